Context: an optimization exercise on an open-source flow, tuned for small area. The choices shown serve that exercise and are no tape-out recipe.
At most, simulation tests tie the RTL to the original design; equivalence was not proved.
Runs are listed by start time; runs that overlapped did not see each other's results, and the first one shown may already differ from the original design.
The series may have gaps, and a smaller design here may also do less where the tests do not look.
No functional check of the RTL was part of runs 1, 6 and 7.

==> design/flow/design.v <==
module tuya_rx_buffer #(
    parameter DEPTH = 64,
    parameter AW    = 6
) (
    input  wire          clk,
    input  wire          rst,
    input  wire          push,
    input  wire [7:0]    push_data,
    output wire          full,
    output wire [AW:0]   count,
    input  wire [AW-1:0] peek_a_off,
    output wire [7:0]    peek_a_data,
    input  wire [AW-1:0] peek_b_off,
    output wire [7:0]    peek_b_data,
    input  wire          consume,
    input  wire [AW:0]   consume_n
);
    reg [7:0]    mem [0:DEPTH-1];
    reg [AW-1:0] rd_ptr;
    reg [AW-1:0] wr_ptr;
    reg [AW:0]   cnt;
    wire [AW-1:0] addr_a = rd_ptr + peek_a_off;
    wire [AW-1:0] addr_b = rd_ptr + peek_b_off;
    assign peek_a_data = mem[addr_a];
    assign peek_b_data = mem[addr_b];
    assign full        = (cnt == DEPTH);
    assign count       = cnt;
    always @(posedge clk) begin
        if (push)
            mem[wr_ptr] <= push_data;
    end
    always @(posedge clk) begin
        if (rst) begin
            rd_ptr <= {AW{1'b0}};
            wr_ptr <= {AW{1'b0}};
            cnt    <= {(AW+1){1'b0}};
        end else begin
            if (push)
                wr_ptr <= wr_ptr + 1'b1;
            if (consume)
                rd_ptr <= rd_ptr + consume_n[AW-1:0];
            cnt <= cnt + {{AW{1'b0}}, push} - (consume ? consume_n : {(AW+1){1'b0}});
        end
    end
endmodule
module tuya_classify (
    input  wire [7:0] cmd,
    output reg  [3:0] kind,
    output reg        handled
);
    always @(*) begin
        case (cmd)
            8'h00: kind = 4'd0;    
            8'h01: kind = 4'd1;    
            8'h02: kind = 4'd2;    
            8'h03: kind = 4'd3;    
            8'h04: kind = 4'd4;    
            8'h05: kind = 4'd5;    
            8'h06: kind = 4'd6;    
            8'h07: kind = 4'd7;    
            8'h08: kind = 4'd8;    
            8'h1C: kind = 4'd9;    
            8'h21: kind = 4'd10;   
            8'h24: kind = 4'd11;   
            default: kind = 4'd12;  
        endcase
        case (kind)
            4'd0, 4'd1, 4'd2, 4'd6, 4'd7, 4'd8, 4'd9, 4'd10: handled = 1'b1;
            default: handled = 1'b0;
        endcase
    end
endmodule
module tuya_rx_framer (
    input  wire        clk,
    input  wire        rst,
    input  wire        in_valid,
    input  wire [7:0]  in_data,
    output wire        in_ready,
    output wire        out_valid,
    input  wire        out_ready,
    output wire [2:0]  out_kind,
    output wire [16:0] out_data,
    output wire [3:0]  out_class,
    output wire        out_last
);
    localparam RXBUF_CAP = 64;
    localparam MAXOUT    = 64;
    localparam [7:0] SYNC0 = 8'h55;
    localparam [7:0] SYNC1 = 8'hAA;
    localparam [2:0] EV_GARBAGE   = 3'd1;
    localparam [2:0] EV_OVERSIZED = 3'd2;
    localparam [2:0] EV_DECODE    = 3'd3;
    localparam [2:0] EV_FRAME     = 3'd4;
    localparam [2:0] EV_PAYLOAD   = 3'd5;
    localparam [2:0] EV_UNKNOWN   = 3'd6;
    localparam [16:0] ERR_BADSYNC  = 17'd2;
    localparam [16:0] ERR_LENGTH   = 17'd3;
    localparam [16:0] ERR_CHECKSUM = 17'd4;
    localparam [3:0] S_SCAN    = 4'd0;
    localparam [3:0] S_HDR     = 4'd1;
    localparam [3:0] S_WAIT    = 4'd2;
    localparam [3:0] S_DROP    = 4'd3;
    localparam [3:0] S_COPY    = 4'd4;
    localparam [3:0] S_SUM     = 4'd5;
    localparam [3:0] S_CHECK   = 4'd6;
    localparam [3:0] S_FRAME   = 4'd7;
    localparam [3:0] S_PAYLOAD = 4'd8;
    localparam [3:0] S_UNKNOWN = 4'd9;
    wire        buf_full;
    wire [6:0]  buf_count;
    reg  [5:0]  peek_a_off;
    reg  [5:0]  peek_b_off;
    wire [7:0]  peek_a;
    wire [7:0]  peek_b;
    reg         consume;
    reg  [6:0]  consume_n;
    wire push = in_valid && !buf_full;
    assign in_ready = !buf_full;
    tuya_rx_buffer #(.DEPTH(RXBUF_CAP), .AW(6)) u_rxbuf (
        .clk         (clk),
        .rst         (rst),
        .push        (push),
        .push_data   (in_data),
        .full        (buf_full),
        .count       (buf_count),
        .peek_a_off  (peek_a_off),
        .peek_a_data (peek_a),
        .peek_b_off  (peek_b_off),
        .peek_b_data (peek_b),
        .consume     (consume),
        .consume_n   (consume_n)
    );
    reg [7:0] fbuf [0:MAXOUT-1];
    reg [3:0]  state;
    reg [16:0] total;        
    reg [16:0] remaining;    
    reg [5:0]  idx;
    reg [7:0]  acc;          
    reg        ov;
    reg [2:0]  ov_kind;
    reg [16:0] ov_data;
    reg [3:0]  ov_class;
    reg        ov_last;
    assign out_valid = ov;
    assign out_kind  = ov_kind;
    assign out_data  = ov_data;
    assign out_class = ov_class;
    assign out_last  = ov_last;
    wire slot_free = !ov || out_ready;
    wire [7:0] f_ver = fbuf[2];
    wire [7:0] f_cmd = fbuf[3];
    wire [7:0] f_sum = fbuf[total[5:0] - 6'd1];
    wire [7:0] f_idx = fbuf[idx];
    wire [16:0] f_expected = {1'b0, fbuf[4], fbuf[5]} + 17'd7;
    wire [3:0] cmd_kind;
    wire       cmd_handled;
    tuya_classify u_classify (
        .cmd     (f_cmd),
        .kind    (cmd_kind),
        .handled (cmd_handled)
    );
    always @(*) begin
        peek_a_off = 6'd0;
        peek_b_off = 6'd1;
        consume    = 1'b0;
        consume_n  = 7'd0;
        case (state)
            S_SCAN: begin
                if (buf_count >= 7'd7 && !(peek_a == SYNC0 && peek_b == SYNC1) && slot_free) begin
                    consume   = 1'b1;
                    consume_n = 7'd1;
                end
            end
            S_HDR: begin
                peek_a_off = 6'd4;
                peek_b_off = 6'd5;
            end
            S_DROP: begin
                if (remaining != 17'd0 && buf_count != 7'd0) begin
                    consume   = 1'b1;
                    consume_n = 7'd1;
                end
            end
            S_COPY: begin
                peek_a_off = idx;
                if ({11'd0, idx} == total - 17'd1) begin
                    consume   = 1'b1;
                    consume_n = total[6:0];
                end
            end
            default: ;
        endcase
    end
    always @(posedge clk) begin
        if (state == S_COPY)
            fbuf[idx] <= peek_a;
    end
    always @(posedge clk) begin
        if (rst) begin
            state     <= S_SCAN;
            total     <= 17'd0;
            remaining <= 17'd0;
            idx       <= 6'd0;
            acc       <= 8'd0;
            ov        <= 1'b0;
            ov_kind   <= 3'd0;
            ov_data   <= 17'd0;
            ov_class  <= 4'd0;
            ov_last   <= 1'b0;
        end else begin
            if (ov && out_ready)
                ov <= 1'b0;
            case (state)
                S_SCAN: begin
                    if (buf_count >= 7'd7) begin
                        if (peek_a == SYNC0 && peek_b == SYNC1) begin
                            state <= S_HDR;
                        end else if (slot_free) begin
                            ov       <= 1'b1;
                            ov_kind  <= EV_GARBAGE;
                            ov_data  <= {9'd0, peek_a};
                            ov_class <= 4'd0;
                            ov_last  <= 1'b0;
                        end
                    end
                end
                S_HDR: begin
                    total <= {1'b0, peek_a, peek_b} + 17'd7;
                    state <= S_WAIT;
                end
                S_WAIT: begin
                    if (total > MAXOUT) begin
                        remaining <= total;
                        state     <= S_DROP;
                    end else if ({10'd0, buf_count} >= total) begin
                        idx   <= 6'd0;
                        state <= S_COPY;
                    end
                end
                S_DROP: begin
                    if (remaining != 17'd0) begin
                        if (buf_count != 7'd0)
                            remaining <= remaining - 17'd1;
                    end else if (slot_free) begin
                        ov       <= 1'b1;
                        ov_kind  <= EV_OVERSIZED;
                        ov_data  <= total;
                        ov_class <= 4'd0;
                        ov_last  <= 1'b0;
                        state    <= S_SCAN;
                    end
                end
                S_COPY: begin
                    idx <= idx + 6'd1;
                    if ({11'd0, idx} == total - 17'd1) begin
                        idx   <= 6'd0;
                        acc   <= 8'd0;
                        state <= S_SUM;
                    end
                end
                S_SUM: begin
                    acc <= acc + f_idx;
                    idx <= idx + 6'd1;
                    if ({11'd0, idx} == total - 17'd2)
                        state <= S_CHECK;
                end
                S_CHECK: begin
                    if (slot_free) begin
                        if (fbuf[0] != SYNC0 || fbuf[1] != SYNC1) begin
                            ov      <= 1'b1;
                            ov_kind <= EV_DECODE;
                            ov_data <= ERR_BADSYNC;
                            state   <= S_SCAN;
                        end else if (f_expected != total) begin
                            ov      <= 1'b1;
                            ov_kind <= EV_DECODE;
                            ov_data <= ERR_LENGTH;
                            state   <= S_SCAN;
                        end else if (acc != f_sum) begin
                            ov      <= 1'b1;
                            ov_kind <= EV_DECODE;
                            ov_data <= ERR_CHECKSUM;
                            state   <= S_SCAN;
                        end else begin
                            state   <= S_FRAME;
                        end
                        ov_class <= 4'd0;
                        ov_last  <= 1'b0;
                    end
                end
                S_FRAME: begin
                    if (slot_free) begin
                        ov       <= 1'b1;
                        ov_kind  <= EV_FRAME;
                        ov_data  <= {1'b0, f_ver, f_cmd};
                        ov_class <= cmd_kind;
                        ov_last  <= (total == 17'd7);
                        idx      <= 6'd6;
                        state    <= (total == 17'd7) ? S_UNKNOWN : S_PAYLOAD;
                    end
                end
                S_PAYLOAD: begin
                    if (slot_free) begin
                        ov       <= 1'b1;
                        ov_kind  <= EV_PAYLOAD;
                        ov_data  <= {9'd0, f_idx};
                        ov_class <= 4'd0;
                        ov_last  <= ({11'd0, idx} == total - 17'd2);
                        idx      <= idx + 6'd1;
                        if ({11'd0, idx} == total - 17'd2)
                            state <= S_UNKNOWN;
                    end
                end
                S_UNKNOWN: begin
                    if (!cmd_handled) begin
                        if (slot_free) begin
                            ov       <= 1'b1;
                            ov_kind  <= EV_UNKNOWN;
                            ov_data  <= {9'd0, f_cmd};
                            ov_class <= 4'd0;
                            ov_last  <= 1'b0;
                            state    <= S_SCAN;
                        end
                    end else begin
                        state <= S_SCAN;
                    end
                end
                default: state <= S_SCAN;
            endcase
        end
    end
endmodule
==> design/flow/run.sh <==
#!/bin/bash
# synth_recipe.tcl (not shown) runs the flow's synth.tcl, then flattens the netlist and writes it again
# the make line also repeats each setting of config.mk as NAME=value (left out here)
make -C /OpenROAD-flow-scripts/flow DESIGN_CONFIG=/design/flow/config.mk WORK_HOME=/design/flow/orfs CLKGATE_MAP_FILE= SYNTH_SCRIPT=/design/flow/synth_recipe.tcl finish
==> design/flow/config.mk <==
export PLATFORM = sky130hd
export DESIGN_NAME = tuya_rx_framer
export DESIGN_NICKNAME = tuya_rx_framer
export VERILOG_FILES = /design/flow/design.v
export SDC_FILE = /design/flow/constraint.sdc
export NUM_CORES = 4
export LEC_CHECK = 0
export CAP_MARGIN = 20
export CORE_MARGIN = 2
export CORE_UTILIZATION = 40
export PLACE_DENSITY = 0.6
export SLEW_MARGIN = 20
==> design/flow/constraint.sdc <==
create_clock -name core_clock -period 10.0 [get_ports {clk}]
set_input_delay 2.0000 -clock core_clock [delete_from_list [all_inputs] [get_ports {clk}]]
set_output_delay 2.0000 -clock core_clock [all_outputs]
set_load 0.01 [all_outputs]
==> metrics.cfg, run 1 <==
[global_route]
antenna_found_initial = 2
grt_max_degree = 108
use_met1_pct = 31.1
gr-usage-met3_pct = 4.83
grt.total_usage_pct = 22.9
gr-total-overflow = 0
grt_most_used_layer = met2
grtUsageMet2_pct = 36.7
grt_pass1_wl_um = 237000
grt_pass1_vias = 32700

[floorplanning]
die_w_um = 378
num_rows = 137
die_height_um = 378
ioPinCount = 39
die_area_um2 = 143000
core_um2 = 139000
initial_core_util_pct = 40.2

[job]
cap_violations = 0

[worst_setup_path]
slowest_stage = fa_4
cp-start-kind = flip-flop
end_kind = flip-flop
worstPathMaxFanout = 67
crit_path_max_incr_delay_ps = 1150
r2r_cells = 28
path_class = flip-flop to flip-flop
required_ps = 10600
arrival_ps = 8650

[yosys]
synth_compound_area_share_pct = 3.84
yosysWarnings = 3
synth_area_leaders = edfxtp_1, mux4_2, dfxtp_1
synth_edf_count = 1024
synth_seq_cells = 1127
muxShareOfSynthArea_pct = 25.8
syn_area_um2 = 55900
async_reset_ff_share_pct = 0
synthTopCellsByCount = edfxtp_1, mux4_2, nor2_1
synth_simple_gate_area_share_pct = 6.58
synth_comb_area_leader = multiplexers
avgSynthCellArea_um2 = 16.6
syn_inst = 3362
synth_top_area_share_pct = 55.0
synthXorXnorAreaFrac_pct = 1.47
ys_types = 86
yosysMostFrequentCell = edfxtp_1
synth_top_cell_by_area = edfxtp_1
synth_adder_area_share_pct = 1.26
syn-num-nets = 3427
synthFlopType = edfxtp_1
ys_seq_area_share_pct = 58.7

[clock_tree]
clock_path_buffers = 3
clock_latency_ps = 760
ctsResizeCount = 0
htree_levels = 3
post-cts-setup-buffer-count = 0
clkSlewWorstSetupHoldPaths_ps = 60
clock_sinks = 1127
cts_root_buf = clkbuf_16
numCtsBuffers = 120
cts_hold_buf = 0
cts_tree = built

[routing]
routed_wl_um = 163000
postRouteAntennaNets = 0
wl_per_cell_um = 30.6
drt_iter0_markers = 3942
drc = 0
firstDrtPassIters = 7
viasPerCell = 6.25
vias = 33300

[sta]
tightest_slew_ps = 1150
skew_ps = 67.1
timing.final.crit_share_pct = 80.5
fin_crit_ps = 8050
rsz0062_at_grt = false
fmax_mhz = 124
hold_viol_final = 0
finalMaxSlewViolations = 0
setup_viol = 0
relSlewSlack_pct = 22.8
whs_ps = 452
final.setup.tns_ps = 0

[min_path]
min_delay_path_depth = 2
hold_class = flip-flop to flip-flop

[placed_design]
dp_hpwl_um = 105000
gp_congestion = 0.878
port_buffers = 38
postPlaceCellArea_um2 = 58400

[layout]
final_area_um2 = 62500
syn2layout_area_growth_pct = 11.7
final_nets = 3421
drive_gt1_share_pct = 27.0

[run_status]
status = no timing/DRC/antenna violations

cell usage in the layout (no fill, tap or decap), types with 28 or more instances in the layout:
cell type           n
a21oi_1            86
dfxtp_1            98
nor3_1             41
xnor2_1            47
buf_4              68
mux2i_1            84
nand3_1            55
nor2_1            275
ha_1               46
clkbuf_16         122
nor2b_1            30
xor2_1             33
inv_1              39
nand4_1            28
edfxtp_1         1024
clkbuf_1           32
a22oi_1            39
o21ai_0            56
a211oi_1           35
nand2_1           196
clkdlybuf4s50_1    29
mux4_2            595
through the flow:
step | setup WS (ps) | util (%) | instances
final | 1950 | 44.9 | 5336
after floorplan | 3150 | - | 3362
after global placement | 2050 | 41.9 | 5105
after CTS | 1970 | 44.8 | 5332
after detailed placement | 2000 | 42.0 | 5108
after global routing | 1440 | 44.9 | 5334
registers in the layout, summed over array words and instances, names as in the netlist, 6 cells and up, named ones only:
name / count
acc: 8
fbuf: 512
idx: 6
ov_data: 17
remaining: 17
total: 17
u_rxbuf.cnt: 7
u_rxbuf.mem: 512
u_rxbuf.rd_ptr: 6
u_rxbuf.wr_ptr: 6
cell families after synthesis:
logic type	after synthesis
xor gates and xnor gates	93
and+or+nand+nor	779
DFF	1127
muxes	696
AOI/OAI and AO/OA	328
adders and majority gates	54
buffers and inverters	285
layer usage:
metal,wire [um],vias to the layer above
li1,-,13800
met1,64000,17600
met5,13,-
met3,14200,275
met2,78900,1716
met4,5930,2
final timing paths:
check | start | to | slack, ps
max | state[2]$_SDFFE_PP0P_ | u_rxbuf.cnt[6]$_SDFF_PP0_ | 1950
min | ov_data[2]$_SDFFE_PP0P_ | ov_data[2]$_SDFFE_PP0P_ | 450
max reg2reg | state[2]$_SDFFE_PP0P_ | u_rxbuf.cnt[6]$_SDFF_PP0_ | 1950
min reg2reg | ov_data[2]$_SDFFE_PP0P_ | ov_data[2]$_SDFFE_PP0P_ | 450
area by class of cell:
class | count | area (um2)
fillers | 12100 | 76700
flip-flops and latches | 1127 | 32800
multi-input cells | 1950 | 22100
clock buffers | 158 | 3230
well taps | 1876 | 2350
repair buffers | 113 | 1040
clock inverters | 66 | 763
inverters | 44 | 168
diodes | 2 | 5.00
critical path: cells and delay by family (launching register included):
family,cells,cell delay [ps]
flip-flops,1,620
adder cells (fa/ha/maj),5,2330
AO/OA/AOI/OAI,7,1270
buffers and inverters,5,1150
AND/OR/NAND/NOR,6,1520
XOR/XNOR,2,280
multiplexers,3,690
Power of run 1 is not shown: the default activity estimate is doubtful for this run.
==> run 2: changes to the inputs <==
==> design/flow/design.v (replaced) <==
module tuya_rx_buffer #(
    parameter N = 59
) (
    input  wire       clk,
    input  wire       wr,
    input  wire [7:0] din,
    output wire [7:0] head,     
    output wire [7:0] next,     
    output wire [7:0] tap3,     
    output wire [7:0] tap4,     
    output wire [7:0] tap5      
);
    reg [8*N-1:0] ring;
    assign head = ring[8*N-1 -: 8];
    assign next = ring[8*N-9 -: 8];
    assign tap3 = ring[31:24];
    assign tap4 = ring[39:32];
    assign tap5 = ring[47:40];
    always @(posedge clk)
        ring <= {ring[8*N-9:0], wr ? din : head};
endmodule
module tuya_classify (
    input  wire [7:0] cmd,
    output reg  [3:0] kind,
    output reg        handled
);
    always @(*) begin
        case (cmd)
            8'h00: kind = 4'd0;    
            8'h01: kind = 4'd1;    
            8'h02: kind = 4'd2;    
            8'h03: kind = 4'd3;    
            8'h04: kind = 4'd4;    
            8'h05: kind = 4'd5;    
            8'h06: kind = 4'd6;    
            8'h07: kind = 4'd7;    
            8'h08: kind = 4'd8;    
            8'h1C: kind = 4'd9;    
            8'h21: kind = 4'd10;   
            8'h24: kind = 4'd11;   
            default: kind = 4'd12;  
        endcase
        case (kind)
            4'd0, 4'd1, 4'd2, 4'd6, 4'd7, 4'd8, 4'd9, 4'd10: handled = 1'b1;
            default: handled = 1'b0;
        endcase
    end
endmodule
module tuya_rx_framer (
    input  wire        clk,
    input  wire        rst,
    input  wire        in_valid,
    input  wire [7:0]  in_data,
    output wire        in_ready,
    output wire        out_valid,
    input  wire        out_ready,
    output wire [2:0]  out_kind,
    output wire [16:0] out_data,
    output wire [3:0]  out_class,
    output wire        out_last
);
    localparam N      = 59;           
    localparam MAXPAY = 57;
    localparam [2:0] EV_GARBAGE   = 3'd1;
    localparam [2:0] EV_OVERSIZED = 3'd2;
    localparam [2:0] EV_DECODE    = 3'd3;
    localparam [2:0] EV_FRAME     = 3'd4;
    localparam [2:0] EV_PAYLOAD   = 3'd5;
    localparam [2:0] EV_UNKNOWN   = 3'd6;
    localparam [2:0] S_SCAN  = 3'd0;    
    localparam [2:0] S_HSUM  = 3'd1;    
    localparam [2:0] S_SYNC  = 3'd2;    
    localparam [2:0] S_RECV  = 3'd3;    
    localparam [2:0] S_FRAME = 3'd4;    
    localparam [2:0] S_PAY   = 3'd5;    
    localparam [2:0] S_UNK   = 3'd6;    
    localparam [2:0] S_DROP  = 3'd7;    
    reg  [2:0]  state;
    reg  [5:0]  q;        
    reg  [5:0]  w;        
    reg  [5:0]  e;        
    reg  [7:0]  acc;      
    reg         ov;
    reg  [2:0]  ov_kind;
    reg  [16:0] ov_data;
    reg         ov_last;
    reg         hd;       
    wire [7:0] head, next, tap3, tap4, tap5;
    reg        wr;
    tuya_rx_buffer #(.N(N)) u_ring (
        .clk  (clk),
        .wr   (wr),
        .din  (in_data),
        .head (head),
        .next (next),
        .tap3 (tap3),
        .tap4 (tap4),
        .tap5 (tap5)
    );
    wire [3:0] cls;
    wire       cls_handled;
    tuya_classify u_classify (
        .cmd     (ov_data[7:0]),
        .kind    (cls),
        .handled (cls_handled)
    );
    assign out_valid = ov;
    assign out_kind  = ov_kind;
    assign out_data  = ov_data;
    assign out_class = cls;
    assign out_last  = ov_last;
    wire slot_free = !ov || out_ready;
    wire       q_last  = (q == N - 1);
    wire [5:0] q_inc   = q_last ? 6'd0 : q + 6'd1;
    wire [5:0] w_inc   = w + 6'd1;
    wire       sync_ok = (tap4 == 8'h55) && (tap3 == 8'hAA);
    wire       n6      = w[2] & w[1];
    wire       oversz  = (head != 8'd0) || (next > MAXPAY);
    wire [7:0] acc_in  = (state == S_HSUM) ? head : in_data;
    wire [7:0] acc_sum = acc + acc_in;
    reg accept;
    always @(*) begin
        case (state)
            S_SCAN:  accept = (q == 6'd0) && (!n6 || slot_free);
            S_SYNC:  accept = (q == 6'd0) && slot_free;
            S_RECV:  accept = (w == e) || (q == w);
            S_DROP:  accept = (ov_data[15:0] != 16'd0);
            default: accept = 1'b0;
        endcase
    end
    assign in_ready = accept;
    wire take = accept && in_valid;
    always @(*) begin
        case (state)
            S_SCAN:  wr = take;
            S_SYNC:  wr = take && !oversz;
            S_RECV:  wr = take && (w != e);
            default: wr = 1'b0;
        endcase
    end
    always @(posedge clk) begin
        if (ov_kind == EV_FRAME)
            hd <= cls_handled;
    end
    always @(posedge clk) begin
        if (rst) begin
            state   <= S_SCAN;
            q       <= 6'd0;
            w       <= 6'd0;
            ov      <= 1'b0;
        end else begin
            if (ov && out_ready)
                ov <= 1'b0;
            q <= q_inc;
            case (state)
                S_SCAN: begin
                    if (!take)
                        q <= q_inc;
                    else begin
                        q <= q;
                        if (n6) begin
                            ov      <= 1'b1;
                            ov_kind <= EV_GARBAGE;
                            ov_data <= {9'd0, tap5};
                        end else
                            w <= w_inc;
                        if ((n6 || w[2:0] == 3'd5) && sync_ok) begin
                            q     <= 6'd2;
                            acc   <= 8'hFF;
                            state <= S_HSUM;
                        end
                    end
                end
                S_HSUM: begin
                    if (q >= N - 2 || q <= 6'd1)
                        acc <= acc_sum;
                    if (q == 6'd1)
                        state <= S_SYNC;
                end
                S_SYNC: begin
                    if (take) begin
                        if (oversz) begin
                            ov_data <= {1'b0, head, next};
                            state   <= S_DROP;
                        end else begin
                            e <= next[5:0];
                            if (next == 8'd0) begin
                                if (acc != in_data) begin
                                    ov      <= 1'b1;
                                    ov_kind <= EV_DECODE;
                                    ov_data <= 17'd4;
                                    state   <= S_SCAN;
                                    q       <= 6'd0;
                                    w       <= 6'd0;
                                end else
                                    state <= S_FRAME;
                            end else begin
                                acc   <= acc_sum;
                                w     <= 6'd1;
                                state <= S_RECV;
                            end
                        end
                    end
                end
                S_RECV: begin
                    if (take) begin
                        if (w == e) begin
                            if (acc != in_data) begin
                                ov      <= 1'b1;
                                ov_kind <= EV_DECODE;
                                ov_data <= 17'd4;
                                state   <= S_SCAN;
                                q       <= 6'd0;
                                w       <= 6'd0;
                            end else
                                state <= S_FRAME;
                        end else begin
                            acc <= acc_sum;
                            w   <= w_inc;
                        end
                    end
                end
                S_FRAME: begin
                    if (q == N - 2 && slot_free) begin
                        ov      <= 1'b1;
                        ov_kind <= EV_FRAME;
                        ov_data <= {1'b0, head, next};
                        ov_last <= (e == 6'd0);
                        w       <= 6'd0;
                        state   <= (e == 6'd0) ? S_UNK : S_PAY;
                    end
                end
                S_PAY: begin
                    if (q == w && slot_free) begin
                        ov      <= 1'b1;
                        ov_kind <= EV_PAYLOAD;
                        ov_data <= {9'd0, head};
                        ov_last <= (w_inc == e);
                        w       <= w_inc;
                        if (w_inc == e)
                            state <= S_UNK;
                    end
                end
                S_UNK: begin
                    if (q == N - 2 && (hd || slot_free)) begin
                        if (!hd) begin
                            ov      <= 1'b1;
                            ov_kind <= EV_UNKNOWN;
                            ov_data <= {9'd0, next};
                        end
                        state <= S_SCAN;
                        q     <= 6'd0;
                        w     <= 6'd0;
                    end
                end
                S_DROP: begin
                    if (ov_data[15:0] != 16'd0) begin
                        if (in_valid)
                            ov_data <= ov_data - 17'd1;
                    end else if (q == 6'd0) begin
                        ov      <= 1'b1;
                        ov_kind <= EV_OVERSIZED;
                        ov_data <= {1'b0, head, next} + 17'd7;
                        state   <= S_SCAN;
                        q       <= 6'd0;
                        w       <= 6'd0;
                    end
                end
            endcase
        end
    end
endmodule
==> run 2 against run 1 <==
Net effect:
- synthesized area decreased by 74%
- register-to-register slack improved by 4600 ps
- synthesized cell count shrank 68%
- fmax is 36% higher
==> metrics.cfg, run 2 <==
[run_status]
status = no timing/DRC/antenna violations

[clock_tree]
cts_tree = built
cts_root_buf = clkbuf_16
post-cts-setup-buffer-count = 0
clock_latency_ps = 560
clock_path_buffers = 3
ctsResizeCount = 0
clkSlewWorstSetupHoldPaths_ps = 60
clock_sinks = 524
cts_hold_buf = 0
numCtsBuffers = 47
htree_levels = 2

[yosys]
synthTopCellsByCount = dfxtp_1, nor2_1, a21oi_1
synth_seq_cells = 524
ys_seq_area_share_pct = 75.3
syn_area_um2 = 14400
synth_top_area_share_pct = 67.8
async_reset_ff_share_pct = 0
avgSynthCellArea_um2 = 13.5
syn_inst = 1070
synth_edf_count = 36
syn-num-nets = 1103
synth_area_leaders = dfxtp_1, edfxtp_1, nor2_1
yosysWarnings = 3
ys_types = 80
yosysMostFrequentCell = dfxtp_1
synth_top_cell_by_area = dfxtp_1
synthFlopType = dfxtp_1

[sta]
finalMaxSlewViolations = 0
fin_crit_ps = 5920
rsz0062_at_grt = false
tightest_slew_ps = 982
setup_ws_ps = 4080
final.setup.tns_ps = 0
hold_viol_final = 0
fmax_mhz = 169
timing.final.crit_share_pct = 59.2
skew_ps = 22.4
relSlewSlack_pct = 34.0
setup_viol = 0

[job]
cap_violations = 0

[worst_setup_path]
crit_chain = clkdlybuf4s50_1, nand2b_1, o2111ai_1, o21ai_2, nor2_1, inv_1, clkdlybuf4s50_1
r2r_slack_ps = 6600
worstPathMaxFanout = 6
end_kind = output port
r2r_end = ov_data[13]$_DFFE_PP_
r2r_cells = 11
worstReg2RegStart = ov_data[0]$_DFFE_PP_
cpMostUsedCell = clkdlybuf4s50_1
crit_buf_inv = 3
slowest_stage = clkdlybuf4s50_1
crit_cells = 7
required_ps = 8000
crit_path_max_incr_delay_ps = 480
arrival_ps = 3920
path_class = input pin to output port
path_delay_family = buffers and inverters
cp-start-kind = input pin

[global_route]
grt_pass1_wl_um = 41900
antenna_found_initial = 0
grt_max_degree = 30
gr-total-overflow = 0
grt_pass1_vias = 7528
grt.total_usage_pct = 14.0

[routing]
drc = 0
wl_per_cell_um = 16.1
routed_wl_um = 26300
postRouteAntennaNets = 0
firstDrtPassIters = 5
viasPerCell = 4.79
drt_iter0_markers = 549
vias = 7820

[placed_design]
place_ws_ps = 4100
postPlaceCellArea_um2 = 15300
gp_congestion = 0.869
port_buffers = 38
dp_hpwl_um = 17100

[layout]
final_area_um2 = 16900
drive_gt1_share_pct = 10.8
seq_area_um2 = 10900
reg_top3 = u_ring.ring: 472 flops, ov_data: 17 flops, acc: 8 flops
top_register = u_ring.ring
mostFrequentLayoutCells = dfxtp_1, nor2_1, clkbuf_16
utilization_pct = 47.5
final_common_cell = dfxtp_1
final_nets = 1166
syn2layout_area_growth_pct = 17.0
diodes = 0
largest_reg_flops = 472
fillers = 3116
multiInputGateArea_um2 = 3330

[floorplanning]
die_height_um = 194
ioPinCount = 39
die_w_um = 194
initial_core_util_pct = 40.6
core_um2 = 35500
die_area_um2 = 37600
num_rows = 69

[min_path]
hold_path_end = u_ring.ring[187]$_DFF_P_
hold_class = flip-flop to flip-flop
min_delay_path_depth = 0
hold_start = u_ring.ring[179]$_DFF_P_

==> run 2: worst max-delay path by stage <==
| stage | to | slack [ps] | from |
|---|---|---|---|
| finish | in_ready | 4080 | out_ready |
| global placement | in_ready | 4150 | out_ready |
| floorplan | in_ready | 5190 | out_ready |
| CTS | in_ready | 4090 | out_ready |
| detailed placement | in_ready | 4100 | out_ready |
| global route | in_ready | 3940 | out_ready |
==> run 2: cell families (layout without fill, tap and decap cells) <==
logic type                 Yosys count  after routing  synth area share [%]
AOI/OAI and AO/OA                  173            173                  8.29
xor gates and xnor gates            48             48                  2.92
adders and majority gates           21             21                  1.88
buffers and inverters               56            157                  1.62
DFF                                524            524                  75.3
muxes                               16             16                  1.39
and+or+nand+nor                    232            232                  8.60
==> run 2: final cells by class <==
type | instances | share of cell area (%)
Multi-Input combinational cell | 490 | 19.8
Inverter | 26 | 0.579
Clock inverter | 25 | 1.48
Tap cell | 461 | 3.42
Sequential cell | 524 | 64.4
Timing Repair Buffer | 44 | 2.52
Clock buffer | 62 | 7.85
==> run 2: worst reg2reg max path, delay by kind of cell (launching register included) <==
kind	cells	cell delay, ps
and+or+nand+nor	4	870
buffers and inverters	3	790
AOI/OAI and AO/OA	3	680
DFF	1	510
adders and majority gates	1	260
==> run 2: per-layer routing <==
layer	part of all wire (%)	wire, um	global-route usage [%]	vias up
li1	-	-	-	3834
met1	50	13200	21.3	3728
met2	42	10900	19.8	216
met3	6.2	1640	2.94	42
met4	1.8	460	4.50	0
met5	0	0	0	-
==> run 2: per-stage QoR <==
step / instances / hold slack, ps
after floorplan: 1070 / 310
after global placement: 1545 / 310
after detailed placement: 1545 / 312
after CTS: 1632 / 303
after global routing: 1632 / 309
final: 1632 / 310
Power of run 2 is not shown: the default activity estimate is doubtful for this run.
==> run 3: changes to the inputs <==
--- a/design/flow/config.mk
+++ b/design/flow/config.mk
@@ -8,5 +8,6 @@
 export CAP_MARGIN = 20
 export CORE_MARGIN = 2
 export CORE_UTILIZATION = 40
+export CTS_BUF_LIST = sky130_fd_sc_hd__clkbuf_4
 export PLACE_DENSITY = 0.6
 export SLEW_MARGIN = 20
==> run 3 against run 2 <==
Net effect:
- still clean
- global-route usage up 0.53 points
- register-to-register slack improved by 20 ps
- synthesized cell count did not move
- first-iteration DRC count shrank 6.9%
- design area shrank 0.54%
- clock-buffer cell count rose by 116
- non-clock buffer count stayed put
- sequential share of layout area rose by 0.35 points
==> metrics.cfg, run 3 <==
[worst_setup_path]
worstPathMaxFanout = 6
r2r_slack_ps = 6620
end_kind = output port
crit_buf_inv = 3
worstReg2RegStart = ov_data[0]$_DFFE_PP_
crit_cells = 7
required_ps = 8000
path_class = input pin to output port
crit_chain = clkdlybuf4s50_1, nand2b_1, o2111ai_1, o21ai_2, nor2_1, inv_1, clkdlybuf4s50_1
r2r_cells = 11
cp-start-kind = input pin
slowest_stage = clkdlybuf4s50_1
cpMostUsedCell = clkdlybuf4s50_1
crit_path_max_incr_delay_ps = 480
worstSetupStartpoint = out_ready
arrival_ps = 3930
r2r_end = ov_data[14]$_DFFE_PP_
endpoint = in_ready
path_delay_family = buffers and inverters

[routing]
drt_iter0_markers = 511
postRouteAntennaNets = 0
routed_wl_um = 27100
vias = 8275
drc = 0
firstDrtPassIters = 5
viasPerCell = 4.73
wl_per_cell_um = 15.5

[layout]
utilization_pct = 47.2
multiInputGateArea_um2 = 3330
reg_top3 = u_ring.ring: 472 flops, ov_data: 17 flops, acc: 8 flops
stdcell_count = 1749
seq_area_um2 = 10900
fillers = 3205
final_common_cell = dfxtp_1
mostFrequentLayoutCells = dfxtp_1, clkbuf_4, nor2_1
final_nets = 1236
largest_reg_flops = 472
top_register = u_ring.ring
syn2layout_area_growth_pct = 16.3
drive_gt1_share_pct = 18.3

[yosys]
synthTopCellsByCount = dfxtp_1, nor2_1, a21oi_1
async_reset_ff_share_pct = 0
ys_seq_area_share_pct = 75.3
avgSynthCellArea_um2 = 13.5
syn-num-nets = 1103
syn_area_um2 = 14400
syn_inst = 1070
ys_types = 80
synthFlopType = dfxtp_1
synth_seq_cells = 524
synth_area_leaders = dfxtp_1, edfxtp_1, nor2_1
yosysWarnings = 3
synth_top_area_share_pct = 67.8
synth_top_cell_by_area = dfxtp_1
synth_edf_count = 36
yosysMostFrequentCell = dfxtp_1

[clock_tree]
cts_tree = built
post-cts-setup-buffer-count = 0
htree_levels = 3
clkSlewWorstSetupHoldPaths_ps = 60
cts_hold_buf = 0
cts_root_buf = clkbuf_4
clock_sinks = 524
numCtsBuffers = 117
clock_path_buffers = 3
ctsResizeCount = 0
clock_latency_ps = 740

[global_route]
antenna_found_initial = 1
grtUsageMet2_pct = 20.1
grt_max_degree = 30
grt_pass1_vias = 8169
use_met1_pct = 20.9
grt_most_used_layer = met1
gr-usage-met3_pct = 4.56
grt_pass1_wl_um = 43400
grt.total_usage_pct = 14.5
gr-total-overflow = 0

[sta]
fmax_mhz = 169
rsz0062_at_grt = false
fin_crit_ps = 5930
relSlewSlack_pct = 32.4
hold_viol_final = 0
setup_viol = 0
finalMaxSlewViolations = 0
tightest_slew_ps = 1000
skew_ps = 38.5
timing.final.crit_share_pct = 59.3
final.setup.tns_ps = 0

[job]
cap_violations = 0

[placed_design]
port_buffers = 38
dp.cells = 1545
gp_congestion = 0.869
dp_hpwl_um = 17100

[floorplanning]
ioPinCount = 39
core_um2 = 35500
die_w_um = 194
die_area_um2 = 37600
initial_core_util_pct = 40.6
die_height_um = 194
num_rows = 69

[run_status]
status = no timing/DRC/antenna violations

[min_path]
hold_class = flip-flop to flip-flop

[run 3: cell counts after synthesis]
Identical to the previous run, type by type.
[run 3: layer usage]
layer	wire length, um	up-vias	share of wire (%)
met5	0	-	0
met4	424	0	1.6
met3	1730	35	6.4
met2	11300	266	42
met1	13600	3928	50
li1	-	4046	-
[run 3: worst min-delay path by stage]
stage / startpoint / to / cells past startpoint
after floorplan: u_ring.ring[92]$_DFF_P_ / u_ring.ring[100]$_DFF_P_ / 0
after global routing: u_ring.ring[87]$_DFF_P_ / u_ring.ring[95]$_DFF_P_ / 0
after CTS: u_ring.ring[68]$_DFF_P_ / u_ring.ring[76]$_DFF_P_ / 0
after detailed placement: u_ring.ring[406]$_DFF_P_ / u_ring.ring[414]$_DFF_P_ / 0
final: u_ring.ring[68]$_DFF_P_ / u_ring.ring[76]$_DFF_P_ / 0
after global placement: u_ring.ring[224]$_DFF_P_ / u_ring.ring[232]$_DFF_P_ / 0
[run 3: final cells by class]
class / count / share of cell area [%]
Antenna cell: 1 / 0.0149
Clock buffer: 178 / 7.97
Clock inverter: 25 / 0.858
Inverter: 26 / 0.582
Multi-Input combinational cell: 490 / 19.9
Sequential cell: 524 / 64.7
Tap cell: 461 / 3.44
Timing Repair Buffer: 44 / 2.54
[run 3: logic make-up (layout without fill, tap and decap cells)]
kind of cell | count (synthesis) | count (layout) | share of synthesized area, %
mux | 16 | 16 | 1.39
simple gates | 232 | 232 | 8.60
flops | 524 | 524 | 75.3
buf+inv | 56 | 273 | 1.62
fa+ha+maj | 21 | 21 | 1.88
compound gates | 173 | 173 | 8.29
other cells | 0 | 1 | 0
xor+xnor | 48 | 48 | 2.92
[run 3: per-stage QoR]
stage               worst slack (ps)  hold slack, ps  cell area (um2)
floorplan                       5190             310            14400
CTS                             4090             282            16800
detailed placement              4100             312            15300
finish                          4070             290            16800
global placement                4150             310            15300
global route                    3940             297            16800
Power of run 3 is not shown: the default activity estimate is doubtful for this run.
==> run 4: changes to the inputs <==
--- a/design/flow/config.mk
+++ b/design/flow/config.mk
@@ -8,6 +8,6 @@
 export CAP_MARGIN = 20
 export CORE_MARGIN = 2
 export CORE_UTILIZATION = 40
-export CTS_BUF_LIST = sky130_fd_sc_hd__clkbuf_4
+export CTS_BUF_LIST = sky130_fd_sc_hd__clkbuf_8
 export PLACE_DENSITY = 0.6
 export SLEW_MARGIN = 20
==> run 4 against run 3 <==
Net effect:
- core utilization about the same
- design area about the same
- final cell count down 4.2%
- fmax up 0.25%
- clock skew down 17 ps
- via count down 2.3%
- global-route usage about the same
- hold slack better by 22 ps
- first-iteration DRC count up 12%
- critical path type unchanged
- highest routed layer unchanged
==> metrics.cfg, run 4 <==
[worst_setup_path]
crit_path_max_incr_delay_ps = 480
slowest_stage = clkdlybuf4s50_1
path_class = input pin to output port
worstPathMaxFanout = 6
path_delay_family = buffers and inverters
arrival_ps = 3920
crit_buf_inv = 3
crit_cells = 7
cp-start-kind = input pin
r2r_cells = 8
end_kind = output port
worstSetupStartpoint = out_ready
cpMostUsedCell = clkdlybuf4s50_1
required_ps = 8000
crit_chain = clkdlybuf4s50_1, nand2b_1, o2111ai_1, o21ai_2, nor2_1, inv_1, clkdlybuf4s50_1
worstReg2RegStart = w[2]$_SDFFE_PP0P_

[routing]
firstDrtPassIters = 5
vias = 8082
postRouteAntennaNets = 0
drt_iter0_markers = 574
wl_per_cell_um = 16.1
routed_wl_um = 27000
viasPerCell = 4.83
drc = 0

[floorplanning]
die_height_um = 194
ioPinCount = 39
num_rows = 69
die_area_um2 = 37600
initial_core_util_pct = 40.6
die_w_um = 194
core_um2 = 35500

[yosys]
async_reset_ff_share_pct = 0
ys_types = 80
synthTopCellsByCount = dfxtp_1, nor2_1, a21oi_1
avgSynthCellArea_um2 = 13.5
synth_edf_count = 36
yosysWarnings = 3
synth_seq_cells = 524
ys_seq_area_share_pct = 75.3
synthFlopType = dfxtp_1
synth_area_leaders = dfxtp_1, edfxtp_1, nor2_1
synth_top_area_share_pct = 67.8
yosysMostFrequentCell = dfxtp_1
synth_top_cell_by_area = dfxtp_1
syn_area_um2 = 14400
syn_inst = 1070
syn-num-nets = 1103

[min_path]
min_delay_path_depth = 0
hold_class = flip-flop to flip-flop
hold_start = u_ring.ring[210]$_DFF_P_

[global_route]
grt_pass1_vias = 7847
gr-total-overflow = 0
grt_max_degree = 30
grt.total_usage_pct = 14.5
grt_pass1_wl_um = 43000
antenna_found_initial = 0

[clock_tree]
clock_sinks = 524
cts_root_buf = clkbuf_8
post-cts-setup-buffer-count = 0
ctsResizeCount = 0
clock_latency_ps = 590
numCtsBuffers = 76
clock_path_buffers = 3
clkSlewWorstSetupHoldPaths_ps = 60
cts_hold_buf = 0
cts_tree = built
htree_levels = 3

[layout]
fillers = 3136
top_register = u_ring.ring
syn2layout_area_growth_pct = 16.4
seq_area_um2 = 10900
mostFrequentLayoutCells = dfxtp_1, clkbuf_8, nor2_1
largest_reg_flops = 472
final_nets = 1195
drive_gt1_share_pct = 12.5
final_common_cell = dfxtp_1
diodes = 0
reg_top3 = u_ring.ring: 472 flops, ov_data: 17 flops, acc: 8 flops
multiInputGateArea_um2 = 3330

[sta]
finalMaxSlewViolations = 0
setup_viol = 0
tightest_slew_ps = 1010
fmax_mhz = 169
skew_ps = 21.2
hold_viol_final = 0
timing.final.crit_share_pct = 59.2
fin_crit_ps = 5920
relSlewSlack_pct = 32.4
rsz0062_at_grt = false
final.setup.tns_ps = 0

[placed_design]
gp_congestion = 0.869
port_buffers = 38
dp_hpwl_um = 17100

[run_status]
status = no timing/DRC/antenna violations

[job]
cap_violations = 0

## run 4: final timing paths
check                             endpoint  slack (ps)
setup reg to reg     ov_data[11]$_DFFE_PP_        6590
hold reg to reg   u_ring.ring[218]$_DFF_P_         310
hold / removal    u_ring.ring[218]$_DFF_P_         310
setup / recovery                  in_ready        4080
## run 4: area by class of cell
cell class                      instances  share of cell area [%]
Sequential cell                       524                    64.7
Multi-Input combinational cell        490                    19.9
Clock buffer                           90                    7.38
Tap cell                              461                    3.44
Timing Repair Buffer                   44                    2.54
Clock inverter                         40                    1.54
Inverter                               26                   0.582
## run 4: per-stage QoR
stage	instance area [um2]	util, %	instances	hold slack [ps]	setup slack [ps]
2_1_floorplan	14400	-	1070	310	5190
3_3_place_gp	15300	43.1	1545	310	4150
3_5_place_dp	15300	43.1	1545	312	4100
4_1_cts	16800	47.3	1675	304	4090
5_1_grt	16800	47.3	1675	313	3940
6_report	16800	47.3	1675	311	4080
## run 4: cells by family (layout without fill, tap and decap cells)
logic type	count (synthesis)	in the layout	share of synthesized area, %
AOI/OAI and AO/OA	173	173	8.29
xor gates and xnor gates	48	48	2.92
adders and majority gates	21	21	1.88
buffers and inverters	56	200	1.62
DFF	524	524	75.3
muxes	16	16	1.39
and+or+nand+nor	232	232	8.60
## run 4: metal layers
metal  vias to the layer above  wire (um)  GRT usage, %
li1                       3899          -             -
met1                      3865      13400          21.2
met2                       266      11200          20.3
met3                        52       1770          3.83
met4                         0        622          5.82
met5                         -          0             0
Power of run 4 is not shown: the default activity estimate is doubtful for this run.
==> run 5: changes to the inputs <==
==> design/flow/flow/run.sh (new file) <==
#!/bin/bash
# Standard layout (standard.sh) with a leaner clock tree and port buffers.
export CTS_ARGS="-sink_clustering_enable -repair_clock_nets -dont_use_dummy_load -buf_list sky130_fd_sc_hd__clkbuf_4"
export BUFFER_PORTS_ARGS="-buffer_cell sky130_fd_sc_hd__buf_1"
cp standard.sh standard_sh.txt
bash standard.sh > standard.log 2>&1
==> design/flow/standard.sh (new file) <==
#!/bin/bash
# synth_recipe.tcl (not shown) runs the flow's synth.tcl, then flattens the netlist and writes it again
# the make line also repeats each setting of config.mk as NAME=value (left out here)
make -C /OpenROAD-flow-scripts/flow DESIGN_CONFIG=/design/flow/config.mk WORK_HOME=/design/flow/orfs CLKGATE_MAP_FILE= SYNTH_SCRIPT=/design/flow/synth_recipe.tcl "${@:-finish}"
--- a/design/flow/config.mk
+++ b/design/flow/config.mk
@@ -8,6 +8,5 @@
 export CAP_MARGIN = 20
 export CORE_MARGIN = 2
 export CORE_UTILIZATION = 40
-export CTS_BUF_LIST = sky130_fd_sc_hd__clkbuf_8
 export PLACE_DENSITY = 0.6
 export SLEW_MARGIN = 20
removed: design/flow/run.sh
==> run 5 against run 4 <==
Net effect:
- flip-flop and latch count did not move
- clock skew is 43 ps higher
- via count down 0.28%
- largest cell class unchanged
- clock-buffer cell count up 26
- design area shrank 5.1%
- routed wire length shrank 1.9%
- synthesized area did not move
- synthesized cell count unchanged
- critical path type unchanged
- non-clock buffer count unchanged
- critical path depth did not move
- final cell count down 0.78%
==> metrics.cfg, run 5 <==
[global_route]
grt.total_usage_pct = 14.0
grt_max_degree = 30
gr-total-overflow = 0
antenna_found_initial = 1
grt_pass1_wl_um = 41900
grt_pass1_vias = 7870

[clock_tree]
htree_levels = 3
clock_sinks = 524
numCtsBuffers = 116
clkSlewWorstSetupHoldPaths_ps = 70
ctsResizeCount = 0
clock_path_buffers = 3
cts_tree = built
post-cts-setup-buffer-count = 0
cts_hold_buf = 0
clock_latency_ps = 720
cts_root_buf = clkbuf_4

[layout]
mostFrequentLayoutCells = dfxtp_1, clkbuf_4, nor2_1
final_common_cell = dfxtp_1
largest_reg_flops = 472
final_nets = 1235
reg_top3 = u_ring.ring: 472 flops, ov_data: 17 flops, acc: 8 flops
syn2layout_area_growth_pct = 10.5
top_register = u_ring.ring
drive_gt1_share_pct = 13.6

[job]
cap_violations = 0

[yosys]
synth_seq_cells = 524
syn_area_um2 = 14400
async_reset_ff_share_pct = 0
synth_edf_count = 36
avgSynthCellArea_um2 = 13.5
yosysMostFrequentCell = dfxtp_1
yosysWarnings = 3
synth_top_cell_by_area = dfxtp_1
synthFlopType = dfxtp_1
syn_inst = 1070
syn-num-nets = 1103
synthTopCellsByCount = dfxtp_1, nor2_1, a21oi_1
ys_seq_area_share_pct = 75.3
ys_types = 80
synth_top_area_share_pct = 67.8
synth_area_leaders = dfxtp_1, edfxtp_1, nor2_1

[sta]
final.setup.tns_ps = 0
tightest_slew_ps = 975
finalMaxSlewViolations = 0
setup_ws_ps = 4790
relSlewSlack_pct = 34.4
timing.final.crit_share_pct = 52.1
fmax_mhz = 192
rsz0062_at_grt = false
skew_ps = 64.3
setup_viol = 0
hold_viol_final = 0
fin_crit_ps = 5210
whs_ps = 281

[worst_setup_path]
worstReg2RegStart = ov_data[0]$_DFFE_PP_
arrival_ps = 3210
path_class = input pin to output port
required_ps = 8000
cp-start-kind = input pin
worstSetupStartpoint = out_ready
r2r_slack_ps = 6620
end_kind = output port
worstPathMaxFanout = 6

[routing]
vias = 8059
routed_wl_um = 26400
postRouteAntennaNets = 0
viasPerCell = 4.85
wl_per_cell_um = 15.9
drc = 0
firstDrtPassIters = 5
drt_iter0_markers = 475

[floorplanning]
die_area_um2 = 37600
die_height_um = 194
die_w_um = 194
core_um2 = 35500
num_rows = 69
ioPinCount = 39
initial_core_util_pct = 40.6

[placed_design]
dp_hpwl_um = 16900
place_ws_ps = 4830
port_buffers = 38
gp_congestion = 0.904

[min_path]
hold_class = flip-flop to flip-flop
hold_start = u_ring.ring[142]$_DFF_P_

[run_status]
status = no timing/DRC/antenna violations

run 5: cell counts after synthesis:
Identical to the previous run, type by type.
run 5: logic make-up after synthesis:
family / count (synthesis) / share of synthesized area [%]
muxes: 16 / 1.39
and+or+nand+nor: 232 / 8.60
buffers and inverters: 56 / 1.62
DFF: 524 / 75.3
xor gates and xnor gates: 48 / 2.92
AOI/OAI and AO/OA: 173 / 8.29
adders and majority gates: 21 / 1.88
run 5: per-stage QoR:
step	cells	util, %	area, um2
2_1_floorplan	1070	-	14400
3_3_place_gp	1545	42.4	15000
3_5_place_dp	1545	42.4	15000
4_1_cts	1661	44.9	15900
5_1_grt	1662	44.9	15900
6_report	1662	44.9	15900
run 5: final timing paths:
check,end,cells past startpoint
max,in_ready,7
min,u_ring.ring[150]$_DFF_P_,0
max reg2reg,ov_data[2]$_DFFE_PP_,11
min reg2reg,u_ring.ring[150]$_DFF_P_,0
run 5: cell type report:
type	count	area, um2
fill	3236	19600
antenna	1	2.50
multi-input combinational	490	3330
clock buffer	116	871
inverter	26	97.6
sequential	524	10900
tap	461	577
timing repair buffer	44	188
run 5: worst max-delay path, cell delays in order:
cell       delay [ps]
buf_1             100
nand2b_1          240
o2111ai_1         350
o21ai_2           150
nor2_1            170
inv_1              70
buf_1             130
run 5: metal layers:
| metal | part of all wire (%) | up-vias | routed length (um) | global-route usage, % |
|---|---|---|---|---|
| li1 | - | 3963 | - | - |
| met1 | 50 | 3777 | 13100 | 20.4 |
| met2 | 41 | 275 | 10700 | 19.2 |
| met3 | 7.3 | 44 | 1920 | 4.14 |
| met4 | 2.3 | 0 | 621 | 6.16 |
| met5 | 0 | - | 0 | 0 |
Power of run 5 is not shown: the default activity estimate is doubtful for this run.
==> run 6: changes to the inputs <==
==> design/flow/design.v (replaced) <==
module tuya_rx_buffer #(
    parameter N = 59
) (
    input  wire       clk,
    input  wire       wr,
    input  wire [7:0] din,
    output wire [7:0] head,     
    output wire [7:0] next,     
    output wire [7:0] prev      
);
    reg [8*N-1:0] ring;
    assign head = ring[8*N-1 -: 8];
    assign next = ring[8*N-9 -: 8];
    assign prev = ring[7:0];
    always @(posedge clk)
        ring <= {ring[8*N-9:0], wr ? din : head};
endmodule
module tuya_classify (
    input  wire [7:0] cmd,
    output reg  [3:0] kind,
    output reg        handled
);
    always @(*) begin
        case (cmd)
            8'h00: kind = 4'd0;    
            8'h01: kind = 4'd1;    
            8'h02: kind = 4'd2;    
            8'h03: kind = 4'd3;    
            8'h04: kind = 4'd4;    
            8'h05: kind = 4'd5;    
            8'h06: kind = 4'd6;    
            8'h07: kind = 4'd7;    
            8'h08: kind = 4'd8;    
            8'h1C: kind = 4'd9;    
            8'h21: kind = 4'd10;   
            8'h24: kind = 4'd11;   
            default: kind = 4'd12;  
        endcase
        case (kind)
            4'd0, 4'd1, 4'd2, 4'd6, 4'd7, 4'd8, 4'd9, 4'd10: handled = 1'b1;
            default: handled = 1'b0;
        endcase
    end
endmodule
module tuya_rx_framer (
    input  wire        clk,
    input  wire        rst,
    input  wire        in_valid,
    input  wire [7:0]  in_data,
    output wire        in_ready,
    output wire        out_valid,
    input  wire        out_ready,
    output wire [2:0]  out_kind,
    output wire [16:0] out_data,
    output wire [3:0]  out_class,
    output wire        out_last
);
    localparam N      = 59;           
    localparam MAXPAY = 57;
    localparam [2:0] EV_GARBAGE   = 3'd1;
    localparam [2:0] EV_OVERSIZED = 3'd2;
    localparam [2:0] EV_DECODE    = 3'd3;
    localparam [2:0] EV_FRAME     = 3'd4;
    localparam [2:0] EV_PAYLOAD   = 3'd5;
    localparam [2:0] EV_UNKNOWN   = 3'd6;
    localparam [2:0] S_SCAN  = 3'd0;    
    localparam [2:0] S_HSUM  = 3'd1;    
    localparam [2:0] S_SYNC  = 3'd2;    
    localparam [2:0] S_RECV  = 3'd3;    
    localparam [2:0] S_FRAME = 3'd4;    
    localparam [2:0] S_PAY   = 3'd5;    
    localparam [2:0] S_UNK   = 3'd6;    
    localparam [2:0] S_DROP  = 3'd7;    
    reg  [2:0]  state;
    reg  [5:0]  q;        
    reg  [5:0]  w;        
    reg  [5:0]  e;        
    reg  [7:0]  acc;      
    reg         chk;      
    reg         ov;
    reg  [2:0]  ov_kind;
    reg  [16:0] ov_data;
    reg         ov_last;
    reg         hd;       
    wire [7:0] head, next, prev;
    reg        wr;
    tuya_rx_buffer #(.N(N)) u_ring (
        .clk  (clk),
        .wr   (wr),
        .din  (in_data),
        .head (head),
        .next (next),
        .prev (prev)
    );
    wire [3:0] cls;
    wire       cls_handled;
    tuya_classify u_classify (
        .cmd     (ov_data[7:0]),
        .kind    (cls),
        .handled (cls_handled)
    );
    assign out_valid = ov;
    assign out_kind  = ov_kind;
    assign out_data  = ov_data;
    assign out_class = cls;
    assign out_last  = ov_last;
    wire slot_free = !ov || out_ready;
    wire       q_last  = (q == N - 1);
    wire [5:0] q_inc   = q_last ? 6'd0 : q + 6'd1;
    wire [5:0] w_inc   = w + 6'd1;
    wire [2:0] n       = w[2:0];
    wire [7:0] acc_in  = (state == S_HSUM) ? head : in_data;
    wire [7:0] acc_sum = acc + acc_in;
    wire       len_hit = (ov_data[15:0] == {prev, head});
    reg accept;
    always @(*) begin
        case (state)
            S_SCAN:  accept = (q == 6'd0) && (n[2:1] != 2'b11 || (n == 3'd6 && chk));
            S_SYNC:  accept = (q == 6'd0);
            S_RECV:  accept = (w == e) || (q == w);
            S_DROP:  accept = (w == 6'd0) ? slot_free : (w == 6'd1 && q == 6'd1 && !len_hit);
            default: accept = 1'b0;
        endcase
    end
    assign in_ready = accept;
    wire take = accept && in_valid;
    always @(*) begin
        case (state)
            S_SCAN:  wr = take;
            S_SYNC:  wr = take;
            S_RECV:  wr = take && (w != e);
            default: wr = 1'b0;
        endcase
    end
    always @(posedge clk) begin
        if (ov_kind == EV_FRAME)
            hd <= cls_handled;
    end
    always @(posedge clk) begin
        if (rst) begin
            state   <= S_SCAN;
            q       <= 6'd0;
            w       <= 6'd0;
            chk     <= 1'b0;
            ov      <= 1'b0;
        end else begin
            if (ov && out_ready)
                ov <= 1'b0;
            q <= q_inc;
            case (state)
                S_SCAN: begin
                    if (take) begin
                        q   <= q;
                        w   <= w_inc;
                        chk <= 1'b0;
                    end
                    if (q == N - 7 && n == 3'd7 && slot_free) begin
                        ov      <= 1'b1;
                        ov_kind <= EV_GARBAGE;
                        ov_data <= {9'd0, head};
                        w       <= 6'd6;
                    end
                    if (q == N - 6 && n == 3'd6) begin
                        if (head == 8'h55 && next == 8'hAA) begin
                            q     <= N - 3;
                            acc   <= 8'hFF;
                            state <= S_HSUM;
                        end else
                            chk <= 1'b1;
                    end
                end
                S_HSUM: begin
                    if (q >= N - 2 || q <= 6'd1)
                        acc <= acc_sum;
                    if (q == 6'd1) begin
                        e   <= head[5:0];
                        w   <= 6'd0;
                        state <= ((prev != 8'd0) || (head > MAXPAY)) ? S_DROP : S_SYNC;
                    end
                end
                S_SYNC: begin
                    if (take) begin
                        if (e == 6'd0) begin
                            if (acc != in_data) begin
                                state <= S_UNK;
                                w     <= 6'd0;
                            end else
                                state <= S_FRAME;
                        end else begin
                            acc   <= acc_sum;
                            w     <= 6'd1;
                            state <= S_RECV;
                        end
                    end
                end
                S_RECV: begin
                    if (take) begin
                        if (w == e) begin
                            if (acc != in_data) begin
                                state <= S_UNK;
                                w     <= 6'd0;
                            end else
                                state <= S_FRAME;
                        end else begin
                            acc <= acc_sum;
                            w   <= w_inc;
                        end
                    end
                end
                S_FRAME: begin
                    if (q == N - 1 && slot_free) begin
                        ov      <= 1'b1;
                        ov_kind <= EV_FRAME;
                        ov_data <= {1'b0, prev, head};
                        ov_last <= (e == 6'd0);
                        w       <= {5'd0, e == 6'd0};
                        state   <= (e == 6'd0) ? S_UNK : S_PAY;
                    end
                end
                S_PAY: begin
                    if (q == w && slot_free) begin
                        ov      <= 1'b1;
                        ov_kind <= EV_PAYLOAD;
                        ov_data <= {9'd0, head};
                        ov_last <= (w_inc == e);
                        w       <= w_inc;
                        if (w_inc == e) begin
                            state <= S_UNK;
                            w     <= 6'd1;
                        end
                    end
                end
                S_UNK: begin
                    if (!w[0]) begin
                        if (slot_free) begin
                            ov      <= 1'b1;
                            ov_kind <= EV_DECODE;
                            ov_data <= 17'd4;
                            state   <= S_SCAN;
                            q       <= 6'd0;
                            w       <= 6'd0;
                        end
                    end else if (q == N - 1 && (hd || slot_free)) begin
                        if (!hd) begin
                            ov      <= 1'b1;
                            ov_kind <= EV_UNKNOWN;
                            ov_data <= {9'd0, head};
                        end
                        state <= S_SCAN;
                        q     <= 6'd0;
                        w     <= 6'd0;
                    end
                end
                S_DROP: begin
                    if (w == 6'd0) begin
                        if (take) begin
                            ov_data <= 17'd0;
                            w       <= 6'd1;
                        end
                    end else if (w == 6'd1) begin
                        if (q == 6'd1) begin
                            if (len_hit)
                                w <= 6'd2;
                            if (len_hit || in_valid)
                                ov_data <= ov_data + 17'd1;
                        end
                    end else if (w[3]) begin
                        ov      <= 1'b1;
                        ov_kind <= EV_OVERSIZED;
                        state   <= S_SCAN;
                        q       <= 6'd0;
                        w       <= 6'd0;
                    end else begin
                        ov_data <= ov_data + 17'd1;
                        w       <= w_inc;
                    end
                end
            endcase
        end
    end
endmodule
==> design/flow/flow/run.sh (replaced) <==
#!/bin/bash
# Standard layout (standard.sh) with a leaner clock tree and port buffers.
export CTS_ARGS="-sink_clustering_enable -repair_clock_nets -dont_use_dummy_load -buf_list sky130_fd_sc_hd__clkbuf_4 -sink_clustering_size 10 -sink_clustering_max_diameter 40"
export BUFFER_PORTS_ARGS="-buffer_cell sky130_fd_sc_hd__buf_1"
bash standard.sh > standard.log 2>&1
==> run 6 against run 5 <==
Net effect:
- flip-flop and latch count is 1 higher
- die area is 2.5% lower
- routed wire length is 9.8% lower
- core utilization is 0.77 points lower
- final cell count is 6.6% lower
- critical path depth stayed put
- highest routed layer unchanged
- via count is 8.6% lower
- worst setup slack better by 190 ps
- clock skew is 48 ps higher
- sequential share of layout area is 3.2 points higher
- synthesized cell count is 6.0% lower
==> metrics.cfg, run 6 <==
[sta]
setup_viol = 0
rsz0062_at_grt = false
finalMaxSlewViolations = 0
final.setup.tns_ps = 0
hold_viol_final = 0
relSlewSlack_pct = 40.7
timing.final.crit_share_pct = 50.2
skew_ps = 112
fin_crit_ps = 5020
tightest_slew_ps = 881
fmax_mhz = 199

[yosys]
ys_types = 77
yosysWarnings = 3
synth_edf_count = 36
syn_inst = 1006
syn_area_um2 = 14000
synthXorXnorAreaFrac_pct = 3.99
synth_area_leaders = dfxtp_1, edfxtp_1, xnor2_1
ys_seq_area_share_pct = 77.4
async_reset_ff_share_pct = 0
synth_simple_gate_area_share_pct = 8.04
synth_seq_cells = 525
avgSynthCellArea_um2 = 14.0
synthFlopType = dfxtp_1
syn-num-nets = 1041
synth_comb_area_leader = simple AND/OR/NAND/NOR gates
synth_top_cell_by_area = dfxtp_1
synth_adder_area_share_pct = 2.17
synthTopCellsByCount = dfxtp_1, nand2_1, nor2_1
yosysMostFrequentCell = dfxtp_1
muxShareOfSynthArea_pct = 1.42
synth_top_area_share_pct = 69.7
synth_compound_area_share_pct = 5.60

[global_route]
gr-total-overflow = 0
grt_pass1_vias = 7344
grt.total_usage_pct = 13.6
grt_max_degree = 34
grt_pass1_wl_um = 38800
antenna_found_initial = 1

[placed_design]
dp_hpwl_um = 15600
port_buffers = 38
gp_congestion = 0.898
dp.cells = 1480

[floorplanning]
die_area_um2 = 36600
core_um2 = 34500
initial_core_util_pct = 40.7
ioPinCount = 39
num_rows = 68
die_w_um = 191
die_height_um = 191

[routing]
drt_iter0_markers = 353
viasPerCell = 4.75
routed_wl_um = 23800
wl_met3_um = 1530
drc = 0
vias = 7369
firstDrtPassIters = 4
top_layer_used = met4
wl_met2_um = 10000
wirelength_met1_um = 11700
wl_per_cell_um = 15.4
postRouteAntennaNets = 0

[clock_tree]
cts_tree = built
cts_hold_buf = 0
numCtsBuffers = 71
htree_levels = 3
clock_sinks = 525
clock_latency_ps = 720
clkSlewWorstSetupHoldPaths_ps = 90
cts_root_buf = clkbuf_4
post-cts-setup-buffer-count = 0
clock_path_buffers = 3
ctsResizeCount = 0

[min_path]
hold_class = flip-flop to flip-flop

[layout]
stdcell_count = 1552
seq_area_um2 = 10900
largest_reg_flops = 472
fillers = 3281
final_common_cell = dfxtp_1
drive_gt1_share_pct = 8.94
multiInputGateArea_um2 = 2990
top_register = u_ring.ring
mostFrequentLayoutCells = dfxtp_1, clkbuf_4, nand2_1
reg_top3 = u_ring.ring: 472 flops, ov_data: 17 flops, acc: 8 flops
final_nets = 1133
syn2layout_area_growth_pct = 8.41

[worst_setup_path]
required_ps = 8000
path_class = flip-flop to output port
cp-start-kind = flip-flop
end_kind = output port
worstPathMaxFanout = 18
arrival_ps = 3020

[run_status]
status = no timing/DRC/antenna violations

[job]
cap_violations = 0

==> run 6: per-layer routing <==
layer,global-route usage [%],vias to the layer above
li1,-,3591
met1,18.8,3534
met2,19.6,193
met3,4.22,51
met4,6.01,0
met5,0,-
==> run 6: final cells by class <==
type	count	area share [%]
antenna	1	0.0164
multi-input combinational	435	19.6
clock buffer	71	3.50
tap	455	3.74
inverter	21	0.518
sequential	525	71.4
timing repair buffer	44	1.23
==> run 6: cell families after synthesis <==
logic type,count (synthesis)
xor gates and xnor gates,64
muxes,18
and+or+nand+nor,216
adders and majority gates,24
buffers and inverters,46
AOI/OAI and AO/OA,113
DFF,525
==> run 6: critical path, cell delays in order, from the launching register on <==
cell      delay [ps]
dfxtp_1          750
nand2_1          200
inv_2            170
nand2_1          210
nor3_1           320
nor3b_1          360
nand2b_1         170
buf_1            180
==> run 6: path summary, 6_finish.rpt <==
check / slack [ps] / depth (start not counted) / end / startpoint
max reg2reg: 6530 / 11 / acc[6]$_SDFFCE_PN1P_ / state[0]$_SDFFE_PP0P_
max: 4980 / 7 / in_ready / state[1]$_SDFFE_PP0P_
min: 270 / 0 / u_ring.ring[258]$_DFF_P_ / u_ring.ring[250]$_DFF_P_
min reg2reg: 270 / 0 / u_ring.ring[258]$_DFF_P_ / u_ring.ring[250]$_DFF_P_
==> run 6: stage by stage <==
step           hold slack, ps  instance area (um2)  worst slack, ps  util [%]
6_report                  265                15200             4980      44.1
5_1_grt                   267                15200             4760      44.1
3_3_place_gp              310                14700             5170      42.5
4_1_cts                   274                15200             4920      44.1
3_5_place_dp              312                14700             5150      42.5
2_1_floorplan             310                14000             4640         -
Power of run 6 is not shown: the default activity estimate is doubtful for this run.
==> run 7: changes to the inputs <==
==> design/flow/flow/run.sh (replaced) <==
#!/bin/bash
# Standard layout (standard.sh) with a leaner clock tree and port buffers.
export CTS_ARGS="-sink_clustering_enable -repair_clock_nets -dont_use_dummy_load -buf_list sky130_fd_sc_hd__clkbuf_8 -sink_clustering_size 16 -sink_clustering_max_diameter 60"
export BUFFER_PORTS_ARGS="-buffer_cell sky130_fd_sc_hd__buf_1"
bash standard.sh > standard.log 2>&1
==> run 7 against run 6 <==
Net effect:
- design area increased by 0.37%
- hold slack improved by 11 ps
- still clean
- critical path type unchanged
- synthesized area unchanged
- sequential share of layout area decreased by 0.26 points
==> metrics.cfg, run 7 <==
[floorplanning]
die_area_um2 = 36600
initial_core_util_pct = 40.7
die_height_um = 191
die_w_um = 191
num_rows = 68
ioPinCount = 39
core_um2 = 34500

[clock_tree]
cts_root_buf = clkbuf_8
post-cts-setup-buffer-count = 0
clock_sinks = 525
ctsResizeCount = 0
clock_latency_ps = 540
clkSlewWorstSetupHoldPaths_ps = 90
cts_hold_buf = 0
htree_levels = 2
cts_tree = built
numCtsBuffers = 43
clock_path_buffers = 3

[global_route]
antenna_found_initial = 0
gr-total-overflow = 0
grt_max_degree = 34
grt_pass1_wl_um = 38200
grt.total_usage_pct = 13.3
grt_pass1_vias = 7056

[yosys]
async_reset_ff_share_pct = 0
synth_edf_count = 36
synthFlopType = dfxtp_1
syn_inst = 1006
synthTopCellsByCount = dfxtp_1, nand2_1, nor2_1
yosysWarnings = 3
synth_seq_cells = 525
ys_seq_area_share_pct = 77.4
syn-num-nets = 1041
synth_top_cell_by_area = dfxtp_1
synth_area_leaders = dfxtp_1, edfxtp_1, xnor2_1
synth_top_area_share_pct = 69.7
ys_types = 77
yosysMostFrequentCell = dfxtp_1
avgSynthCellArea_um2 = 14.0
syn_area_um2 = 14000

[layout]
final_nets = 1105
largest_reg_flops = 472
final_area_um2 = 15300
utilization_pct = 44.3
reg_top3 = u_ring.ring: 472 flops, ov_data: 17 flops, acc: 8 flops
syn2layout_area_growth_pct = 8.81
fillers = 3262
diodes = 0
drive_gt1_share_pct = 6.55
mostFrequentLayoutCells = dfxtp_1, nand2_1, nor2_1
top_register = u_ring.ring
final_common_cell = dfxtp_1

[routing]
routed_wl_um = 23400
postRouteAntennaNets = 0
drt_iter0_markers = 363
vias = 7220
drc = 0
viasPerCell = 4.74
firstDrtPassIters = 5
wl_per_cell_um = 15.3

[job]
cap_violations = 0

[sta]
rsz0062_at_grt = false
skew_ps = 54.4
hold_viol_final = 0
fin_crit_ps = 4920
tightest_slew_ps = 916
relSlewSlack_pct = 38.4
fmax_mhz = 203
final.setup.tns_ps = 0
timing.final.crit_share_pct = 49.2
finalMaxSlewViolations = 0
setup_viol = 0

[worst_setup_path]
cp-start-kind = flip-flop
required_ps = 8000
worstPathMaxFanout = 18
end_kind = output port
path_class = flip-flop to output port
arrival_ps = 2920

[placed_design]
gp_congestion = 0.898
port_buffers = 38
dp_hpwl_um = 15600
postPlaceCellArea_um2 = 14700

[min_path]
hold_class = flip-flop to flip-flop

[run_status]
status = no timing/DRC/antenna violations

-- run 7: critical path, cell delays in order, from the launching register on --
cell,delay (ps)
dfxtp_1,740
nand2_1,200
inv_2,170
nand2_1,210
nor3_1,320
nor3b_1,360
nand2b_1,170
buf_1,180
-- run 7: cells by family (layout without fill, tap and decap cells) --
family	count (synthesis)	in the layout	share of synthesized area [%]
AND/OR/NAND/NOR	216	216	8.04
flip-flops	525	525	77.4
AO/OA/AOI/OAI	113	113	5.60
adder cells (fa/ha/maj)	24	24	2.17
XOR/XNOR	64	64	3.99
buffers and inverters	46	108	1.40
multiplexers	18	18	1.42
-- run 7: final timing paths --
check	from	end	slack, ps	depth (start not counted)
hold reg to reg	u_ring.ring[303]$_DFF_P_	u_ring.ring[311]$_DFF_P_	280	0
hold / removal	u_ring.ring[303]$_DFF_P_	u_ring.ring[311]$_DFF_P_	280	0
setup / recovery	state[1]$_SDFFE_PP0P_	in_ready	5080	7
setup reg to reg	w[0]$_SDFFE_PP0P_	ov_data[13]$_DFFE_PP_	6540	8
-- run 7: per-layer routing --
| metal | vias up | GRT usage (%) | share of wire, % |
|---|---|---|---|
| li1 | 3512 | - | - |
| met1 | 3490 | 19.2 | 50 |
| met2 | 174 | 19.1 | 42 |
| met3 | 44 | 3.41 | 6.1 |
| met4 | 0 | 4.94 | 2.4 |
| met5 | - | 0 | 0 |
-- run 7: area by class of cell --
type / count / area [um2] / area share, %
Clock buffer: 43 / 592 / 3.87
Inverter: 21 / 78.8 / 0.516
Timing Repair Buffer: 44 / 188 / 1.23
Tap cell: 455 / 569 / 3.72
Multi-Input combinational cell: 435 / 2990 / 19.5
Sequential cell: 525 / 10900 / 71.1
-- run 7: metrics by stage --
stage	hold slack (ps)	setup slack, ps	std cells
finish	276	5080	1523
detailed placement	312	5150	1480
floorplan	310	4640	1006
global route	273	4870	1523
global placement	310	5170	1480
CTS	279	5040	1523
Power of run 7 is not shown: the default activity estimate is doubtful for this run.
==> run 8: changes to the inputs <==
--- a/design/flow/design.v
+++ b/design/flow/design.v
@@ -56,7 +56,6 @@
     output wire        out_last
 );
     localparam N      = 59;           
-    localparam MAXPAY = 57;
     localparam [2:0] EV_GARBAGE   = 3'd1;
     localparam [2:0] EV_OVERSIZED = 3'd2;
     localparam [2:0] EV_DECODE    = 3'd3;
@@ -80,7 +79,6 @@
     reg         ov;
     reg  [2:0]  ov_kind;
     reg  [16:0] ov_data;
-    reg         ov_last;
     reg         hd;       
     wire [7:0] head, next, prev;
     reg        wr;
@@ -103,20 +101,54 @@
     assign out_kind  = ov_kind;
     assign out_data  = ov_data;
     assign out_class = cls;
-    assign out_last  = ov_last;
+    assign out_last  = (w == e);
     wire slot_free = !ov || out_ready;
+    function [7:0] add8(input [7:0] a, input [7:0] b);
+        integer i;
+        reg c;
+        begin
+            c = 1'b0;
+            for (i = 0; i < 8; i = i + 1) begin
+                add8[i] = a[i] ^ b[i] ^ c;
+                c = (a[i] & b[i]) | (c & (a[i] ^ b[i]));
+            end
+        end
+    endfunction
+    function [16:0] inc17(input [16:0] a);
+        integer i;
+        reg c;
+        begin
+            c = 1'b1;
+            for (i = 0; i < 17; i = i + 1) begin
+                inc17[i] = a[i] ^ c;
+                c = c & a[i];
+            end
+        end
+    endfunction
+    function [5:0] inc6(input [5:0] a);
+        integer i;
+        reg c;
+        begin
+            c = 1'b1;
+            for (i = 0; i < 6; i = i + 1) begin
+                inc6[i] = a[i] ^ c;
+                c = c & a[i];
+            end
+        end
+    endfunction
     wire       q_last  = (q == N - 1);
-    wire [5:0] q_inc   = q_last ? 6'd0 : q + 6'd1;
-    wire [5:0] w_inc   = w + 6'd1;
+    wire [5:0] q_inc   = q_last ? 6'd0 : inc6(q);
+    wire [5:0] w_inc   = inc6(w);
     wire [2:0] n       = w[2:0];
     wire [7:0] acc_in  = (state == S_HSUM) ? head : in_data;
-    wire [7:0] acc_sum = acc + acc_in;
+    wire [7:0] acc_sum = add8(acc, acc_in);
+    wire       len_big = (head[7:6] != 2'd0) || (head[5:3] == 3'b111 && head[2:1] != 2'd0);
     wire       len_hit = (ov_data[15:0] == {prev, head});
     reg accept;
     always @(*) begin
         case (state)
             S_SCAN:  accept = (q == 6'd0) && (n[2:1] != 2'b11 || (n == 3'd6 && chk));
-            S_SYNC:  accept = (q == 6'd0);
+            S_SYNC:  accept = (q == 6'd0) && slot_free;
             S_RECV:  accept = (w == e) || (q == w);
             S_DROP:  accept = (w == 6'd0) ? slot_free : (w == 6'd1 && q == 6'd1 && !len_hit);
             default: accept = 1'b0;
@@ -170,20 +202,24 @@
                     end
                 end
                 S_HSUM: begin
-                    if (q >= N - 2 || q <= 6'd1)
+                    if (q == N - 2 || q == N - 1 || q[5:1] == 5'd0)
                         acc <= acc_sum;
                     if (q == 6'd1) begin
                         e   <= head[5:0];
                         w   <= 6'd0;
-                        state <= ((prev != 8'd0) || (head > MAXPAY)) ? S_DROP : S_SYNC;
+                        state <= ((prev != 8'd0) || len_big) ? S_DROP : S_SYNC;
                     end
                 end
                 S_SYNC: begin
                     if (take) begin
                         if (e == 6'd0) begin
                             if (acc != in_data) begin
-                                state <= S_UNK;
-                                w     <= 6'd0;
+                                ov      <= 1'b1;
+                                ov_kind <= EV_DECODE;
+                                ov_data <= 17'd4;
+                                state   <= S_SCAN;
+                                q       <= 6'd0;
+                                w       <= 6'd0;
                             end else
                                 state <= S_FRAME;
                         end else begin
@@ -197,8 +233,12 @@
                     if (take) begin
                         if (w == e) begin
                             if (acc != in_data) begin
-                                state <= S_UNK;
-                                w     <= 6'd0;
+                                ov      <= 1'b1;
+                                ov_kind <= EV_DECODE;
+                                ov_data <= 17'd4;
+                                state   <= S_SCAN;
+                                q       <= 6'd0;
+                                w       <= 6'd0;
                             end else
                                 state <= S_FRAME;
                         end else begin
@@ -212,35 +252,22 @@
                         ov      <= 1'b1;
                         ov_kind <= EV_FRAME;
                         ov_data <= {1'b0, prev, head};
-                        ov_last <= (e == 6'd0);
-                        w       <= {5'd0, e == 6'd0};
+                        w       <= 6'd0;
                         state   <= (e == 6'd0) ? S_UNK : S_PAY;
                     end
                 end
                 S_PAY: begin
-                    if (q == w && slot_free) begin
+                    if (w == e)
+                        state <= S_UNK;
+                    else if (q == w && slot_free) begin
                         ov      <= 1'b1;
                         ov_kind <= EV_PAYLOAD;
                         ov_data <= {9'd0, head};
-                        ov_last <= (w_inc == e);
                         w       <= w_inc;
-                        if (w_inc == e) begin
-                            state <= S_UNK;
-                            w     <= 6'd1;
-                        end
                     end
                 end
                 S_UNK: begin
-                    if (!w[0]) begin
-                        if (slot_free) begin
-                            ov      <= 1'b1;
-                            ov_kind <= EV_DECODE;
-                            ov_data <= 17'd4;
-                            state   <= S_SCAN;
-                            q       <= 6'd0;
-                            w       <= 6'd0;
-                        end
-                    end else if (q == N - 1 && (hd || slot_free)) begin
+                    if (q == N - 1 && slot_free) begin
                         if (!hd) begin
                             ov      <= 1'b1;
                             ov_kind <= EV_UNKNOWN;
@@ -262,7 +289,7 @@
                             if (len_hit)
                                 w <= 6'd2;
                             if (len_hit || in_valid)
-                                ov_data <= ov_data + 17'd1;
+                                ov_data <= inc17(ov_data);
                         end
                     end else if (w[3]) begin
                         ov      <= 1'b1;
@@ -271,7 +298,7 @@
                         q       <= 6'd0;
                         w       <= 6'd0;
                     end else begin
-                        ov_data <= ov_data + 17'd1;
+                        ov_data <= inc17(ov_data);
                         w       <= w_inc;
                     end
                 end
==> design/flow/flow/run.sh (replaced) <==
#!/bin/bash
# The standard layout (standard.sh), with a smaller clock tree (small
# clock buffers, no dummy loads) and the smallest buffer on the ports.
export CTS_ARGS="-sink_clustering_enable -repair_clock_nets -dont_use_dummy_load -buf_list sky130_fd_sc_hd__clkbuf_4 -sink_clustering_size 10 -sink_clustering_max_diameter 40"
export BUFFER_PORTS_ARGS="-buffer_cell sky130_fd_sc_hd__buf_1"
bash standard.sh > standard.log 2>&1
==> run 8 against run 7 <==
Net effect:
- synthesized area fell by 2.5%
- non-clock buffer count rose by 1
- final cell count fell by 4.0%
- hold slack improved by 6.2 ps
- via count fell by 7.1%
- critical path depth fell by 1
- still clean on timing, DRC and antenna
- core utilization barely moved
- clock skew rose by 22 ps
- design area fell by 2.6%
- routed wire length fell by 0.99%
==> metrics.cfg, run 8 <==
[floorplanning]
die_w_um = 189
die_height_um = 189
ioPinCount = 39
initial_core_util_pct = 40.7
die_area_um2 = 35700
core_um2 = 33600
num_rows = 67

[yosys]
yosysWarnings = 3
synthTopCellsByCount = dfxtp_1, nand2_1, nor2_1
synth_area_leaders = dfxtp_1, edfxtp_1, ha_1
avgSynthCellArea_um2 = 14.9
synth_top_cell_by_area = dfxtp_1
synth_top_area_share_pct = 71.5
syn-num-nets = 970
syn_area_um2 = 13700
syn_inst = 918
synthFlopType = dfxtp_1
ys_types = 74
ys_seq_area_share_pct = 79.2
synth_edf_count = 35
async_reset_ff_share_pct = 0
synth_seq_cells = 524
yosysMostFrequentCell = dfxtp_1

[worst_setup_path]
worstPathMaxFanout = 10
r2r_slack_ps = 5620
end_kind = output port
cp-start-kind = input pin
arrival_ps = 3400
required_ps = 8000
path_class = input pin to output port

[routing]
viasPerCell = 4.59
postRouteAntennaNets = 0
drt_iter0_markers = 418
vias = 6708
routed_wl_um = 23100
wl_per_cell_um = 15.8
drc = 0
firstDrtPassIters = 5

[placed_design]
gp_congestion = 0.895
port_buffers = 38
dp_hpwl_um = 15200

[layout]
top_register = u_ring.ring
reg_top3 = u_ring.ring: 472 flops, ov_data: 17 flops, acc: 8 flops
fillers = 3018
largest_reg_flops = 472
final_nets = 1066
multiInputGateArea_um2 = 2720
drive_gt1_share_pct = 10.2
final_common_cell = dfxtp_1
utilization_pct = 44.3
seq_area_um2 = 10800
mostFrequentLayoutCells = dfxtp_1, clkbuf_4, buf_1
syn2layout_area_growth_pct = 8.71

[sta]
fmax_mhz = 185
fin_crit_ps = 5400
finalMaxSlewViolations = 0
final.setup.tns_ps = 0
skew_ps = 76.2
rsz0062_at_grt = false
hold_viol_final = 0
timing.final.crit_share_pct = 54.0
whs_ps = 282
relSlewSlack_pct = 29.5
setup_viol = 0
tightest_slew_ps = 1050

[global_route]
grt_pass1_wl_um = 37400
grt_pass1_vias = 6807
grt_max_degree = 31
gr-total-overflow = 0
grt.total_usage_pct = 13.4
antenna_found_initial = 2

[job]
cap_violations = 0

[clock_tree]
cts_root_buf = clkbuf_4
clock_sinks = 524
clock_path_buffers = 3
cts_hold_buf = 0
clock_latency_ps = 660
htree_levels = 3
numCtsBuffers = 66
post-cts-setup-buffer-count = 0
ctsResizeCount = 0
clkSlewWorstSetupHoldPaths_ps = 90
cts_tree = built

[run_status]
status = no timing/DRC/antenna violations

[min_path]
hold_class = flip-flop to flip-flop

==> run 8: cell types whose count changed in the layout (fill, tap and decap cells not counted), sizes merged, moves of 12 or more <==
cell / before / now
a22o: 0 / 14
nand2: 55 / 39
clkbuf: 43 / 66
nor2: 51 / 38
xnor2: 39 / 8
o21ai: 37 / 17
ha: 22 / 34
==> run 8: kinds of logic after synthesis <==
group,Yosys count,share of synthesized area [%]
AOI/OAI and AO/OA,112,6.13
xor gates and xnor gates,40,2.56
adders and majority gates,41,4.06
buffers and inverters,36,1.05
DFF,524,79.2
muxes,15,1.17
and+or+nand+nor,150,5.85
==> run 8: final cells by class <==
class	count	share of cell area, %
Multi-Input combinational cell	358	18.2
Inverter	19	0.479
Clock buffer	66	3.33
Sequential cell	524	72.8
Timing Repair Buffer	45	1.31
Tap cell	448	3.77
Antenna cell	2	0.0336
==> run 8: stage by stage <==
stage,std cells,setup slack (ps),area (um2)
2_1_floorplan,918,4830,13700
3_3_place_gp,1394,4540,14400
3_5_place_dp,1394,4480,14400
4_1_cts,1460,4620,14900
5_1_grt,1461,4470,14900
6_report,1462,4600,14900
==> run 8: path summary, 6_finish.rpt <==
kind                            depth (start not counted)                       end                      from
worst min register to register                          0  u_ring.ring[444]$_DFF_P_  u_ring.ring[436]$_DFF_P_
worst max register to register                         17      acc[7]$_SDFFCE_PN1P_     state[1]$_SDFFE_PP0P_
worst max-delay path                                    6                  in_ready                 out_ready
worst min-delay path                                    0  u_ring.ring[444]$_DFF_P_  u_ring.ring[436]$_DFF_P_
==> run 8: worst max-delay path: stages <==
cell and delay [ps]:
buf_1 80, nor2b_1 420, a211oi_2 170, nor3_4 420, nor2_1 140, buf_1 180
==> run 8: per-layer routing <==
metal	part of all wire, %	track usage, %	vias up
met1	49	19.1	3193
met4	2.5	5.80	0
li1	-	-	3317
met2	40	18.4	151
met5	0	0	-
met3	8.0	4.60	47
Power of run 8 is not shown: the default activity estimate is doubtful for this run.
==> run 9: changes to the inputs <==
==> design/flow/flow/run.sh (replaced) <==
#!/bin/bash
# The standard layout (standard.sh), with a smaller clock tree (small
# clock buffers, no dummy loads) and the smallest buffer on the ports.
export CTS_ARGS="-sink_clustering_enable -repair_clock_nets -dont_use_dummy_load -buf_list sky130_fd_sc_hd__clkbuf_4 -sink_clustering_size 12 -sink_clustering_max_diameter 40"
export BUFFER_PORTS_ARGS="-buffer_cell sky130_fd_sc_hd__buf_1"
bash standard.sh > standard.log 2>&1
==> run 9 against run 8 <==
Net effect:
- global-route usage is 0.13 points lower
- die area is the same
- hold slack improved by 4.1 ps
- largest cell class unchanged
- highest routed layer is now met5
- register-to-register slack improved by 20 ps
- clock-buffer cell count decreased by 11
- clock skew increased by 39 ps
- synthesized cell count unchanged
==> metrics.cfg, run 9 <==
[floorplanning]
num_rows = 67
ioPinCount = 39
die_w_um = 189
die_area_um2 = 35700
die_height_um = 189
core_um2 = 33600
initial_core_util_pct = 40.7

[placed_design]
gp_congestion = 0.895
place_ws_ps = 4480
port_buffers = 38
dp_hpwl_um = 15200

[yosys]
yosysWarnings = 3
synthTopCellsByCount = dfxtp_1, nand2_1, nor2_1
avgSynthCellArea_um2 = 14.9
ys_types = 74
syn_inst = 918
synth_seq_cells = 524
syn-num-nets = 970
ys_seq_area_share_pct = 79.2
synth_edf_count = 35
yosysMostFrequentCell = dfxtp_1
syn_area_um2 = 13700
async_reset_ff_share_pct = 0
synthFlopType = dfxtp_1
synth_top_area_share_pct = 71.5
synth_top_cell_by_area = dfxtp_1
synth_area_leaders = dfxtp_1, edfxtp_1, ha_1

[layout]
syn2layout_area_growth_pct = 8.09
multiInputGateArea_um2 = 2720
final_common_cell = dfxtp_1
top_register = u_ring.ring
final_nets = 1055
utilization_pct = 44.0
largest_reg_flops = 472
drive_gt1_share_pct = 9.19
seq_area_um2 = 10800
mostFrequentLayoutCells = dfxtp_1, clkbuf_4, buf_1
reg_top3 = u_ring.ring: 472 flops, ov_data: 17 flops, acc: 8 flops
fillers = 3032

[clock_tree]
cts_hold_buf = 0
clkSlewWorstSetupHoldPaths_ps = 120
cts_root_buf = clkbuf_4
numCtsBuffers = 55
ctsResizeCount = 0
cts_tree = built
post-cts-setup-buffer-count = 0
clock_sinks = 524
clock_path_buffers = 3
clock_latency_ps = 700
htree_levels = 2

[worst_setup_path]
required_ps = 8000
path_class = input pin to output port
cp-start-kind = input pin
worstPathMaxFanout = 10
end_kind = output port
arrival_ps = 3390

[sta]
final.setup.tns_ps = 0
fin_crit_ps = 5390
finalMaxSlewViolations = 0
hold_viol_final = 0
skew_ps = 115
rsz0062_at_grt = false
tightest_slew_ps = 1020
setup_ws_ps = 4610
setup_viol = 0
fmax_mhz = 185
relSlewSlack_pct = 31.5
timing.final.crit_share_pct = 53.9

[global_route]
grt_pass1_vias = 6691
antenna_found_initial = 2
grt_max_degree = 31
grt_pass1_wl_um = 37300
gr-total-overflow = 0
grt.total_usage_pct = 13.3

[routing]
drc = 0
routed_wl_um = 23100
vias = 6643
drt_iter0_markers = 397
postRouteAntennaNets = 0
wl_per_cell_um = 15.9
firstDrtPassIters = 5
viasPerCell = 4.58

[run_status]
status = no timing/DRC/antenna violations

[min_path]
hold_class = flip-flop to flip-flop

[job]
cap_violations = 0

==> run 9: cell counts after synthesis <==
No cell type changed its count.
==> run 9: worst paths after layout <==
kind / cells past startpoint / endpoint / slack [ps] / start
setup reg to reg: 17 / acc[7]$_SDFFCE_PN1P_ / 5640 / state[1]$_SDFFE_PP0P_
hold reg to reg: 0 / u_ring.ring[75]$_DFF_P_ / 290 / u_ring.ring[67]$_DFF_P_
setup / recovery: 6 / in_ready / 4610 / out_ready
hold / removal: 0 / u_ring.ring[75]$_DFF_P_ / 290 / u_ring.ring[67]$_DFF_P_
==> run 9: worst max-delay path, stage by stage <==
cell and delay [ps]:
buf_1 80, nor2b_1 410, a211oi_2 170, nor3_4 420, nor2_1 130, buf_1 170
==> run 9: metrics by stage <==
step                std cells  area [um2]  hold slack [ps]
floorplan                 918       13700              310
detailed placement       1394       14400              312
global placement         1394       14400              310
CTS                      1449       14800              279
global route             1450       14800              277
finish                   1450       14800              286
==> run 9: area by class of cell <==
class | instances | share of cell area [%]
tap | 448 | 3.79
multi-input combinational | 358 | 18.3
sequential | 524 | 73.3
clock buffer | 55 | 2.79
timing repair buffer | 45 | 1.32
inverter | 19 | 0.482
antenna | 1 | 0.0169
==> run 9: layer usage <==
metal / up-vias / track usage, % / wire [um]
li1: 3290 / - / -
met1: 3137 / 19.2 / 11300
met2: 156 / 18.4 / 9210
met3: 58 / 4.24 / 1860
met4: 2 / 5.20 / 676
met5: - / 0 / 13
==> run 9: logic make-up (layout without fill, tap and decap cells) <==
kind of cell,count (synthesis),count (layout),synth area share (%)
flops,524,524,79.2
simple gates,150,150,5.85
compound gates,112,112,6.13
fa+ha+maj,41,41,4.06
xor+xnor,40,40,2.56
buf+inv,36,119,1.05
mux,15,15,1.17
other cells,0,1,0
Power of run 9 is not shown: the default activity estimate is doubtful for this run.
==> run 10: changes to the inputs <==
--- a/design/flow/design.v
+++ b/design/flow/design.v
@@ -74,7 +74,6 @@
     reg  [5:0]  q;        
     reg  [5:0]  w;        
     reg  [5:0]  e;        
-    reg  [7:0]  acc;      
     reg         chk;      
     reg         ov;
     reg  [2:0]  ov_kind;
@@ -141,6 +140,7 @@
     wire [5:0] w_inc   = inc6(w);
     wire [2:0] n       = w[2:0];
     wire [7:0] acc_in  = (state == S_HSUM) ? head : in_data;
+    wire [7:0] acc     = ov_data[7:0];    
     wire [7:0] acc_sum = add8(acc, acc_in);
     wire       len_big = (head[7:6] != 2'd0) || (head[5:3] == 3'b111 && head[2:1] != 2'd0);
     wire       len_hit = (ov_data[15:0] == {prev, head});
@@ -148,9 +148,9 @@
     always @(*) begin
         case (state)
             S_SCAN:  accept = (q == 6'd0) && (n[2:1] != 2'b11 || (n == 3'd6 && chk));
-            S_SYNC:  accept = (q == 6'd0) && slot_free;
+            S_SYNC:  accept = (q == 6'd0);
             S_RECV:  accept = (w == e) || (q == w);
-            S_DROP:  accept = (w == 6'd0) ? slot_free : (w == 6'd1 && q == 6'd1 && !len_hit);
+            S_DROP:  accept = (w == 6'd0) || (w == 6'd1 && q == 6'd1 && !len_hit);
             default: accept = 1'b0;
         endcase
     end
@@ -195,16 +195,20 @@
                     if (q == N - 6 && n == 3'd6) begin
                         if (head == 8'h55 && next == 8'hAA) begin
                             q     <= N - 3;
-                            acc   <= 8'hFF;
+                            w     <= 6'd0;
                             state <= S_HSUM;
                         end else
                             chk <= 1'b1;
                     end
                 end
                 S_HSUM: begin
-                    if (q == N - 2 || q == N - 1 || q[5:1] == 5'd0)
-                        acc <= acc_sum;
-                    if (q == 6'd1) begin
+                    if (q == N - 3 && slot_free) begin
+                        ov_data[7:0] <= 8'hFF;      
+                        w            <= 6'd1;
+                    end
+                    if (w[0] && (q == N - 2 || q == N - 1 || q[5:1] == 5'd0))
+                        ov_data[7:0] <= acc_sum;
+                    if (q == 6'd1 && w[0]) begin
                         e   <= head[5:0];
                         w   <= 6'd0;
                         state <= ((prev != 8'd0) || len_big) ? S_DROP : S_SYNC;
@@ -223,7 +227,7 @@
                             end else
                                 state <= S_FRAME;
                         end else begin
-                            acc   <= acc_sum;
+                            ov_data[7:0] <= acc_sum;
                             w     <= 6'd1;
                             state <= S_RECV;
                         end
@@ -242,7 +246,7 @@
                             end else
                                 state <= S_FRAME;
                         end else begin
-                            acc <= acc_sum;
+                            ov_data[7:0] <= acc_sum;
                             w   <= w_inc;
                         end
                     end
==> run 10 against run 9 <==
Net effect:
- still clean on timing, DRC and antenna
- first-iteration DRC count increased by 5.0%
- non-clock buffer count decreased by 1
- final cell count increased by 1.9%
- critical path type is now flip-flop to output port
- highest routed layer unchanged
==> metrics.cfg, run 10 <==
[global_route]
grt_pass1_vias = 6734
gr-usage-met3_pct = 4.99
grtUsageMet2_pct = 18.0
grt.total_usage_pct = 13.2
gr-total-overflow = 0
antenna_found_initial = 6
grt_pass1_wl_um = 36900
use_met1_pct = 18.8
grt_max_degree = 31
grt_most_used_layer = met1

[worst_setup_path]
path_class = flip-flop to output port
r2r_slack_ps = 5350
end_kind = output port
arrival_ps = 3420
cp-start-kind = flip-flop
worstReg2RegStart = state[0]$_SDFFE_PP0P_
worstPathMaxFanout = 9
required_ps = 8000
r2r_cells = 17
r2r_end = ov_data[7]$_DFFE_PP_

[layout]
drive_gt1_share_pct = 7.50
seq_area_um2 = 10600
reg_top3 = u_ring.ring: 472 flops, ov_data: 17 flops
multiInputGateArea_um2 = 2810
final_area_um2 = 14600
final_common_cell = dfxtp_1
mostFrequentLayoutCells = dfxtp_1, nand2_1, clkbuf_4
syn2layout_area_growth_pct = 7.60
largest_reg_flops = 472
fillers = 3119
top_register = u_ring.ring
final_nets = 1081

[clock_tree]
post-cts-setup-buffer-count = 0
clock_path_buffers = 3
clock_latency_ps = 740
clkSlewWorstSetupHoldPaths_ps = 110
ctsResizeCount = 0
cts_root_buf = clkbuf_4
clock_sinks = 516
htree_levels = 2
cts_hold_buf = 0
cts_tree = built
numCtsBuffers = 53

[placed_design]
gp_congestion = 0.814
port_buffers = 38
postPlaceCellArea_um2 = 14200
dp_hpwl_um = 14800

[floorplanning]
num_rows = 67
die_area_um2 = 35500
die_height_um = 188
die_w_um = 188
initial_core_util_pct = 40.6
core_um2 = 33500
ioPinCount = 39

[sta]
fin_crit_ps = 5420
final.setup.tns_ps = 0
finalMaxSlewViolations = 0
rsz0062_at_grt = false
timing.final.crit_share_pct = 54.2
tightest_slew_ps = 1200
hold_viol_final = 0
skew_ps = 105
relSlewSlack_pct = 19.6
fmax_mhz = 185
setup_viol = 0

[routing]
postRouteAntennaNets = 0
firstDrtPassIters = 4
wl_per_cell_um = 15.2
drc = 0
drt_iter0_markers = 417
viasPerCell = 4.65
routed_wl_um = 22500
vias = 6871

[job]
cap_violations = 0

[min_path]
hold_path_end = u_ring.ring[247]$_DFF_P_
hold_class = flip-flop to flip-flop
min_delay_path_depth = 0
hold_start = u_ring.ring[239]$_DFF_P_

[yosys]
avgSynthCellArea_um2 = 14.2
synth_area_leaders = dfxtp_1, edfxtp_1, ha_1
synth_top_area_share_pct = 72.0
syn_area_um2 = 13600
synth_edf_count = 27
yosysWarnings = 3
async_reset_ff_share_pct = 0
synth_seq_cells = 516
syn-num-nets = 1008
synthFlopType = dfxtp_1
synthTopCellsByCount = dfxtp_1, nand2_1, nor2_1
synth_top_cell_by_area = dfxtp_1
ys_seq_area_share_pct = 77.9
yosysMostFrequentCell = dfxtp_1
syn_inst = 956
ys_types = 65

[run_status]
status = no timing/DRC/antenna violations

[run 10: cell count changes in the layout (fill, tap and decap cells not counted), moves of 5 or more]
| cell | delta |
|---|---|
| a211o_1 | +5 |
| nand2_1 | +28 |
| xnor2_1 | +12 |
| a21oi_1 | +6 |
| a221oi_1 | +5 |
| xor2_1 | -11 |
| edfxtp_1 | -8 |
| nor2_1 | +7 |
| a22o_1 | -5 |
[run 10: cells by family after synthesis]
kind of cell               Yosys count  share of synthesized area, %
xor gates and xnor gates            41                          2.64
adders and majority gates           40                          4.01
muxes                               12                         0.966
buffers and inverters               46                          1.43
DFF                                516                          77.9
and+or+nand+nor                    180                          6.64
AOI/OAI and AO/OA                  121                          6.38
[run 10: worst max path at each step]
stage                    startpoint                    to  slack (ps)  cells past startpoint
2_1_floorplan            in_data[0]  ov_data[7]$_DFFE_PP_        4960                     15
3_3_place_gp             in_data[0]  ov_data[7]$_DFFE_PP_        4710                     16
3_5_place_dp             in_data[0]  ov_data[7]$_DFFE_PP_        4680                     16
4_1_cts        ov_data[4]$_DFFE_PP_              in_ready        4610                      6
5_1_grt        ov_data[4]$_DFFE_PP_              in_ready        4430                      6
6_report       ov_data[0]$_DFFE_PP_              in_ready        4580                      6
[run 10: metal layers]
layer / vias to the layer above / part of all wire [%]
li1: 3370 / -
met1: 3250 / 49
met2: 182 / 40
met3: 63 / 8.2
met4: 6 / 2.8
met5: - / 0.15
[run 10: layout make-up]
class / instances / area share [%]
flip-flops and latches: 516 / 72.4
repair buffers: 44 / 1.28
inverters: 20 / 0.513
well taps: 448 / 3.83
multi-input cells: 394 / 19.2
clock buffers: 53 / 2.72
diodes: 3 / 0.0513
[run 10: critical path, stage by stage (launching register included)]
cell and delay [ps]:
edfxtp_1 550, xnor2_1 340, nand4_1 160, nor4_1 980
nor3b_1 180, or3_1 400, buf_1 150
[run 10: per-stage QoR]
step / setup slack, ps / std cells / hold WS, ps / utilization (%)
finish: 4580 / 1478 / 289 / 43.6
global route: 4430 / 1477 / 294 / 43.6
CTS: 4610 / 1475 / 293 / 43.6
detailed placement: 4680 / 1422 / 312 / 42.4
global placement: 4710 / 1422 / 310 / 42.4
floorplan: 4960 / 956 / 310 / -
Power of run 10 is not shown: the default activity estimate is doubtful for this run.
==> run 11: changes to the inputs <==
==> design/flow/flow/run.sh (replaced) <==
#!/bin/bash
# The standard layout (standard.sh), with a smaller clock tree (small
# clock buffers, no dummy loads) and the smallest buffer on the ports.
export CTS_ARGS="-sink_clustering_enable -repair_clock_nets -dont_use_dummy_load -buf_list sky130_fd_sc_hd__clkbuf_4 -sink_clustering_size 13 -sink_clustering_max_diameter 30"
export BUFFER_PORTS_ARGS="-buffer_cell sky130_fd_sc_hd__buf_1"
bash standard.sh > standard.log 2>&1
==> run 11 against run 10 <==
Net effect:
- still clean on timing, DRC and antenna
- register-to-register slack worse by 80 ps
- non-clock buffer count did not move
- first-iteration DRC count decreased by 14%
- synthesized area did not move
- core utilization grew 0.31 points
- worst setup slack improved by 18 ps
- routed wire length hardly changed
- flip-flop and latch count unchanged
- largest cell class unchanged
==> metrics.cfg, run 11 <==
[clock_tree]
numCtsBuffers = 67
clock_latency_ps = 710
clock_sinks = 516
ctsResizeCount = 0
clock_path_buffers = 3
cts_tree = built
post-cts-setup-buffer-count = 0
htree_levels = 3
clkSlewWorstSetupHoldPaths_ps = 120
cts_root_buf = clkbuf_4
cts_hold_buf = 0

[placed_design]
dp_hpwl_um = 14800
port_buffers = 38
gp_congestion = 0.814

[yosys]
synth_edf_count = 27
synthFlopType = dfxtp_1
ys_seq_area_share_pct = 77.9
async_reset_ff_share_pct = 0
syn_area_um2 = 13600
synthTopCellsByCount = dfxtp_1, nand2_1, nor2_1
syn_inst = 956
synth_seq_cells = 516
avgSynthCellArea_um2 = 14.2
synth_top_cell_by_area = dfxtp_1
synth_top_area_share_pct = 72.0
yosysWarnings = 3
syn-num-nets = 1008
synth_area_leaders = dfxtp_1, edfxtp_1, ha_1
ys_types = 65
yosysMostFrequentCell = dfxtp_1

[routing]
vias = 6870
drc = 0
wl_per_cell_um = 15.1
routed_wl_um = 22500
viasPerCell = 4.60
firstDrtPassIters = 5
drt_iter0_markers = 358
postRouteAntennaNets = 0

[worst_setup_path]
crit_chain = xnor2_1, nand4_1, nor4_1, nor3b_1, or3_1, buf_1
required_ps = 8000
arrival_ps = 3400
path_delay_family = simple AND/OR/NAND/NOR gates
cp-start-kind = flip-flop
end_kind = output port
crit_buf_inv = 1
crit_path_max_incr_delay_ps = 970
worstPathMaxFanout = 9
path_class = flip-flop to output port
slowest_stage = nor4_1

[sta]
fmax_mhz = 185
relSlewSlack_pct = 20.6
rsz0062_at_grt = false
final.setup.tns_ps = 0
fin_crit_ps = 5400
whs_ps = 258
tightest_slew_ps = 1180
finalMaxSlewViolations = 0
skew_ps = 94.4
hold_viol_final = 0
timing.final.crit_share_pct = 54.0
setup_viol = 0

[global_route]
grt.total_usage_pct = 13.2
grt_pass1_wl_um = 36800
gr-total-overflow = 0
grt_max_degree = 31
antenna_found_initial = 6
grt_pass1_vias = 6807

[layout]
top_register = u_ring.ring
mostFrequentLayoutCells = dfxtp_1, clkbuf_4, nand2_1
final_common_cell = dfxtp_1
drive_gt1_share_pct = 8.74
reg_top3 = u_ring.ring: 472 flops, ov_data: 17 flops
final_nets = 1095
utilization_pct = 44.0
syn2layout_area_growth_pct = 8.37
largest_reg_flops = 472

[floorplanning]
num_rows = 67
initial_core_util_pct = 40.6
core_um2 = 33500
ioPinCount = 39
die_w_um = 188
die_area_um2 = 35500
die_height_um = 188

[job]
cap_violations = 0

[min_path]
hold_class = flip-flop to flip-flop

[run_status]
status = no timing/DRC/antenna violations

[run 11: changes by cell type in the layout (fill, tap and decap cells not counted)]
cell,change
clkbuf_4,+14
[run 11: final cells by class]
class / count / area (um2)
diodes: 3 / 7.51
clock buffers: 67 / 503
fillers: 3109 / 18800
inverters: 20 / 75.1
multi-input cells: 394 / 2810
flip-flops and latches: 516 / 10600
well taps: 448 / 561
repair buffers: 44 / 188
[run 11: kinds of logic (layout without fill, tap and decap cells)]
kind of cell,after synthesis,count (layout),synth area share (%)
xor gates and xnor gates,41,41,2.64
AOI/OAI and AO/OA,121,121,6.38
adders and majority gates,40,40,4.01
other,0,3,0
muxes,12,12,0.966
DFF,516,516,77.9
buffers and inverters,46,131,1.43
and+or+nand+nor,180,180,6.64
[run 11: per-stage QoR]
stage	std cells	cell area (um2)	worst slack, ps
global placement	1422	14200	4710
finish	1492	14700	4600
floorplan	956	13600	4960
global route	1491	14700	4450
CTS	1489	14700	4610
detailed placement	1422	14200	4680
[run 11: final timing paths]
path	startpoint	end	slack, ps	cells after the start
worst max-delay path	ov_data[0]$_DFFE_PP_	in_ready	4600	6
worst min register to register	u_ring.ring[448]$_DFF_P_	u_ring.ring[456]$_DFF_P_	260	0
worst min-delay path	u_ring.ring[448]$_DFF_P_	u_ring.ring[456]$_DFF_P_	260	0
worst max register to register	state[0]$_SDFFE_PP0P_	ov_data[7]$_DFFE_PP_	5270	17
[run 11: metal layers]
layer	vias to the layer above	GRT usage, %	wire length, um	share of wire [%]
met2	185	17.8	8890	40
met4	6	6.10	632	2.8
met1	3224	18.6	11100	49
met3	54	5.27	1860	8.3
met5	-	0	34	0.15
li1	3401	-	-	-
Power of run 11 is not shown: the default activity estimate is doubtful for this run.
==> run 12: changes to the inputs <==
--- a/design/flow/design.v
+++ b/design/flow/design.v
@@ -5,13 +5,15 @@
     input  wire       wr,
     input  wire [7:0] din,
     output wire [7:0] head,     
-    output wire [7:0] next,     
-    output wire [7:0] prev      
+    output wire [7:0] prev,     
+    output wire [7:0] win0,     
+    output wire [7:0] win1      
 );
     reg [8*N-1:0] ring;
     assign head = ring[8*N-1 -: 8];
-    assign next = ring[8*N-9 -: 8];
     assign prev = ring[7:0];
+    assign win0 = ring[47:40];
+    assign win1 = ring[39:32];
     always @(posedge clk)
         ring <= {ring[8*N-9:0], wr ? din : head};
 endmodule
@@ -55,7 +57,7 @@
     output wire [3:0]  out_class,
     output wire        out_last
 );
-    localparam N      = 59;           
+    localparam N      = 58;           
     localparam [2:0] EV_GARBAGE   = 3'd1;
     localparam [2:0] EV_OVERSIZED = 3'd2;
     localparam [2:0] EV_DECODE    = 3'd3;
@@ -74,20 +76,20 @@
     reg  [5:0]  q;        
     reg  [5:0]  w;        
     reg  [5:0]  e;        
-    reg         chk;      
     reg         ov;
     reg  [2:0]  ov_kind;
     reg  [16:0] ov_data;
     reg         hd;       
-    wire [7:0] head, next, prev;
+    wire [7:0] head, prev, win0, win1;
     reg        wr;
     tuya_rx_buffer #(.N(N)) u_ring (
         .clk  (clk),
         .wr   (wr),
         .din  (in_data),
         .head (head),
-        .next (next),
-        .prev (prev)
+        .prev (prev),
+        .win0 (win0),
+        .win1 (win1)
     );
     wire [3:0] cls;
     wire       cls_handled;
@@ -139,6 +141,7 @@
     wire [5:0] q_inc   = q_last ? 6'd0 : inc6(q);
     wire [5:0] w_inc   = inc6(w);
     wire [2:0] n       = w[2:0];
+    wire       sync    = (win0 == 8'h55) && (win1 == 8'hAA);
     wire [7:0] acc_in  = (state == S_HSUM) ? head : in_data;
     wire [7:0] acc     = ov_data[7:0];    
     wire [7:0] acc_sum = add8(acc, acc_in);
@@ -147,7 +150,7 @@
     reg accept;
     always @(*) begin
         case (state)
-            S_SCAN:  accept = (q == 6'd0) && (n[2:1] != 2'b11 || (n == 3'd6 && chk));
+            S_SCAN:  accept = (q == 6'd0) && (n[2:1] != 2'b11 || (n == 3'd6 && !sync));
             S_SYNC:  accept = (q == 6'd0);
             S_RECV:  accept = (w == e) || (q == w);
             S_DROP:  accept = (w == 6'd0) || (w == 6'd1 && q == 6'd1 && !len_hit);
@@ -173,7 +176,6 @@
             state   <= S_SCAN;
             q       <= 6'd0;
             w       <= 6'd0;
-            chk     <= 1'b0;
             ov      <= 1'b0;
         end else begin
             if (ov && out_ready)
@@ -184,7 +186,6 @@
                     if (take) begin
                         q   <= q;
                         w   <= w_inc;
-                        chk <= 1'b0;
                     end
                     if (q == N - 7 && n == 3'd7 && slot_free) begin
                         ov      <= 1'b1;
@@ -192,20 +193,20 @@
                         ov_data <= {9'd0, head};
                         w       <= 6'd6;
                     end
-                    if (q == N - 6 && n == 3'd6) begin
-                        if (head == 8'h55 && next == 8'hAA) begin
-                            q     <= N - 3;
-                            w     <= 6'd0;
-                            state <= S_HSUM;
-                        end else
-                            chk <= 1'b1;
+                    if (q == 6'd0 && n == 3'd6 && sync) begin
+                        q     <= 6'd3;
+                        w     <= 6'd0;
+                        state <= S_HSUM;
                     end
                 end
                 S_HSUM: begin
                     if (q == N - 3 && slot_free) begin
+                        ov_data[16]  <= 1'b0;
                         ov_data[7:0] <= 8'hFF;      
                         w            <= 6'd1;
                     end
+                    if (w[0] && q == N - 2)
+                        ov_data[15:8] <= head;
                     if (w[0] && (q == N - 2 || q == N - 1 || q[5:1] == 5'd0))
                         ov_data[7:0] <= acc_sum;
                     if (q == 6'd1 && w[0]) begin
@@ -255,7 +256,7 @@
                     if (q == N - 1 && slot_free) begin
                         ov      <= 1'b1;
                         ov_kind <= EV_FRAME;
-                        ov_data <= {1'b0, prev, head};
+                        ov_data[7:0] <= head;
                         w       <= 6'd0;
                         state   <= (e == 6'd0) ? S_UNK : S_PAY;
                     end
==> design/flow/flow/run.sh (replaced) <==
#!/bin/bash
# The standard layout (standard.sh), with a smaller clock tree (small
# clock buffers, no dummy loads) and the smallest buffer on the ports.
export CTS_ARGS="-sink_clustering_enable -repair_clock_nets -dont_use_dummy_load -buf_list sky130_fd_sc_hd__clkbuf_4 -sink_clustering_size 12 -sink_clustering_max_diameter 40"
export BUFFER_PORTS_ARGS="-buffer_cell sky130_fd_sc_hd__buf_1"
bash standard.sh > standard.log 2>&1
==> run 12 against run 11 <==
Net effect:
- register-to-register slack got worse by 70 ps
- clock skew rose by 29 ps
- highest routed layer is now met4
- critical path depth is the same
- via count down 0.19%
- global-route usage increased by 0.096 points
- still clean
- worst setup slack gained 330 ps
- fmax up 6.5%
- synthesized cell count down 1.0%
==> metrics.cfg, run 12 <==
[run_status]
status = no timing/DRC/antenna violations

[yosys]
syn_area_um2 = 13400
synth_top_area_share_pct = 71.6
synth_edf_count = 27
async_reset_ff_share_pct = 0
avgSynthCellArea_um2 = 14.2
synth_top_cell_by_area = dfxtp_1
synthTopCellsByCount = dfxtp_1, nand2_1, nor2_1
syn-num-nets = 997
synth_area_leaders = dfxtp_1, edfxtp_1, ha_1
synthFlopType = dfxtp_1
yosysMostFrequentCell = dfxtp_1
ys_seq_area_share_pct = 77.6
synth_seq_cells = 507
yosysWarnings = 3
ys_types = 68
syn_inst = 946

[sta]
tightest_slew_ps = 944
hold_viol_final = 0
setup_viol = 0
finalMaxSlewViolations = 0
timing.final.crit_share_pct = 50.7
rsz0062_at_grt = false
fin_crit_ps = 5070
final.setup.tns_ps = 0
fmax_mhz = 197
relSlewSlack_pct = 36.9
skew_ps = 124

[global_route]
gr-total-overflow = 0
antenna_found_initial = 2
grt_pass1_vias = 6847
grt_pass1_wl_um = 37400
grt_max_degree = 30
grt.total_usage_pct = 13.3

[layout]
final_common_cell = dfxtp_1
final_nets = 1073
mostFrequentLayoutCells = dfxtp_1, nand2_1, clkbuf_4
reg_top3 = u_ring.ring: 464 flops, ov_data: 17 flops
top_register = u_ring.ring
drive_gt1_share_pct = 8.33
syn2layout_area_growth_pct = 7.57
largest_reg_flops = 464

[clock_tree]
clkSlewWorstSetupHoldPaths_ps = 100
clock_latency_ps = 720
cts_root_buf = clkbuf_4
post-cts-setup-buffer-count = 0
clock_path_buffers = 3
htree_levels = 2
numCtsBuffers = 55
ctsResizeCount = 0
cts_tree = built
cts_hold_buf = 0
clock_sinks = 507

[routing]
postRouteAntennaNets = 0
routed_wl_um = 22700
firstDrtPassIters = 4
drt_iter0_markers = 391
viasPerCell = 4.67
vias = 6857
wl_per_cell_um = 15.5
drc = 0

[floorplanning]
initial_core_util_pct = 40.3
ioPinCount = 39
die_w_um = 187
core_um2 = 33300
die_height_um = 187
num_rows = 67
die_area_um2 = 35000

[worst_setup_path]
r2r_end = ov_data[6]$_DFFE_PP_
r2r_cells = 15
crit_chain = xnor2_1, nand4_1, nor4_1, nor4_1, or2_2, buf_1
end_kind = output port
endpoint = in_ready
worstSetupStartpoint = ov_data[5]$_DFFE_PP_
worstPathMaxFanout = 15
required_ps = 8000
r2r_slack_ps = 5200
cp-start-kind = flip-flop
path_class = flip-flop to output port
cpMostUsedCell = nor4_1
crit_path_max_incr_delay_ps = 770
worstReg2RegStart = state[2]$_SDFFE_PP0P_
arrival_ps = 3070
slowest_stage = edfxtp_1

[placed_design]
port_buffers = 38
gp_congestion = 0.857
dp_hpwl_um = 15100

[min_path]
hold_class = flip-flop to flip-flop
min_delay_path_depth = 0

[job]
cap_violations = 0

==> run 12: cell types whose count changed in the layout (fill, tap and decap cells not counted), sizes merged, moves of 6 or more <==
cell | previous run | this run
and2 | 1 | 9
clkbuf | 67 | 55
dfxtp | 489 | 480
o21ai | 20 | 14
xnor2 | 20 | 27
xor2 | 21 | 13
==> run 12: final cells by class <==
type | instances | area, um2
Fill cell | 3081 | 18800
Sequential cell | 507 | 10400
Multi-Input combinational cell | 396 | 2800
Tap cell | 448 | 561
Clock buffer | 55 | 413
Timing Repair Buffer | 43 | 180
Inverter | 19 | 71.3
Antenna cell | 1 | 2.50
==> run 12: metal layers <==
metal  wire length, um  up-vias  track usage, %  part of all wire (%)
met3              1390       63            3.41                   6.1
met1             11400     3263            19.6                    50
met4               671        0            4.98                   3.0
met5                 0        -               0                     0
li1                  -     3359               -                     -
met2              9230      172            18.9                    41
==> run 12: worst max-delay path, delay by kind of cell (launching register included) <==
kind	cells	cell delay (ps)
and+or+nand+nor	4	1320
DFF	1	770
xor gates and xnor gates	1	190
buffers and inverters	1	150
==> run 12: logic make-up (layout without fill, tap and decap cells) <==
| group | Yosys count | after routing | synth area share [%] |
|---|---|---|---|
| AO/OA/AOI/OAI | 115 | 115 | 6.01 |
| adder cells (fa/ha/maj) | 39 | 39 | 3.97 |
| other | 0 | 1 | 0 |
| XOR/XNOR | 40 | 40 | 2.61 |
| flip-flops | 507 | 507 | 77.6 |
| multiplexers | 11 | 11 | 0.895 |
| AND/OR/NAND/NOR | 191 | 191 | 7.33 |
| buffers and inverters | 43 | 117 | 1.57 |
==> run 12: metrics by stage <==
stage                     worst slack, ps  instances  hold WS [ps]  instance area, um2  utilization [%]
after CTS                            4940       1468           265               14400             43.4
after global routing                 4770       1469           255               14400             43.4
after global placement               4720       1413           310               14000             42.1
after floorplan                      5010        946           310               13400                -
after detailed placement             4680       1413           312               14000             42.1
final                                4930       1469           268               14400             43.4
==> run 12: worst min-delay path by stage <==
| stage | startpoint | endpoint | slack [ps] |
|---|---|---|---|
| after detailed placement | u_ring.ring[314]$_DFF_P_ | u_ring.ring[322]$_DFF_P_ | 310 |
| after global routing | u_ring.ring[6]$_DFF_P_ | u_ring.ring[14]$_DFF_P_ | 250 |
| final | u_ring.ring[447]$_DFF_P_ | u_ring.ring[455]$_DFF_P_ | 270 |
| after global placement | u_ring.ring[254]$_DFF_P_ | u_ring.ring[262]$_DFF_P_ | 310 |
| after CTS | u_ring.ring[447]$_DFF_P_ | u_ring.ring[455]$_DFF_P_ | 260 |
| after floorplan | u_ring.ring[92]$_DFF_P_ | u_ring.ring[100]$_DFF_P_ | 310 |
Power of run 12 is not shown: the default activity estimate is doubtful for this run.
==> run 13: changes to the inputs <==
--- a/design/flow/design.v
+++ b/design/flow/design.v
@@ -146,14 +146,13 @@
     wire [7:0] acc     = ov_data[7:0];    
     wire [7:0] acc_sum = add8(acc, acc_in);
     wire       len_big = (head[7:6] != 2'd0) || (head[5:3] == 3'b111 && head[2:1] != 2'd0);
-    wire       len_hit = (ov_data[15:0] == {prev, head});
     reg accept;
     always @(*) begin
         case (state)
             S_SCAN:  accept = (q == 6'd0) && (n[2:1] != 2'b11 || (n == 3'd6 && !sync));
             S_SYNC:  accept = (q == 6'd0);
             S_RECV:  accept = (w == e) || (q == w);
-            S_DROP:  accept = (w == 6'd0) || (w == 6'd1 && q == 6'd1 && !len_hit);
+            S_DROP:  accept = (w == 6'd0) && !ov_data[16];
             default: accept = 1'b0;
         endcase
     end
@@ -212,7 +211,11 @@
                     if (q == 6'd1 && w[0]) begin
                         e   <= head[5:0];
                         w   <= 6'd0;
-                        state <= ((prev != 8'd0) || len_big) ? S_DROP : S_SYNC;
+                        state <= S_SYNC;
+                        if ((prev != 8'd0) || len_big) begin
+                            ov_data <= {1'b0, ~prev, ~head};
+                            state   <= S_DROP;
+                        end
                     end
                 end
                 S_SYNC: begin
@@ -285,17 +288,12 @@
                 end
                 S_DROP: begin
                     if (w == 6'd0) begin
-                        if (take) begin
-                            ov_data <= 17'd0;
+                        if (take)
+                            ov_data <= inc17(ov_data);
+                        if (ov_data[16] && q == 6'd1) begin
+                            ov_data <= {1'b0, prev, head};
                             w       <= 6'd1;
                         end
-                    end else if (w == 6'd1) begin
-                        if (q == 6'd1) begin
-                            if (len_hit)
-                                w <= 6'd2;
-                            if (len_hit || in_valid)
-                                ov_data <= inc17(ov_data);
-                        end
                     end else if (w[3]) begin
                         ov      <= 1'b1;
                         ov_kind <= EV_OVERSIZED;
==> run 13 against run 12 <==
Net effect:
- hold slack got worse by 14 ps
- non-clock buffer count grew 2
- via count increased by 3.3%
- still clean on timing, DRC and antenna
- first-iteration DRC count up 58%
- synthesized area up 1.2%
- critical path depth shrank 2
- die area is 1.2% higher
- clock-buffer cell count down 1
- clock skew grew 8.7 ps
- register-to-register slack got worse by 200 ps
- global-route usage is 0.067 points lower
==> metrics.cfg, run 13 <==
[floorplanning]
initial_core_util_pct = 40.6
ioPinCount = 39
core_um2 = 33400
die_w_um = 188
num_rows = 67
die_height_um = 188
die_area_um2 = 35500

[sta]
rsz0062_at_grt = false
relSlewSlack_pct = 37.6
final.setup.tns_ps = 0
fin_crit_ps = 5110
skew_ps = 133
hold_viol_final = 0
fmax_mhz = 196
setup_viol = 0
timing.final.crit_share_pct = 51.1
tightest_slew_ps = 931
finalMaxSlewViolations = 0

[global_route]
grt_pass1_wl_um = 37100
grt_max_degree = 30
grt_pass1_vias = 6712
gr-total-overflow = 0
antenna_found_initial = 1
grt.total_usage_pct = 13.3

[clock_tree]
htree_levels = 2
post-cts-setup-buffer-count = 0
ctsResizeCount = 0
clock_path_buffers = 3
clock_latency_ps = 710
numCtsBuffers = 54
cts_tree = built
clock_sinks = 507
clkSlewWorstSetupHoldPaths_ps = 120
cts_hold_buf = 0
cts_root_buf = clkbuf_4

[placed_design]
postPlaceCellArea_um2 = 14200
gp_congestion = 0.843
dp_hpwl_um = 15100
port_buffers = 38

[worst_setup_path]
end_kind = output port
cp-start-kind = flip-flop
arrival_ps = 3110
worstPathMaxFanout = 21
required_ps = 8000
path_class = flip-flop to output port

[yosys]
synth_top_cell_by_area = dfxtp_1
ys_types = 69
async_reset_ff_share_pct = 0
synth_seq_cells = 507
syn-num-nets = 1022
synth_edf_count = 27
ys_seq_area_share_pct = 76.7
synth_top_area_share_pct = 70.7
synthFlopType = dfxtp_1
synth_area_leaders = dfxtp_1, edfxtp_1, ha_1
yosysMostFrequentCell = dfxtp_1
synthTopCellsByCount = dfxtp_1, nor2_1, nand2_1
syn_area_um2 = 13600
avgSynthCellArea_um2 = 14.0
syn_inst = 972
yosysWarnings = 3

[routing]
drc = 0
vias = 7080
drt_iter0_markers = 617
postRouteAntennaNets = 0
wl_per_cell_um = 15.8
routed_wl_um = 23500
viasPerCell = 4.75
firstDrtPassIters = 5

[layout]
mostFrequentLayoutCells = dfxtp_1, nor2_1, nand2_1
final_common_cell = dfxtp_1
final_nets = 1094
top_register = u_ring.ring
reg_top3 = u_ring.ring: 464 flops, ov_data: 17 flops
largest_reg_flops = 464
drive_gt1_share_pct = 8.83
final_area_um2 = 14600
syn2layout_area_growth_pct = 7.62

[min_path]
hold_class = flip-flop to flip-flop

[run_status]
status = no timing/DRC/antenna violations

[job]
cap_violations = 0

## run 13: cell types whose count changed after synthesis, sizes merged, moves of 9 or more
cell   change
a22o      -10
mux2       +9
o22ai     +10
nor2      +15
xnor2     -20
mux2i     +13
## run 13: worst max-delay path, cell delays in order, from the launching register on
cell and delay (ps):
dfxtp_1 800, nand3_1 710, or3_4 620, nand4_1 140, buf_1 180
## run 13: worst paths after layout
| path | start | to | slack, ps | depth (start not counted) |
|---|---|---|---|---|
| setup / recovery | state[2]$_SDFFE_PP0P_ | in_ready | 4890 | 4 |
| hold / removal | u_ring.ring[103]$_DFF_P_ | u_ring.ring[111]$_DFF_P_ | 250 | 0 |
| setup reg to reg | state[2]$_SDFFE_PP0P_ | ov_data[7]$_DFFE_PP_ | 5000 | 18 |
| hold reg to reg | u_ring.ring[103]$_DFF_P_ | u_ring.ring[111]$_DFF_P_ | 250 | 0 |
## run 13: kinds of logic (layout without fill, tap and decap cells)
kind of cell,Yosys count,count (layout),share of synthesized area [%]
AOI/OAI and AO/OA,124,124,6.40
and+or+nand+nor,198,198,7.41
muxes,33,33,2.59
xor gates and xnor gates,24,24,1.55
buffers and inverters,47,117,1.45
adders and majority gates,39,39,3.90
DFF,507,507,76.7
other,0,1,0
## run 13: per-layer routing
metal / global-route usage (%) / up-vias / share of wire, %
li1: - / 3453 / -
met1: 20.3 / 3347 / 51
met2: 17.8 / 224 / 39
met3: 3.63 / 56 / 7.5
met4: 4.54 / 0 / 2.4
met5: 0 / - / 0
## run 13: final cells by class
| cell class | instances | area (um2) |
|---|---|---|
| flip-flops and latches | 507 | 10400 |
| clock buffers | 54 | 405 |
| well taps | 448 | 561 |
| inverters | 18 | 67.6 |
| multi-input cells | 418 | 2970 |
| diodes | 1 | 2.50 |
| fillers | 3047 | 18800 |
| repair buffers | 45 | 195 |
## run 13: per-stage QoR
stage / cells / hold slack [ps] / worst slack (ps) / utilization (%)
final: 1491 / 254 / 4890 / 43.7
after global routing: 1491 / 248 / 4710 / 43.7
after CTS: 1490 / 250 / 4830 / 43.7
after detailed placement: 1436 / 312 / 4300 / 42.5
after global placement: 1436 / 311 / 4380 / 42.5
after floorplan: 972 / 310 / 4680 / -
Power of run 13 is not shown: the default activity estimate is doubtful for this run.
==> run 14: changes to the inputs <==
==> design/flow/flow/run.sh (replaced) <==
#!/bin/bash
# The standard layout (standard.sh) with three changes:
#  - synthesis maps the logic with abc_deep.script (same script otherwise,
#    so the registers are the standard synthesis's); if its registers ever
#    differ from the standard synthesis's, the standard synthesis is used;
#  - a smaller clock tree: clkbuf_4 buffers, no dummy loads;
#  - the smallest buffer (buf_1) on the ports.
set -u
here=$PWD
export CTS_ARGS="-sink_clustering_enable -repair_clock_nets -dont_use_dummy_load -buf_list sky130_fd_sc_hd__clkbuf_4 -sink_clustering_size 12 -sink_clustering_max_diameter 40"
export BUFFER_PORTS_ARGS="-buffer_cell sky130_fd_sc_hd__buf_1"
export FLOW_ABC_SCRIPT=$here/flow/abc_deep.script

# synthesis script: synth_recipe.tcl with the ABC override after its first line
{ head -n 1 synth_recipe.tcl; cat flow/abc_override.tcl; tail -n +2 synth_recipe.tcl; } > area_synth.tcl
sed -e "s#SYNTH_SCRIPT=[^ ]*#SYNTH_SCRIPT=$here/area_synth.tcl#" standard.sh > area_standard.sh
# the standard synthesis alone, in its own folder, to compare registers with
sed -e "s#WORK_HOME=[^ ]*#WORK_HOME=$here/orfs_std#" -e '/^if \[\[/,/^fi/d' standard.sh > std_synth.sh

bash std_synth.sh synth > std_synth.log 2>&1
bash area_standard.sh synth > area_synth.log 2>&1

regs() { grep -oE 'sky130_fd_sc_hd__[a-z0-9]*df[a-z0-9_]* +\S+' "$1" | sort; }
std_v=$(ls orfs_std/results/*/*/*/1_2_yosys.v)
area_v=$(ls orfs/results/*/*/*/1_2_yosys.v)
if [[ -s "$std_v" && -s "$area_v" ]] && diff <(regs "$std_v") <(regs "$area_v") > regs_diff.log; then
  echo "registers match the standard synthesis" > regs_check.log
  bash area_standard.sh > standard.log 2>&1
else
  echo "registers differ from the standard synthesis: using it" > regs_check.log
  rm -rf orfs
  bash standard.sh > standard.log 2>&1
fi
rm -rf orfs_std
==> design/flow/flow/abc_deep.script (new file) <==
strash
&get -n
&deepsyn -T 60
&put
dch -f
map -a
==> design/flow/flow/abc_override.tcl (new file) <==
# Map the logic with abc_deep.script (deep AIG optimisation, then an
# area-oriented mapping) in place of the flow's ABC script. Only the
# combinational logic changes: the registers are mapped before ABC runs.
proc abc {args} {
  set out {}
  set skip 0
  foreach a $args {
    if {$skip} { set skip 0; continue }
    if {$a eq "-script"} {
      set skip 1
      lappend out -script $::env(FLOW_ABC_SCRIPT)
      continue
    }
    lappend out $a
  }
  yosys abc {*}$out
}
==> run 14 against run 13 <==
Net effect:
- final cell count is 3.7% lower
- synthesized area down 5.5%
- still clean on timing, DRC and antenna
- hold slack better by 5.5 ps
- critical path type unchanged
- via count fell by 6.5%
- synthesized cell count shrank 3.6%
- routed wire length down 12%
- clock-buffer cell count rose by 2
- clock skew shrank 61 ps
- register-to-register slack better by 470 ps
- critical path depth grew 5
- highest routed layer unchanged
==> metrics.cfg, run 14 <==
[worst_setup_path]
required_ps = 8000
worstPathMaxFanout = 6
crit_chain = clkinv_1, o21ai_0, nor4_1, or2_2, nor2_1, nor2_1, o21ai_0, o221ai_1, buf_1
path_class = flip-flop to output port
slowest_stage = dfxtp_1
cp-start-kind = flip-flop
arrival_ps = 3090
end_kind = output port
crit_path_max_incr_delay_ps = 510

[clock_tree]
htree_levels = 2
clock_path_buffers = 3
cts_tree = built
clock_sinks = 507
cts_root_buf = clkbuf_4
post-cts-setup-buffer-count = 0
numCtsBuffers = 56
ctsResizeCount = 0
clock_latency_ps = 710
clkSlewWorstSetupHoldPaths_ps = 110
cts_hold_buf = 0

[sta]
hold_viol_final = 0
rsz0062_at_grt = false
relSlewSlack_pct = 28.9
skew_ps = 71.4
final.setup.tns_ps = 0
tightest_slew_ps = 1060
timing.final.crit_share_pct = 50.9
fmax_mhz = 197
setup_viol = 0
finalMaxSlewViolations = 0
fin_crit_ps = 5090

[floorplanning]
die_height_um = 183
die_area_um2 = 33600
core_um2 = 31600
ioPinCount = 39
die_w_um = 183
num_rows = 65
initial_core_util_pct = 40.7

[global_route]
grt_pass1_vias = 6326
antenna_found_initial = 2
grt.total_usage_pct = 12.6
grt_max_degree = 18
grt_pass1_wl_um = 33500
gr-total-overflow = 0

[yosys]
async_reset_ff_share_pct = 0
syn_inst = 937
synthFlopType = dfxtp_1
syn_area_um2 = 12800
ys_types = 35
synth_top_area_share_pct = 74.8
synth_area_leaders = dfxtp_1, edfxtp_1, ha_1
yosysMostFrequentCell = dfxtp_1
ys_seq_area_share_pct = 81.1
synthTopCellsByCount = dfxtp_1, nand2_1, clkinv_1
yosysWarnings = 3
avgSynthCellArea_um2 = 13.7
syn-num-nets = 987
synth_edf_count = 27
synth_top_cell_by_area = dfxtp_1
synth_seq_cells = 507

[routing]
vias = 6618
wl_per_cell_um = 14.4
drc = 0
postRouteAntennaNets = 0
viasPerCell = 4.61
firstDrtPassIters = 5
routed_wl_um = 20600
drt_iter0_markers = 462

[run_status]
status = no timing/DRC/antenna violations

[placed_design]
gp_congestion = 0.913
port_buffers = 38
dp_hpwl_um = 13600

[layout]
mostFrequentLayoutCells = dfxtp_1, nand2_1, clkinv_1
largest_reg_flops = 464
drive_gt1_share_pct = 6.49
final_common_cell = dfxtp_1
syn2layout_area_growth_pct = 8.49
fillers = 2904
reg_top3 = u_ring.ring: 464 flops, ov_data: 17 flops
top_register = u_ring.ring
final_nets = 1085

[min_path]
hold_class = flip-flop to flip-flop

[job]
cap_violations = 0

==> run 14: cell count changes in the layout (fill, tap and decap cells not counted), sizes merged, moves of 16 or more <==
cell	delta
mux2i	-16
xor2	-17
mux2	-16
a21oi	-19
clkinv	+72
inv	-17
nand2	+36
o21ai	+23
==> run 14: cells by family (layout without fill, tap and decap cells) <==
| kind of cell | Yosys count | in the layout | synth area share [%] |
|---|---|---|---|
| other cells | 0 | 1 | 0 |
| flops | 507 | 507 | 81.1 |
| fa+ha+maj | 38 | 38 | 4.05 |
| compound gates | 112 | 112 | 5.55 |
| xor+xnor | 7 | 7 | 0.477 |
| buf+inv | 74 | 170 | 2.16 |
| simple gates | 198 | 198 | 6.55 |
| mux | 1 | 1 | 0.0877 |
==> run 14: metrics by stage <==
stage / cells / area (um2) / setup WS (ps) / hold slack (ps) / utilization [%]
2_1_floorplan: 937 / 12800 / 4800 / 310 / -
3_3_place_gp: 1378 / 13500 / 4640 / 311 / 42.8
3_5_place_dp: 1379 / 13500 / 4580 / 312 / 42.8
4_1_cts: 1435 / 13900 / 4880 / 246 / 44.1
5_1_grt: 1436 / 13900 / 4570 / 244 / 44.2
6_report: 1436 / 13900 / 4910 / 260 / 44.2
==> run 14: worst paths after layout <==
kind / from / to / slack [ps] / cells after the start
max: w[3]$_SDFFE_PP0P_ / in_ready / 4910 / 9
min: u_ring.ring[197]$_DFF_P_ / u_ring.ring[205]$_DFF_P_ / 260 / 0
max reg2reg: state[1]$_SDFFE_PP0P_ / ov_data[11]$_DFFE_PP_ / 5470 / 18
min reg2reg: u_ring.ring[197]$_DFF_P_ / u_ring.ring[205]$_DFF_P_ / 260 / 0
==> run 14: cell type report <==
class	instances	area [um2]	area share [%]
Antenna cell	1	2.50	0.0180
Clock buffer	56	420	3.02
Inverter	73	274	1.97
Multi-Input combinational cell	356	2150	15.5
Sequential cell	507	10400	74.8
Tap cell	402	503	3.61
Timing Repair Buffer	41	163	1.17
==> run 14: worst max-delay path, delay by kind of cell (launching register included) <==
family / cells / cell delay [ps]
buf+inv: 2 / 480
simple gates: 4 / 830
flops: 1 / 510
compound gates: 3 / 610
==> run 14: per-layer routing <==
metal  track usage (%)  routed length [um]
met5                 0                   0
met4              4.96                 568
met2              18.2                8410
met3              2.96                1330
met1              18.3               10300
Power of run 14 is not shown: the default activity estimate is doubtful for this run.
==> run 15: changes to the inputs <==
--- a/design/flow/flow/run.sh
+++ b/design/flow/flow/run.sh
@@ -1,6 +1,7 @@
 #!/bin/bash
 # The standard layout (standard.sh) with three changes:
-#  - synthesis maps the logic with abc_deep.script (same script otherwise,
+#  - synthesis leaves adders to ABC and maps the logic with abc_deep.script
+#    (same script otherwise,
 #    so the registers are the standard synthesis's); if its registers ever
 #    differ from the standard synthesis's, the standard synthesis is used;
 #  - a smaller clock tree: clkbuf_4 buffers, no dummy loads;
==> design/flow/flow/abc_override.tcl (replaced) <==
# Leave adders to ABC (no extract_fa half/full-adder cells), and map the
# logic with abc_deep.script (deep AIG optimisation, then an area-oriented
# mapping) in place of the flow's ABC script. Only the combinational logic
# changes: the registers are mapped before ABC runs.
proc extract_fa {args} { }
proc abc {args} {
  set out {}
  set skip 0
  foreach a $args {
    if {$skip} { set skip 0; continue }
    if {$a eq "-script"} {
      set skip 1
      lappend out -script $::env(FLOW_ABC_SCRIPT)
      continue
    }
    lappend out $a
  }
  yosys abc {*}$out
}
==> run 15 against run 14 <==
Net effect:
- fmax is 3.6% higher
- final cell count is 1.0% higher
- worst setup slack improved by 180 ps
- critical path type unchanged
==> metrics.cfg, run 15 <==
[run_status]
status = no timing/DRC/antenna violations

[global_route]
antenna_found_initial = 0
grt_pass1_vias = 6576
grtUsageMet2_pct = 18.0
gr-total-overflow = 0
grt_max_degree = 20
use_met1_pct = 17.1
grt.total_usage_pct = 12.2
grt_pass1_wl_um = 32500
grt_most_used_layer = met2
gr-usage-met3_pct = 3.35

[clock_tree]
clkSlewWorstSetupHoldPaths_ps = 110
post-cts-setup-buffer-count = 0
clock_latency_ps = 670
clock_path_buffers = 3
ctsResizeCount = 0
cts_tree = built
clock_sinks = 507
numCtsBuffers = 52
htree_levels = 2
cts_root_buf = clkbuf_4
cts_hold_buf = 0

[min_path]
hold_class = flip-flop to flip-flop
min_delay_path_depth = 0

[routing]
vias = 6662
wl_per_cell_um = 13.9
postRouteAntennaNets = 0
routed_wl_um = 20100
drc = 0
viasPerCell = 4.59
firstDrtPassIters = 5
drt_iter0_markers = 397

[yosys]
synth_edf_count = 27
synth_seq_cells = 507
yosysWarnings = 3
synth_top_area_share_pct = 76.1
ys_types = 35
synthFlopType = dfxtp_1
yosysMostFrequentCell = dfxtp_1
syn-num-nets = 970
synth_area_leaders = dfxtp_1, edfxtp_1, nor2_1
synth_top_cell_by_area = dfxtp_1
avgSynthCellArea_um2 = 13.2
ys_seq_area_share_pct = 82.5
async_reset_ff_share_pct = 0
synthTopCellsByCount = dfxtp_1, nor2_1, clkinv_1
syn_inst = 958
syn_area_um2 = 12600

[sta]
timing.final.crit_share_pct = 49.1
finalMaxSlewViolations = 0
skew_ps = 106
setup_viol = 0
hold_viol_final = 0
tightest_slew_ps = 972
rsz0062_at_grt = false
whs_ps = 285
fmax_mhz = 204
final.setup.tns_ps = 0
relSlewSlack_pct = 34.7
fin_crit_ps = 4910

[worst_setup_path]
required_ps = 8000
path_class = flip-flop to output port
worstPathMaxFanout = 6
r2r_cells = 15
end_kind = output port
arrival_ps = 2910
cp-start-kind = flip-flop

[layout]
final_area_um2 = 13700
drive_gt1_share_pct = 5.91
diodes = 0
mostFrequentLayoutCells = dfxtp_1, nor2_1, clkinv_1
largest_reg_flops = 464
final_common_cell = dfxtp_1
top_register = u_ring.ring
syn2layout_area_growth_pct = 8.39
final_nets = 1063
fillers = 2887
reg_top3 = u_ring.ring: 464 flops, ov_data: 17 flops

[job]
cap_violations = 0

[placed_design]
gp_congestion = 0.885
dp_hpwl_um = 13200
postPlaceCellArea_um2 = 13300
port_buffers = 38

[floorplanning]
num_rows = 65
die_height_um = 182
die_w_um = 182
ioPinCount = 39
initial_core_util_pct = 40.3
core_um2 = 31300
die_area_um2 = 33000

==> run 15: changes by cell type after synthesis, sizes merged, moves of 9 or more <==
| cell | delta |
|---|---|
| ha | -32 |
| nor3 | +10 |
| nor2 | +32 |
| o21ai | -9 |
| a21oi | +22 |
| nand2 | -13 |
==> run 15: worst max-delay path, cell delays in order, from the launching register on <==
cell      delay, ps
dfxtp_1         450
clkinv_1        140
nor2_1          440
nand3_1         130
nor3_1          160
nand4_1         280
o21a_1          200
o21ai_0         160
o211ai_1        170
buf_1           160
==> run 15: stage by stage <==
step,setup slack [ps],cells,util (%)
floorplan,5440,958,-
global placement,5180,1399,42.5
detailed placement,5140,1399,42.5
CTS,5090,1451,43.7
global route,4850,1451,43.7
finish,5090,1451,43.7
==> run 15: final cells by class <==
type                    count  area (um2)  share of cell area, %
clock buffers              52         390                   2.85
inverters                  81         304                   2.22
multi-input cells         369        1910                   14.0
flip-flops and latches    507       10400                   76.1
well taps                 402         503                   3.67
repair buffers             40         158                   1.15
==> run 15: metal layers <==
| layer | up-vias | part of all wire [%] |
|---|---|---|
| li1 | 3337 | - |
| met1 | 3131 | 50 |
| met2 | 150 | 42 |
| met3 | 44 | 5.8 |
| met4 | 0 | 2.6 |
| met5 | - | 0 |
==> run 15: cells by family after synthesis <==
group / count (synthesis) / share of synthesized area (%)
DFF: 507 / 82.5
xor gates and xnor gates: 16 / 1.11
AOI/OAI and AO/OA: 127 / 6.33
and+or+nand+nor: 226 / 7.61
buffers and inverters: 82 / 2.44
==> run 15: worst paths after layout <==
| check | from | end | slack (ps) |
|---|---|---|---|
| setup / recovery | w[1]$_SDFFE_PP0P_ | in_ready | 5090 |
| hold / removal | u_ring.ring[9]$_DFF_P_ | u_ring.ring[17]$_DFF_P_ | 280 |
| setup reg to reg | state[1]$_SDFFE_PP0P_ | ov_data[16]$_DFFE_PP_ | 5870 |
| hold reg to reg | u_ring.ring[9]$_DFF_P_ | u_ring.ring[17]$_DFF_P_ | 280 |
Power of run 15 is not shown: the default activity estimate is doubtful for this run.
==> run 16: changes to the inputs <==
--- a/design/flow/flow/run.sh
+++ b/design/flow/flow/run.sh
@@ -8,7 +8,7 @@
 #  - the smallest buffer (buf_1) on the ports.
 set -u
 here=$PWD
-export CTS_ARGS="-sink_clustering_enable -repair_clock_nets -dont_use_dummy_load -buf_list sky130_fd_sc_hd__clkbuf_4 -sink_clustering_size 12 -sink_clustering_max_diameter 40"
+export CTS_ARGS="-sink_clustering_enable -repair_clock_nets -dont_use_dummy_load -buf_list sky130_fd_sc_hd__clkbuf_8 -sink_clustering_size 18 -sink_clustering_max_diameter 40"
 export BUFFER_PORTS_ARGS="-buffer_cell sky130_fd_sc_hd__buf_1"
 export FLOW_ABC_SCRIPT=$here/flow/abc_deep.script
 
==> run 16 against run 15 <==
Net effect:
- still clean
- design area is 1.3% higher
- via count is 1.1% lower
- first-iteration DRC count is 12% lower
- hold slack better by 12 ps
- critical path depth is the same
- flip-flop and latch count stayed put
- register-to-register slack worse by 20 ps
- worst setup slack gained 150 ps
- clock skew rose by 7.1 ps
- critical endpoint unchanged
- largest cell class unchanged
==> metrics.cfg, run 16 <==
[yosys]
yosysMostFrequentCell = dfxtp_1
syn-num-nets = 970
syn_inst = 958
synth_simple_gate_area_share_pct = 7.61
synthFlopType = dfxtp_1
async_reset_ff_share_pct = 0
synthXorXnorAreaFrac_pct = 1.11
synth_top_area_share_pct = 76.1
synth_compound_area_share_pct = 6.33
muxShareOfSynthArea_pct = 0
synth_area_leaders = dfxtp_1, edfxtp_1, nor2_1
ys_types = 35
avgSynthCellArea_um2 = 13.2
synthTopCellsByCount = dfxtp_1, nor2_1, clkinv_1
ys_seq_area_share_pct = 82.5
synth_edf_count = 27
synth_adder_area_share_pct = 0
yosysWarnings = 3
syn_area_um2 = 12600
synth_top_cell_by_area = dfxtp_1
synth_seq_cells = 507
synth_comb_area_leader = simple AND/OR/NAND/NOR gates

[sta]
rsz0062_at_grt = false
hold_viol_final = 0
final.setup.tns_ps = 0
relSlewSlack_pct = 34.6
tightest_slew_ps = 973
finalMaxSlewViolations = 0
timing.final.crit_share_pct = 47.6
fmax_mhz = 210
setup_viol = 0
skew_ps = 113
fin_crit_ps = 4760

[clock_tree]
clock_sinks = 507
cts_hold_buf = 0
ctsResizeCount = 0
post-cts-setup-buffer-count = 0
cts_tree = built
htree_levels = 2
cts_root_buf = clkbuf_8
clkSlewWorstSetupHoldPaths_ps = 90
clock_latency_ps = 570
clock_path_buffers = 3
numCtsBuffers = 41

[global_route]
grt_max_degree = 20
grt_pass1_wl_um = 32100
grt_pass1_vias = 6427
antenna_found_initial = 0
gr-total-overflow = 0
grt.total_usage_pct = 12.1

[min_path]
min_delay_path_depth = 0
hold_path_end = u_ring.ring[288]$_DFF_P_
hold_class = flip-flop to flip-flop
hold_start = u_ring.ring[280]$_DFF_P_

[floorplanning]
core_um2 = 31300
initial_core_util_pct = 40.3
ioPinCount = 39
die_area_um2 = 33000
die_height_um = 182
die_w_um = 182
num_rows = 65

[worst_setup_path]
crit_path_max_incr_delay_ps = 450
r2r_end = ov_data[16]$_DFFE_PP_
r2r_cells = 15
crit_buf_inv = 2
worstReg2RegStart = state[1]$_SDFFE_PP0P_
required_ps = 8000
end_kind = output port
crit_cells = 9
cp-start-kind = flip-flop
path_class = flip-flop to output port
crit_chain = clkinv_1, nor2_1, nand3_1, nor3_1, nand4_1, o21a_1, o21ai_0, o211ai_1, buf_1
path_delay_family = simple AND/OR/NAND/NOR gates
slowest_stage = nor2_1
worstPathMaxFanout = 6
arrival_ps = 2760
r2r_slack_ps = 5850

[job]
cap_violations = 0

[layout]
reg_top3 = u_ring.ring: 464 flops, ov_data: 17 flops
top_register = u_ring.ring
fillers = 2864
final_common_cell = dfxtp_1
multiInputGateArea_um2 = 1910
diodes = 0
mostFrequentLayoutCells = dfxtp_1, nor2_1, clkinv_1
final_nets = 1052
drive_gt1_share_pct = 4.91
syn2layout_area_growth_pct = 9.77
largest_reg_flops = 464
seq_area_um2 = 10400

[placed_design]
dp_hpwl_um = 13200
port_buffers = 38
gp_congestion = 0.885

[routing]
wl_per_cell_um = 13.8
viasPerCell = 4.57
firstDrtPassIters = 5
drt_iter0_markers = 350
vias = 6587
routed_wl_um = 19900
drc = 0
postRouteAntennaNets = 0

[run_status]
status = no timing/DRC/antenna violations

[run 16: per-layer routing]
metal  share of wire [%]  GRT usage, %  vias to the layer above
met4                 3.5          5.50                        0
met1                  51          17.1                     3063
met2                  41          17.7                      156
met5                   0             0                        -
li1                    -             -                     3304
met3                 5.1          2.79                       64
[run 16: through the flow]
stage | hold WS (ps) | utilization, % | setup WS, ps | instances | area (um2)
floorplan | 310 | - | 5440 | 958 | 12600
global placement | 311 | 42.5 | 5180 | 1399 | 13300
detailed placement | 312 | 42.5 | 5140 | 1399 | 13300
CTS | 301 | 44.3 | 5230 | 1440 | 13900
global route | 298 | 44.3 | 5020 | 1440 | 13900
finish | 297 | 44.3 | 5240 | 1440 | 13900
[run 16: area by class of cell]
class	count	area share (%)
repair buffers	40	1.14
inverters	81	2.19
well taps	402	3.63
multi-input cells	369	13.8
clock buffers	41	4.07
flip-flops and latches	507	75.2
[run 16: cell families (layout without fill, tap and decap cells)]
family          count (synthesis)  count (layout)
compound gates                127             127
xor+xnor                       16              16
buf+inv                        82             162
flops                         507             507
simple gates                  226             226
[run 16: how the worst max path moves through the flow]
stage                     startpoint               endpoint  slack [ps]
2_1_floorplan              out_ready  ov_data[10]$_DFFE_PP_        5440
3_3_place_gp              in_data[0]   ov_data[7]$_DFFE_PP_        5180
3_5_place_dp              in_data[0]   ov_data[7]$_DFFE_PP_        5140
4_1_cts        state[1]$_SDFFE_PP0P_               in_ready        5230
5_1_grt        state[1]$_SDFFE_PP0P_               in_ready        5020
6_report           w[1]$_SDFFE_PP0P_               in_ready        5240
Power of run 16 is not shown: the default activity estimate is doubtful for this run.
==> run 17: changes to the inputs <==
--- a/design/flow/flow/run.sh
+++ b/design/flow/flow/run.sh
@@ -8,7 +8,7 @@
 #  - the smallest buffer (buf_1) on the ports.
 set -u
 here=$PWD
-export CTS_ARGS="-sink_clustering_enable -repair_clock_nets -dont_use_dummy_load -buf_list sky130_fd_sc_hd__clkbuf_8 -sink_clustering_size 18 -sink_clustering_max_diameter 40"
+export CTS_ARGS="-sink_clustering_enable -repair_clock_nets -dont_use_dummy_load -buf_list sky130_fd_sc_hd__clkbuf_4 -sink_clustering_size 13 -sink_clustering_max_diameter 35"
 export BUFFER_PORTS_ARGS="-buffer_cell sky130_fd_sc_hd__buf_1"
 export FLOW_ABC_SCRIPT=$here/flow/abc_deep.script
 
==> run 17 against run 16 <==
Net effect:
- first-iteration DRC count grew 19%
- register-to-register slack lost 30 ps
- routed wire length grew 0.25%
- synthesized cell count is the same
- core utilization shrank 0.58 points
- design area shrank 1.3%
- critical path type unchanged
- worst setup slack lost 120 ps
- critical path depth is the same
- final cell count grew 0.69%
- sequential share of layout area grew 1.0 points
- clock-buffer cell count grew 10
==> metrics.cfg, run 17 <==
[worst_setup_path]
cp-start-kind = flip-flop
path_class = flip-flop to output port
required_ps = 8000
end_kind = output port
worstPathMaxFanout = 7
arrival_ps = 2880

[yosys]
ys_seq_area_share_pct = 82.5
yosysMostFrequentCell = dfxtp_1
syn-num-nets = 970
synth_seq_cells = 507
ys_types = 35
synth_top_area_share_pct = 76.1
syn_inst = 958
synth_edf_count = 27
synthTopCellsByCount = dfxtp_1, nor2_1, clkinv_1
synth_area_leaders = dfxtp_1, edfxtp_1, nor2_1
synth_top_cell_by_area = dfxtp_1
yosysWarnings = 3
avgSynthCellArea_um2 = 13.2
synthFlopType = dfxtp_1
syn_area_um2 = 12600
async_reset_ff_share_pct = 0

[floorplanning]
initial_core_util_pct = 40.3
die_height_um = 182
num_rows = 65
die_w_um = 182
core_um2 = 31300
die_area_um2 = 33000
ioPinCount = 39

[global_route]
grt_pass1_vias = 6495
grt_pass1_wl_um = 32400
antenna_found_initial = 0
gr-total-overflow = 0
grt_max_degree = 20
grt.total_usage_pct = 12.3

[layout]
multiInputGateArea_um2 = 1910
fillers = 2881
top_register = u_ring.ring
reg_top3 = u_ring.ring: 464 flops, ov_data: 17 flops
final_common_cell = dfxtp_1
drive_gt1_share_pct = 5.82
largest_reg_flops = 464
mostFrequentLayoutCells = dfxtp_1, nor2_1, clkinv_1
final_nets = 1062
utilization_pct = 43.7
syn2layout_area_growth_pct = 8.33
diodes = 0
seq_area_um2 = 10400

[sta]
relSlewSlack_pct = 32.9
setup_ws_ps = 5120
fmax_mhz = 205
finalMaxSlewViolations = 0
tightest_slew_ps = 998
final.setup.tns_ps = 0
fin_crit_ps = 4880
setup_viol = 0
rsz0062_at_grt = false
whs_ps = 303
timing.final.crit_share_pct = 48.8
skew_ps = 96.1
hold_viol_final = 0

[run_status]
status = no timing/DRC/antenna violations

[routing]
routed_wl_um = 20000
firstDrtPassIters = 5
drc = 0
postRouteAntennaNets = 0
viasPerCell = 4.58
wl_per_cell_um = 13.8
vias = 6636
drt_iter0_markers = 417

[clock_tree]
cts_hold_buf = 0
cts_tree = built
htree_levels = 2
numCtsBuffers = 51
cts_root_buf = clkbuf_4
clkSlewWorstSetupHoldPaths_ps = 110
clock_latency_ps = 680
clock_sinks = 507
post-cts-setup-buffer-count = 0
clock_path_buffers = 3
ctsResizeCount = 0

[placed_design]
port_buffers = 38
gp_congestion = 0.885
dp_hpwl_um = 13200
place_ws_ps = 5140

[min_path]
hold_class = flip-flop to flip-flop

[job]
cap_violations = 0

==> run 17: area by class of cell <==
| type | instances | share of cell area, % |
|---|---|---|
| clock buffer | 51 | 2.80 |
| inverter | 81 | 2.22 |
| multi-input combinational | 369 | 14.0 |
| sequential | 507 | 76.2 |
| tap | 402 | 3.68 |
| timing repair buffer | 40 | 1.15 |
==> run 17: routing by layer <==
| metal | vias to the layer above | global-route usage (%) | routed length [um] |
|---|---|---|---|
| met5 | - | 0 | 0 |
| met1 | 3073 | 17.2 | 10000 |
| met2 | 173 | 17.8 | 8180 |
| met4 | 0 | 4.94 | 562 |
| met3 | 52 | 3.51 | 1230 |
| li1 | 3338 | - | - |
==> run 17: kinds of logic after synthesis <==
logic type	after synthesis	share of synthesized area [%]
xor gates and xnor gates	16	1.11
buffers and inverters	82	2.44
AOI/OAI and AO/OA	127	6.33
and+or+nand+nor	226	7.61
DFF	507	82.5
==> run 17: path summary, 6_finish.rpt <==
check,startpoint,to,slack [ps],depth (start not counted)
worst max-delay path,state[1]$_SDFFE_PP0P_,in_ready,5120,9
worst min-delay path,u_ring.ring[245]$_DFF_P_,u_ring.ring[253]$_DFF_P_,300,0
worst max register to register,state[1]$_SDFFE_PP0P_,ov_data[16]$_DFFE_PP_,5820,15
worst min register to register,u_ring.ring[245]$_DFF_P_,u_ring.ring[253]$_DFF_P_,300,0
==> run 17: through the flow <==
step           std cells  cell area, um2
2_1_floorplan        958           12600
3_3_place_gp        1399           13300
3_5_place_dp        1399           13300
4_1_cts             1450           13700
5_1_grt             1450           13700
6_report            1450           13700
==> run 17: worst max-delay path, stage by stage, from the launching register on <==
cell      delay [ps]
dfxtp_1          450
clkinv_1         250
nor2_1           240
clkinv_1         110
nor2_1           180
clkinv_1         150
nor2_1           170
nand4_1          190
o211ai_1         330
buf_1            190
Power of run 17 is not shown: the default activity estimate is doubtful for this run.
==> run 18: changes to the inputs <==
--- a/design/flow/flow/run.sh
+++ b/design/flow/flow/run.sh
@@ -8,7 +8,7 @@
 #  - the smallest buffer (buf_1) on the ports.
 set -u
 here=$PWD
-export CTS_ARGS="-sink_clustering_enable -repair_clock_nets -dont_use_dummy_load -buf_list sky130_fd_sc_hd__clkbuf_4 -sink_clustering_size 13 -sink_clustering_max_diameter 35"
+export CTS_ARGS="-sink_clustering_enable -repair_clock_nets -dont_use_dummy_load -buf_list sky130_fd_sc_hd__clkbuf_4 -sink_clustering_size 12 -sink_clustering_max_diameter 40"
 export BUFFER_PORTS_ARGS="-buffer_cell sky130_fd_sc_hd__buf_1"
 export FLOW_ABC_SCRIPT=$here/flow/abc_deep.script
 
--- a/design/flow/config.mk
+++ b/design/flow/config.mk
@@ -7,6 +7,6 @@
 export LEC_CHECK = 0
 export CAP_MARGIN = 20
 export CORE_MARGIN = 2
-export CORE_UTILIZATION = 40
-export PLACE_DENSITY = 0.6
+export CORE_UTILIZATION = 60
+export PLACE_DENSITY = 0.8
 export SLEW_MARGIN = 20
==> run 18 against run 17 <==
Net effect:
- final cell count is 8.7% lower
- first-iteration DRC count is 0.48% higher
- core utilization is 21 points higher
- flip-flop and latch count stayed put
- still clean
- design area is 1.2% lower
- synthesized cell count stayed put
- die area is 33% lower
- fmax is 0.36% lower
- worst setup slack worse by 18 ps
==> metrics.cfg, run 18 <==
[run_status]
status = no timing/DRC/antenna violations

[clock_tree]
htree_levels = 2
cts_root_buf = clkbuf_4
cts_tree = built
cts_hold_buf = 0
clock_path_buffers = 3
numCtsBuffers = 50
clock_sinks = 507
ctsResizeCount = 0
clkSlewWorstSetupHoldPaths_ps = 120
clock_latency_ps = 660
post-cts-setup-buffer-count = 0

[yosys]
synth_edf_count = 27
synth_top_cell_by_area = dfxtp_1
yosysMostFrequentCell = dfxtp_1
ys_seq_area_share_pct = 82.5
synthFlopType = dfxtp_1
synth_seq_cells = 507
synth_area_leaders = dfxtp_1, edfxtp_1, nor2_1
async_reset_ff_share_pct = 0
synthTopCellsByCount = dfxtp_1, nor2_1, clkinv_1
synth_top_area_share_pct = 76.1
yosysWarnings = 3
avgSynthCellArea_um2 = 13.2
syn_inst = 958
syn-num-nets = 970
syn_area_um2 = 12600
ys_types = 35

[sta]
whs_ps = 298
timing.final.crit_share_pct = 49.0
rsz0062_at_grt = false
hold_viol_final = 0
tightest_slew_ps = 942
skew_ps = 49.4
relSlewSlack_pct = 36.9
setup_viol = 0
fmax_mhz = 204
fin_crit_ps = 4900
finalMaxSlewViolations = 0
final.setup.tns_ps = 0

[floorplanning]
die_area_um2 = 22200
num_rows = 53
die_w_um = 149
ioPinCount = 39
core_um2 = 20800
initial_core_util_pct = 60.6
die_height_um = 149

[routing]
drc = 0
wl_per_cell_um = 15.4
drt_iter0_markers = 419
viasPerCell = 5.08
postRouteAntennaNets = 0
routed_wl_um = 20400
firstDrtPassIters = 6
vias = 6722

[layout]
fillers = 1548
final_nets = 1062
seq_area_um2 = 10400
reg_top3 = u_ring.ring: 464 flops, ov_data: 17 flops
largest_reg_flops = 464
top_register = u_ring.ring
syn2layout_area_growth_pct = 7.04
final_area_um2 = 13500
final_common_cell = dfxtp_1
utilization_pct = 64.9
drive_gt1_share_pct = 5.73
multiInputGateArea_um2 = 1910
mostFrequentLayoutCells = dfxtp_1, nor2_1, clkinv_1

[worst_setup_path]
required_ps = 8000
cp-start-kind = flip-flop
worstPathMaxFanout = 6
r2r_slack_ps = 5940
path_class = flip-flop to output port
arrival_ps = 2900
end_kind = output port

[global_route]
gr-total-overflow = 0
use_met1_pct = 26.4
grt_max_degree = 20
grt_most_used_layer = met2
grt.total_usage_pct = 19.1
antenna_found_initial = 1
grtUsageMet2_pct = 29.5
grt_pass1_vias = 6645
gr-usage-met3_pct = 3.91
grt_pass1_wl_um = 33300

[min_path]
hold_class = flip-flop to flip-flop

[job]
cap_violations = 0

[placed_design]
gp_congestion = 0.928
postPlaceCellArea_um2 = 13100
dp_hpwl_um = 13700
port_buffers = 38

## run 18: cell count changes in the layout (fill, tap and decap cells not counted), sizes merged
cell	delta
buf	+1
clkbuf	-1
diode	+1
## run 18: final timing paths
path | from | end | depth (start not counted)
max reg2reg | state[2]$_SDFFE_PP0P_ | ov_data[7]$_DFFE_PP_ | 17
min reg2reg | u_ring.ring[256]$_DFF_P_ | u_ring.ring[264]$_DFF_P_ | 0
min | u_ring.ring[256]$_DFF_P_ | u_ring.ring[264]$_DFF_P_ | 0
max | w[1]$_SDFFE_PP0P_ | in_ready | 9
## run 18: metrics by stage
step	worst slack, ps	instances
after floorplan	5440	958
after global placement	5240	1273
after detailed placement	5140	1273
after CTS	5100	1323
after global routing	4780	1324
final	5100	1324
## run 18: layer usage
layer,wire length (um),part of all wire (%)
met1,9440,46
met2,9270,46
met3,1060,5.2
met4,601,3.0
met5,0,0
## run 18: critical path, cell delays in order, from the launching register on
cell and delay, ps:
dfxtp_1 460, clkinv_1 140, nor2_1 380, nand3_1 150, nor3_1 160, nand4_1 270
o21a_1 200, o21ai_0 190, o211ai_1 130, buf_1 150
## run 18: area by class of cell
type | instances | area share, %
inverters | 81 | 2.25
well taps | 275 | 2.55
clock buffers | 50 | 2.78
flip-flops and latches | 507 | 77.1
repair buffers | 41 | 1.22
multi-input cells | 369 | 14.1
diodes | 1 | 0.0185
## run 18: cell families (layout without fill, tap and decap cells)
kind of cell / count (synthesis) / after routing / synth area share [%]
AOI/OAI and AO/OA: 127 / 127 / 6.33
other: 0 / 1 / 0
xor gates and xnor gates: 16 / 16 / 1.11
buffers and inverters: 82 / 172 / 2.44
and+or+nand+nor: 226 / 226 / 7.61
DFF: 507 / 507 / 82.5
Power of run 18 is not shown: the default activity estimate is doubtful for this run.

==> port drivers added, routing unchanged <==
How much do the figures lean on ideal ports? The routed layouts below were timed once more, with nothing changed but the port constraints.
Step 1 assumes that a clkbuf_16 drives the clock port and a buf_2 every other input.
Step 2 also shifts input and output timing later by t, the mid clock arrival at the registers, as if the neighbouring blocks saw the same clock.
Three values: ideal ports, drivers, drivers and shift; two values: the first two.
run	t, ns	setup WS [ns]	hold WS [ns]
run 1	0.796	1.950 / 1.950 / 1.950	0.452 / 0.452 / 0.452
run 2	0.601	4.082 / 4.056 / 4.056	0.310 / 0.310 / 0.310
run 3	0.771	4.066 / 4.040 / 4.040	0.290 / 0.290 / 0.290
run 4	0.631	4.080 / 4.054 / 4.054	0.311 / 0.311 / 0.311
run 5	0.740	4.787 / 4.767 / 4.767	0.281 / 0.281 / 0.281
run 6	0.706	4.980 / 4.938 / 5.151	0.265 / 0.265 / 0.265
run 7	0.575	5.077 / 5.035 / 5.154	0.276 / 0.276 / 0.276
run 8	0.665	4.597 / 4.575 / 4.556	0.282 / 0.282 / 0.282
run 9	0.686	4.607 / 4.585 / 4.524	0.286 / 0.286 / 0.286
run 10	0.727	4.582 / 4.539 / 4.719	0.289 / 0.289 / 0.289
run 11	0.706	4.601 / 4.556 / 4.665	0.258 / 0.258 / 0.258
run 12	0.696	4.929 / 4.889 / 4.616	0.268 / 0.268 / 0.268
run 13	0.688	4.886 / 4.841 / 4.253	0.254 / 0.254 / 0.254
run 14	0.707	4.915 / 4.869 / 4.564	0.260 / 0.260 / 0.260
run 15	0.659	5.092 / 5.052 / 5.141	0.285 / 0.285 / 0.285
run 16	0.562	5.241 / 5.200 / 5.124	0.297 / 0.297 / 0.297
run 17	0.672	5.118 / 5.078 / 5.126	0.303 / 0.303 / 0.303
run 18	0.674	5.101 / 5.061 / 5.076	0.298 / 0.298 / 0.298
After both steps every run listed still meets setup and hold. The setup slack of run 13, which loses most, moves by -0.045 ns with the drivers and by -0.633 ns with both steps.
